This is an optimization exercise on Yosys and OpenROAD, whose aim is small area, not a production implementation. Where RTL was checked, it was by simulation tests only, not by an equivalence proof against the original. Runs are listed by start time; runs that overlapped did not see each other's results, and the first one shown may already differ from the original design. Some runs may be left out. An edit can pass the tests and still lose a function that they never use. Function not checked in run 1: the RTL went through the layout flow alone.

File: design/flow/config.mk
export PLATFORM = sky130hd
export DESIGN_NAME = sensor_core
export DESIGN_NICKNAME = sensor_core
export VERILOG_FILES = /design/flow/design.v
export SDC_FILE = /design/flow/constraint.sdc
export NUM_CORES = 4
export LEC_CHECK = 0
export CAP_MARGIN = 20
export CORE_MARGIN = 2
export CORE_UTILIZATION = 40
export SLEW_MARGIN = 20
File: design/flow/constraint.sdc
create_clock -name core_clock -period 10.0 [get_ports {clk}]
set_input_delay 2.0000 -clock core_clock [delete_from_list [all_inputs] [get_ports {clk}]]
set_output_delay 2.0000 -clock core_clock [all_outputs]
set_load 0.01 [all_outputs]
File: design/flow/design.v
module sc_crc8_byte (
    input  wire [7:0] c_in,
    input  wire [7:0] b,
    output wire [7:0] c_out
);
    wire [7:0] s0 = c_in ^ b;
    wire [7:0] s1 = s0[7] ? ({s0[6:0], 1'b0} ^ 8'h31) : {s0[6:0], 1'b0};
    wire [7:0] s2 = s1[7] ? ({s1[6:0], 1'b0} ^ 8'h31) : {s1[6:0], 1'b0};
    wire [7:0] s3 = s2[7] ? ({s2[6:0], 1'b0} ^ 8'h31) : {s2[6:0], 1'b0};
    wire [7:0] s4 = s3[7] ? ({s3[6:0], 1'b0} ^ 8'h31) : {s3[6:0], 1'b0};
    wire [7:0] s5 = s4[7] ? ({s4[6:0], 1'b0} ^ 8'h31) : {s4[6:0], 1'b0};
    wire [7:0] s6 = s5[7] ? ({s5[6:0], 1'b0} ^ 8'h31) : {s5[6:0], 1'b0};
    wire [7:0] s7 = s6[7] ? ({s6[6:0], 1'b0} ^ 8'h31) : {s6[6:0], 1'b0};
    wire [7:0] s8 = s7[7] ? ({s7[6:0], 1'b0} ^ 8'h31) : {s7[6:0], 1'b0};
    assign c_out = s8;
endmodule
module sc_word (
    input  wire [255:0] rx,
    input  wire [4:0]   off,
    output wire [15:0]  word
);
    wire [4:0] off1 = off + 5'd1;
    assign word = {rx[8*off +: 8], rx[8*off1 +: 8]};
endmodule
module sc_sum_unit (
    input  wire         clk,
    input  wire         rst,
    input  wire         go,
    input  wire [5:0]   n,
    input  wire [255:0] rx,
    output reg          done,
    output reg  [15:0]  sum
);
    reg        run;
    reg [4:0]  idx;
    reg [5:0]  rem;
    wire [7:0] byte_in = rx[8*idx +: 8];
    always @(posedge clk) begin
        if (rst) begin
            run  <= 1'b0;
            done <= 1'b0;
        end else begin
            done <= 1'b0;
            if (go) begin
                sum <= 16'd0;
                idx <= 5'd0;
                rem <= n;
                if (n == 6'd0) begin
                    run  <= 1'b0;
                    done <= 1'b1;
                end else begin
                    run <= 1'b1;
                end
            end else if (run) begin
                sum <= sum + {8'd0, byte_in};
                idx <= idx + 5'd1;
                rem <= rem - 6'd1;
                if (rem == 6'd1) begin
                    run  <= 1'b0;
                    done <= 1'b1;
                end
            end
        end
    end
endmodule
module sc_crc8_unit (
    input  wire         clk,
    input  wire         rst,
    input  wire         go,
    input  wire         grp_mode,
    input  wire [4:0]   off,
    input  wire [5:0]   len,
    input  wire [1:0]   ngrp,
    input  wire [255:0] rx,
    output reg          done,
    output reg  [7:0]   crc,
    output reg          bad,
    output reg  [1:0]   bad_grp
);
    reg        run;
    reg        mode;
    reg [4:0]  idx;
    reg [5:0]  rem;
    reg [1:0]  g;
    reg [1:0]  bpos;
    reg [1:0]  glast;
    wire [7:0] byte_in = rx[8*idx +: 8];
    wire [7:0] c_next;
    sc_crc8_byte u_byte (.c_in(crc), .b(byte_in), .c_out(c_next));
    always @(posedge clk) begin
        if (rst) begin
            run  <= 1'b0;
            done <= 1'b0;
        end else begin
            done <= 1'b0;
            if (go) begin
                mode    <= grp_mode;
                crc     <= 8'hFF;
                bad     <= 1'b0;
                bad_grp <= 2'd0;
                g       <= 2'd0;
                bpos    <= 2'd0;
                glast   <= ngrp - 2'd1;
                if (grp_mode) begin
                    idx <= 5'd0;
                    run <= 1'b1;
                end else begin
                    idx <= off;
                    rem <= len;
                    if (len == 6'd0) begin
                        run  <= 1'b0;
                        done <= 1'b1;
                    end else begin
                        run <= 1'b1;
                    end
                end
            end else if (run) begin
                idx <= idx + 5'd1;
                if (!mode) begin
                    crc <= c_next;
                    rem <= rem - 6'd1;
                    if (rem == 6'd1) begin
                        run  <= 1'b0;
                        done <= 1'b1;
                    end
                end else if (bpos != 2'd2) begin
                    crc  <= c_next;
                    bpos <= bpos + 2'd1;
                end else begin
                    bpos <= 2'd0;
                    if (c_next != 8'h00) begin
                        crc     <= c_next;
                        bad     <= 1'b1;
                        bad_grp <= g;
                        run     <= 1'b0;
                        done    <= 1'b1;
                    end else if (g == glast) begin
                        crc  <= c_next;
                        run  <= 1'b0;
                        done <= 1'b1;
                    end else begin
                        crc <= 8'hFF;
                        g   <= g + 2'd1;
                    end
                end
            end
        end
    end
endmodule
module sensor_core (
    input  wire        clk,
    input  wire        rst,             
    input  wire        start,
    input  wire [15:0] desc,
    input  wire        ld_we,           
    input  wire        ld_len_we,       
    input  wire        ld_tx,           
    input  wire [4:0]  ld_addr,
    input  wire [7:0]  ld_data,
    input  wire [6:0]  rd_addr,
    output reg  [15:0] rd_data,
    output wire [15:0] status,
    output wire [2:0]  ph,
    output wire        bus_req,
    output wire [6:0]  bus_addr,
    output wire [3:0]  bus_wlen,
    output wire [63:0] bus_wdata,
    output wire [5:0]  bus_rlen,
    input  wire        bus_rvalid,
    input  wire [7:0]  bus_rdata,
    input  wire        bus_done,
    input  wire        bus_err,
    output wire        tmr_run,
    input  wire        tmr_exp
);
    localparam [2:0] PH_IDLE  = 3'd0;
    localparam [2:0] PH_XFER1 = 3'd1;
    localparam [2:0] PH_WAIT  = 3'd2;
    localparam [2:0] PH_XFER2 = 3'd3;
    localparam [2:0] PH_CHECK = 3'd4;
    localparam [3:0] OP_WORD    = 4'h1;
    localparam [3:0] OP_CSUM    = 4'h2;
    localparam [3:0] OP_CRC8    = 4'h3;
    localparam [3:0] OP_CRCG    = 4'h4;
    localparam [3:0] OP_CRCV    = 4'h5;
    localparam [3:0] OP_XIMM    = 4'h6;
    localparam [3:0] OP_XDLY    = 4'h7;
    localparam [3:0] OP_PMREAD  = 4'h8;
    localparam [3:0] OP_GSERIAL = 4'h9;
    localparam [3:0] OP_GFEAT   = 4'hA;
    localparam [3:0] OP_GSTART  = 4'hB;
    localparam [3:0] OP_GAIRQ   = 4'hC;
    localparam [3:0] OP_GRDBL   = 4'hD;
    localparam [3:0] OP_GWRBL   = 4'hE;
    localparam [2:0] E_NONE = 3'd0, E_TRANSPORT = 3'd1, E_MALFORMED = 3'd2,
                     E_CHECKSUM = 3'd3, E_INTEGRITY = 3'd4, E_INVCAL = 3'd5;
    localparam [2:0] S_NONE = 3'd0, S_MARKER = 3'd1, S_LENGTH = 3'd2,
                     S_DEVERR = 3'd3, S_CRC = 3'd4;
    reg  [7:0]  rx [0:31];
    reg  [5:0]  rxlen;
    reg  [7:0]  tx [0:7];
    reg  [3:0]  txlen;
    reg  [15:0] res [0:11];
    reg  [7:0]  ver;
    reg  [15:0] w_reg;
    reg  [15:0] sum_reg;
    reg  [7:0]  crcr;
    reg  [15:0] opd;
    reg  [2:0]  phase;
    reg         st_done, st_pass, st_fault;
    reg  [2:0]  st_err, st_sub;
    reg  [1:0]  st_grp;
    reg  [5:0]  rcnt;       
    reg         sum_go, crc_go;
    integer i;
    wire [255:0] rx_flat;
    wire [63:0]  tx_flat;
    genvar gi;
    generate
        for (gi = 0; gi < 32; gi = gi + 1) begin : g_rxf
            assign rx_flat[8*gi +: 8] = rx[gi];
        end
        for (gi = 0; gi < 8; gi = gi + 1) begin : g_txf
            assign tx_flat[8*gi +: 8] = tx[gi];
        end
    endgenerate
    wire [3:0] d_op  = desc[15:12];
    wire       d_dev = desc[11];
    wire [4:0] d_a   = desc[10:6];
    wire [5:0] d_b   = desc[5:0];
    reg d_illegal;
    always @* begin
        case (d_op)
            OP_WORD, OP_CRCG:  d_illegal = d_dev || (d_b != 6'd0);
            OP_CRC8:           d_illegal = d_dev;
            OP_XIMM, OP_XDLY:  d_illegal = (d_a != 5'd0) || (d_b > 6'd32);
            OP_CSUM, OP_CRCV, OP_PMREAD, OP_GSERIAL, OP_GFEAT, OP_GSTART,
            OP_GAIRQ, OP_GRDBL, OP_GWRBL:
                               d_illegal = (desc[11:0] != 12'd0);
            default:           d_illegal = 1'b1;
        endcase
    end
    wire [3:0] op  = opd[15:12];
    wire       dev = opd[11];
    wire [4:0] fa  = opd[10:6];
    wire [5:0] fb  = opd[5:0];
    wire delayed = (op == OP_XDLY) || (op == OP_GAIRQ);
    reg [5:0] op_rlen;      
    reg       op_gas;       
    always @* begin
        op_rlen = 6'd0;
        op_gas  = 1'b1;
        case (op)
            OP_XIMM, OP_XDLY: begin op_rlen = fb;    op_gas = dev;  end
            OP_PMREAD:        begin op_rlen = 6'd32; op_gas = 1'b0; end
            OP_GSERIAL:             op_rlen = 6'd9;
            OP_GFEAT:               op_rlen = 6'd3;
            OP_GAIRQ, OP_GRDBL:     op_rlen = 6'd6;
            default:                op_rlen = 6'd0;
        endcase
    end
    wire has_check = (op == OP_PMREAD) || (op == OP_GSERIAL) || (op == OP_GFEAT) ||
                     (op == OP_GAIRQ)  || (op == OP_GRDBL);
    wire [5:0] cur_rlen = (phase == PH_XFER1 && delayed) ? 6'd0 : op_rlen;
    wire [15:0] w_off;         
    wire [15:0] w_last;        
    wire [4:0]  last_off = rxlen[4:0] - 5'd2;
    sc_word u_word_off  (.rx(rx_flat), .off(fa),       .word(w_off));
    sc_word u_word_last (.rx(rx_flat), .off(last_off), .word(w_last));
    wire        sum_done;
    wire [15:0] sum_val;
    wire [5:0]  sum_n = (op == OP_PMREAD) ? 6'd30 : (rxlen - 6'd2);
    sc_sum_unit u_sum (
        .clk(clk), .rst(rst), .go(sum_go), .n(sum_n), .rx(rx_flat),
        .done(sum_done), .sum(sum_val)
    );
    wire        crc_done, crc_bad;
    wire [7:0]  crc_val;
    wire [1:0]  crc_bad_grp;
    wire        crc_grp_mode = (op != OP_CRC8) && (op != OP_CRCG);
    wire [5:0]  crc_len      = (op == OP_CRCG) ? 6'd3 : fb;
    reg  [1:0]  crc_ngrp;
    always @* begin
        case (rxlen)
            6'd3:    crc_ngrp = 2'd1;
            6'd6:    crc_ngrp = 2'd2;
            default: crc_ngrp = 2'd3;
        endcase
    end
    sc_crc8_unit u_crc (
        .clk(clk), .rst(rst), .go(crc_go), .grp_mode(crc_grp_mode),
        .off(fa), .len(crc_len), .ngrp(crc_ngrp), .rx(rx_flat),
        .done(crc_done), .crc(crc_val), .bad(crc_bad), .bad_grp(crc_bad_grp)
    );
    assign ph        = phase;
    assign status    = {st_fault, 1'b0, st_grp, 1'b0, st_sub, 1'b0, st_err,
                        1'b0, st_pass, st_done, (phase != PH_IDLE)};
    assign bus_req   = (phase == PH_XFER1) || (phase == PH_XFER2);
    assign bus_addr  = op_gas ? 7'h58 : 7'h12;
    assign bus_wlen  = (phase == PH_XFER2) ? 4'd0 : txlen;
    assign bus_wdata = tx_flat;
    assign bus_rlen  = cur_rlen;
    assign tmr_run   = (phase == PH_WAIT);
    always @* begin
        rd_data = 16'd0;
        if (rd_addr[6:5] == 2'b01)
            rd_data = {8'd0, rx[rd_addr[4:0]]};
        else if (rd_addr[6:3] == 4'b1000)
            rd_data = {8'd0, tx[rd_addr[2:0]]};
        else if (rd_addr < 7'd12)
            rd_data = res[rd_addr[3:0]];
        else begin
            case (rd_addr)
                7'h0C: rd_data = {8'd0, ver};
                7'h0D: rd_data = w_reg;
                7'h0E: rd_data = sum_reg;
                7'h0F: rd_data = {8'd0, crcr};
                7'h10: rd_data = {10'd0, rxlen};
                7'h11: rd_data = {12'd0, txlen};
                7'h12: rd_data = opd;
                default: rd_data = 16'd0;
            endcase
        end
    end
    wire accept = (phase == PH_IDLE) && !st_fault;
    wire [6:0] end_word = {2'd0, d_a} + 7'd2;
    wire [6:0] end_crc8 = {2'd0, d_a} + {1'd0, d_b};
    wire [6:0] end_crcg = {2'd0, d_a} + 7'd3;
    wire       rxlen_grp = (rxlen == 6'd3) || (rxlen == 6'd6) || (rxlen == 6'd9);
    always @(posedge clk) begin
        if (rst) begin
            phase    <= PH_IDLE;
            st_done  <= 1'b0;
            st_pass  <= 1'b0;
            st_err   <= E_NONE;
            st_sub   <= S_NONE;
            st_grp   <= 2'd0;
            st_fault <= 1'b0;
            rxlen    <= 6'd0;
            txlen    <= 4'd0;
            sum_go   <= 1'b0;
            crc_go   <= 1'b0;
        end else begin
            sum_go <= 1'b0;
            crc_go <= 1'b0;
            case (phase)
            PH_IDLE: begin
                rcnt <= 6'd0;
                if (accept && start) begin
                    opd     <= desc;
                    st_done <= 1'b0;
                    st_pass <= 1'b0;
                    st_err  <= E_NONE;
                    st_sub  <= S_NONE;
                    st_grp  <= 2'd0;
                    if (d_illegal) begin
                        st_fault <= 1'b1;
                    end else begin
                        case (d_op)
                        OP_WORD:
                            if (end_word > {1'b0, rxlen}) st_fault <= 1'b1;
                            else phase <= PH_CHECK;
                        OP_CSUM:
                            if (rxlen < 6'd2) st_fault <= 1'b1;
                            else begin phase <= PH_CHECK; sum_go <= 1'b1; end
                        OP_CRC8:
                            if (end_crc8 > {1'b0, rxlen}) st_fault <= 1'b1;
                            else begin phase <= PH_CHECK; crc_go <= 1'b1; end
                        OP_CRCG:
                            if (end_crcg > {1'b0, rxlen}) st_fault <= 1'b1;
                            else begin phase <= PH_CHECK; crc_go <= 1'b1; end
                        OP_CRCV:
                            if (!rxlen_grp) st_fault <= 1'b1;
                            else begin phase <= PH_CHECK; crc_go <= 1'b1; end
                        OP_XIMM, OP_XDLY:
                            phase <= PH_XFER1;
                        OP_PMREAD: begin
                            txlen <= 4'd0;
                            phase <= PH_XFER1;
                        end
                        OP_GSERIAL: begin
                            tx[0] <= 8'h36; tx[1] <= 8'h82; txlen <= 4'd2;
                            phase <= PH_XFER1;
                        end
                        OP_GFEAT: begin
                            tx[0] <= 8'h20; tx[1] <= 8'h2F; txlen <= 4'd2;
                            phase <= PH_XFER1;
                        end
                        OP_GSTART: begin
                            tx[0] <= 8'h20; tx[1] <= 8'h03; txlen <= 4'd2;
                            phase <= PH_XFER1;
                        end
                        OP_GAIRQ: begin
                            tx[0] <= 8'h20; tx[1] <= 8'h08; txlen <= 4'd2;
                            phase <= PH_XFER1;
                        end
                        OP_GRDBL: begin
                            tx[0] <= 8'h20; tx[1] <= 8'h15; txlen <= 4'd2;
                            phase <= PH_XFER1;
                        end
                        default: begin  
                            if (rxlen != 6'd6) begin
                                st_err  <= E_INVCAL;
                                st_sub  <= S_LENGTH;
                                st_done <= 1'b1;
                            end else begin
                                phase  <= PH_CHECK;
                                crc_go <= 1'b1;
                            end
                        end
                        endcase
                    end
                end else if (accept && ld_we) begin
                    if (!ld_tx)
                        rx[ld_addr] <= ld_data;
                    else if (ld_addr < 5'd8)
                        tx[ld_addr[2:0]] <= ld_data;
                end else if (accept && ld_len_we) begin
                    if (!ld_tx && ld_data <= 8'd32)
                        rxlen <= ld_data[5:0];
                    else if (ld_tx && ld_data <= 8'd8)
                        txlen <= ld_data[3:0];
                end
            end
            PH_XFER1, PH_XFER2: begin
                if (bus_rvalid) begin
                    if (cur_rlen != 6'd0 && !rcnt[5])
                        rx[rcnt[4:0]] <= bus_rdata;
                    if (rcnt != 6'd63)
                        rcnt <= rcnt + 6'd1;
                end
                if (bus_done) begin
                    rcnt <= 6'd0;
                    if (bus_err || rcnt != cur_rlen) begin
                        if (cur_rlen != 6'd0)
                            rxlen <= 6'd0;
                        st_err  <= bus_err ? E_TRANSPORT : E_MALFORMED;
                        st_sub  <= bus_err ? S_NONE : S_LENGTH;
                        st_done <= 1'b1;
                        phase   <= PH_IDLE;
                    end else begin
                        if (cur_rlen != 6'd0)
                            rxlen <= cur_rlen;
                        if (phase == PH_XFER1 && delayed) begin
                            phase <= PH_WAIT;
                        end else if (has_check) begin
                            phase <= PH_CHECK;
                            if (op == OP_PMREAD) sum_go <= 1'b1;
                            else                 crc_go <= 1'b1;
                        end else begin
                            st_done <= 1'b1;
                            phase   <= PH_IDLE;
                        end
                    end
                end
            end
            PH_WAIT: begin
                rcnt <= 6'd0;
                if (tmr_exp) phase <= PH_XFER2;
            end
            default: begin
                case (op)
                OP_WORD: begin
                    w_reg   <= w_off;
                    st_done <= 1'b1;
                    phase   <= PH_IDLE;
                end
                OP_CSUM: if (sum_done) begin
                    sum_reg <= sum_val;
                    st_pass <= (sum_val == w_last);
                    st_done <= 1'b1;
                    phase   <= PH_IDLE;
                end
                OP_CRC8, OP_CRCG, OP_CRCV: if (crc_done) begin
                    crcr <= crc_val;
                    if (op == OP_CRCG) st_pass <= (crc_val == 8'h00);
                    if (op == OP_CRCV) begin
                        st_pass <= !crc_bad;
                        st_grp  <= crc_bad ? crc_bad_grp : 2'd0;
                    end
                    st_done <= 1'b1;
                    phase   <= PH_IDLE;
                end
                OP_PMREAD: begin
                    if ({rx[0], rx[1]} != 16'h424D) begin
                        st_err  <= E_MALFORMED;
                        st_sub  <= S_MARKER;
                        st_done <= 1'b1;
                        phase   <= PH_IDLE;
                    end else if (sum_done) begin
                        sum_reg <= sum_val;
                        if (sum_val != {rx[30], rx[31]}) begin
                            st_err <= E_CHECKSUM;
                        end else if (rx[29] != 8'h00) begin
                            st_err <= E_MALFORMED;
                            st_sub <= S_DEVERR;
                        end else begin
                            for (i = 0; i < 12; i = i + 1)
                                res[i] <= {rx[4 + 2*i], rx[5 + 2*i]};
                            ver <= rx[28];
                        end
                        st_done <= 1'b1;
                        phase   <= PH_IDLE;
                    end
                end
                OP_GWRBL: if (crc_done) begin
                    crcr <= crc_val;
                    if (crc_bad) begin
                        st_err  <= E_INVCAL;
                        st_sub  <= S_CRC;
                        st_grp  <= crc_bad_grp;
                        st_done <= 1'b1;
                        phase   <= PH_IDLE;
                    end else begin
                        tx[0] <= 8'h20; tx[1] <= 8'h1E;
                        tx[2] <= rx[3]; tx[3] <= rx[4]; tx[4] <= rx[5];
                        tx[5] <= rx[0]; tx[6] <= rx[1]; tx[7] <= rx[2];
                        txlen <= 4'd8;
                        phase <= PH_XFER1;
                    end
                end
                default: if (crc_done) begin  
                    crcr <= crc_val;
                    if (crc_bad) begin
                        st_err <= E_INTEGRITY;
                        st_sub <= S_CRC;
                        st_grp <= crc_bad_grp;
                    end else begin
                        case (op)
                        OP_GSERIAL: begin
                            res[0] <= {rx[0], rx[1]};
                            res[1] <= {rx[3], rx[4]};
                            res[2] <= {rx[6], rx[7]};
                        end
                        OP_GFEAT:
                            res[0] <= {rx[0], rx[1]};
                        OP_GAIRQ: begin
                            res[0] <= {rx[0], rx[1]};
                            res[1] <= {rx[3], rx[4]};
                        end
                        default: ;
                        endcase
                    end
                    st_done <= 1'b1;
                    phase   <= PH_IDLE;
                end
                endcase
            end
            endcase
        end
    end
endmodule
File: design/flow/run.sh
#!/bin/bash
# synth_recipe.tcl (not shown) runs the flow's synth.tcl, then flattens the netlist and writes it again
# the make line also repeats each setting of config.mk as NAME=value (left out here)
make -C /OpenROAD-flow-scripts/flow DESIGN_CONFIG=/design/flow/config.mk WORK_HOME=/design/flow/orfs CLKGATE_MAP_FILE= SYNTH_SCRIPT=/design/flow/synth_recipe.tcl finish
==> summary.md, run 1 <==
| Metric | Value |
|---|---|
| Setup WS post-layout | `1.96 ns` |
| Vias | `33100` |
| Total congestion overflow | `0` |
| Largest net degree at the start of global routing | `154` |
| Post-synthesis register bit count | `around 670` |
| Multi-input gate area | `0.0224 sq mm` |
| Ys async rst share | `0%` |
| Most frequent cells in the layout | `edfxtp_1, mux4_2, nand2_1` |
| Clock Skew | `0.0477 ns` |
| Post-layout nets | `3273` |
| First-pass GRT wire length | `252000 microns` |
| Most flops, register | `rx` |
| Final Cell Area | `0.0491 sq mm` |
| Setup_tns | `0 ns` |
| WP data arrival | `6.04 ns` |
| Seq/Total Area, Yosys | `approximately 46%` |
| Setup CP Type | `in2out` |
| Yosys Warn Count | `4` |
| Slew Limit Fails | `0` |
| Number of global-route vias before repair | `31000` |
| Clk buf depth | `3` |
| Number of I/O pins | `172` |
| Final Setup Violations | `0` |
| Starting Density | `just over 40%` |
| H-tree levels | `3` |
| GRT Util Overall | `between 30% and 40%` |
| Die area | `0.111 sq mm` |
| Root buf cell | `clkbuf_16` |
| GPL Wtd Cong | `1.02` |
| Status | `finished clean` |
| DP Worst Slack | `2.16 ns` |
| DR iter-0 viols | `approximately 5700` |
| Req. time, crit path | `8.00 ns` |
| Final Cycle Share | `80.4%` |
| Measured slew at the worst slew-check pin | `1.28 ns` |
| Commonest non-fill, non-tap cell in the layout | `edfxtp_1` |
| DIE HEIGHT | `333 microns` |
| Storage cell area | `0.0198 sq mm` |
| Hold Path Sink | `st_sub[2]$_SDFFE_PP0P_` |
| RSZ-0062 raised after global routing | `false` |
| Mean Syn Cell Area | `14.1 sq um` |
| Rows | `between 100 and 150` |
| Largest registers | `rx: 256 flops, res: 192 flops, tx: 64 flops` |
| Antenna-violating nets left | `0` |
| R2R Setup Slk | `around 4.5 ns` |
| DR DRC count | `0` |
| Resized Gates After CTS | `0` |
| Reg-to-reg endpoint | `u_crc.bad_grp[1]$_SDFFCE_PP0P_` |
| IO Port Bufs | `163` |
| Worst-Skew Late Latency | `approximately 0.68 ns` |
| Number of fill cells | `9479` |
| Initial antenna violation count | `4` |
| FF-to-FF Start | `u_crc.idx[0]$_DFFE_PP_` |
| Max Cap Viol | `0` |
| Final HPWL DP | `131000 microns` |
| Min cycle time layout | `8.04 ns` |
| DR WL/cell | `39.2 microns` |
| Crit path launch | `rd_addr[3]` |
| Max Clk Rate | `0.124 GHz` |
| Proportion of layout cells with a drive suffix above 1 | `27.3%` |
| Worst Setup End Kind | `primary output` |
| CTS tree | `done` |
| Drt first pass iters | `6` |
| Routed wire length | `181000 microns` |
| Startpoint Class | `input pin` |
| Via density | `7.16` |
| Die Wd | `333 microns` |
| CTS buffer count | `77` |
| CORE AREA | `0.107 sq mm` |
| Max-slew headroom | `14.2%` |
| Post-CTS Hold Buffers | `0` |
| Clk sinks | `668` |
| Worst-case reg-to-reg path depth | `11` |
| Distinct cells, synth | `94` |
| Worst-path clk slew | `0.06 ns` |
| Placed Instance Area | `0.0466 sq mm` |
| Ys flop type | `edfxtp_1` |
| EDFF count, synth | `638` |
| Max reg flops | `256` |
| CP max FO | `12` |
| Setup Buffers After CTS | `0` |
| Worst Hold Depth | `2` |
| Cells after Synth | `a little over 3000` |
| Worst hold slack | `0.457 ns` |
| Final Hold Vio Count | `0` |
| Hold Crit Class | `reg2reg` |
| HP Start | `st_sub[2]$_SDFFE_PP0P_` |
| Area Growth Syn to Fin | `13.2%` |
| Synth Cell Area | `between 0.04 and 0.05 sq mm` |
kinds of logic (layout without fill, tap and decap cells):
group                    after synthesis  after routing  share of synthesized area (%)
other                                  2              9                         0.0173
AO/OA/AOI/OAI                        481            481                           7.77
AND/OR/NAND/NOR                      727            727                           7.83
multiplexers                         708            708                           31.4
XOR/XNOR                             106            106                           2.30
adder cells (fa/ha/maj)               57             57                           1.68
buffers and inverters                338            467                           3.45
flip-flops                           668            668                           45.5
Yosys cell counts (all sizes together) (61+ instances only):
cell type  instances  area, sq um
mux4             516        11600
a22oi             78          601
edfxtp           638        19200
a21oi             91          455
o21ai             94          470
buf              101          608
mux2              61          687
xnor2             75          713
mux2i            131         1320
nor2             143          539
nand2            312         1170
clkbuf           178          668
worst max-delay path, cell delays in order:
cell	delay, ns
clkdlybuf4s50_1	0.71
ha_1	0.62
nand2b_1	0.37
nor2_1	0.70
a22oi_1	0.14
nand3_1	0.19
o221ai_1	0.22
o21ai_0	0.38
clkdlybuf4s50_1	0.68
stage by stage:
stage	utilization, %	instances
6_report	45.8	4626
3_5_place_dp	43.4	4486
2_1_floorplan	-	3093
4_1_cts	45.7	4625
5_1_grt	45.8	4625
3_3_place_gp	43.4	4486
how the worst max path moves through the flow:
stage	end	slack [ns]
2_1_floorplan	res[2][0]$_DFFE_PP_	1.55
3_3_place_gp	rd_data[11]	2.20
3_5_place_dp	rd_data[1]	2.16
4_1_cts	rd_data[1]	2.14
5_1_grt	rd_data[1]	1.89
6_report	rd_data[11]	1.96
per-layer routing:
layer,vias to the layer above,track usage [%],wire [microns]
met5,-,0,12
met4,2,15.9,10900
met3,474,9.70,24300
met2,2806,48.1,80300
met1,17100,43.0,65900
li1,12700,-,-
layout make-up:
cell class	instances	area share (%)
inverters	59	0.451
flip-flops and latches	668	40.2
well taps	1403	3.57
clock inverters	48	0.995
diodes	1	0.00509
repair buffers	269	5.04
clock buffers	91	4.11
multi-input cells	2087	45.6
Power of run 1 is not shown: the default activity estimate is doubtful for this run.
==> run 2: changes to the inputs <==
==> design/flow/design.v (replaced) <==
module sc_crc8_byte (
    input  wire [7:0] c_in,
    input  wire [7:0] b,
    output wire [7:0] c_out
);
    wire [7:0] s0 = c_in ^ b;
    wire [7:0] s1 = s0[7] ? ({s0[6:0], 1'b0} ^ 8'h31) : {s0[6:0], 1'b0};
    wire [7:0] s2 = s1[7] ? ({s1[6:0], 1'b0} ^ 8'h31) : {s1[6:0], 1'b0};
    wire [7:0] s3 = s2[7] ? ({s2[6:0], 1'b0} ^ 8'h31) : {s2[6:0], 1'b0};
    wire [7:0] s4 = s3[7] ? ({s3[6:0], 1'b0} ^ 8'h31) : {s3[6:0], 1'b0};
    wire [7:0] s5 = s4[7] ? ({s4[6:0], 1'b0} ^ 8'h31) : {s4[6:0], 1'b0};
    wire [7:0] s6 = s5[7] ? ({s5[6:0], 1'b0} ^ 8'h31) : {s5[6:0], 1'b0};
    wire [7:0] s7 = s6[7] ? ({s6[6:0], 1'b0} ^ 8'h31) : {s6[6:0], 1'b0};
    wire [7:0] s8 = s7[7] ? ({s7[6:0], 1'b0} ^ 8'h31) : {s7[6:0], 1'b0};
    assign c_out = s8;
endmodule
module sensor_core (
    input  wire        clk,
    input  wire        rst,             
    input  wire        start,
    input  wire [15:0] desc,
    input  wire        ld_we,           
    input  wire        ld_len_we,       
    input  wire        ld_tx,           
    input  wire [4:0]  ld_addr,
    input  wire [7:0]  ld_data,
    input  wire [6:0]  rd_addr,
    output reg  [15:0] rd_data,
    output wire [15:0] status,
    output wire [2:0]  ph,
    output wire        bus_req,
    output wire [6:0]  bus_addr,
    output wire [3:0]  bus_wlen,
    output wire [63:0] bus_wdata,
    output wire [5:0]  bus_rlen,
    input  wire        bus_rvalid,
    input  wire [7:0]  bus_rdata,
    input  wire        bus_done,
    input  wire        bus_err,
    output wire        tmr_run,
    input  wire        tmr_exp
);
    localparam [2:0] PH_IDLE  = 3'd0;
    localparam [2:0] PH_XFER1 = 3'd1;
    localparam [2:0] PH_WAIT  = 3'd2;
    localparam [2:0] PH_XFER2 = 3'd3;
    localparam [2:0] PH_CHECK = 3'd4;
    localparam [2:0] ST_DEC   = 3'd0;   
    localparam [2:0] ST_RNG   = 3'd1;   
    localparam [2:0] ST_SUM   = 3'd2;   
    localparam [2:0] ST_SUMLO = 3'd3;   
    localparam [2:0] ST_GRP   = 3'd4;   
    localparam [2:0] ST_FILL  = 3'd5;   
    localparam [3:0] OP_WORD    = 4'h1;
    localparam [3:0] OP_CSUM    = 4'h2;
    localparam [3:0] OP_CRC8    = 4'h3;
    localparam [3:0] OP_CRCG    = 4'h4;
    localparam [3:0] OP_CRCV    = 4'h5;
    localparam [3:0] OP_XIMM    = 4'h6;
    localparam [3:0] OP_XDLY    = 4'h7;
    localparam [3:0] OP_PMREAD  = 4'h8;
    localparam [3:0] OP_GSERIAL = 4'h9;
    localparam [3:0] OP_GFEAT   = 4'hA;
    localparam [3:0] OP_GSTART  = 4'hB;
    localparam [3:0] OP_GAIRQ   = 4'hC;
    localparam [3:0] OP_GRDBL   = 4'hD;
    localparam [3:0] OP_GWRBL   = 4'hE;
    localparam [2:0] E_NONE = 3'd0, E_TRANSPORT = 3'd1, E_MALFORMED = 3'd2,
                     E_CHECKSUM = 3'd3, E_INTEGRITY = 3'd4, E_INVCAL = 3'd5;
    localparam [2:0] S_NONE = 3'd0, S_MARKER = 3'd1, S_LENGTH = 3'd2,
                     S_DEVERR = 3'd3, S_CRC = 3'd4;
    reg  [7:0]  rx [0:31];
    reg  [5:0]  rxlen;
    reg  [7:0]  tx [0:7];
    reg  [3:0]  txlen;
    reg  [7:0]  res [0:23];     
    reg  [7:0]  ver;
    reg  [15:0] acc;            
    reg  [15:0] opd;
    reg  [2:0]  phase;
    reg  [2:0]  st;
    reg  [5:0]  idx;            
    reg         st_done, st_pass, st_fault;
    reg  [2:0]  st_err, st_sub;
    reg  [1:0]  st_grp;
    wire busy = (phase != PH_IDLE);
    wire [3:0] op  = opd[15:12];
    wire       dev = opd[11];
    wire [4:0] fa  = opd[10:6];
    wire [5:0] fb  = opd[5:0];
    reg illegal;
    always @* begin
        case (op)
            OP_WORD, OP_CRCG:  illegal = dev || (fb != 6'd0);
            OP_CRC8:           illegal = dev;
            OP_XIMM, OP_XDLY:  illegal = (fa != 5'd0) || (fb > 6'd32);
            4'h0, 4'hF:        illegal = 1'b1;
            default:           illegal = (opd[11:0] != 12'd0);
        endcase
    end
    wire is_rng  = (op == OP_WORD) || (op == OP_CRC8) || (op == OP_CRCG);
    wire delayed = (op == OP_XDLY) || (op == OP_GAIRQ);
    reg [5:0] op_rlen;
    always @* begin
        case (op)
            OP_XIMM, OP_XDLY: op_rlen = fb;
            OP_PMREAD:        op_rlen = 6'd32;
            OP_GSERIAL:       op_rlen = 6'd9;
            OP_GFEAT:         op_rlen = 6'd3;
            OP_GAIRQ, OP_GRDBL: op_rlen = 6'd6;
            default:          op_rlen = 6'd0;
        endcase
    end
    wire op_gas = (op == OP_XIMM || op == OP_XDLY) ? dev : (op != OP_PMREAD);
    wire [5:0] cur_rlen = (!phase[1] && delayed) ? 6'd0 : op_rlen;
    wire [5:0] rng_len = (op == OP_WORD) ? 6'd2 : (op == OP_CRCG) ? 6'd3 : fb;
    wire [6:0] end_a   = is_rng ? {2'b00, fa} : (st == ST_SUM) ? 7'h7E : 7'h00;
    wire [6:0] end_b   = is_rng ? {1'b0, rng_len} : {1'b0, rxlen};
    wire [6:0] scan_end = end_a + end_b;
    wire       at_end  = (idx == scan_end[5:0]);
    reg [1:0] gpos, gnum;
    always @* begin
        case (idx[3:0])
            4'd0: begin gnum = 2'd0; gpos = 2'd0; end
            4'd1: begin gnum = 2'd0; gpos = 2'd1; end
            4'd2: begin gnum = 2'd0; gpos = 2'd2; end
            4'd3: begin gnum = 2'd1; gpos = 2'd0; end
            4'd4: begin gnum = 2'd1; gpos = 2'd1; end
            4'd5: begin gnum = 2'd1; gpos = 2'd2; end
            4'd6: begin gnum = 2'd2; gpos = 2'd0; end
            4'd7: begin gnum = 2'd2; gpos = 2'd1; end
            default: begin gnum = 2'd2; gpos = 2'd2; end
        endcase
    end
    wire [2:0] fill_src = (idx[2:0] < 3'd5) ? (idx[2:0] + 3'd1) : (idx[2:0] - 3'd5);
    wire       filling  = (st == ST_FILL);
    wire [4:0] rx_raddr = !busy ? rd_addr[4:0] :
                          filling ? {2'b00, fill_src} : idx[4:0];
    wire [7:0] rx_q = rx[rx_raddr];
    reg [7:0] fill_const;
    always @* begin
        if (!idx[0]) fill_const = (op == OP_GSERIAL) ? 8'h36 : 8'h20;
        else begin
            case (op)
                OP_GSERIAL: fill_const = 8'h82;
                OP_GFEAT:   fill_const = 8'h2F;
                OP_GSTART:  fill_const = 8'h03;
                OP_GAIRQ:   fill_const = 8'h08;
                OP_GRDBL:   fill_const = 8'h15;
                default:    fill_const = 8'h1E;
            endcase
        end
    end
    wire       in_xfer = (phase == PH_XFER1) || (phase == PH_XFER2);
    wire [7:0] wbus = !busy ? ld_data :
                      in_xfer ? bus_rdata :
                      (filling && idx[2:1] == 2'b00) ? fill_const : rx_q;
    assign ph        = phase;
    assign status    = busy ? 16'h0001 :
                       {st_fault, 1'b0, st_grp, 1'b0, st_sub, 1'b0, st_err,
                        1'b0, st_pass, st_done, 1'b0};
    assign bus_req   = in_xfer;
    assign bus_addr  = op_gas ? 7'h58 : 7'h12;
    assign bus_wlen  = phase[1] ? 4'd0 : txlen;
    assign bus_rlen  = cur_rlen;
    assign tmr_run   = (phase == PH_WAIT);
    genvar gi;
    generate
        for (gi = 0; gi < 8; gi = gi + 1) begin : g_txf
            assign bus_wdata[8*gi +: 8] = tx[gi];
        end
    endgenerate
    always @* begin
        if (rd_addr[6])
            rd_data = {8'd0, tx[rd_addr[2:0]]};
        else if (rd_addr[5])
            rd_data = {8'd0, rx_q};
        else if (rd_addr[4]) begin
            case (rd_addr[1:0])
                2'd0:    rd_data = {10'd0, rxlen};
                2'd1:    rd_data = {12'd0, txlen};
                default: rd_data = opd;
            endcase
        end else begin
            case (rd_addr[3:0])
                4'd12:   rd_data = {8'd0, ver};
                4'd13, 4'd14, 4'd15: rd_data = acc;
                default: rd_data = {res[{rd_addr[3:0], 1'b0}], res[{rd_addr[3:0], 1'b1}]};
            endcase
        end
    end
    wire       grp_first = (st == ST_GRP) && (gpos == 2'd0);
    wire [7:0] crc_in = acc[7:0] | {8{grp_first}};
    wire [7:0] crc_out;
    sc_crc8_byte u_crc (.c_in(crc_in), .b(rx_q), .c_out(crc_out));
    wire [15:0] sum_next = acc + {8'd0, rx_q};
    wire [7:0]  cmp_byte = (st == ST_SUMLO) ? acc[7:0] : acc[15:8];
    wire        cmp_ne   = (rx_q != cmp_byte);
    wire [4:0] res_widx = (st == ST_GRP) ? {2'b00, gnum, 1'b0} + {4'd0, gpos[0]}
                                         : {idx[4:2] - 3'd1, idx[1:0]};
    wire accept = !busy && !st_fault;
    wire rng_fault = (scan_end > {1'b0, rxlen});
    wire rxlen_grp = (rxlen == 6'd3) || (rxlen == 6'd6) || (rxlen == 6'd9);
    reg  dec_fault;
    always @* begin
        case (op)
            OP_WORD, OP_CRC8, OP_CRCG: dec_fault = rng_fault;
            OP_CSUM:                   dec_fault = (rxlen[5:1] == 5'd0);
            OP_CRCV:                   dec_fault = !rxlen_grp;
            default:                   dec_fault = 1'b0;
        endcase
    end
    reg        rx_we, tx_we, res_we, ver_we;
    reg  [4:0] rx_waddr;
    reg  [2:0] tx_waddr;
    always @* begin
        rx_we    = 1'b0;
        tx_we    = 1'b0;
        res_we   = 1'b0;
        ver_we   = 1'b0;
        rx_waddr = idx[4:0];
        tx_waddr = idx[2:0];
        if (!busy) begin
            rx_waddr = ld_addr;
            tx_waddr = ld_addr[2:0];
            rx_we    = accept && ld_we && !ld_tx;
            tx_we    = accept && ld_we && ld_tx && !ld_addr[4] && !ld_addr[3];
        end else if (in_xfer) begin
            rx_we = bus_rvalid && (cur_rlen != 6'd0) && !idx[5];
        end else if (phase == PH_CHECK) begin
            case (st)
                ST_SUM: begin
                    res_we = !at_end && (idx >= 6'd4) && (idx < 6'd28);
                    ver_we = !at_end && (idx == 6'd28);
                end
                ST_GRP:  res_we = !at_end && (gpos != 2'd2);
                ST_FILL: tx_we  = !idx[3];
                default: ;
            endcase
        end
    end
    integer k;
    always @(posedge clk) begin
        for (k = 0; k < 32; k = k + 1)
            if (rx_we && rx_waddr == k) rx[k] <= wbus;
        for (k = 0; k < 8; k = k + 1)
            if (tx_we && tx_waddr == k) tx[k] <= wbus;
        for (k = 0; k < 24; k = k + 1)
            if (res_we && res_widx == k) res[k] <= wbus;
        if (ver_we) ver <= wbus;
    end
    always @(posedge clk) begin
        if (rst) begin
            phase    <= PH_IDLE;
            st_done  <= 1'b0;
            st_pass  <= 1'b0;
            st_err   <= E_NONE;
            st_sub   <= S_NONE;
            st_grp   <= 2'd0;
            st_fault <= 1'b0;
            rxlen    <= 6'd0;
            txlen    <= 4'd0;
        end else begin
            case (phase)
            PH_IDLE: begin
                idx <= 6'd0;
                st  <= ST_DEC;
                if (accept && start) begin
                    opd     <= desc;
                    st_done <= 1'b0;
                    st_pass <= 1'b0;
                    st_err  <= E_NONE;
                    st_sub  <= S_NONE;
                    st_grp  <= 2'd0;
                    phase   <= PH_CHECK;
                end else if (accept && ld_len_we) begin
                    if (!ld_tx && ld_data <= 8'd32)
                        rxlen <= ld_data[5:0];
                    else if (ld_tx && ld_data <= 8'd8)
                        txlen <= ld_data[3:0];
                end
            end
            PH_XFER1, PH_XFER2: begin
                if (bus_rvalid)
                    idx <= idx + 6'd1;
                if (bus_done) begin
                    idx <= 6'd0;
                    if (bus_err || idx != cur_rlen) begin
                        if (cur_rlen != 6'd0)
                            rxlen <= 6'd0;
                        st_err  <= bus_err ? E_TRANSPORT : E_MALFORMED;
                        st_sub  <= bus_err ? S_NONE : S_LENGTH;
                        st_done <= 1'b1;
                        phase   <= PH_IDLE;
                    end else begin
                        if (cur_rlen != 6'd0)
                            rxlen <= cur_rlen;
                        if (!phase[1] && delayed) begin
                            phase <= PH_WAIT;
                        end else if (op == OP_PMREAD) begin
                            phase <= PH_CHECK;
                            st    <= ST_SUM;
                        end else if (cur_rlen != 6'd0 && op != OP_XIMM && op != OP_XDLY) begin
                            phase <= PH_CHECK;
                            st    <= ST_GRP;
                        end else begin
                            st_done <= 1'b1;
                            phase   <= PH_IDLE;
                        end
                    end
                end
            end
            PH_WAIT: begin
                idx <= 6'd0;
                if (tmr_exp) phase <= PH_XFER2;
            end
            default: begin
                case (st)
                ST_DEC: begin
                    acc <= 16'h00FF;
                    if (illegal || dec_fault) begin
                        st_fault <= 1'b1;
                        phase    <= PH_IDLE;
                    end else begin
                        case (op)
                        OP_WORD, OP_CRC8, OP_CRCG: begin
                            idx <= {1'b0, fa};
                            st  <= ST_RNG;
                        end
                        OP_CSUM: begin
                            acc     <= 16'h0000;
                            st_pass <= 1'b1;
                            st      <= ST_SUM;
                        end
                        OP_CRCV:
                            st <= ST_GRP;
                        OP_XIMM, OP_XDLY:
                            phase <= PH_XFER1;
                        OP_PMREAD: begin
                            acc   <= 16'h0000;
                            txlen <= 4'd0;
                            phase <= PH_XFER1;
                        end
                        OP_GWRBL:
                            if (rxlen != 6'd6) begin
                                st_err  <= E_INVCAL;
                                st_sub  <= S_LENGTH;
                                st_done <= 1'b1;
                                phase   <= PH_IDLE;
                            end else begin
                                st <= ST_GRP;
                            end
                        default: begin  
                            txlen <= 4'd2;
                            st    <= ST_FILL;
                        end
                        endcase
                    end
                end
                ST_RNG: begin
                    if (at_end) begin
                        if (op == OP_CRCG) st_pass <= (acc[7:0] == 8'h00);
                        st_done <= 1'b1;
                        phase   <= PH_IDLE;
                    end else begin
                        idx <= idx + 6'd1;
                        if (op == OP_WORD) acc <= {acc[7:0], rx_q};
                        else               acc[7:0] <= crc_out;
                    end
                end
                ST_SUM: begin
                    idx <= idx + 6'd1;
                    if (at_end) begin
                        st <= ST_SUMLO;
                        if (cmp_ne) begin
                            if (op == OP_PMREAD) begin
                                st_err <= E_CHECKSUM;
                                st_sub <= S_NONE;
                            end else begin
                                st_pass <= 1'b0;
                            end
                        end
                    end else begin
                        acc <= sum_next;
                        if (op == OP_PMREAD) begin
                            if ((idx == 6'd0 && rx_q != 8'h42) ||
                                (idx == 6'd1 && rx_q != 8'h4D)) begin
                                st_err  <= E_MALFORMED;
                                st_sub  <= S_MARKER;
                                st_done <= 1'b1;
                                phase   <= PH_IDLE;
                            end
                            if (idx == 6'd29 && rx_q != 8'h00) begin
                                st_err <= E_MALFORMED;
                                st_sub <= S_DEVERR;
                            end
                        end
                    end
                end
                ST_SUMLO: begin
                    if (cmp_ne) begin
                        if (op == OP_PMREAD) begin
                            st_err <= E_CHECKSUM;
                            st_sub <= S_NONE;
                        end else begin
                            st_pass <= 1'b0;
                        end
                    end
                    st_done <= 1'b1;
                    phase   <= PH_IDLE;
                end
                ST_GRP: begin
                    if (at_end) begin
                        if (op == OP_CRCV) st_pass <= 1'b1;
                        if (op == OP_GWRBL) begin
                            txlen <= 4'd8;
                            idx   <= 6'd0;
                            st    <= ST_FILL;
                        end else begin
                            st_done <= 1'b1;
                            phase   <= PH_IDLE;
                        end
                    end else begin
                        idx      <= idx + 6'd1;
                        acc[7:0] <= crc_out;
                        if (gpos == 2'd2 && crc_out != 8'h00) begin
                            st_grp  <= gnum;
                            if (op != OP_CRCV) begin
                                st_err <= (op == OP_GWRBL) ? E_INVCAL : E_INTEGRITY;
                                st_sub <= S_CRC;
                            end
                            st_done <= 1'b1;
                            phase   <= PH_IDLE;
                        end
                    end
                end
                default: begin  
                    idx <= idx + 6'd1;
                    if (idx[3]) begin
                        idx   <= 6'd0;
                        phase <= PH_XFER1;
                    end
                end
                endcase
            end
            endcase
        end
    end
endmodule
==> run 2 against run 1 <==
  * Core utilization rose by 1.6 points
  * Via count decreased by 31%
  * Final cell count fell by 22%
  * Sequential share of layout area increased by 11 points
  * Critical path depth rose by 3
  * Clock-buffer cell count decreased by 10
  * Synthesized cell count down 22%
  * Die area is 34% lower
  * Routed wire length down 40%
  * Area after synthesis is 34% lower
  * Fmax down 4.8%
  * Critical path type unchanged
==> summary.md, run 2 <==
| Metric | Value |
|---|---|
| Status | `finished clean (unchanged)` |
| Largest registers | `rx: 256 flops, res: 192 flops, tx: 64 flops (unchanged)` |
| Critical-path cell list | `clkdlybuf4s50_1, nand2b_1, nor2_1, or2_2, a22oi_1, o211a_1, o2111ai_1, nor4b_2, a31oi_4, a211oi_1, a31oi_1, clkdlybuf4s50_1 (was clkdlybuf4s50_1, ha_1, nand2b_1, nor2_1, a22oi_1, nand3_1, o221ai_1, o21ai_0, clkdlybuf4s50_1)` |
| Number of global-route vias before repair | `22000 (was 31000)` |
| Ys async rst share | `0% (unchanged)` |
| Max Clk Rate | `0.118 GHz (was 0.124 GHz)` |
| Count leader, synth | `edfxtp_1 (unchanged)` |
| DR DRC count | `0 (unchanged)` |
| Final HPWL DP | `74500 microns (was 131000 microns)` |
| First-pass GRT wire length | `156000 microns (was 252000 microns)` |
| Setup_tns | `0 ns (unchanged)` |
| Post-CTS Hold Buffers | `0 (unchanged)` |
| Critical-path top delay cell | `nor4b_2 (was clkdlybuf4s50_1)` |
| H-tree levels | `3 (unchanged)` |
| Initial antenna violation count | `5 (was 4)` |
| Ys flop type | `edfxtp_1 (unchanged)` |
| GRT Util Overall | `28.8% (was 32.3%)` |
| Slew Limit Fails | `0 (unchanged)` |
| Distinct cells, synth | `103 (was 94)` |
| CTS tree | `done (unchanged)` |
| Top-area cell type share of the netlist area | `58.8% (was 44.1%)` |
| CORE AREA | `0.0712 sq mm (was 0.107 sq mm)` |
| Post-synthesis register bit count | `589 (was 668)` |
| GPL Wtd Cong | `0.959 (was 1.02)` |
| Rows | `98 (was 120)` |
| Via density | `6.37 (was 7.16)` |
| Die area | `0.0738 sq mm (was 0.111 sq mm)` |
| Startpoint Class | `input pin (unchanged)` |
| Drt first pass iters | `6 (unchanged)` |
| Measured slew at the worst slew-check pin | `1.21 ns (was 1.28 ns)` |
| Area Growth Syn to Fin | `17.7% (was 13.2%)` |
| Cell taking the most area after synthesis | `edfxtp_1 (unchanged)` |
| RSZ-0062 raised after global routing | `false (unchanged)` |
| Clk sinks | `589 (was 668)` |
| Hold Crit Class | `reg2reg (unchanged)` |
| WP data arrival | `6.45 ns (was 6.04 ns)` |
| Root buf cell | `clkbuf_16 (unchanged)` |
| Antenna-violating nets left | `0 (unchanged)` |
| Setup Buffers After CTS | `0 (unchanged)` |
| Proportion of layout cells with a drive suffix above 1 | `10.6% (was 27.3%)` |
| Starting Density | `40.2% (was 40.4%)` |
| Worst Setup End Kind | `primary output (unchanged)` |
| Max reg flops | `256 (unchanged)` |
| Vias | `22900 (was 33100)` |
| Cells after Synth | `2420 (was 3087)` |
| Mean Syn Cell Area | `11.8 sq um (was 14.1 sq um)` |
| Area contributors post-synth | `edfxtp_1, nor2_1, a21oi_1 (was edfxtp_1, mux4_2, mux2i_1)` |
| Synth Cell Area | `0.0287 sq mm (was 0.0434 sq mm)` |
| Largest net degree at the start of global routing | `66 (was 154)` |
| EDFF count, synth | `561 (was 638)` |
| Clock Skew | `0.0320 ns (was 0.0477 ns)` |
| Number of I/O pins | `172 (unchanged)` |
| Clk buf depth | `3 (unchanged)` |
| CTS buffer count | `66 (was 77)` |
| DIE HEIGHT | `272 microns (was 333 microns)` |
| Worst-path clk slew | `0.06 ns (about the same)` |
| Cell mode on critical path | `clkdlybuf4s50_1 (unchanged)` |
| Final Cycle Share | `84.5% (was 80.4%)` |
| Die Wd | `272 microns (was 333 microns)` |
| Req. time, crit path | `8.00 ns (about the same)` |
| Total congestion overflow | `0 (unchanged)` |
| Setup CP Type | `in2out (unchanged)` |
| CP max FO | `22 (was 12)` |
| Resized Gates After CTS | `0 (unchanged)` |
| Routed wire length | `109000 microns (was 181000 microns)` |
| Commonest non-fill, non-tap cell in the layout | `edfxtp_1 (unchanged)` |
| Max-slew headroom | `18.3% (was 14.2%)` |
| Min cycle time layout | `8.45 ns (was 8.04 ns)` |
| Most frequent cells in the layout | `edfxtp_1, nor2_1, nand2_1 (was edfxtp_1, mux4_2, nand2_1)` |
| Yosys Warn Count | `4 (unchanged)` |
| Final Hold Vio Count | `0 (unchanged)` |
| IO Port Bufs | `163 (unchanged)` |
| Seq/Total Area, Yosys | `60.7% (was 45.5%)` |
| Worst-Skew Late Latency | `0.64 ns (was 0.68 ns)` |
| Most flops, register | `rx (unchanged)` |
| DR WL/cell | `30.3 microns (was 39.2 microns)` |
| Final Setup Violations | `0 (unchanged)` |
| DR iter-0 viols | `3381 (was 5706)` |
| List of most frequent post-synthesis cells | `edfxtp_1, nor2_1, nand2_1 (was edfxtp_1, mux4_2, nand2_1)` |
| Critical path's largest stage delay | `0.74 ns (was 0.71 ns)` |
| Max Cap Viol | `0 (unchanged)` |
| Layout Utilization | `47.3% (was 45.8%)` |
| Post-layout nets | `2673 (was 3273)` |
[run 2: kinds of logic after synthesis]
kind of cell | count (synthesis) | synth area share [%]
AND/OR/NAND/NOR | 738 | 12.4
AO/OA/AOI/OAI | 691 | 16.7
flip-flops | 589 | 60.7
buffers and inverters | 221 | 3.39
multiplexers | 79 | 3.06
XOR/XNOR | 67 | 2.17
adder cells (fa/ha/maj) | 33 | 1.49
other | 2 | 0.0262
[run 2: area by class of cell]
class / count / area (sq um)
multi-input combinational: 1616 / 10500
tap: 950 / 1190
sequential: 589 / 17400
antenna: 1 / 2.50
clock buffer: 81 / 1740
timing repair buffer: 250 / 2290
inverter: 63 / 236
fill: 6377 / 37500
clock inverter: 36 / 404
[run 2: worst max-delay path, delay by kind of cell]
family,cells,cell delay (ns)
AO/OA/AOI/OAI,6,1.51
buffers and inverters,2,1.20
AND/OR/NAND/NOR,4,1.70
[run 2: routing by layer]
layer	up-vias	routed length, microns	track usage [%]
met5	-	13	0
met4	2	4740	12.5
met3	255	11500	5.62
met2	1514	47800	43.4
met1	11400	44600	40.6
li1	9718	-	-
[run 2: worst paths after layout]
| kind | start | endpoint | slack, ns | cells after the start |
|---|---|---|---|---|
| max | rd_addr[4] | rd_data[3] | 1.55 | 12 |
| min | st_grp[0]$_SDFFE_PP0P_ | st_grp[0]$_SDFFE_PP0P_ | 0.46 | 2 |
| max reg2reg | st[1]$_DFFE_PP_ | register | 2.39 | 24 |
| min reg2reg | st_grp[0]$_SDFFE_PP0P_ | st_grp[0]$_SDFFE_PP0P_ | 0.46 | 2 |
[run 2: stage by stage]
step / cells / hold slack, ns / cell area (sq um) / worst slack [ns]
finish: 3586 / 0.463 / 33700 / 1.55
global route: 3585 / 0.483 / 33700 / 1.48
CTS: 3581 / 0.467 / 33600 / 1.68
detailed placement: 3464 / 0.457 / 31500 / 1.70
global placement: 3464 / 0.442 / 31500 / 1.60
floorplan: 2426 / 0.430 / 28700 / 2.33
Power of run 2 is not shown: the default activity estimate is doubtful for this run.
==> run 3: changes to the inputs <==
==> design/flow/flow/run.sh (new file) <==
#!/bin/bash
# Own flow: the standard layout (standard.sh) with these changes:
#  - synthesis: ABC maps the combinational logic with the area-oriented script
#    in area.abc instead of ORFS's speed script.  Registers are mapped by ORFS's
#    dfflibmap before ABC runs, so they keep the standard synthesis's cells and
#    names; everything else in synthesis is the standard flow's own script.
#  - port buffers: every input and output port still gets a buffer, but the
#    smallest buffer cell is used.
#  - clock tree: the arguments in cts.args (no dummy loads, larger clusters).
# Every tool's output goes to a log file in the work folder:
#   synth.log (yosys, via make synth), layout.log (the rest, via make finish);
#   ORFS's per-step logs are under orfs/logs/.
set -euo pipefail
W=$(pwd)
F=$W/flow
# ORFS's synth.tcl with only the ABC call changed
sed 's|log_cmd abc {\*}\$abc_args|log_cmd abc -script '"$F"'/area.abc {*}$lib_args {*}$lib_dont_use_args|' \
    "$FLOW_HOME/scripts/synth.tcl" > "$W/synth_area.tcl"
grep -q 'area.abc' "$W/synth_area.tcl"
# The standard flow's synthesis script (synth -nofsm -noshare, flatten, rename), sourcing the copy above
sed "s|\$::env(SCRIPTS_DIR)/synth.tcl|$W/synth_area.tcl|" synth_recipe.tcl > "$W/own_synth.tcl"
grep -q 'synth_area.tcl' "$W/own_synth.tcl"
bash standard.sh SYNTH_SCRIPT="$W/own_synth.tcl" synth > "$W/synth.log" 2>&1
bash standard.sh "BUFFER_PORTS_ARGS=-buffer_cell sky130_fd_sc_hd__buf_1" \
    "CTS_ARGS=$(tr '\n' ' ' < "$F/cts.args")" finish > "$W/layout.log" 2>&1
test -f "$W/out/final.def"
==> design/flow/flow/area.abc (new file) <==
strash
&get -n
&fraig -x
&put
scorr
dc2
strash
dch -f
amap
==> design/flow/flow/cts.args (new file) <==
-sink_clustering_enable -repair_clock_nets -dont_use_dummy_load
==> design/flow/standard.sh (new file) <==
#!/bin/bash
# synth_recipe.tcl (not shown) runs the flow's synth.tcl, then flattens the netlist and writes it again
# the make line also repeats each setting of config.mk as NAME=value (left out here)
make -C /OpenROAD-flow-scripts/flow DESIGN_CONFIG=/design/flow/config.mk WORK_HOME=/design/flow/orfs CLKGATE_MAP_FILE= SYNTH_SCRIPT=/design/flow/synth_recipe.tcl "${@:-finish}"
removed: design/flow/run.sh
==> run 3 against run 2 <==
  * Still clean on timing, DRC and antenna
  * Setup slack got worse by 0.37 ns
  * Final area decreased by 12%
  * Critical path depth increased by 5
  * First-iteration DRC count increased by 4.8%
  * Via count decreased by 13%
  * Clock-buffer cell count decreased by 20
  * Clock skew increased by 0.061 ns
  * Fmax decreased by 4.2%
  * Synthesized cell count decreased by 18%
  * Critical path type is now reg2out
  * Largest cell class unchanged
==> summary.md, run 3 <==
| Metric | Value |
|---|---|
| Vias | `19900 (was 22900)` |
| IO Port Bufs | `163 (unchanged)` |
| Measured slew at the worst slew-check pin | `1.17 ns (was 1.21 ns)` |
| Commonest non-fill, non-tap cell in the layout | `edfxtp_1 (unchanged)` |
| Antenna-violating nets left | `0 (unchanged)` |
| Starting Density | `40.5% (was 40.2%)` |
| Final HPWL DP | `67900 microns (was 74500 microns)` |
| GRT Util Overall | `28.6% (was 28.8%)` |
| Most flops, register | `rx (unchanged)` |
| Mean Syn Cell Area | `12.8 sq um (was 11.8 sq um)` |
| Setup CP Type | `reg2out (was in2out)` |
| Initial antenna violation count | `2 (was 5)` |
| Yosys Warn Count | `4 (unchanged)` |
| Post-synthesis register bit count | `589 (unchanged)` |
| Ys flop type | `edfxtp_1 (unchanged)` |
| GPL Wtd Cong | `0.993 (was 0.959)` |
| Worst-path clk slew | `0.05 ns (was 0.06 ns)` |
| R2R Setup Slk | `1.24 ns (was 2.39 ns)` |
| Post-layout nets | `2386 (was 2673)` |
| Clk sinks | `589 (unchanged)` |
| Drt first pass iters | `7 (was 6)` |
| Post-CTS Hold Buffers | `0 (unchanged)` |
| Worst Setup End Kind | `primary output (unchanged)` |
| Final Hold Vio Count | `0 (unchanged)` |
| Final Setup Violations | `0 (unchanged)` |
| Ys async rst share | `0% (unchanged)` |
| Clock Skew | `0.0933 ns (was 0.0320 ns)` |
| Final Cycle Share | `88.2% (was 84.5%)` |
| DIE HEIGHT | `257 microns (was 272 microns)` |
| Number of global-route vias before repair | `19200 (was 22000)` |
| Startpoint Class | `register (was input pin)` |
| Setup Buffers After CTS | `0 (unchanged)` |
| DR iter-0 viols | `3544 (was 3381)` |
| Clk buf depth | `3 (unchanged)` |
| Min cycle time layout | `8.82 ns (was 8.45 ns)` |
| EDFF count, synth | `561 (unchanged)` |
| Via density | `6.32 (was 6.37)` |
| Proportion of layout cells with a drive suffix above 1 | `7.75% (was 10.6%)` |
| Count leader, synth | `edfxtp_1 (unchanged)` |
| Most frequent cells in the layout | `edfxtp_1, nor2_1, clkinv_1 (was edfxtp_1, nor2_1, nand2_1)` |
| Setup_tns | `0 ns (unchanged)` |
| CTS tree | `done (unchanged)` |
| Seq/Total Area, Yosys | `68.1% (was 60.7%)` |
| Area Growth Syn to Fin | `15.5% (was 17.7%)` |
| Hold Crit Class | `reg2reg (unchanged)` |
| CP max FO | `14 (was 22)` |
| Req. time, crit path | `8.00 ns (about the same)` |
| Distinct cells, synth | `50 (was 103)` |
| Slew Limit Fails | `0 (unchanged)` |
| Rows | `92 (was 98)` |
| DR DRC count | `0 (unchanged)` |
| Die area | `0.0660 sq mm (was 0.0738 sq mm)` |
| WP data arrival | `6.82 ns (was 6.45 ns)` |
| H-tree levels | `2 (was 3)` |
| First-pass GRT wire length | `137000 microns (was 156000 microns)` |
| RSZ-0062 raised after global routing | `false (unchanged)` |
| DR WL/cell | `30.4 microns (was 30.3 microns)` |
| Max Cap Viol | `0 (unchanged)` |
| Max reg flops | `256 (unchanged)` |
| List of most frequent post-synthesis cells | `edfxtp_1, nor2_1, clkinv_1 (was edfxtp_1, nor2_1, nand2_1)` |
| Die Wd | `257 microns (was 272 microns)` |
| Total congestion overflow | `0 (unchanged)` |
| Top-area cell type share of the netlist area | `65.9% (was 58.8%)` |
| Resized Gates After CTS | `0 (unchanged)` |
| Max Clk Rate | `0.113 GHz (was 0.118 GHz)` |
| Status | `finished clean (unchanged)` |
| Cell taking the most area after synthesis | `edfxtp_1 (unchanged)` |
| Largest registers | `rx: 256 flops, res: 192 flops, tx: 64 flops (unchanged)` |
| Number of I/O pins | `172 (unchanged)` |
| Root buf cell | `clkbuf_16 (unchanged)` |
| Largest net degree at the start of global routing | `66 (unchanged)` |
| Cells after Synth | `1996 (was 2420)` |
| CTS buffer count | `61 (was 66)` |
| Area contributors post-synth | `edfxtp_1, nor2_1, a222oi_1 (was edfxtp_1, nor2_1, a21oi_1)` |
| Routed wire length | `95500 microns (was 109000 microns)` |
| Max-slew headroom | `21.7% (was 18.3%)` |
| Synth Cell Area | `0.0256 sq mm (was 0.0287 sq mm)` |
| CORE AREA | `0.0632 sq mm (was 0.0712 sq mm)` |
| Worst-Skew Late Latency | `0.66 ns (was 0.64 ns)` |
[run 3: changes by cell type in the layout (fill, tap and decap cells not counted), sizes merged, moves of 28 or more]
cell and change:
clkdlybuf4s50 -159, buf +154, clkinv +153, o21ai -75
a21oi -72, a222oi +64, nand2 -60, inv -59
nand3 -56, mux2i -55, nor2 +42, xnor2 -42
a2111oi +28, nor3 +28
[run 3: metal layers]
| metal | up-vias | part of all wire, % | GRT usage [%] |
|---|---|---|---|
| li1 | 8542 | - | - |
| met1 | 9888 | 41 | 40.4 |
| met2 | 1280 | 45 | 44.3 |
| met3 | 177 | 10 | 5.47 |
| met4 | 0 | 3.5 | 10.3 |
| met5 | - | 0 | 0 |
[run 3: cell type report]
type                    instances  area (sq um)
diodes                          2          5.00
fillers                      5703         33700
well taps                     846          1060
flip-flops and latches        589         17400
multi-input cells            1214          7600
repair buffers                245          1230
inverters                     188           706
clock buffers                  61          1530
[run 3: worst max-delay path, stage by stage, from the launching register on]
cell	delay [ns]
dfxtp_1	0.42
or2_0	0.38
nor2_2	0.46
clkinv_1	0.65
o32ai_1	0.58
clkinv_1	0.24
nand2_1	0.32
nor3_1	0.19
buf_4	0.22
a222oi_1	0.51
nand4_1	0.15
a2111oi_0	0.90
buf_4	0.24
a21oi_1	0.12
buf_4	0.20
o221ai_1	0.14
o21ai_0	0.27
buf_1	0.22
[run 3: worst paths after layout]
check / startpoint / end / cells after the start
hold reg to reg: st_sub[0]$_SDFFE_PP0P_ / st_sub[0]$_SDFFE_PP0P_ / 2
setup reg to reg: phase[2]$_SDFFE_PP0P_ / st_sub[2]$_SDFFE_PP0P_ / 31
hold / removal: st_sub[0]$_SDFFE_PP0P_ / st_sub[0]$_SDFFE_PP0P_ / 2
setup / recovery: phase[2]$_SDFFE_PP0P_ / rd_data[6] / 17
[run 3: logic make-up (layout without fill, tap and decap cells)]
logic type,Yosys count,after routing,synth area share [%]
compound gates,535,535,16.0
fa+ha+maj,33,33,1.67
buf+inv,199,494,3.08
flops,589,589,68.1
other cells,2,10,0.0294
simple gates,638,638,11.1
[run 3: metrics by stage]
step | cell area [sq um] | hold WS, ns | setup WS [ns] | cells | util (%)
after floorplan | 25600 | 0.435 | 1.36 | 2002 | -
after global placement | 27900 | 0.480 | 0.661 | 3079 | 44.2
after detailed placement | 28000 | 0.490 | 0.955 | 3079 | 44.2
final | 29500 | 0.490 | 1.18 | 3145 | 46.7
after global routing | 29500 | 0.525 | 0.645 | 3145 | 46.7
after CTS | 29500 | 0.501 | 1.33 | 3140 | 46.7
Power of run 3 is not shown: the default activity estimate is doubtful for this run.
==> run 4: changes to the inputs <==
==> design/flow/flow/cts.args (replaced) <==
-sink_clustering_enable -repair_clock_nets -dont_use_dummy_load -sink_clustering_size 30 -sink_clustering_max_diameter 80 -buf_list {sky130_fd_sc_hd__clkbuf_8 sky130_fd_sc_hd__clkbuf_16}
==> run 4 against run 3 <==
  * Still clean
  * Clock skew increased by 0.010 ns
  * Via count decreased by 0.26%
  * Clock-buffer cell count decreased by 30
  * Setup slack got worse by 0.010 ns
  * Register-to-register slack got worse by 0.02 ns
  * Sequential cell count unchanged
  * Largest cell class unchanged
  * Highest routed layer unchanged
==> summary.md, run 4 <==
| Metric | Value |
|---|---|
| Max Cap Viol | `0 (unchanged)` |
| Ys flop type | `edfxtp_1 (unchanged)` |
| Area Growth Syn to Fin | `12.5% (was 15.5%)` |
| Synth Cell Area | `0.0256 sq mm (unchanged)` |
| WP data arrival | `6.83 ns (was 6.82 ns)` |
| Status | `finished clean (unchanged)` |
| XOR/XNOR Fraction of Synth Area | `0% (unchanged)` |
| FF-to-FF Start | `phase[2]$_SDFFE_PP0P_ (unchanged)` |
| Starting Density | `40.5% (unchanged)` |
| EDFF count, synth | `561 (unchanged)` |
| Req. time, crit path | `8.00 ns (about the same)` |
| Root buf cell | `clkbuf_16 (unchanged)` |
| Compound-Gate Fraction of Synth Area | `16.0% (unchanged)` |
| Adder-Cell Fraction of Synth Area | `1.67% (unchanged)` |
| Clk buf depth | `3 (unchanged)` |
| CP bufs+invs | `6 (unchanged)` |
| Simple-Gate Fraction of Synth Area | `11.1% (unchanged)` |
| Ys async rst share | `0% (unchanged)` |
| Mean Syn Cell Area | `12.8 sq um (unchanged)` |
| Final Hold Vio Count | `0 (unchanged)` |
| DR DRC count | `0 (unchanged)` |
| CP Depth | `17 (unchanged)` |
| Area contributors post-synth | `edfxtp_1, nor2_1, a222oi_1 (unchanged)` |
| Main combinational cell family by area after synthesis | `compound AO/OA/AOI/OAI gates (unchanged)` |
| Max-slew headroom | `20.0% (was 21.7%)` |
| Most frequent cells in the layout | `edfxtp_1, nor2_1, clkinv_1 (unchanged)` |
| RSZ-0062 raised after global routing | `false (unchanged)` |
| Post-synthesis register bit count | `589 (unchanged)` |
| Post-synthesis mux area share | `0% (unchanged)` |
| Count leader, synth | `edfxtp_1 (unchanged)` |
| Worst-path clk slew | `0.06 ns (was 0.05 ns)` |
| Startpoint Class | `register (unchanged)` |
| Worst-Skew Late Latency | `0.66 ns (about the same)` |
| Antenna-violating nets left | `0 (unchanged)` |
| Critical-path top delay cell | `a2111oi_0 (unchanged)` |
| Measured slew at the worst slew-check pin | `1.20 ns (was 1.17 ns)` |
| Max reg flops | `256 (unchanged)` |
| Cells after Synth | `1996 (unchanged)` |
| Final Setup Violations | `0 (unchanged)` |
| Cell mode on critical path | `buf_4 (unchanged)` |
| Yosys Warn Count | `4 (unchanged)` |
| DR WL/cell | `30.6 microns (was 30.4 microns)` |
| Setup Buffers After CTS | `0 (unchanged)` |
| Largest net degree at the start of global routing | `66 (unchanged)` |
| Slew Limit Fails | `0 (unchanged)` |
| CORE AREA | `0.0632 sq mm (unchanged)` |
| Worst-case reg-to-reg path depth | `31 (unchanged)` |
| Post-layout nets | `2355 (was 2386)` |
| GPL Wtd Cong | `0.993 (unchanged)` |
| Routed wire length | `95400 microns (was 95500 microns)` |
| Rows | `92 (unchanged)` |
| Critical path's largest stage delay | `0.93 ns (was 0.90 ns)` |
| Crit path launch | `phase[2]$_SDFFE_PP0P_ (unchanged)` |
| Total congestion overflow | `0 (unchanged)` |
| CTS tree | `done (unchanged)` |
| IO Port Bufs | `163 (unchanged)` |
| Hold Crit Class | `reg2reg (unchanged)` |
| Drt first pass iters | `8 (was 7)` |
| Critical-path cell list | `or2_0, nor2_2, clkinv_1, o32ai_1, clkinv_1, nand2_1, nor3_1, buf_4, a222oi_1, nand4_1, a2111oi_0, buf_4, a21oi_1, buf_4, o221ai_1, o21ai_0, buf_1 (unchanged)` |
| H-tree levels | `1 (was 2)` |
| Family with the most delay on the worst path | `compound AO/OA/AOI/OAI gates (unchanged)` |
| Via density | `6.37 (was 6.32)` |
| Resized Gates After CTS | `0 (unchanged)` |
| List of most frequent post-synthesis cells | `edfxtp_1, nor2_1, clkinv_1 (unchanged)` |
| Seq/Total Area, Yosys | `68.1% (unchanged)` |
| Worst Hold Depth | `2 (unchanged)` |
| HP Start | `st_sub[0]$_SDFFE_PP0P_ (unchanged)` |
| DIE HEIGHT | `257 microns (unchanged)` |
| CP max FO | `14 (unchanged)` |
| Final HPWL DP | `67900 microns (unchanged)` |
| Post-CTS Hold Buffers | `0 (unchanged)` |
| First-pass GRT wire length | `136000 microns (was 137000 microns)` |
| Setup CP Type | `reg2out (unchanged)` |
| Die area | `0.0660 sq mm (unchanged)` |
| Largest registers | `rx: 256 flops, res: 192 flops, tx: 64 flops (unchanged)` |
| Die Wd | `257 microns (unchanged)` |
| DR iter-0 viols | `3482 (was 3544)` |
| Proportion of layout cells with a drive suffix above 1 | `6.49% (was 7.75%)` |
| Top-area cell type share of the netlist area | `65.9% (unchanged)` |
| Number of I/O pins | `172 (unchanged)` |
| Worst Setup End Kind | `primary output (unchanged)` |
| Clk sinks | `589 (unchanged)` |
| GRT Util Overall | `28.4% (was 28.6%)` |
| Clock Skew | `0.104 ns (was 0.0933 ns)` |
| Commonest non-fill, non-tap cell in the layout | `edfxtp_1 (unchanged)` |
| Number of global-route vias before repair | `18900 (was 19200)` |
| Max Clk Rate | `0.113 GHz (about the same)` |
| Distinct cells, synth | `50 (unchanged)` |
| Setup_tns | `0 ns (unchanged)` |
| Initial antenna violation count | `2 (unchanged)` |
| Vias | `19800 (was 19900)` |
| Final Cycle Share | `88.3% (was 88.2%)` |
| Min cycle time layout | `8.83 ns (was 8.82 ns)` |
| CTS buffer count | `31 (was 61)` |
| Most flops, register | `rx (unchanged)` |
| Cell taking the most area after synthesis | `edfxtp_1 (unchanged)` |
-- run 4: cell counts after synthesis --
No cell type changed its count.
-- run 4: cell families (layout without fill, tap and decap cells) --
group / after synthesis / in the layout
simple gates: 638 / 638
flops: 589 / 589
compound gates: 535 / 535
buf+inv: 199 / 463
fa+ha+maj: 33 / 33
other cells: 2 / 10
-- run 4: path summary, 6_finish.rpt --
| kind | endpoint | slack, ns |
|---|---|---|
| max | rd_data[6] | 1.17 |
| min | st_sub[0]$_SDFFE_PP0P_ | 0.49 |
| max reg2reg | st_sub[2]$_SDFFE_PP0P_ | 1.22 |
| min reg2reg | st_sub[0]$_SDFFE_PP0P_ | 0.49 |
-- run 4: worst min-delay path: cells and delay by family (launching register included) --
family / cells / cell delay [ns]
buffers and inverters: 1 / 0.07
flip-flops: 1 / 0.31
AO/OA/AOI/OAI: 1 / 0.06
-- run 4: area by class of cell --
class	instances	area, sq um
Antenna cell	2	5.00
Clock buffer	31	776
Fill cell	5767	34400
Inverter	188	706
Multi-Input combinational cell	1214	7600
Sequential cell	589	17400
Tap cell	846	1060
Timing Repair Buffer	244	1220
-- run 4: routing by layer --
metal | track usage [%] | part of all wire, %
met1 | 40.4 | 41
met2 | 44.2 | 45
met3 | 5.12 | 9.9
met4 | 8.91 | 3.3
met5 | 0 | 0
-- run 4: stage by stage --
step                cells  hold WS (ns)  setup slack [ns]  instance area (sq um)  utilization, %
floorplan            2002         0.435              1.36                  25600               -
global placement     3079         0.480             0.661                  27900            44.2
detailed placement   3079         0.490             0.955                  28000            44.2
CTS                  3110         0.500              1.32                  28700            45.5
global route         3114         0.527             0.648                  28800            45.5
finish               3114         0.489              1.17                  28800            45.5
Power of run 4 is not shown: the default activity estimate is doubtful for this run.
==> run 5: changes to the inputs <==
--- a/design/flow/design.v
+++ b/design/flow/design.v
@@ -16,2 +16,38 @@
 endmodule
+module sc_ao222 (
+    input  wire [2:0] a,
+    input  wire [2:0] s,
+    output wire       y
+);
+    assign y = ~((a[0] & s[0]) | (a[1] & s[1]) | (a[2] & s[2]));
+endmodule
+module sc_onehot_mux #(parameter N = 3, parameter W = 8) (
+    input  wire [N*W-1:0] d,
+    input  wire [N-1:0]   sel,
+    output wire [W-1:0]   y
+);
+    localparam G = N / 3;           
+    localparam R = N - 3 * G;       
+    genvar b, g;
+    generate
+        for (b = 0; b < W; b = b + 1) begin : g_bit
+            wire [G-1:0] t;
+            for (g = 0; g < G; g = g + 1) begin : g_grp
+                sc_ao222 u_ao (
+                    .a({d[(3*g+2)*W + b], d[(3*g+1)*W + b], d[(3*g)*W + b]}),
+                    .s(sel[3*g +: 3]),
+                    .y(t[g])
+                );
+            end
+            if (R == 0) begin : g_r0
+                assign y[b] = ~&t;
+            end else if (R == 1) begin : g_r1
+                assign y[b] = ~&t | (d[(3*G)*W + b] & sel[3*G]);
+            end else begin : g_r2
+                assign y[b] = ~&t | (d[(3*G)*W + b] & sel[3*G]) |
+                              (d[(3*G+1)*W + b] & sel[3*G+1]);
+            end
+        end
+    endgenerate
+endmodule
 module sensor_core (
@@ -136,5 +172,54 @@
     wire       filling  = (st == ST_FILL);
-    wire [4:0] rx_raddr = !busy ? rd_addr[4:0] :
-                          filling ? {2'b00, fill_src} : idx[4:0];
-    wire [7:0] rx_q = rx[rx_raddr];
+    wire [4:0] eng_raddr = filling ? {2'b00, fill_src} : idx[4:0];
+    wire [6:0] ra = busy ? {2'b01, eng_raddr} : rd_addr;
+    wire       ra_regs = (ra[6:5] == 2'b00);
+    wire [31:0] sel_rx;
+    wire [7:0]  sel_tx;
+    wire [11:0] sel_res;
+    genvar si;
+    generate
+        for (si = 0; si < 32; si = si + 1) begin : g_srx
+            assign sel_rx[si] = (ra[6:5] == 2'b01) && (ra[4:0] == si);
+        end
+        for (si = 0; si < 8; si = si + 1) begin : g_stx
+            assign sel_tx[si] = ra[6] && (ra[2:0] == si);
+        end
+        for (si = 0; si < 12; si = si + 1) begin : g_sres
+            assign sel_res[si] = ra_regs && !ra[4] && (ra[3:0] == si);
+        end
+    endgenerate
+    wire sel_ver   = ra_regs && (ra[4:0] == 5'h0C);
+    wire sel_acc   = ra_regs && !ra[4] && (ra[3:2] == 2'b11) && (ra[1:0] != 2'b00);
+    wire sel_rxlen = ra_regs && ra[4] && (ra[1:0] == 2'b00);
+    wire sel_txlen = ra_regs && ra[4] && (ra[1:0] == 2'b01);
+    wire sel_opd   = ra_regs && ra[4] && ra[1];
+    wire [255:0] rx_flat;
+    wire [63:0]  tx_flat;
+    wire [95:0]  res_lo, res_hi;
+    genvar gi;
+    generate
+        for (gi = 0; gi < 32; gi = gi + 1) begin : g_rxf
+            assign rx_flat[8*gi +: 8] = rx[gi];
+        end
+        for (gi = 0; gi < 8; gi = gi + 1) begin : g_txf
+            assign tx_flat[8*gi +: 8] = tx[gi];
+        end
+        for (gi = 0; gi < 12; gi = gi + 1) begin : g_resf
+            assign res_hi[8*gi +: 8] = res[2*gi];
+            assign res_lo[8*gi +: 8] = res[2*gi + 1];
+        end
+    endgenerate
+    wire [7:0] rd_lo, rd_hi;
+    sc_onehot_mux #(.N(57), .W(8)) u_rd_lo (
+        .d({opd[7:0], 4'd0, txlen, 2'd0, rxlen, acc[7:0], ver, res_lo, tx_flat, rx_flat}),
+        .sel({sel_opd, sel_txlen, sel_rxlen, sel_acc, sel_ver, sel_res, sel_tx, sel_rx}),
+        .y(rd_lo)
+    );
+    sc_onehot_mux #(.N(14), .W(8)) u_rd_hi (
+        .d({opd[15:8], acc[15:8], res_hi}),
+        .sel({sel_opd, sel_acc, sel_res}),
+        .y(rd_hi)
+    );
+    wire [7:0] rx_q = rd_lo;
+    always @* rd_data = {rd_hi, rd_lo};
     reg [7:0] fill_const;
@@ -166,27 +251,3 @@
     assign tmr_run   = (phase == PH_WAIT);
-    genvar gi;
-    generate
-        for (gi = 0; gi < 8; gi = gi + 1) begin : g_txf
-            assign bus_wdata[8*gi +: 8] = tx[gi];
-        end
-    endgenerate
-    always @* begin
-        if (rd_addr[6])
-            rd_data = {8'd0, tx[rd_addr[2:0]]};
-        else if (rd_addr[5])
-            rd_data = {8'd0, rx_q};
-        else if (rd_addr[4]) begin
-            case (rd_addr[1:0])
-                2'd0:    rd_data = {10'd0, rxlen};
-                2'd1:    rd_data = {12'd0, txlen};
-                default: rd_data = opd;
-            endcase
-        end else begin
-            case (rd_addr[3:0])
-                4'd12:   rd_data = {8'd0, ver};
-                4'd13, 4'd14, 4'd15: rd_data = acc;
-                default: rd_data = {res[{rd_addr[3:0], 1'b0}], res[{rd_addr[3:0], 1'b1}]};
-            endcase
-        end
-    end
+    assign bus_wdata = tx_flat;
     wire       grp_first = (st == ST_GRP) && (gpos == 2'd0);
==> design/flow/run.sh (new file) <==
#!/bin/bash
# synth_recipe.tcl (not shown) runs the flow's synth.tcl, then flattens the netlist and writes it again
# the make line also repeats each setting of config.mk as NAME=value (left out here)
make -C /OpenROAD-flow-scripts/flow DESIGN_CONFIG=/design/flow/config.mk WORK_HOME=/design/flow/orfs CLKGATE_MAP_FILE= SYNTH_SCRIPT=/design/flow/synth_recipe.tcl finish
--- a/design/flow/config.mk
+++ b/design/flow/config.mk
@@ -10,2 +10,6 @@
 export CORE_UTILIZATION = 40
+export CTS_BUF_LIST = sky130_fd_sc_hd__clkbuf_8 sky130_fd_sc_hd__clkbuf_16
+export CTS_CLUSTER_DIAMETER = 80
+export CTS_CLUSTER_SIZE = 30
 export SLEW_MARGIN = 20
+export SYNTH_HIERARCHICAL = 1
removed: design/flow/flow/run.sh
removed: design/flow/flow/area.abc
removed: design/flow/flow/cts.args
removed: design/flow/standard.sh
==> run 5 against run 4 <==
  * Routed wire length decreased by 13%
  * Global-route usage decreased by 4.1 points
  * Register-to-register slack hardly changed
  * Final area up 2.6%
  * Fmax is 3.5% lower
  * Core utilization is 1.1 points higher
  * Critical path type unchanged
  * Critical endpoint is now rd_data[3]
==> summary.md, run 5 <==
| Metric | Value |
|---|---|
| Number of I/O pins | `172 (unchanged)` |
| Clk buf depth | `3 (unchanged)` |
| Cells after Synth | `1859 (was 1996)` |
| Hold Crit Class | `reg2reg (unchanged)` |
| Antenna-violating nets left | `0 (unchanged)` |
| WP data arrival | `7.15 ns (was 6.83 ns)` |
| Rows | `92 (unchanged)` |
| Via density | `6.43 (was 6.37)` |
| List of most frequent post-synthesis cells | `edfxtp_1, a222oi_1, nor2_1 (was edfxtp_1, nor2_1, clkinv_1)` |
| Max Clk Rate | `0.109 GHz (was 0.113 GHz)` |
| Critical-path cell list | `clkinv_1, ha_1, a21oi_1, a311oi_1, a21oi_1, o21ai_0, nand2b_1, nor2_1, a222oi_1, nand4_1, nor4_1, nand4_1, buf_4, clkdlybuf4s50_1 (was or2_0, nor2_2, clkinv_1, o32ai_1, clkinv_1, nand2_1, nor3_1, buf_4, a222oi_1, nand4_1, a2111oi_0, buf_4, a21oi_1, buf_4, o221ai_1, o21ai_0, buf_1)` |
| GRT Util Overall | `24.3% (was 28.4%)` |
| DR DRC count | `0 (unchanged)` |
| Ys flop type | `edfxtp_1 (unchanged)` |
| Critical-path top delay cell | `nor4_1 (was a2111oi_0)` |
| Max-slew headroom | `31.9% (was 20.0%)` |
| Worst Setup End Kind | `primary output (unchanged)` |
| Largest registers | `rx: 256 flops, res: 192 flops, tx: 64 flops (unchanged)` |
| Ys async rst share | `0% (unchanged)` |
| GPL Wtd Cong | `0.964 (was 0.993)` |
| Number of fill cells | `5548 (was 5767)` |
| Largest net degree at the start of global routing | `66 (unchanged)` |
| Clk sinks | `589 (unchanged)` |
| Setup Buffers After CTS | `0 (unchanged)` |
| Met2 Track Usage GR | `37.8% (was 44.2%)` |
| Startpoint Class | `register (unchanged)` |
| EDFF count, synth | `561 (unchanged)` |
| Resized Gates After CTS | `0 (unchanged)` |
| # diodes | `0 (was 2)` |
| Post-CTS Hold Buffers | `0 (unchanged)` |
| Layout Utilization | `46.6% (was 45.5%)` |
| Seq/Total Area, Yosys | `67.6% (was 68.1%)` |
| DR iter-0 viols | `2868 (was 3482)` |
| Worst-Skew Late Latency | `0.63 ns (was 0.66 ns)` |
| Max Cap Viol | `0 (unchanged)` |
| Starting Density | `40.6% (was 40.5%)` |
| H-tree levels | `1 (unchanged)` |
| Yosys Warn Count | `10 (was 4)` |
| CP bufs+invs | `3 (was 6)` |
| Area Growth Syn to Fin | `14.7% (was 12.5%)` |
| Final Hold Vio Count | `0 (unchanged)` |
| First-pass GRT wire length | `121000 microns (was 136000 microns)` |
| Number of global-route vias before repair | `17800 (was 18900)` |
| Met3 usage | `3.99% (was 5.12%)` |
| Worst-path clk slew | `0.10 ns (was 0.06 ns)` |
| Measured slew at the worst slew-check pin | `1.02 ns (was 1.20 ns)` |
| Routed wire length | `83200 microns (was 95400 microns)` |
| CORE AREA | `0.0633 sq mm (was 0.0632 sq mm)` |
| Area contributors post-synth | `edfxtp_1, a222oi_1, nor2_1 (was edfxtp_1, nor2_1, a222oi_1)` |
| Multi-input gate area | `0.00794 sq mm (was 0.00760 sq mm)` |
| Setup CP Type | `reg2out (unchanged)` |
| Top-area cell type share of the netlist area | `65.5% (was 65.9%)` |
| Initial antenna violation count | `0 (was 2)` |
| Final HPWL DP | `58200 microns (was 67900 microns)` |
| Commonest non-fill, non-tap cell in the layout | `edfxtp_1 (unchanged)` |
| Storage cell area | `0.0174 sq mm (unchanged)` |
| Req. time, crit path | `8.00 ns (about the same)` |
| Die area | `0.0664 sq mm (was 0.0660 sq mm)` |
| Final Cycle Share | `91.5% (was 88.3%)` |
| Post-layout nets | `2126 (was 2355)` |
| Slew Limit Fails | `0 (unchanged)` |
| DIE HEIGHT | `258 microns (was 257 microns)` |
| Most flops, register | `rx (unchanged)` |
| Proportion of layout cells with a drive suffix above 1 | `6.08% (was 6.49%)` |
| Setup_tns | `0 ns (unchanged)` |
| Max reg flops | `256 (unchanged)` |
| Status | `finished clean (unchanged)` |
| RSZ-0062 raised after global routing | `false (unchanged)` |
| Distinct cells, synth | `87 (was 50)` |
| IO Port Bufs | `163 (unchanged)` |
| Critical path's largest stage delay | `0.86 ns (was 0.93 ns)` |
| CP max FO | `13 (was 14)` |
| Mean Syn Cell Area | `13.8 sq um (was 12.8 sq um)` |
| DR WL/cell | `28.7 microns (was 30.6 microns)` |
| CTS tree | `done (unchanged)` |
| Count leader, synth | `edfxtp_1 (unchanged)` |
| Root buf cell | `clkbuf_16 (unchanged)` |
| Final Setup Violations | `0 (unchanged)` |
| CTS buffer count | `29 (was 31)` |
| Cell taking the most area after synthesis | `edfxtp_1 (unchanged)` |
| Clock Skew | `0.0421 ns (was 0.104 ns)` |
| Die Wd | `258 microns (was 257 microns)` |
| Family with the most delay on the worst path | `simple AND/OR/NAND/NOR gates (was compound AO/OA/AOI/OAI gates)` |
| Vias | `18700 (was 19800)` |
| Min cycle time layout | `9.15 ns (was 8.83 ns)` |
| Post-synthesis register bit count | `589 (unchanged)` |
| Gr busiest metal | `met2 (unchanged)` |
| Synth Cell Area | `0.0257 sq mm (was 0.0256 sq mm)` |
| Total congestion overflow | `0 (unchanged)` |
| Most frequent cells in the layout | `edfxtp_1, a222oi_1, nor2_1 (was edfxtp_1, nor2_1, clkinv_1)` |
| M1 GR Usage | `35.1% (was 40.4%)` |
| Drt first pass iters | `10 (was 8)` |
[run 5: cell count changes after synthesis, sizes merged, moves of 29 or more]
| cell | delta |
|---|---|
| a2111oi | -29 |
| a222oi | +112 |
| a22o | -43 |
| a22oi | -37 |
| clkbuf | +39 |
| clkinv | -186 |
| inv | +46 |
| nor2 | -87 |
| nor3 | -53 |
| o22ai | -31 |
| xnor2 | +44 |
[run 5: modules after synthesis (local to each module, per instance), excerpt]
module | cell area [sq um] | flip-flops and latches
sensor_core | 23200 | 589
sc_crc8_byte | 235 | 0
sc_ao222 | 10.0 | 0
[run 5: cells by family after synthesis]
logic type | share of synthesized area, %
AO/OA/AOI/OAI | 14.8
other | 0.0292
XOR/XNOR | 2.52
adder cells (fa/ha/maj) | 1.70
flip-flops | 67.6
buffers and inverters | 2.00
multiplexers | 0.496
AND/OR/NAND/NOR | 10.8
[run 5: cell type report]
class,count,area share [%]
clock buffer,30,2.50
clock inverter,17,0.864
inverter,48,0.610
multi-input combinational,1166,26.9
sequential,589,59.0
tap,846,3.58
timing repair buffer,205,6.59
[run 5: path summary, 6_finish.rpt]
check | startpoint | endpoint | slack (ns) | cells after the start
worst max-delay path | idx[1]$_DFFE_PN_ | rd_data[3] | 0.85 | 14
worst min-delay path | st_err[0]$_SDFFE_PP0P_ | st_err[0]$_SDFFE_PP0P_ | 0.48 | 2
worst max register to register | idx[1]$_DFFE_PN_ | st_err[0]$_SDFFE_PP0P_ | 1.22 | 24
worst min register to register | st_err[0]$_SDFFE_PP0P_ | st_err[0]$_SDFFE_PP0P_ | 0.48 | 2
[run 5: through the flow]
stage          instances  setup slack (ns)  hold WS, ns  cell area (sq um)
3_5_place_dp        2854              1.05        0.463              28500
6_report            2901             0.853        0.479              29500
2_1_floorplan       1871              2.60        0.437              25800
3_3_place_gp        2854              1.17        0.462              28500
5_1_grt             2901             0.518        0.528              29500
4_1_cts             2901             0.971        0.480              29500
[run 5: routing by layer]
metal,part of all wire [%],wire (microns)
met5,0,0
met4,2.7,2230
met1,41,34500
met3,10,8410
met2,46,38100
[run 5: worst reg2reg max path, delay by kind of cell, from the launching register on]
kind	cells	cell delay, ns
compound gates	8	1.97
xor+xnor	3	1.05
fa+ha+maj	1	0.50
buf+inv	1	0.50
flops	1	0.77
simple gates	11	3.95
Power of run 5 is not shown: the default activity estimate is doubtful for this run.
==> run 6: changes to the inputs <==
--- a/design/flow/design.v
+++ b/design/flow/design.v
@@ -111,4 +111,3 @@
     reg  [3:0]  txlen;
-    reg  [7:0]  res [0:23];     
-    reg  [7:0]  ver;
+    reg  [7:0]  res [4:28];     
     reg  [15:0] acc;            
@@ -156,16 +155,6 @@
     wire       at_end  = (idx == scan_end[5:0]);
-    reg [1:0] gpos, gnum;
-    always @* begin
-        case (idx[3:0])
-            4'd0: begin gnum = 2'd0; gpos = 2'd0; end
-            4'd1: begin gnum = 2'd0; gpos = 2'd1; end
-            4'd2: begin gnum = 2'd0; gpos = 2'd2; end
-            4'd3: begin gnum = 2'd1; gpos = 2'd0; end
-            4'd4: begin gnum = 2'd1; gpos = 2'd1; end
-            4'd5: begin gnum = 2'd1; gpos = 2'd2; end
-            4'd6: begin gnum = 2'd2; gpos = 2'd0; end
-            4'd7: begin gnum = 2'd2; gpos = 2'd1; end
-            default: begin gnum = 2'd2; gpos = 2'd2; end
-        endcase
-    end
+    wire       g_ge3 = (idx[3:0] >= 4'd3);
+    wire       g_ge6 = (idx[3:0] >= 4'd6);
+    wire [1:0] gnum  = {g_ge6, g_ge3 & !g_ge6};
+    wire [1:0] gpos  = idx[1:0] - (g_ge6 ? 2'd2 : g_ge3 ? 2'd3 : 2'd0);
     wire [2:0] fill_src = (idx[2:0] < 3'd5) ? (idx[2:0] + 3'd1) : (idx[2:0] - 3'd5);
@@ -207,4 +196,4 @@
         for (gi = 0; gi < 12; gi = gi + 1) begin : g_resf
-            assign res_hi[8*gi +: 8] = res[2*gi];
-            assign res_lo[8*gi +: 8] = res[2*gi + 1];
+            assign res_hi[8*gi +: 8] = res[4 + 2*gi];
+            assign res_lo[8*gi +: 8] = res[5 + 2*gi];
         end
@@ -213,3 +202,3 @@
     sc_onehot_mux #(.N(57), .W(8)) u_rd_lo (
-        .d({opd[7:0], 4'd0, txlen, 2'd0, rxlen, acc[7:0], ver, res_lo, tx_flat, rx_flat}),
+        .d({opd[7:0], 4'd0, txlen, 2'd0, rxlen, acc[7:0], res[28], res_lo, tx_flat, rx_flat}),
         .sel({sel_opd, sel_txlen, sel_rxlen, sel_acc, sel_ver, sel_res, sel_tx, sel_rx}),
@@ -259,4 +248,4 @@
     wire        cmp_ne   = (rx_q != cmp_byte);
-    wire [4:0] res_widx = (st == ST_GRP) ? {2'b00, gnum, 1'b0} + {4'd0, gpos[0]}
-                                         : {idx[4:2] - 3'd1, idx[1:0]};
+    wire [4:0] grp_slot = {2'b00, gnum, gpos[0]} + 5'd4;
+    wire [4:0] res_widx = (st == ST_GRP) ? grp_slot : idx[4:0];
     wire accept = !busy && !st_fault;
@@ -273,3 +262,3 @@
     end
-    reg        rx_we, tx_we, res_we, ver_we;
+    reg        rx_we, tx_we, res_we;
     reg  [4:0] rx_waddr;
@@ -280,3 +269,2 @@
         res_we   = 1'b0;
-        ver_we   = 1'b0;
         rx_waddr = idx[4:0];
@@ -293,4 +281,3 @@
                 ST_SUM: begin
-                    res_we = !at_end && (idx >= 6'd4) && (idx < 6'd28);
-                    ver_we = !at_end && (idx == 6'd28);
+                    res_we = !at_end && (idx >= 6'd4) && (idx <= 6'd28);
                 end
@@ -308,5 +295,4 @@
             if (tx_we && tx_waddr == k) tx[k] <= wbus;
-        for (k = 0; k < 24; k = k + 1)
+        for (k = 4; k < 29; k = k + 1)
             if (res_we && res_widx == k) res[k] <= wbus;
-        if (ver_we) ver <= wbus;
     end
==> design/flow/flow/run.sh (new file) <==
#!/bin/bash
# Own flow: the standard layout (standard.sh) with these changes:
#  - synthesis: ABC maps the combinational logic with the area-oriented script
#    in area.abc instead of ORFS's speed script.  Registers are mapped by ORFS's
#    dfflibmap before ABC runs, so they keep the standard synthesis's cells and
#    names; everything else in synthesis is the standard flow's own script.
#  - port buffers: every input and output port still gets a buffer, but the
#    smallest buffer cell is used.
#  - clock tree: the arguments in cts.args (no dummy loads, larger clusters).
# Every tool's output goes to a log file in the work folder:
#   synth.log (yosys, via make synth), layout.log (the rest, via make finish);
#   ORFS's per-step logs are under orfs/logs/.
set -euo pipefail
W=$(pwd)
F=$W/flow
# ORFS's synth.tcl with only the ABC call changed
sed 's|log_cmd abc {\*}\$abc_args|log_cmd abc -script '"$F"'/area.abc {*}$lib_args {*}$lib_dont_use_args|' \
    "$FLOW_HOME/scripts/synth.tcl" > "$W/synth_area.tcl"
grep -q 'area.abc' "$W/synth_area.tcl"
# The standard flow's synthesis script (synth -nofsm -noshare, flatten, rename), sourcing the copy above
sed "s|\$::env(SCRIPTS_DIR)/synth.tcl|$W/synth_area.tcl|" synth_recipe.tcl > "$W/own_synth.tcl"
grep -q 'synth_area.tcl' "$W/own_synth.tcl"
bash standard.sh SYNTH_SCRIPT="$W/own_synth.tcl" synth > "$W/synth.log" 2>&1
bash standard.sh "BUFFER_PORTS_ARGS=-buffer_cell sky130_fd_sc_hd__buf_1" \
    "CTS_ARGS=$(tr '\n' ' ' < "$F/cts.args")" finish > "$W/layout.log" 2>&1
test -f "$W/out/final.def"
==> design/flow/flow/area.abc (new file) <==
strash
&get -n
&fraig -x
&put
scorr
dc2
strash
&get -n
&deepsyn -T 20
&put
dch -f
amap
==> design/flow/flow/cts.args (new file) <==
-sink_clustering_enable -repair_clock_nets -dont_use_dummy_load -sink_clustering_size 30 -sink_clustering_max_diameter 80 -buf_list {sky130_fd_sc_hd__clkbuf_8 sky130_fd_sc_hd__clkbuf_16}
==> design/flow/standard.sh (new file) <==
#!/bin/bash
# synth_recipe.tcl (not shown) runs the flow's synth.tcl, then flattens the netlist and writes it again
# the make line also repeats each setting of config.mk as NAME=value (left out here)
make -C /OpenROAD-flow-scripts/flow DESIGN_CONFIG=/design/flow/config.mk WORK_HOME=/design/flow/orfs CLKGATE_MAP_FILE= SYNTH_SCRIPT=/design/flow/synth_recipe.tcl "${@:-finish}"
--- a/design/flow/config.mk
+++ b/design/flow/config.mk
@@ -10,5 +10,2 @@
 export CORE_UTILIZATION = 40
-export CTS_BUF_LIST = sky130_fd_sc_hd__clkbuf_8 sky130_fd_sc_hd__clkbuf_16
-export CTS_CLUSTER_DIAMETER = 80
-export CTS_CLUSTER_SIZE = 30
 export SLEW_MARGIN = 20
removed: design/flow/run.sh
==> run 6 against run 5 <==
  * Die area decreased by 5.2%
  * Area after synthesis decreased by 5.3%
  * Still clean
  * Sequential cell count decreased by 4
  * Clock skew increased by 0.038 ns
  * Non-clock buffer count decreased by 6
  * Highest routed layer is now met5
  * Final cell count decreased by 4.3%
==> summary.md, run 6 <==
| Metric | Value |
|---|---|
| Simple-Gate Fraction of Synth Area | `9.74% (was 10.8%)` |
| Worst Setup End Kind | `register (was primary output)` |
| Post-synthesis register bit count | `585 (was 589)` |
| Measured slew at the worst slew-check pin | `1.09 ns (was 1.02 ns)` |
| Adder-Cell Fraction of Synth Area | `1.55% (was 1.70%)` |
| Main combinational cell family by area after synthesis | `compound AO/OA/AOI/OAI gates (unchanged)` |
| DR iter-0 viols | `3111 (was 2868)` |
| Ys flop type | `edfxtp_1 (unchanged)` |
| Setup CP Type | `reg2reg (was reg2out)` |
| Clk sinks | `585 (was 589)` |
| Cells after Synth | `1760 (was 1859)` |
| Final Cycle Share | `91.7% (was 91.5%)` |
| CTS tree | `done (unchanged)` |
| Number of fill cells | `5427 (was 5548)` |
| Drt first pass iters | `10 (unchanged)` |
| Clock Skew | `0.0801 ns (was 0.0421 ns)` |
| Post-synthesis mux area share | `0% (was 0.496%)` |
| Seq/Total Area, Yosys | `71.1% (was 67.6%)` |
| Number of I/O pins | `172 (unchanged)` |
| Req. time, crit path | `10.38 ns (was 8.00 ns)` |
| H-tree levels | `2 (was 1)` |
| Cell taking the most area after synthesis | `edfxtp_1 (unchanged)` |
| DR DRC count | `0 (unchanged)` |
| Critical path's largest stage delay | `0.68 ns (was 0.86 ns)` |
| Slew Limit Fails | `0 (unchanged)` |
| Top-area cell type share of the netlist area | `69.1% (was 65.5%)` |
| Status | `finished clean (unchanged)` |
| Antenna-violating nets left | `0 (unchanged)` |
| Cell mode on critical path | `nor2_1` |
| Post-layout nets | `2080 (was 2126)` |
| Compound-Gate Fraction of Synth Area | `14.8% (about the same)` |
| CORE AREA | `0.0602 sq mm (was 0.0633 sq mm)` |
| Final HPWL DP | `58300 microns (was 58200 microns)` |
| WP data arrival | `9.54 ns (was 7.15 ns)` |
| List of most frequent post-synthesis cells | `edfxtp_1, nor2_1, a222oi_1 (was edfxtp_1, a222oi_1, nor2_1)` |
| GRT Util Overall | `25.1% (was 24.3%)` |
| Clk buf depth | `3 (unchanged)` |
| Resized Gates After CTS | `0 (unchanged)` |
| Proportion of layout cells with a drive suffix above 1 | `4.26% (was 6.08%)` |
| Min cycle time layout | `9.17 ns (was 9.15 ns)` |
| Max Cap Viol | `0 (unchanged)` |
| # diodes | `0 (unchanged)` |
| Routed wire length | `80600 microns (was 83200 microns)` |
| Yosys Warn Count | `10 (unchanged)` |
| Most frequent cells in the layout | `edfxtp_1, nor2_1, a222oi_1 (was edfxtp_1, a222oi_1, nor2_1)` |
| Initial antenna violation count | `1 (was 0)` |
| Count leader, synth | `edfxtp_1 (unchanged)` |
| Final Setup Violations | `0 (unchanged)` |
| Mean Syn Cell Area | `13.8 sq um (about the same)` |
| Setup Buffers After CTS | `0 (unchanged)` |
| Critical-path top delay cell | `a21oi_1 (was nor4_1)` |
| Synth Cell Area | `0.0244 sq mm (was 0.0257 sq mm)` |
| Vias | `17900 (was 18700)` |
| Max reg flops | `256 (unchanged)` |
| First-pass GRT wire length | `116000 microns (was 121000 microns)` |
| Die area | `0.0629 sq mm (was 0.0664 sq mm)` |
| IO Port Bufs | `163 (unchanged)` |
| CTS buffer count | `35 (was 29)` |
| CP max FO | `27 (was 13)` |
| Area Growth Syn to Fin | `11.3% (was 14.7%)` |
| Setup_tns | `0 ns (unchanged)` |
| Worst-path clk slew | `0.07 ns (was 0.10 ns)` |
| Ys async rst share | `0% (unchanged)` |
| Max Clk Rate | `0.109 GHz (about the same)` |
| Die Wd | `251 microns (was 258 microns)` |
| Area contributors post-synth | `edfxtp_1, a222oi_1, nor2_1 (unchanged)` |
| GPL Wtd Cong | `0.950 (was 0.964)` |
| XOR/XNOR Fraction of Synth Area | `0.0359% (was 2.52%)` |
| Hold Crit Class | `reg2reg (unchanged)` |
| Number of global-route vias before repair | `16800 (was 17800)` |
| Max-slew headroom | `27.0% (was 31.9%)` |
| Largest registers | `rx: 256 flops, res: 200 flops, tx: 64 flops (was rx: 256 flops, res: 192 flops, tx: 64 flops)` |
| RSZ-0062 raised after global routing | `false (unchanged)` |
| Starting Density | `40.5% (was 40.6%)` |
| EDFF count, synth | `561 (unchanged)` |
| Final Hold Vio Count | `0 (unchanged)` |
| Startpoint Class | `register (unchanged)` |
| Post-CTS Hold Buffers | `0 (unchanged)` |
| Commonest non-fill, non-tap cell in the layout | `edfxtp_1 (unchanged)` |
| Worst-Skew Late Latency | `0.59 ns (was 0.63 ns)` |
| Most flops, register | `rx (unchanged)` |
| Via density | `6.43 (about the same)` |
| Total congestion overflow | `0 (unchanged)` |
| DIE HEIGHT | `251 microns (was 258 microns)` |
| DR WL/cell | `29.0 microns (was 28.7 microns)` |
| Largest net degree at the start of global routing | `66 (unchanged)` |
| Rows | `90 (was 92)` |
| Root buf cell | `clkbuf_16 (unchanged)` |
| Distinct cells, synth | `50 (was 87)` |
## run 6: cell count changes in the layout (fill, tap and decap cells not counted), sizes merged, moves of 23 or more
cell,previous run,this run
clkinv,10,152
o22ai,13,36
nor2,190,273
inv,55,2
clkdlybuf4s50,163,0
buf,42,199
nand2,126,80
xnor2,44,0
## run 6: cell type report
| type | count | area [sq um] | area share, % |
|---|---|---|---|
| multi-input cells | 1022 | 6480 | 23.9 |
| inverters | 154 | 578 | 2.13 |
| clock buffers | 35 | 876 | 3.23 |
| repair buffers | 199 | 882 | 3.25 |
| flip-flops and latches | 585 | 17300 | 63.9 |
| well taps | 782 | 978 | 3.61 |
## run 6: per-module statistics from Yosys, one instance, submodules excluded, excerpt
module	cell area, sq um	times used
sc_ao222	10.0	184
sc_crc8_byte	186	1
sensor_core	21900	1
## run 6: routing by layer
layer,wire length (microns),track usage (%),vias up
li1,-,-,7683
met1,33400,35.6,8904
met2,35700,38.4,1134
met3,8890,5.69,134
met4,2620,7.96,2
met5,13,0,-
## run 6: kinds of logic after synthesis
group / Yosys count
simple gates: 529
fa+ha+maj: 29
compound gates: 449
xor+xnor: 1
flops: 585
other cells: 2
buf+inv: 165
## run 6: worst max-delay path: cells and delay by family (launching register included)
family	cells	cell delay, ns
compound gates	11	2.87
buf+inv	6	1.18
simple gates	18	4.44
flops	1	0.45
## run 6: final timing paths
check                         startpoint                      to  slack (ns)  cells after the start
hold / removal    st_grp[0]$_SDFFE_PP0P_  st_grp[0]$_SDFFE_PP0P_        0.48                      2
setup reg to reg   phase[1]$_SDFFE_PP0P_  st_err[2]$_SDFFE_PP0P_        0.83                     35
setup / recovery   phase[1]$_SDFFE_PP0P_  st_err[2]$_SDFFE_PP0P_        0.83                     35
hold reg to reg   st_grp[0]$_SDFFE_PP0P_  st_grp[0]$_SDFFE_PP0P_        0.48                      2
## run 6: per-stage QoR
stage | setup slack (ns) | utilization (%) | hold slack, ns | area (sq um) | instances
3_3_place_gp | 0.948 | 43.5 | 0.447 | 26200 | 2741
5_1_grt | 0.317 | 45.0 | 0.488 | 27100 | 2777
2_1_floorplan | 2.22 | - | 0.433 | 24400 | 1772
4_1_cts | 1.08 | 45.0 | 0.475 | 27100 | 2776
3_5_place_dp | 0.814 | 43.5 | 0.465 | 26200 | 2741
6_report | 0.835 | 45.0 | 0.475 | 27100 | 2777
Power of run 6 is not shown: the default activity estimate is doubtful for this run.
==> run 7: changes to the inputs <==
--- a/design/flow/design.v
+++ b/design/flow/design.v
@@ -158,4 +158,8 @@
     wire [1:0] gnum  = {g_ge6, g_ge3 & !g_ge6};
-    wire [1:0] gpos  = idx[1:0] - (g_ge6 ? 2'd2 : g_ge3 ? 2'd3 : 2'd0);
-    wire [2:0] fill_src = (idx[2:0] < 3'd5) ? (idx[2:0] + 3'd1) : (idx[2:0] - 3'd5);
+    wire       gpos0 = (idx[3:0] == 4'd0) || (idx[3:0] == 4'd3) || (idx[3:0] == 4'd6);
+    wire       gpos1 = (idx[3:0] == 4'd1) || (idx[3:0] == 4'd4) || (idx[3:0] == 4'd7);
+    wire       gpos2 = !gpos0 && !gpos1;
+    wire [2:0] fill_src = {(!idx[2] && idx[1] && idx[0]) || (idx[2] && !idx[1] && !idx[0]),
+                           (!idx[2] && (idx[1] ^ idx[0])) || (idx[2] && idx[1] && idx[0]),
+                           !idx[0]};
     wire       filling  = (st == ST_FILL);
@@ -241,3 +245,3 @@
     assign bus_wdata = tx_flat;
-    wire       grp_first = (st == ST_GRP) && (gpos == 2'd0);
+    wire       grp_first = (st == ST_GRP) && gpos0;
     wire [7:0] crc_in = acc[7:0] | {8{grp_first}};
@@ -248,3 +252,3 @@
     wire        cmp_ne   = (rx_q != cmp_byte);
-    wire [4:0] grp_slot = {2'b00, gnum, gpos[0]} + 5'd4;
+    wire [4:0] grp_slot = {1'b0, g_ge6, !g_ge6, g_ge3 && !g_ge6, gpos1};
     wire [4:0] res_widx = (st == ST_GRP) ? grp_slot : idx[4:0];
@@ -283,3 +287,3 @@
                 end
-                ST_GRP:  res_we = !at_end && (gpos != 2'd2);
+                ST_GRP:  res_we = !at_end && !gpos2;
                 ST_FILL: tx_we  = !idx[3];
@@ -472,3 +476,3 @@
                         acc[7:0] <= crc_out;
-                        if (gpos == 2'd2 && crc_out != 8'h00) begin
+                        if (gpos2 && crc_out != 8'h00) begin
                             st_grp  <= gnum;
==> design/flow/flow/cts.args (replaced) <==
-sink_clustering_enable -repair_clock_nets -dont_use_dummy_load -sink_clustering_size 20 -sink_clustering_max_diameter 60 -buf_list {sky130_fd_sc_hd__clkbuf_8}
==> run 7 against run 6 <==
  * Non-clock buffer count is 7 higher
  * Final area down 1.1%
  * Global-route usage rose by 0.13 points
  * Fmax up 7.2%
  * Via count rose by 0.74%
  * Setup slack better by 0.61 ns
  * Core utilization shrank 0.49 points
  * Final cell count is essentially flat
  * Sequential share of layout area up 0.70 points
  * Worst hold slack got worse by 0.0076 ns
  * Synthesized cell count down 0.85%
  * Area after synthesis is 0.25% lower
  * Largest cell class unchanged
==> summary.md, run 7 <==
| Metric | Value |
|---|---|
| RSZ-0062 raised after global routing | `false (unchanged)` |
| Simple-Gate Fraction of Synth Area | `9.99% (was 9.74%)` |
| Final Hold Vio Count | `0 (unchanged)` |
| Final Setup Violations | `0 (unchanged)` |
| Compound-Gate Fraction of Synth Area | `14.6% (was 14.8%)` |
| List of most frequent post-synthesis cells | `edfxtp_1, nor2_1, a222oi_1 (unchanged)` |
| CTS buffer count | `43 (was 35)` |
| DR WL/cell | `29.2 microns (was 29.0 microns)` |
| Cells after Synth | `1745 (was 1760)` |
| Clock Skew | `0.113 ns (was 0.0801 ns)` |
| Number of global-route vias before repair | `17000 (was 16800)` |
| Max-slew headroom | `23.5% (was 27.0%)` |
| DP Worst Slack | `1.08 ns (was 0.814 ns)` |
| WP data arrival | `9.09 ns (was 9.54 ns)` |
| Worst-Skew Late Latency | `0.69 ns (was 0.59 ns)` |
| Die area | `0.0628 sq mm (was 0.0629 sq mm)` |
| Adder-Cell Fraction of Synth Area | `1.45% (was 1.55%)` |
| Final Cycle Share | `85.5% (was 91.7%)` |
| Rows | `90 (unchanged)` |
| Largest net degree at the start of global routing | `66 (unchanged)` |
| Setup WS post-layout | `1.45 ns (was 0.835 ns)` |
| Req. time, crit path | `10.54 ns (was 10.38 ns)` |
| CP max FO | `27 (unchanged)` |
| DIE HEIGHT | `251 microns (about the same)` |
| CORE AREA | `0.0602 sq mm (unchanged)` |
| Final Cell Area | `0.0268 sq mm (was 0.0271 sq mm)` |
| Via density | `6.47 (was 6.43)` |
| Proportion of layout cells with a drive suffix above 1 | `4.86% (was 4.26%)` |
| Number of I/O pins | `172 (unchanged)` |
| Seq/Total Area, Yosys | `71.3% (was 71.1%)` |
| Most frequent cells in the layout | `edfxtp_1, nor2_1, a222oi_1 (unchanged)` |
| Count leader, synth | `edfxtp_1 (unchanged)` |
| Synth Cell Area | `0.0243 sq mm (was 0.0244 sq mm)` |
| Min cycle time layout | `8.55 ns (was 9.17 ns)` |
| Cell taking the most area after synthesis | `edfxtp_1 (unchanged)` |
| Placed Instance Area | `0.0262 sq mm (unchanged)` |
| Status | `finished clean (unchanged)` |
| XOR/XNOR Fraction of Synth Area | `0.0360% (was 0.0359%)` |
| Post-layout nets | `2078 (was 2080)` |
| CTS tree | `done (unchanged)` |
| Clk buf depth | `3 (unchanged)` |
| Slew Limit Fails | `0 (unchanged)` |
| HP Start | `st_err[0]$_SDFFE_PP0P_ (was st_grp[0]$_SDFFE_PP0P_)` |
| Starting Density | `40.4% (was 40.5%)` |
| Main combinational cell family by area after synthesis | `compound AO/OA/AOI/OAI gates (unchanged)` |
| Routed wire length | `81200 microns (was 80600 microns)` |
| Commonest non-fill, non-tap cell in the layout | `edfxtp_1 (unchanged)` |
| Startpoint Class | `register (unchanged)` |
| Clk sinks | `585 (unchanged)` |
| Top-area cell type share of the netlist area | `69.3% (was 69.1%)` |
| Max reg flops | `256 (unchanged)` |
| Worst-path clk slew | `0.08 ns (was 0.07 ns)` |
| Yosys Warn Count | `10 (unchanged)` |
| Drt first pass iters | `12 (was 10)` |
| GRT Util Overall | `25.2% (was 25.1%)` |
| IO Port Bufs | `163 (unchanged)` |
| GPL Wtd Cong | `1.00 (was 0.950)` |
| Distinct cells, synth | `52 (was 50)` |
| Max Cap Viol | `0 (unchanged)` |
| Worst Setup End Kind | `register (unchanged)` |
| Antenna-violating nets left | `0 (unchanged)` |
| Post-synthesis register bit count | `585 (unchanged)` |
| Initial antenna violation count | `4 (was 1)` |
| Ys flop type | `edfxtp_1 (unchanged)` |
| Setup_tns | `0 ns (unchanged)` |
| Mean Syn Cell Area | `13.9 sq um (was 13.8 sq um)` |
| Largest registers | `rx: 256 flops, res: 200 flops, tx: 64 flops (unchanged)` |
| DR iter-0 viols | `3312 (was 3111)` |
| Measured slew at the worst slew-check pin | `1.14 ns (was 1.09 ns)` |
| H-tree levels | `2 (unchanged)` |
| Setup CP Type | `reg2reg (unchanged)` |
| Setup Buffers After CTS | `0 (unchanged)` |
| Area contributors post-synth | `edfxtp_1, a222oi_1, nor2_1 (unchanged)` |
| Resized Gates After CTS | `0 (unchanged)` |
| Max Clk Rate | `0.117 GHz (was 0.109 GHz)` |
| Critical path's largest stage delay | `0.55 ns (was 0.68 ns)` |
| Critical-path top delay cell | `a211oi_1 (was a21oi_1)` |
| Final HPWL DP | `57500 microns (was 58300 microns)` |
| Post-CTS Hold Buffers | `0 (unchanged)` |
| Area Growth Syn to Fin | `10.3% (was 11.3%)` |
| Most flops, register | `rx (unchanged)` |
| FF-to-FF Start | `phase[1]$_SDFFE_PP0P_ (unchanged)` |
| Total congestion overflow | `0 (unchanged)` |
| First-pass GRT wire length | `117000 microns (was 116000 microns)` |
| Crit path launch | `phase[1]$_SDFFE_PP0P_ (unchanged)` |
| Root buf cell | `clkbuf_8 (was clkbuf_16)` |
| Ys async rst share | `0% (unchanged)` |
| Vias | `18000 (was 17900)` |
| DR DRC count | `0 (unchanged)` |
| Die Wd | `251 microns (about the same)` |
| Post-synthesis mux area share | `0% (unchanged)` |
| Hold Crit Class | `reg2reg (unchanged)` |
| EDFF count, synth | `561 (unchanged)` |
==> run 7: layer usage <==
layer | GRT usage [%] | wire [microns]
met5 | 0 | 24
met4 | 6.40 | 1840
met3 | 5.37 | 9110
met2 | 39.8 | 37400
met1 | 35.6 | 32800
==> run 7: path summary, 6_finish.rpt <==
kind | depth (start not counted) | to | slack, ns
worst max-delay path | 34 | st_err[0]$_SDFFE_PP0P_ | 1.45
worst min-delay path | 2 | st_err[0]$_SDFFE_PP0P_ | 0.47
worst max register to register | 34 | st_err[0]$_SDFFE_PP0P_ | 1.45
worst min register to register | 2 | st_err[0]$_SDFFE_PP0P_ | 0.47
==> run 7: logic make-up after synthesis <==
kind of cell               count (synthesis)
xor gates and xnor gates                   1
DFF                                      585
adders and majority gates                 27
buffers and inverters                    156
other                                      2
AOI/OAI and AO/OA                        437
and+or+nand+nor                          537
==> run 7: worst max-delay path: cells and delay by family, from the launching register on <==
| kind | cells | cell delay (ns) |
|---|---|---|
| flip-flops | 1 | 0.42 |
| AND/OR/NAND/NOR | 17 | 4.12 |
| buffers and inverters | 7 | 1.45 |
| AO/OA/AOI/OAI | 9 | 2.28 |
| XOR/XNOR | 1 | 0.23 |
==> run 7: layout make-up <==
class                           instances  area [sq um]
Antenna cell                            2          5.00
Clock buffer                           43           592
Fill cell                            5449         33400
Inverter                              145           544
Multi-Input combinational cell       1016          6440
Sequential cell                       585         17300
Tap cell                              782           978
Timing Repair Buffer                  206           935
==> run 7: Yosys stat by module (local to each module, per instance), excerpt <==
module        times used  flops+latches  cells
sc_ao222             184              0      1
sc_crc8_byte           1              0     40
sensor_core            1            585   1449
==> run 7: through the flow <==
step           utilization, %  hold WS [ns]  std cells
3_5_place_dp             43.5         0.458       2734
4_1_cts                  44.5         0.469       2777
5_1_grt                  44.5         0.479       2778
2_1_floorplan               -         0.433       1757
3_3_place_gp             43.5         0.454       2732
6_report                 44.5         0.467       2779
Power of run 7 is not shown: the default activity estimate is doubtful for this run.
==> run 8: changes to the inputs <==
==> design/flow/flow/cts.args (replaced) <==
-sink_clustering_enable -repair_clock_nets -dont_use_dummy_load -sink_clustering_size 12 -sink_clustering_max_diameter 50 -buf_list {sky130_fd_sc_hd__clkbuf_4 sky130_fd_sc_hd__clkbuf_8}
==> run 8 against run 7 <==
  * Sequential cell count is the same
  * Synthesized cell count stayed put
  * Largest cell class unchanged
  * Die area unchanged
  * Critical path type unchanged
  * Non-clock buffer count stayed put
  * Critical path depth rose by 3
  * Critical endpoint unchanged
  * Core utilization increased by 0.57 points
  * Via count rose by 0.19%
  * Still clean on timing, DRC and antenna
==> summary.md, run 8 <==
| Metric | Value |
|---|---|
| Setup CP Type | `reg2reg (unchanged)` |
| Cell mode on critical path | `nor2_1` |
| DR WL/cell | `29.0 microns (was 29.2 microns)` |
| Slew Limit Fails | `0 (unchanged)` |
| Placed Instance Area | `0.0262 sq mm (unchanged)` |
| Clock Skew | `0.0892 ns (was 0.113 ns)` |
| DIE HEIGHT | `251 microns (unchanged)` |
| HP Start | `st_err[0]$_SDFFE_PP0P_ (unchanged)` |
| Max Clk Rate | `0.116 GHz (was 0.117 GHz)` |
| Worst-case reg-to-reg path depth | `37 (was 34)` |
| Seq/Total Area, Yosys | `71.3% (unchanged)` |
| Startpoint Class | `register (unchanged)` |
| EDFF count, synth | `561 (unchanged)` |
| Rows | `90 (unchanged)` |
| Final Hold Vio Count | `0 (unchanged)` |
| Top-area cell type share of the netlist area | `69.3% (unchanged)` |
| Max reg flops | `256 (unchanged)` |
| Worst-Skew Late Latency | `0.68 ns (was 0.69 ns)` |
| List of most frequent post-synthesis cells | `edfxtp_1, nor2_1, a222oi_1 (unchanged)` |
| Die area | `0.0628 sq mm (unchanged)` |
| Proportion of layout cells with a drive suffix above 1 | `6.04% (was 4.86%)` |
| FF-to-FF Start | `phase[1]$_SDFFE_PP0P_ (unchanged)` |
| Antenna-violating nets left | `0 (unchanged)` |
| Family with the most delay on the worst path | `simple AND/OR/NAND/NOR gates (unchanged)` |
| Worst-path clk slew | `0.06 ns (was 0.08 ns)` |
| Status | `finished clean (unchanged)` |
| Count leader, synth | `edfxtp_1 (unchanged)` |
| Most frequent cells in the layout | `edfxtp_1, nor2_1, a222oi_1 (unchanged)` |
| GPL Wtd Cong | `1.00 (unchanged)` |
| Yosys Warn Count | `10 (unchanged)` |
| Resized Gates After CTS | `0 (unchanged)` |
| RSZ-0062 raised after global routing | `false (unchanged)` |
| CTS tree | `done (unchanged)` |
| Crit path launch | `phase[1]$_SDFFE_PP0P_ (unchanged)` |
| Root buf cell | `clkbuf_8 (unchanged)` |
| Distinct cells, synth | `52 (unchanged)` |
| Drt first pass iters | `17 (was 12)` |
| Final Cell Area | `0.0272 sq mm (was 0.0268 sq mm)` |
| Ys flop type | `edfxtp_1 (unchanged)` |
| GRT Util Overall | `25.5% (was 25.2%)` |
| Commonest non-fill, non-tap cell in the layout | `edfxtp_1 (unchanged)` |
| Reg-to-reg endpoint | `st_err[0]$_SDFFE_PP0P_ (unchanged)` |
| WP data arrival | `9.15 ns (was 9.09 ns)` |
| Number of global-route vias before repair | `17200 (was 17000)` |
| Req. time, crit path | `10.54 ns (about the same)` |
| Clk buf depth | `3 (unchanged)` |
| Setup Buffers After CTS | `0 (unchanged)` |
| Via density | `6.43 (was 6.47)` |
| DR iter-0 viols | `3075 (was 3312)` |
| Initial antenna violation count | `4 (unchanged)` |
| Clk sinks | `585 (unchanged)` |
| Area Growth Syn to Fin | `11.8% (was 10.3%)` |
| Total congestion overflow | `0 (unchanged)` |
| Starting Density | `40.4% (unchanged)` |
| Critical-path top delay cell | `or3_1 (was a211oi_1)` |
| Max Cap Viol | `0 (unchanged)` |
| Largest registers | `rx: 256 flops, res: 200 flops, tx: 64 flops (unchanged)` |
| Synth Cell Area | `0.0243 sq mm (unchanged)` |
| DR DRC count | `0 (unchanged)` |
| CTS buffer count | `68 (was 43)` |
| Hold Path Sink | `st_err[0]$_SDFFE_PP0P_ (unchanged)` |
| Cell taking the most area after synthesis | `edfxtp_1 (unchanged)` |
| Post-layout nets | `2103 (was 2078)` |
| Vias | `18000 (about the same)` |
| Ys async rst share | `0% (unchanged)` |
| H-tree levels | `3 (was 2)` |
| Critical path's largest stage delay | `0.57 ns (was 0.55 ns)` |
| Hold Crit Class | `reg2reg (unchanged)` |
| Final HPWL DP | `57500 microns (unchanged)` |
| Setup_tns | `0 ns (unchanged)` |
| Routed wire length | `81400 microns (was 81200 microns)` |
| Max-slew headroom | `21.1% (was 23.5%)` |
| Min cycle time layout | `8.61 ns (was 8.55 ns)` |
| Post-synthesis register bit count | `585 (unchanged)` |
| Worst Setup End Kind | `register (unchanged)` |
| CP bufs+invs | `6 (was 7)` |
| Final Cycle Share | `86.1% (was 85.5%)` |
| Area contributors post-synth | `edfxtp_1, a222oi_1, nor2_1 (unchanged)` |
| CORE AREA | `0.0602 sq mm (unchanged)` |
| Measured slew at the worst slew-check pin | `1.18 ns (was 1.14 ns)` |
| Mean Syn Cell Area | `13.9 sq um (unchanged)` |
| Worst Hold Depth | `2 (unchanged)` |
| Number of fill cells | `5408 (was 5449)` |
| Most flops, register | `rx (unchanged)` |
| Cells after Synth | `1745 (unchanged)` |
| IO Port Bufs | `163 (unchanged)` |
| CP max FO | `27 (unchanged)` |
| Number of I/O pins | `172 (unchanged)` |
| Final Setup Violations | `0 (unchanged)` |
| Largest net degree at the start of global routing | `66 (unchanged)` |
| Post-CTS Hold Buffers | `0 (unchanged)` |
| R2R Setup Slk | `1.39 ns (was 1.45 ns)` |
| First-pass GRT wire length | `117000 microns (about the same)` |
| Die Wd | `251 microns (unchanged)` |
## run 8: cell count changes in the layout (fill, tap and decap cells not counted)
cell,change
clkbuf_8,+25
## run 8: through the flow
| stage | utilization, % | hold slack (ns) | setup slack, ns | instances |
|---|---|---|---|---|
| CTS | 45.1 | 0.467 | 1.66 | 2802 |
| finish | 45.1 | 0.467 | 1.39 | 2804 |
| global route | 45.1 | 0.477 | 0.756 | 2803 |
| global placement | 43.5 | 0.454 | 1.26 | 2732 |
| detailed placement | 43.5 | 0.458 | 1.08 | 2734 |
| floorplan | - | 0.433 | 1.95 | 1757 |
## run 8: kinds of logic (layout without fill, tap and decap cells)
logic type / after synthesis / after routing / share of synthesized area [%]
AOI/OAI and AO/OA: 437 / 437 / 14.6
xor gates and xnor gates: 1 / 1 / 0.0360
adders and majority gates: 27 / 27 / 1.45
buffers and inverters: 156 / 419 / 2.58
DFF: 585 / 585 / 71.3
other: 2 / 16 / 0.0309
and+or+nand+nor: 537 / 537 / 9.99
## run 8: per-module statistics from Yosys, one instance, submodules excluded, a selection
module        cell area [sq um]  cells inside  flops+latches  copies in the design
sensor_core               21800          1449            585                     1
sc_crc8_byte                186            40              0                     1
sc_ao222                   10.0             1              0                   184
## run 8: layer usage
layer  part of all wire, %  wire, microns  track usage (%)
met5                 0.031             25                0
met4                   2.5           2030             6.66
met3                    11           9210             6.17
met2                    46          37400             39.9
met1                    40          32800             35.8
## run 8: worst max path at each step
stage	endpoint	cells past startpoint
after floorplan	res[10][1]$_DFFE_PP_	18
after global placement	st_err[0]$_SDFFE_PP0P_	26
after detailed placement	st_err[0]$_SDFFE_PP0P_	30
after CTS	st_err[0]$_SDFFE_PP0P_	34
after global routing	st_err[0]$_SDFFE_PP0P_	37
final	st_err[0]$_SDFFE_PP0P_	37
## run 8: layout make-up
| type | count | area [sq um] | share of cell area [%] |
|---|---|---|---|
| clock buffers | 68 | 936 | 3.44 |
| diodes | 2 | 5.00 | 0.0184 |
| flip-flops and latches | 585 | 17300 | 63.8 |
| inverters | 145 | 544 | 2.00 |
| multi-input cells | 1016 | 6440 | 23.7 |
| well taps | 782 | 978 | 3.60 |
| repair buffers | 206 | 935 | 3.44 |
## run 8: worst register-to-register path, delay by kind of cell, from the launching register on
kind                   cells  cell delay (ns)
buffers and inverters      6             1.34
AOI/OAI and AO/OA         11             2.51
and+or+nand+nor           20             4.30
DFF                        1             0.42
Power of run 8 is not shown: the default activity estimate is doubtful for this run.
==> run 9: changes to the inputs <==
==> design/flow/flow/cts.args (replaced) <==
-sink_clustering_enable -repair_clock_nets -dont_use_dummy_load -sink_clustering_size 16 -sink_clustering_max_diameter 50 -buf_list {sky130_fd_sc_hd__clkbuf_8}
==> run 9 against run 8 <==
  * Largest cell class unchanged
  * First-iteration DRC count grew 4.2%
  * Area after synthesis is the same
  * Still clean on timing, DRC and antenna
  * Critical path depth shrank 3
  * Global-route usage shrank 0.22 points
  * Setup slack gained 0.038 ns
==> summary.md, run 9 <==
| Metric | Value |
|---|---|
| Req. time, crit path | `10.57 ns (was 10.54 ns)` |
| CTS buffer count | `56 (was 68)` |
| Cell taking the most area after synthesis | `edfxtp_1 (unchanged)` |
| Max-slew headroom | `27.3% (was 21.1%)` |
| Post-CTS Hold Buffers | `0 (unchanged)` |
| Count leader, synth | `edfxtp_1 (unchanged)` |
| Slew Limit Fails | `0 (unchanged)` |
| EDFF count, synth | `561 (unchanged)` |
| CTS tree | `done (unchanged)` |
| RSZ-0062 raised after global routing | `false (unchanged)` |
| Vias | `18000 (about the same)` |
| DR DRC count | `0 (unchanged)` |
| Worst-Skew Late Latency | `0.74 ns (was 0.68 ns)` |
| Via density | `6.47 (was 6.43)` |
| Antenna-violating nets left | `0 (unchanged)` |
| Post-synthesis register bit count | `585 (unchanged)` |
| Status | `finished clean (unchanged)` |
| Mean Syn Cell Area | `13.9 sq um (unchanged)` |
| Final Cycle Share | `85.7% (was 86.1%)` |
| DR WL/cell | `29.1 microns (was 29.0 microns)` |
| DP Worst Slack | `1.08 ns (unchanged)` |
| List of most frequent post-synthesis cells | `edfxtp_1, nor2_1, a222oi_1 (unchanged)` |
| Min cycle time layout | `8.57 ns (was 8.61 ns)` |
| Area contributors post-synth | `edfxtp_1, a222oi_1, nor2_1 (unchanged)` |
| Clk sinks | `585 (unchanged)` |
| Setup_tns | `0 ns (unchanged)` |
| Total congestion overflow | `0 (unchanged)` |
| Root buf cell | `clkbuf_8 (unchanged)` |
| Clk buf depth | `3 (unchanged)` |
| CORE AREA | `0.0602 sq mm (unchanged)` |
| Final Cell Area | `0.0270 sq mm (was 0.0272 sq mm)` |
| CP max FO | `27 (unchanged)` |
| Final Setup Violations | `0 (unchanged)` |
| Critical path's largest stage delay | `0.55 ns (was 0.57 ns)` |
| Ys async rst share | `0% (unchanged)` |
| Clock Skew | `0.138 ns (was 0.0892 ns)` |
| Most flops, register | `rx (unchanged)` |
| Area Growth Syn to Fin | `11.1% (was 11.8%)` |
| DR iter-0 viols | `3205 (was 3075)` |
| Die Wd | `251 microns (unchanged)` |
| Routed wire length | `81300 microns (was 81400 microns)` |
| H-tree levels | `2 (was 3)` |
| Critical-path top delay cell | `a211oi_1 (was or3_1)` |
| Number of global-route vias before repair | `17100 (was 17200)` |
| DIE HEIGHT | `251 microns (unchanged)` |
| Yosys Warn Count | `10 (unchanged)` |
| IO Port Bufs | `163 (unchanged)` |
| Startpoint Class | `register (unchanged)` |
| WP data arrival | `9.14 ns (was 9.15 ns)` |
| Worst Setup End Kind | `register (unchanged)` |
| Worst-path clk slew | `0.06 ns (about the same)` |
| Setup CP Type | `reg2reg (unchanged)` |
| Drt first pass iters | `14 (was 17)` |
| Storage cell area | `0.0173 sq mm (unchanged)` |
| Final Hold Vio Count | `0 (unchanged)` |
| Largest net degree at the start of global routing | `66 (unchanged)` |
| Placed Instance Area | `0.0262 sq mm (unchanged)` |
| Multi-input gate area | `0.00644 sq mm (unchanged)` |
| Hold Crit Class | `reg2reg (unchanged)` |
| Initial antenna violation count | `4 (unchanged)` |
| Max Clk Rate | `0.117 GHz (was 0.116 GHz)` |
| Ys flop type | `edfxtp_1 (unchanged)` |
| Number of fill cells | `5434 (was 5408)` |
| Seq/Total Area, Yosys | `71.3% (unchanged)` |
| Final HPWL DP | `57500 microns (unchanged)` |
| Cells after Synth | `1745 (unchanged)` |
| Setup WS post-layout | `1.43 ns (was 1.39 ns)` |
| Synth Cell Area | `0.0243 sq mm (unchanged)` |
| First-pass GRT wire length | `117000 microns (about the same)` |
| Layout Utilization | `44.8% (was 45.1%)` |
| Largest registers | `rx: 256 flops, res: 200 flops, tx: 64 flops (unchanged)` |
| GPL Wtd Cong | `1.00 (unchanged)` |
| Die area | `0.0628 sq mm (unchanged)` |
| Rows | `90 (unchanged)` |
| Resized Gates After CTS | `0 (unchanged)` |
| Measured slew at the worst slew-check pin | `1.08 ns (was 1.18 ns)` |
| Commonest non-fill, non-tap cell in the layout | `edfxtp_1 (unchanged)` |
| Proportion of layout cells with a drive suffix above 1 | `5.48% (was 6.04%)` |
| Distinct cells, synth | `52 (unchanged)` |
| Max reg flops | `256 (unchanged)` |
| Setup Buffers After CTS | `0 (unchanged)` |
| Top-area cell type share of the netlist area | `69.3% (unchanged)` |
| Most frequent cells in the layout | `edfxtp_1, nor2_1, a222oi_1 (unchanged)` |
| Post-layout nets | `2091 (was 2103)` |
| GRT Util Overall | `25.3% (was 25.5%)` |
| Starting Density | `40.4% (unchanged)` |
| Number of I/O pins | `172 (unchanged)` |
| Max Cap Viol | `0 (unchanged)` |
[run 9: cell count changes in the layout (fill, tap and decap cells not counted), sizes merged]
cell and change:
clkbuf -12, diode -1
[run 9: worst paths after layout]
kind                           from                      to  slack [ns]  depth (start not counted)
min reg2reg  st_err[0]$_SDFFE_PP0P_  st_err[0]$_SDFFE_PP0P_        0.47                          2
max reg2reg   phase[1]$_SDFFE_PP0P_  st_err[0]$_SDFFE_PP0P_        1.43                         34
min          st_err[0]$_SDFFE_PP0P_  st_err[0]$_SDFFE_PP0P_        0.47                          2
max           phase[1]$_SDFFE_PP0P_  st_err[0]$_SDFFE_PP0P_        1.43                         34
[run 9: cell families (layout without fill, tap and decap cells)]
kind of cell / Yosys count / in the layout / synth area share [%]
buffers and inverters: 156 / 407 / 2.58
other: 2 / 15 / 0.0309
XOR/XNOR: 1 / 1 / 0.0360
adder cells (fa/ha/maj): 27 / 27 / 1.45
flip-flops: 585 / 585 / 71.3
AO/OA/AOI/OAI: 437 / 437 / 14.6
AND/OR/NAND/NOR: 537 / 537 / 9.99
[run 9: worst max-delay path, delay by kind of cell, from the launching register on]
kind / cells / cell delay (ns)
AO/OA/AOI/OAI: 9 / 2.27
flip-flops: 1 / 0.42
buffers and inverters: 7 / 1.47
XOR/XNOR: 1 / 0.22
AND/OR/NAND/NOR: 17 / 4.07
[run 9: Yosys stat by module, one instance, submodules excluded, a selection]
module / area [sq um] / cells inside / flops+latches / times used
sensor_core: 21800 / 1449 / 585 / 1
sc_crc8_byte: 186 / 40 / 0 / 1
sc_ao222: 10.0 / 1 / 0 / 184
[run 9: area by class of cell]
| type | count | share of cell area, % |
|---|---|---|
| sequential | 585 | 64.2 |
| antenna | 1 | 0.00927 |
| inverter | 145 | 2.02 |
| multi-input combinational | 1016 | 23.9 |
| timing repair buffer | 206 | 3.46 |
| clock buffer | 56 | 2.85 |
| tap | 782 | 3.62 |
[run 9: per-stage QoR]
stage / std cells / hold slack [ns]
after floorplan: 1757 / 0.433
after global placement: 2732 / 0.454
after detailed placement: 2734 / 0.458
after CTS: 2790 / 0.467
after global routing: 2791 / 0.477
final: 2791 / 0.469
[run 9: metal layers]
metal | global-route usage, % | share of wire, % | vias up
li1 | - | - | 7702
met1 | 35.4 | 40 | 8961
met2 | 39.5 | 45 | 1214
met3 | 5.80 | 11 | 165
met4 | 7.56 | 2.8 | 6
met5 | 0 | 0.045 | -
Power of run 9 is not shown: the default activity estimate is doubtful for this run.
==> run 10: changes to the inputs <==
--- a/design/flow/config.mk
+++ b/design/flow/config.mk
@@ -9,3 +9,3 @@
 export CORE_MARGIN = 2
-export CORE_UTILIZATION = 40
+export CORE_UTILIZATION = 60
 export SLEW_MARGIN = 20
==> run 10 against run 9 <==
  * Area after synthesis did not move
  * Worst hold slack got worse by 0.00097 ns
  * Register-to-register slack got worse by 0.42 ns
  * Critical path depth fell by 4
  * Critical path type unchanged
  * Clock-buffer cell count fell by 6
  * Largest cell class unchanged
  * Sequential cell count did not move
  * Non-clock buffer count fell by 7
  * Fmax fell by 4.7%
  * Setup slack got worse by 0.42 ns
  * Global-route usage rose by 10 points
==> summary.md, run 10 <==
| Metric | Value |
|---|---|
| Final Cell Area | `0.0266 sq mm (was 0.0270 sq mm)` |
| Clk sinks | `585 (unchanged)` |
| Area contributors post-synth | `edfxtp_1, a222oi_1, nor2_1 (unchanged)` |
| Layout Utilization | `66.7% (was 44.8%)` |
| Met3 wire len | `9100 microns (was 9250 microns)` |
| Final HPWL DP | `52600 microns (was 57500 microns)` |
| CTS tree | `done (unchanged)` |
| CORE AREA | `0.0398 sq mm (was 0.0602 sq mm)` |
| DR DRC count | `0 (unchanged)` |
| Commonest non-fill, non-tap cell in the layout | `edfxtp_1 (unchanged)` |
| Routed wire length | `74300 microns (was 81300 microns)` |
| Vias | `18100 (was 18000)` |
| Cell taking the most area after synthesis | `edfxtp_1 (unchanged)` |
| Setup WS post-layout | `1.01 ns (was 1.43 ns)` |
| Synth Cell Area | `0.0243 sq mm (unchanged)` |
| Max Clk Rate | `0.111 GHz (was 0.117 GHz)` |
| Number of global-route vias before repair | `16800 (was 17100)` |
| IO Port Bufs | `163 (unchanged)` |
| Clk buf depth | `3 (unchanged)` |
| Die area | `0.0421 sq mm (was 0.0628 sq mm)` |
| Die Wd | `205 microns (was 251 microns)` |
| Metal2 WL | `32800 microns (was 36900 microns)` |
| Hold Crit Class | `reg2reg (unchanged)` |
| Status | `finished clean (unchanged)` |
| Via density | `7.17 (was 6.47)` |
| Min cycle time layout | `8.99 ns (was 8.57 ns)` |
| Final Cycle Share | `89.9% (was 85.7%)` |
| Max Cap Viol | `0 (unchanged)` |
| Setup_tns | `0 ns (unchanged)` |
| Distinct cells, synth | `52 (unchanged)` |
| Number of fill cells | `2939 (was 5434)` |
| Cells after Synth | `1745 (unchanged)` |
| First-pass GRT wire length | `109000 microns (was 117000 microns)` |
| Largest net degree at the start of global routing | `66 (unchanged)` |
| Starting Density | `61.0% (was 40.4%)` |
| Initial antenna violation count | `5 (was 4)` |
| WP data arrival | `9.55 ns (was 9.14 ns)` |
| Largest registers | `rx: 256 flops, res: 200 flops, tx: 64 flops (unchanged)` |
| GPL Wtd Cong | `1.06 (was 1.00)` |
| Top-area cell type share of the netlist area | `69.3% (unchanged)` |
| Yosys Warn Count | `10 (unchanged)` |
| Post-CTS Hold Buffers | `0 (unchanged)` |
| Antenna-violating nets left | `0 (unchanged)` |
| Root buf cell | `clkbuf_8 (unchanged)` |
| Ys async rst share | `0% (unchanged)` |
| H-tree levels | `2 (unchanged)` |
| Worst-Skew Late Latency | `0.68 ns (was 0.74 ns)` |
| Count leader, synth | `edfxtp_1 (unchanged)` |
| Post-layout nets | `2078 (was 2091)` |
| GRT Util Overall | `35.5% (was 25.3%)` |
| Total congestion overflow | `0 (unchanged)` |
| Setup Buffers After CTS | `0 (unchanged)` |
| Top Layer Used | `met5 (unchanged)` |
| Max reg flops | `256 (unchanged)` |
| Rows | `73 (was 90)` |
| Proportion of layout cells with a drive suffix above 1 | `5.06% (was 5.48%)` |
| Final Setup Violations | `0 (unchanged)` |
| Most frequent cells in the layout | `edfxtp_1, nor2_1, a222oi_1 (unchanged)` |
| Final Hold Vio Count | `0 (unchanged)` |
| EDFF count, synth | `561 (unchanged)` |
| Most flops, register | `rx (unchanged)` |
| Req. time, crit path | `10.55 ns (was 10.57 ns)` |
| DR WL/cell | `29.5 microns (was 29.1 microns)` |
| Placed Instance Area | `0.0258 sq mm (was 0.0262 sq mm)` |
| CTS buffer count | `50 (was 56)` |
| Worst-path clk slew | `0.07 ns (was 0.06 ns)` |
| Worst Setup End Kind | `register (unchanged)` |
| Startpoint Class | `register (unchanged)` |
| Number of I/O pins | `172 (unchanged)` |
| List of most frequent post-synthesis cells | `edfxtp_1, nor2_1, a222oi_1 (unchanged)` |
| DR iter-0 viols | `3629 (was 3205)` |
| DIE HEIGHT | `205 microns (was 251 microns)` |
| Metal-1 WL | `28900 microns (was 32900 microns)` |
| Mean Syn Cell Area | `13.9 sq um (unchanged)` |
| Critical path's largest stage delay | `0.83 ns (was 0.55 ns)` |
| Ys flop type | `edfxtp_1 (unchanged)` |
| Post-synthesis register bit count | `585 (unchanged)` |
| Critical-path top delay cell | `nor3_1 (was a211oi_1)` |
| DP Worst Slack | `0.952 ns (was 1.08 ns)` |
| Area Growth Syn to Fin | `9.26% (was 11.1%)` |
| RSZ-0062 raised after global routing | `false (unchanged)` |
| Drt first pass iters | `14 (unchanged)` |
| Measured slew at the worst slew-check pin | `1.09 ns (was 1.08 ns)` |
| Max-slew headroom | `26.8% (was 27.3%)` |
| Slew Limit Fails | `0 (unchanged)` |
| Clock Skew | `0.0806 ns (was 0.138 ns)` |
| Setup CP Type | `reg2reg (unchanged)` |
| Resized Gates After CTS | `0 (unchanged)` |
| Seq/Total Area, Yosys | `71.3% (unchanged)` |
| CP max FO | `16 (was 27)` |
-- run 10: cell types whose count changed in the layout (fill, tap and decap cells not counted), sizes merged --
cell,change
buf,-7
clkbuf,-6
diode,+2
-- run 10: Yosys stat by module, one instance, submodules excluded, excerpt --
module / flip-flops and latches / times used / cells inside / cell area, sq um
sc_crc8_byte: 0 / 1 / 40 / 186
sensor_core: 585 / 1 / 1449 / 21800
sc_ao222: 0 / 184 / 1 / 10.0
-- run 10: metal layers --
metal	track usage [%]	vias to the layer above
met1	51.9	8802
met4	15.6	2
met5	0	-
met3	6.13	202
li1	-	7673
met2	53.0	1412
-- run 10: cell type report --
class | count | area, sq um | share of cell area [%]
Timing Repair Buffer | 199 | 882 | 3.32
Inverter | 145 | 544 | 2.05
Sequential cell | 585 | 17300 | 65.2
Multi-Input combinational cell | 1016 | 6460 | 24.3
Antenna cell | 3 | 7.51 | 0.0283
Tap cell | 525 | 657 | 2.47
Clock buffer | 50 | 688 | 2.59
-- run 10: worst max-delay path: cells and delay by family, from the launching register on --
family	cells	cell delay, ns
buffers and inverters	4	0.90
AOI/OAI and AO/OA	11	2.87
DFF	1	0.57
and+or+nand+nor	15	4.55
-- run 10: path summary, 6_finish.rpt --
check	to	startpoint	slack (ns)	depth (start not counted)
max	st_err[0]$_SDFFE_PP0P_	st[0]$_DFFE_PP_	1.01	30
min	st_sub[2]$_SDFFE_PP0P_	st_sub[2]$_SDFFE_PP0P_	0.47	2
max reg2reg	st_err[0]$_SDFFE_PP0P_	st[0]$_DFFE_PP_	1.01	30
min reg2reg	st_sub[2]$_SDFFE_PP0P_	st_sub[2]$_SDFFE_PP0P_	0.47	2
-- run 10: cell families after synthesis --
group | synth area share, %
simple gates | 9.99
xor+xnor | 0.0360
flops | 71.3
compound gates | 14.6
fa+ha+maj | 1.45
buf+inv | 2.58
other cells | 0.0309
-- run 10: per-stage QoR --
step / hold slack, ns / std cells
after floorplan: 0.433 / 1757
after global placement: 0.444 / 2470
after detailed placement: 0.458 / 2470
after CTS: 0.469 / 2520
after global routing: 0.480 / 2523
final: 0.468 / 2523
Power of run 10 is not shown: the default activity estimate is doubtful for this run.
==> run 11: changes to the inputs <==
--- a/design/flow/config.mk
+++ b/design/flow/config.mk
@@ -9,3 +9,3 @@
 export CORE_MARGIN = 2
-export CORE_UTILIZATION = 60
+export CORE_UTILIZATION = 70
 export SLEW_MARGIN = 20
==> run 11 against run 10 <==
  * Still clean
  * Die area is 14% lower
  * Sequential cell count stayed put
  * Clock skew is 0.014 ns lower
  * Non-clock buffer count is 5 higher
  * Global-route usage is 7.6 points higher
  * Via count is 4.5% higher
  * Area after synthesis stayed put
  * Core utilization is 10 points higher
  * Register-to-register slack better by 0.07 ns
  * Largest cell class unchanged
==> summary.md, run 11 <==
| Metric | Value |
|---|---|
| Starting Density | `70.7% (was 61.0%)` |
| DR DRC count | `0 (unchanged)` |
| Min cycle time layout | `8.92 ns (was 8.99 ns)` |
| Final Setup Violations | `0 (unchanged)` |
| Clk buf depth | `3 (unchanged)` |
| Most frequent cells in the layout | `edfxtp_1, nor2_1, a222oi_1 (unchanged)` |
| Max-slew headroom | `20.1% (was 26.8%)` |
| Largest net degree at the start of global routing | `66 (unchanged)` |
| Area contributors post-synth | `edfxtp_1, a222oi_1, nor2_1 (unchanged)` |
| GPL Wtd Cong | `1.10 (was 1.06)` |
| Cells after Synth | `1745 (unchanged)` |
| Metal2 WL | `35500 microns (was 32800 microns)` |
| EDFF count, synth | `561 (unchanged)` |
| R2R Setup Slk | `1.08 ns (was 1.01 ns)` |
| Worst Setup End Kind | `register (unchanged)` |
| Proportion of layout cells with a drive suffix above 1 | `5.35% (was 5.06%)` |
| Post-CTS Hold Buffers | `0 (unchanged)` |
| CORE AREA | `0.0344 sq mm (was 0.0398 sq mm)` |
| Metal-1 WL | `25800 microns (was 28900 microns)` |
| Post-layout nets | `2084 (was 2078)` |
| Mean Syn Cell Area | `13.9 sq um (unchanged)` |
| Area Growth Syn to Fin | `9.13% (was 9.26%)` |
| Synth Cell Area | `0.0243 sq mm (unchanged)` |
| Die Wd | `190 microns (was 205 microns)` |
| Yosys Warn Count | `10 (unchanged)` |
| FF-to-FF Start | `phase[1]$_SDFFE_PP0P_ (was st[0]$_DFFE_PP_)` |
| Final Hold Vio Count | `0 (unchanged)` |
| Setup_tns | `0 ns (unchanged)` |
| Ys flop type | `edfxtp_1 (unchanged)` |
| CTS tree | `done (unchanged)` |
| Measured slew at the worst slew-check pin | `1.19 ns (was 1.09 ns)` |
| Clock Skew | `0.0668 ns (was 0.0806 ns)` |
| Rows | `68 (was 73)` |
| DIE HEIGHT | `190 microns (was 205 microns)` |
| IO Port Bufs | `163 (unchanged)` |
| Resized Gates After CTS | `0 (unchanged)` |
| Routed wire length | `77600 microns (was 74300 microns)` |
| First-pass GRT wire length | `114000 microns (was 109000 microns)` |
| Worst-case reg-to-reg path depth | `36 (was 30)` |
| Slew Limit Fails | `0 (unchanged)` |
| Via density | `7.68 (was 7.17)` |
| GRT Util Overall | `43.1% (was 35.5%)` |
| Drt first pass iters | `11 (was 14)` |
| Max Cap Viol | `0 (unchanged)` |
| List of most frequent post-synthesis cells | `edfxtp_1, nor2_1, a222oi_1 (unchanged)` |
| Status | `finished clean (unchanged)` |
| Commonest non-fill, non-tap cell in the layout | `edfxtp_1 (unchanged)` |
| Max Clk Rate | `0.112 GHz (was 0.111 GHz)` |
| Cell taking the most area after synthesis | `edfxtp_1 (unchanged)` |
| Root buf cell | `clkbuf_8 (unchanged)` |
| Seq/Total Area, Yosys | `71.3% (unchanged)` |
| Reg-to-reg endpoint | `st_err[0]$_SDFFE_PP0P_ (unchanged)` |
| Met3 wire len | `11700 microns (was 9100 microns)` |
| DR WL/cell | `31.5 microns (was 29.5 microns)` |
| Ys async rst share | `0% (unchanged)` |
| Setup Buffers After CTS | `0 (unchanged)` |
| Max reg flops | `256 (unchanged)` |
| Final HPWL DP | `53300 microns (was 52600 microns)` |
| Final Cycle Share | `89.2% (was 89.9%)` |
| Count leader, synth | `edfxtp_1 (unchanged)` |
| Top-area cell type share of the netlist area | `69.3% (unchanged)` |
| CTS buffer count | `51 (was 50)` |
| CP max FO | `16 (unchanged)` |
| Req. time, crit path | `10.57 ns (was 10.55 ns)` |
| H-tree levels | `2 (unchanged)` |
| Setup crit end | `st_err[0]$_SDFFE_PP0P_ (unchanged)` |
| Hold Crit Class | `reg2reg (unchanged)` |
| Cell mode on critical path | `nor2_1` |
| Number of global-route vias before repair | `17600 (was 16800)` |
| Startpoint Class | `register (unchanged)` |
| Clk sinks | `585 (unchanged)` |
| Post-synthesis register bit count | `585 (unchanged)` |
| Worst-Skew Late Latency | `0.67 ns (was 0.68 ns)` |
| Critical-path top delay cell | `a211oi_1 (was nor3_1)` |
| Most flops, register | `rx (unchanged)` |
| Worst-path clk slew | `0.07 ns (about the same)` |
| Antenna-violating nets left | `0 (unchanged)` |
| Initial antenna violation count | `6 (was 5)` |
| RSZ-0062 raised after global routing | `false (unchanged)` |
| Critical path's largest stage delay | `0.62 ns (was 0.83 ns)` |
| Vias | `18900 (was 18100)` |
| Crit path launch | `phase[1]$_SDFFE_PP0P_ (was st[0]$_DFFE_PP_)` |
| DR iter-0 viols | `4566 (was 3629)` |
| Distinct cells, synth | `52 (unchanged)` |
| Die area | `0.0362 sq mm (was 0.0421 sq mm)` |
| WP data arrival | `9.50 ns (was 9.55 ns)` |
| Setup CP Type | `reg2reg (unchanged)` |
| Largest registers | `rx: 256 flops, res: 200 flops, tx: 64 flops (unchanged)` |
| Number of I/O pins | `172 (unchanged)` |
| Top Layer Used | `met4 (was met5)` |
| Total congestion overflow | `0 (unchanged)` |
run 11: changes by cell type in the layout (fill, tap and decap cells not counted):
cell and change:
a31oi_1 -1, diode_2 +2, nor3_1 +1, buf_2 +1, nor3_2 -1, a31oi_2 +1, clkbuf_8 +1, buf_4 +4
run 11: stage by stage:
step	setup WS, ns	util [%]	std cells	hold slack [ns]	area (sq um)
2_1_floorplan	1.95	-	1757	0.433	24400
3_3_place_gp	1.50	75.1	2404	0.445	25800
3_5_place_dp	1.10	75.1	2404	0.460	25800
4_1_cts	1.45	77.1	2455	0.475	26500
5_1_grt	0.700	77.2	2461	0.490	26500
6_report	1.08	77.2	2461	0.472	26500
run 11: worst min path at each step:
stage                         start              endpoint  slack, ns  depth (start not counted)
3_5_place_dp   st_done$_SDFFE_PP0P_  st_done$_SDFFE_PP0P_       0.46                          1
5_1_grt        st_done$_SDFFE_PP0P_  st_done$_SDFFE_PP0P_       0.49                          1
3_3_place_gp   st_done$_SDFFE_PP0P_  st_done$_SDFFE_PP0P_       0.45                          1
4_1_cts        st_done$_SDFFE_PP0P_  st_done$_SDFFE_PP0P_       0.47                          1
2_1_floorplan  st_done$_SDFFE_PP0P_  st_done$_SDFFE_PP0P_       0.43                          1
6_report       st_done$_SDFFE_PP0P_  st_done$_SDFFE_PP0P_       0.47                          1
run 11: area by class of cell:
type                    instances  area [sq um]
flip-flops and latches        585         17300
fillers                      2018          7840
multi-input cells            1016          6460
repair buffers                204           917
clock buffers                  51           702
well taps                     455           569
inverters                     145           544
diodes                          5          12.5
run 11: metal layers:
layer  GRT usage [%]  vias to the layer above
met5               0                        -
li1                -                     7672
met4            21.7                        0
met3            8.56                      292
met2            66.5                     2020
met1            59.3                     8913
run 11: modules after synthesis, one instance, submodules excluded, a selection:
| module | flops+latches | times used | area (sq um) |
|---|---|---|---|
| sc_crc8_byte | 0 | 1 | 186 |
| sc_ao222 | 0 | 184 | 10.0 |
| sensor_core | 585 | 1 | 21800 |
run 11: logic make-up after synthesis:
kind of cell,share of synthesized area (%)
other,0.0309
AO/OA/AOI/OAI,14.6
adder cells (fa/ha/maj),1.45
XOR/XNOR,0.0360
buffers and inverters,2.58
flip-flops,71.3
AND/OR/NAND/NOR,9.99
run 11: critical path, delay by kind of cell (launching register included):
kind / cells / cell delay [ns]
AO/OA/AOI/OAI: 11 / 2.74
buffers and inverters: 5 / 1.01
flip-flops: 1 / 0.42
AND/OR/NAND/NOR: 20 / 4.70
Power of run 11 is not shown: the default activity estimate is doubtful for this run.
==> run 12: changes to the inputs <==
--- a/design/flow/flow/run.sh
+++ b/design/flow/flow/run.sh
@@ -8,3 +8,4 @@
 #    smallest buffer cell is used.
-#  - clock tree: the arguments in cts.args (no dummy loads, larger clusters).
+#  - clock tree: the arguments in cts.args (no dummy loads; clkbuf_8 leaf
+#    buffers in clusters of at most 16 sinks and 50 um).
 # Every tool's output goes to a log file in the work folder:
--- a/design/flow/config.mk
+++ b/design/flow/config.mk
@@ -9,3 +9,3 @@
 export CORE_MARGIN = 2
-export CORE_UTILIZATION = 70
+export CORE_UTILIZATION = 60
 export SLEW_MARGIN = 20
==> run 12 against run 11 <==
  * Final area is 0.12% higher
  * Final cell count is 2.5% higher
  * Synthesized cell count unchanged
  * Routed wire length decreased by 4.2%
  * Critical endpoint unchanged
  * Highest routed layer is now met5
==> summary.md, run 12 <==
| Metric | Value |
|---|---|
| Worst-Skew Late Latency | `0.68 ns (was 0.67 ns)` |
| Ys async rst share | `0% (unchanged)` |
| DP Cell Count | `2470 (was 2404)` |
| DR iter-0 viols | `3629 (was 4566)` |
| Final Hold Vio Count | `0 (unchanged)` |
| Most frequent cells in the layout | `edfxtp_1, nor2_1, a222oi_1 (unchanged)` |
| IO Port Bufs | `163 (unchanged)` |
| Final Setup Violations | `0 (unchanged)` |
| GPL Wtd Cong | `1.06 (was 1.10)` |
| First-pass GRT wire length | `109000 microns (was 114000 microns)` |
| Measured slew at the worst slew-check pin | `1.09 ns (was 1.19 ns)` |
| Synth Cell Area | `0.0243 sq mm (unchanged)` |
| Most flops, register | `rx (unchanged)` |
| Largest registers | `rx: 256 flops, res: 200 flops, tx: 64 flops (unchanged)` |
| Number of I/O pins | `172 (unchanged)` |
| DIE HEIGHT | `205 microns (was 190 microns)` |
| Commonest non-fill, non-tap cell in the layout | `edfxtp_1 (unchanged)` |
| RSZ-0062 raised after global routing | `false (unchanged)` |
| Setup_tns | `0 ns (unchanged)` |
| Worst Setup End Kind | `register (unchanged)` |
| Setup Buffers After CTS | `0 (unchanged)` |
| CORE AREA | `0.0398 sq mm (was 0.0344 sq mm)` |
| Cells after Synth | `1745 (unchanged)` |
| Clk buf depth | `3 (unchanged)` |
| Clk sinks | `585 (unchanged)` |
| Count leader, synth | `edfxtp_1 (unchanged)` |
| Final HPWL DP | `52600 microns (was 53300 microns)` |
| Die Wd | `205 microns (was 190 microns)` |
| Largest net degree at the start of global routing | `66 (unchanged)` |
| FF-to-FF Start | `st[0]$_DFFE_PP_ (was phase[1]$_SDFFE_PP0P_)` |
| Drt first pass iters | `14 (was 11)` |
| Clock Skew | `0.0806 ns (was 0.0668 ns)` |
| Resized Gates After CTS | `0 (unchanged)` |
| Multi-input gate area | `0.00646 sq mm (about the same)` |
| Metal2 WL | `32800 microns (was 35500 microns)` |
| Starting Density | `61.0% (was 70.7%)` |
| Storage cell area | `0.0173 sq mm (unchanged)` |
| Top-area cell type share of the netlist area | `69.3% (unchanged)` |
| Mean Syn Cell Area | `13.9 sq um (unchanged)` |
| Post-layout nets | `2078 (was 2084)` |
| Proportion of layout cells with a drive suffix above 1 | `5.06% (was 5.35%)` |
| Vias | `18100 (was 18900)` |
| Final Cycle Share | `89.9% (was 89.2%)` |
| Yosys Warn Count | `10 (unchanged)` |
| Distinct cells, synth | `52 (unchanged)` |
| Cell taking the most area after synthesis | `edfxtp_1 (unchanged)` |
| Crit path launch | `st[0]$_DFFE_PP_ (was phase[1]$_SDFFE_PP0P_)` |
| Post-synthesis register bit count | `585 (unchanged)` |
| Met3 wire len | `9100 microns (was 11700 microns)` |
| EDFF count, synth | `561 (unchanged)` |
| Final Instance Count excl. Fillers | `2523 (was 2461)` |
| Seq/Total Area, Yosys | `71.3% (unchanged)` |
| Routed wire length | `74300 microns (was 77600 microns)` |
| DR DRC count | `0 (unchanged)` |
| H-tree levels | `2 (unchanged)` |
| Setup CP Type | `reg2reg (unchanged)` |
| GRT Util Overall | `35.5% (was 43.1%)` |
| Status | `finished clean (unchanged)` |
| Total congestion overflow | `0 (unchanged)` |
| Area Growth Syn to Fin | `9.26% (was 9.13%)` |
| Die area | `0.0421 sq mm (was 0.0362 sq mm)` |
| DR WL/cell | `29.5 microns (was 31.5 microns)` |
| Top Layer Used | `met5 (was met4)` |
| CP max FO | `16 (unchanged)` |
| Max Clk Rate | `0.111 GHz (was 0.112 GHz)` |
| Req. time, crit path | `10.55 ns (was 10.57 ns)` |
| Via density | `7.17 (was 7.68)` |
| Rows | `73 (was 68)` |
| Critical path's largest stage delay | `0.83 ns (was 0.62 ns)` |
| CP bufs+invs | `4 (was 5)` |
| Critical-path top delay cell | `nor3_1 (was a211oi_1)` |
| Max-slew headroom | `26.8% (was 20.1%)` |
| Initial antenna violation count | `5 (was 6)` |
| Max Cap Viol | `0 (unchanged)` |
| Ys flop type | `edfxtp_1 (unchanged)` |
| Number of fill cells | `2939 (was 2018)` |
| Antenna-violating nets left | `0 (unchanged)` |
| CTS buffer count | `50 (was 51)` |
| WP data arrival | `9.55 ns (was 9.50 ns)` |
| Max reg flops | `256 (unchanged)` |
| Hold Crit Class | `reg2reg (unchanged)` |
| Area contributors post-synth | `edfxtp_1, a222oi_1, nor2_1 (unchanged)` |
| Family with the most delay on the worst path | `simple AND/OR/NAND/NOR gates (unchanged)` |
| CTS tree | `done (unchanged)` |
| Min cycle time layout | `8.99 ns (was 8.92 ns)` |
| List of most frequent post-synthesis cells | `edfxtp_1, nor2_1, a222oi_1 (unchanged)` |
| Slew Limit Fails | `0 (unchanged)` |
| Worst-path clk slew | `0.07 ns (about the same)` |
| Root buf cell | `clkbuf_8 (unchanged)` |
| Number of global-route vias before repair | `16800 (was 17600)` |
| HP Start | `st_sub[2]$_SDFFE_PP0P_ (was st_done$_SDFFE_PP0P_)` |
| Startpoint Class | `register (unchanged)` |
| Metal-1 WL | `28900 microns (was 25800 microns)` |
| Post-CTS Hold Buffers | `0 (unchanged)` |
run 12: cell counts after synthesis:
Identical to the previous run, type by type.
run 12: stage by stage:
step                      util (%)  cell area [sq um]  hold slack (ns)  setup slack (ns)
after floorplan                  -              24400            0.433              1.95
after global placement        64.9              25800            0.444              1.24
after detailed placement      64.9              25800            0.458             0.952
after CTS                     66.6              26500            0.469              1.36
after global routing          66.7              26600            0.480             0.343
final                         66.7              26600            0.468              1.01
run 12: logic make-up (layout without fill, tap and decap cells):
group / Yosys count / in the layout / synth area share, %
AO/OA/AOI/OAI: 437 / 437 / 14.6
XOR/XNOR: 1 / 1 / 0.0360
adder cells (fa/ha/maj): 27 / 27 / 1.45
buffers and inverters: 156 / 394 / 2.58
flip-flops: 585 / 585 / 71.3
other: 2 / 17 / 0.0309
AND/OR/NAND/NOR: 537 / 537 / 9.99
run 12: metal layers:
metal | global-route usage [%] | up-vias
li1 | - | 7673
met5 | 0 | -
met1 | 51.9 | 8802
met3 | 6.13 | 202
met2 | 53.0 | 1412
met4 | 15.6 | 2
run 12: Yosys stat by module, one instance, submodules excluded, a selection:
module,cell area [sq um],cells,flops+latches
sc_ao222,10.0,1,0
sensor_core,21800,1449,585
sc_crc8_byte,186,40,0
run 12: final timing paths:
kind | to | slack [ns] | cells past startpoint
worst max-delay path | st_err[0]$_SDFFE_PP0P_ | 1.01 | 30
worst min-delay path | st_sub[2]$_SDFFE_PP0P_ | 0.47 | 2
worst max register to register | st_err[0]$_SDFFE_PP0P_ | 1.01 | 30
worst min register to register | st_sub[2]$_SDFFE_PP0P_ | 0.47 | 2
run 12: cell type report:
class,count,area share (%)
Timing Repair Buffer,199,3.32
Sequential cell,585,65.2
Multi-Input combinational cell,1016,24.3
Tap cell,525,2.47
Clock buffer,50,2.59
Antenna cell,3,0.0283
Inverter,145,2.05
run 12: worst reg2reg max path: cells and delay by family, from the launching register on:
kind,cells,cell delay [ns]
AO/OA/AOI/OAI,11,2.88
flip-flops,1,0.57
buffers and inverters,4,0.91
AND/OR/NAND/NOR,15,4.57
Power of run 12 is not shown: the default activity estimate is doubtful for this run.
==> run 13: changes to the inputs <==
--- a/design/flow/config.mk
+++ b/design/flow/config.mk
@@ -10,2 +10,3 @@
 export CORE_UTILIZATION = 60
+export GPL_TIMING_DRIVEN = 0
 export SLEW_MARGIN = 20
==> run 13 against run 12 <==
  * Global-route usage about the same
  * Die area unchanged
  * Fmax decreased by 1.4%
  * First-iteration DRC count is 17% lower
  * Via count is 1.5% lower
==> summary.md, run 13 <==
| Metric | Value |
|---|---|
| Status | `finished clean (unchanged)` |
| Most flops, register | `rx (unchanged)` |
| Number of global-route vias before repair | `16700 (was 16800)` |
| Proportion of layout cells with a drive suffix above 1 | `5.54% (was 5.06%)` |
| DP Worst Slack | `0.0698 ns (was 0.952 ns)` |
| Reg-to-reg endpoint | `st_err[0]$_SDFFE_PP0P_ (unchanged)` |
| Rows | `73 (unchanged)` |
| Most frequent cells in the layout | `edfxtp_1, nor2_1, a222oi_1 (unchanged)` |
| RSZ-0062 raised after global routing | `false (unchanged)` |
| First-pass GRT wire length | `108000 microns (was 109000 microns)` |
| GPL Wtd Cong | `0.987 (was 1.06)` |
| Ys async rst share | `0% (unchanged)` |
| Final Cell Area | `0.0267 sq mm (was 0.0266 sq mm)` |
| Area Growth Syn to Fin | `9.86% (was 9.26%)` |
| Crit path launch | `phase[1]$_SDFFE_PP0P_ (was st[0]$_DFFE_PP_)` |
| Starting Density | `61.0% (unchanged)` |
| Final HPWL DP | `53400 microns (was 52600 microns)` |
| Worst-Skew Late Latency | `0.67 ns (was 0.68 ns)` |
| Number of I/O pins | `172 (unchanged)` |
| Setup WS post-layout | `0.879 ns (was 1.01 ns)` |
| DP Cell Count | `2461 (was 2470)` |
| Hold Crit Class | `reg2reg (unchanged)` |
| Largest net degree at the start of global routing | `54 (was 66)` |
| Seq/Total Area, Yosys | `71.3% (unchanged)` |
| CTS buffer count | `48 (was 50)` |
| Setup CP Type | `reg2reg (unchanged)` |
| GRT Util Overall | `35.5% (about the same)` |
| Cells after Synth | `1745 (unchanged)` |
| Worst Setup End Kind | `register (unchanged)` |
| Final Instance Count excl. Fillers | `2514 (was 2523)` |
| Storage cell area | `0.0173 sq mm (unchanged)` |
| Total congestion overflow | `0 (unchanged)` |
| Startpoint Class | `register (unchanged)` |
| DR DRC count | `0 (unchanged)` |
| Root buf cell | `clkbuf_8 (unchanged)` |
| DIE HEIGHT | `205 microns (unchanged)` |
| Placed Instance Area | `0.0260 sq mm (was 0.0258 sq mm)` |
| Clock Skew | `0.0878 ns (was 0.0806 ns)` |
| Post-layout nets | `2070 (was 2078)` |
| CTS tree | `done (unchanged)` |
| Synth Cell Area | `0.0243 sq mm (unchanged)` |
| Routed wire length | `74100 microns (was 74300 microns)` |
| Commonest non-fill, non-tap cell in the layout | `edfxtp_1 (unchanged)` |
| Multi-input gate area | `0.00656 sq mm (was 0.00646 sq mm)` |
| Antenna-violating nets left | `0 (unchanged)` |
| Yosys Warn Count | `10 (unchanged)` |
| Final Hold Vio Count | `0 (unchanged)` |
| Ys flop type | `edfxtp_1 (unchanged)` |
| Drt first pass iters | `13 (was 14)` |
| EDFF count, synth | `561 (unchanged)` |
| WP data arrival | `9.64 ns (was 9.55 ns)` |
| Hold Path Sink | `st_done$_SDFFE_PP0P_ (was st_sub[2]$_SDFFE_PP0P_)` |
| Worst hold slack | `0.461 ns (was 0.468 ns)` |
| Clk buf depth | `3 (unchanged)` |
| FF-to-FF Start | `phase[1]$_SDFFE_PP0P_ (was st[0]$_DFFE_PP_)` |
| Via density | `7.09 (was 7.17)` |
| Max Clk Rate | `0.110 GHz (was 0.111 GHz)` |
| Mean Syn Cell Area | `13.9 sq um (unchanged)` |
| Area contributors post-synth | `edfxtp_1, a222oi_1, nor2_1 (unchanged)` |
| Final Cycle Share | `91.2% (was 89.9%)` |
| Max reg flops | `256 (unchanged)` |
| Critical path's largest stage delay | `0.57 ns (was 0.83 ns)` |
| Cell taking the most area after synthesis | `edfxtp_1 (unchanged)` |
| Slew Limit Fails | `0 (unchanged)` |
| Max Cap Viol | `0 (unchanged)` |
| Die area | `0.0421 sq mm (unchanged)` |
| Die Wd | `205 microns (unchanged)` |
| Critical-path top delay cell | `or3_1 (was nor3_1)` |
| List of most frequent post-synthesis cells | `edfxtp_1, nor2_1, a222oi_1 (unchanged)` |
| Number of fill cells | `2916 (was 2939)` |
| DR WL/cell | `29.5 microns (about the same)` |
| Largest registers | `rx: 256 flops, res: 200 flops, tx: 64 flops (unchanged)` |
| Final Setup Violations | `0 (unchanged)` |
| IO Port Bufs | `163 (unchanged)` |
| Count leader, synth | `edfxtp_1 (unchanged)` |
| H-tree levels | `2 (unchanged)` |
| Worst Hold Depth | `1 (was 2)` |
| Distinct cells, synth | `52 (unchanged)` |
| R2R Setup Slk | `0.88 ns (was 1.01 ns)` |
| Measured slew at the worst slew-check pin | `1.10 ns (was 1.09 ns)` |
| Worst-path clk slew | `0.06 ns (was 0.07 ns)` |
| Req. time, crit path | `10.52 ns (was 10.55 ns)` |
| HP Start | `st_done$_SDFFE_PP0P_ (was st_sub[2]$_SDFFE_PP0P_)` |
| Clk sinks | `585 (unchanged)` |
| Initial antenna violation count | `3 (was 5)` |
| DR iter-0 viols | `3004 (was 3629)` |
| Max-slew headroom | `26.2% (was 26.8%)` |
| Worst-case reg-to-reg path depth | `32 (was 30)` |
| CORE AREA | `0.0398 sq mm (unchanged)` |
| Post-synthesis register bit count | `585 (unchanged)` |
| Vias | `17800 (was 18100)` |
| CP max FO | `15 (was 16)` |
| Min cycle time layout | `9.12 ns (was 8.99 ns)` |
| Cell mode on critical path | `nor2_1` |
| Top-area cell type share of the netlist area | `69.3% (unchanged)` |
[run 13: cell counts after synthesis]
No cell type changed its count.
[run 13: layer usage]
layer  GRT usage, %  wire, microns  part of all wire, %
met1           51.5          28600                   39
met2           53.7          33100                   45
met3           7.41           9290                   13
met4           13.0           3110                  4.2
met5              0              0                    0
[run 13: final cells by class]
type                       count  share of cell area [%]
multi-input combinational   1017                    24.6
tap                          525                    2.46
sequential                   585                    64.9
timing repair inverter         1                  0.0187
timing repair buffer         180                    3.22
inverter                     145                    2.06
clock buffer                  48                    2.47
antenna                        2                  0.0187
buffer                        11                   0.309
[run 13: stage by stage]
step                setup TNS, ns  utilization (%)
floorplan                       0                -
global placement          -619.64             64.3
detailed placement              0             65.3
CTS                             0             66.9
global route                    0             67.1
finish                          0             67.1
[run 13: repair_timing]
action | 4_1_cts | 5_1_grt
resized for setup | 0 | 3
setup buffers | 0 | 0
hold buffers | 0 | 0
endpoints found under the setup margin | 0 | 8
hold endpoints to repair | 0 | 0
[run 13: cells by family (layout without fill, tap and decap cells)]
kind of cell    after synthesis  after routing  synth area share, %
other cells                   2             16               0.0309
flops                       585            585                 71.3
buf+inv                     156            385                 2.58
fa+ha+maj                    27             27                 1.45
compound gates              437            437                 14.6
simple gates                537            538                 9.99
xor+xnor                      1              1               0.0360
[run 13: worst max-delay path: cells and delay by family (launching register included)]
kind / cells / cell delay [ns]
and+or+nand+nor: 17 / 4.97
AOI/OAI and AO/OA: 11 / 2.68
buffers and inverters: 4 / 1.01
DFF: 1 / 0.42
[run 13: modules after synthesis (local to each module, per instance), excerpt]
module | cells | flip-flops and latches | area (sq um)
sc_ao222 | 1 | 0 | 10.0
sc_crc8_byte | 40 | 0 | 186
sensor_core | 1449 | 585 | 21800
[run 13: worst max-delay path by stage]
stage | end | cells past startpoint | slack [ns]
after floorplan | res[10][1]$_DFFE_PP_ | 18 | 1.95
after global placement | rx[27][1]$_DFFE_PP_ | 18 | -4.81
after detailed placement | st_err[0]$_SDFFE_PP0P_ | 32 | 0.07
after CTS | st_err[0]$_SDFFE_PP0P_ | 32 | 0.09
after global routing | st_err[0]$_SDFFE_PP0P_ | 32 | 0.23
final | st_err[0]$_SDFFE_PP0P_ | 32 | 0.88
Power of run 13 is not shown: the default activity estimate is doubtful for this run.

static timing again, ports no longer ideal:
In the flow no input, the clock included, has a driving cell. The finished layouts below were timed again as built, in two steps.
Step 1, drivers: a clkbuf_16 drives clk and a buf_2 each remaining input, both assumed.
Step 2 moves the port delays by t, midway between the first and last clock arrival at a register: inputs arrive t later, outputs are due t later. That takes back most of the time a late clock gives input paths.
Three values: no drivers, after step 1, after step 2; two values: the first two.
run	shift t [ns]	slack for setup (ns)	hold slack, ns
run 1	0.728	1.957 / 1.929 / 1.929	0.457 / 0.457 / 0.457
run 2	0.685	1.555 / 1.527 / 1.527	0.463 / 0.463 / 0.463
run 3	0.669	1.181 / 1.124 / 0.621	0.490 / 0.490 / 0.490
run 4	0.664	1.171 / 1.113 / 0.562	0.489 / 0.489 / 0.489
run 5	0.670	0.853 / 0.790 / 0.932	0.479 / 0.479 / 0.479
run 6	0.606	0.835 / 0.835 / 0.554	0.475 / 0.475 / 0.475
run 7	0.690	1.448 / 1.448 / 0.897	0.467 / 0.467 / 0.467
run 8	0.696	1.389 / 1.389 / 0.865	0.467 / 0.467 / 0.467
run 9	0.728	1.427 / 1.427 / 0.906	0.469 / 0.469 / 0.469
run 10	0.697	1.009 / 1.009 / 0.707	0.468 / 0.468 / 0.468
run 11	0.693	1.078 / 1.078 / 0.498	0.472 / 0.472 / 0.472
run 12	0.697	1.009 / 1.009 / 0.707	0.468 / 0.468 / 0.468
run 13	0.680	0.879 / 0.879 / 0.268	0.461 / 0.461 / 0.461
After both steps every run listed still meets setup and hold. The setup slack of run 13, which loses most, moves by 0.000 ns with the drivers and by -0.611 ns with both steps.
